This is an optimization exercise on Yosys and OpenROAD, whose aim is small area, a short achievable clock period and few clock cycles, not a production implementation. Only simulation tests tie the RTL to the original design; equivalence was not proved. Order is by start time. A run may have started before the one above it ended, and the first run may already hold edits. Not every run is shown, and edits may drop behaviour that the tests do not exercise. Power figures rest on the tool's default switching activity, not on a simulated workload.

<file path="flow/run.sh">
#!/bin/bash
# synth_recipe.tcl (not shown) runs the flow's synth.tcl, then flattens the netlist and writes it again
# the make line also repeats each setting of config.mk as NAME=value (left out here)
make -C /OpenROAD-flow-scripts/flow DESIGN_CONFIG=/design/flow/config.mk WORK_HOME=/design/flow/orfs CLKGATE_MAP_FILE= SYNTH_SCRIPT=/design/flow/synth_recipe.tcl finish
</file>
<file path="flow/config.mk">
export PLATFORM = sky130hd
export DESIGN_NAME = ft300_stream
export DESIGN_NICKNAME = ft300_stream
export VERILOG_FILES = /design/flow/design.v
export SDC_FILE = /design/flow/constraint.sdc
export NUM_CORES = 4
export LEC_CHECK = 0
export CAP_MARGIN = 20
export CORE_MARGIN = 2
export CORE_UTILIZATION = 40
export SLEW_MARGIN = 20
</file>
<file path="flow/constraint.sdc">
create_clock -name core_clock -period 15.0 [get_ports {clk}]
set_input_delay 3.0000 -clock core_clock [delete_from_list [all_inputs] [get_ports {clk}]]
set_output_delay 3.0000 -clock core_clock [all_outputs]
set_load 0.01 [all_outputs]
</file>
<file path="flow/design.v">
module ft300_stream (
    input  wire         clk,
    input  wire         rst,             
    input  wire         ev_valid,
    input  wire [10:0]  ev,              
    input  wire [31:0]  now,             
    output wire         ev_ready,
    output reg          meas_valid,
    output reg  [107:0] meas_h,          
    output reg  [383:0] meas_f,          
    output reg  [31:0]  meas_freq,       
    output reg          stop_valid,
    output wire [2:0]   st,
    output wire [1:0]   err,
    output wire [1:0]   err_detail,
    output wire         xport_held,
    output wire         zero_valid,
    output wire         cancel_pending,
    output wire [4:0]   clen,
    output wire [31:0]  count
);
    localparam [2:0] OP_IDLE    = 3'b000;
    localparam [2:0] OP_BYTE    = 3'b001;
    localparam [2:0] OP_TIMEOUT = 3'b010;
    localparam [2:0] OP_START   = 3'b011;
    localparam [2:0] OP_CANCEL  = 3'b100;
    localparam [2:0] OP_RESET   = 3'b101;
    localparam [2:0] ST_UNINIT  = 3'd0;
    localparam [2:0] ST_WARM    = 3'd1;
    localparam [2:0] ST_ZERO    = 3'd2;
    localparam [2:0] ST_STREAM  = 3'd3;
    localparam [2:0] ST_STOP    = 3'd4;
    localparam [1:0] ERR_NONE      = 2'b00;
    localparam [1:0] ERR_CANCELLED = 2'b01;
    localparam [1:0] ERR_TRANSPORT = 2'b10;
    localparam [1:0] ERR_PROTOCOL  = 2'b11;
    localparam [1:0] DET_NONE    = 2'b00;
    localparam [1:0] DET_TIMEOUT = 2'b01;
    localparam [1:0] DET_LENGTH  = 2'b10;
    localparam [1:0] DET_CRC     = 2'b11;
    localparam [7:0]  MARKER0 = 8'h20;
    localparam [7:0]  MARKER1 = 8'h4E;
    localparam [15:0] CRC_AFTER_MARKER = 16'h4498;
    localparam [5:0]  DIV_STEPS = 6'd61;
    reg [2:0]   st_q;
    reg [4:0]   clen_q;
    reg         m1_q;
    reg [7:0]   buf_q [0:13];
    reg [15:0]  crc_q;
    reg [15:0]  zero_q [0:5];
    reg         zero_valid_q;
    reg [31:0]  count_q;
    reg [31:0]  t0_q;
    reg [1:0]   err_q;
    reg [1:0]   det_q;
    reg         cancel_q;
    reg         xport_q;
    reg         busy_q;          
    reg         load_q;          
    reg [5:0]   step_q;
    reg [17:0]  m_q [0:5];       
    reg [31:0]  elapsed_q;
    assign st             = st_q;
    assign err            = err_q;
    assign err_detail     = det_q;
    assign xport_held     = xport_q;
    assign zero_valid     = zero_valid_q;
    assign cancel_pending = cancel_q;
    assign clen           = clen_q;
    assign count          = count_q;
    assign ev_ready = !busy_q;
    wire        accept = ev_valid && ev_ready;
    wire [2:0]  op     = ev[10:8];
    wire [7:0]  b      = ev[7:0];
    wire        active = (st_q == ST_WARM) || (st_q == ST_ZERO) || (st_q == ST_STREAM);
    wire [4:0]  chunk_len = (clen_q == 5'd17) ? 5'd17 : clen_q + 5'd1;
    wire        hit       = m1_q && (b == MARKER1);
    reg [15:0]  crc_next;
    integer     k;
    always @* begin
        crc_next = (clen_q == 5'd0) ? CRC_AFTER_MARKER : crc_q;
        crc_next = crc_next ^ {8'h00, b};
        for (k = 0; k < 8; k = k + 1)
            crc_next = crc_next[0] ? ((crc_next >> 1) ^ 16'hA001) : (crc_next >> 1);
    end
    wire [15:0] crc_field = {buf_q[13], buf_q[12]};
    wire        crc_ok    = (crc_q == crc_field);
    reg signed [15:0] raw   [0:5];
    reg signed [15:0] hund  [0:5];
    reg signed [17:0] meas  [0:5];
    reg signed [15:0] tq, tr;
    reg signed [15:0] fl;
    reg        [3:0]  dig;
    integer           i;
    always @* begin
        for (i = 0; i < 6; i = i + 1) begin
            raw[i] = {buf_q[2*i+1], buf_q[2*i]};
            if (i < 3) begin
                hund[i] = raw[i];
            end else begin
                tq = raw[i] / 16'sd10;
                tr = raw[i] % 16'sd10;
                if (tr < 0) begin
                    fl  = tq - 16'sd1;
                    dig = tr + 16'sd10;
                end else begin
                    fl  = tq;
                    dig = tr[3:0];
                end
                if (dig > 4'd5 || (dig == 4'd5 && fl[0]))
                    hund[i] = fl + 16'sd1;
                else
                    hund[i] = fl;
            end
            meas[i] = {{2{hund[i][15]}}, hund[i]} - {{2{zero_q[i][15]}}, zero_q[i]};
        end
    end
    wire        conv_done = busy_q && !load_q && (step_q == DIV_STEPS);
    integer j;
    always @(posedge clk) begin
        meas_valid <= 1'b0;
        stop_valid <= 1'b0;
        if (rst) begin
            st_q         <= ST_UNINIT;
            clen_q       <= 5'd0;
            m1_q         <= 1'b0;
            zero_valid_q <= 1'b0;
            count_q      <= 32'd0;
            t0_q         <= 32'd0;
            err_q        <= ERR_NONE;
            det_q        <= DET_NONE;
            cancel_q     <= 1'b0;
            xport_q      <= 1'b0;
            busy_q       <= 1'b0;
            load_q       <= 1'b0;
            for (j = 0; j < 6; j = j + 1)
                zero_q[j] <= 16'd0;
        end else if (busy_q) begin
            load_q <= 1'b0;
            if (conv_done) begin
                busy_q     <= 1'b0;
                meas_valid <= 1'b1;
                if (cancel_q) begin
                    st_q       <= ST_STOP;
                    err_q      <= ERR_CANCELLED;
                    det_q      <= DET_NONE;
                    cancel_q   <= 1'b0;
                    xport_q    <= 1'b0;
                    stop_valid <= 1'b1;
                end
            end
        end else if (accept) begin
            case (op)
            OP_START: begin
                if (st_q == ST_UNINIT) begin
                    st_q    <= ST_WARM;
                    xport_q <= 1'b1;
                    clen_q  <= 5'd0;
                    m1_q    <= 1'b0;
                end
            end
            OP_CANCEL: begin
                if (st_q == ST_STREAM && clen_q == 5'd0) begin
                    st_q       <= ST_STOP;
                    err_q      <= ERR_CANCELLED;
                    det_q      <= DET_NONE;
                    cancel_q   <= 1'b0;
                    xport_q    <= 1'b0;
                    stop_valid <= 1'b1;
                end else if (active) begin
                    cancel_q <= 1'b1;
                end
            end
            OP_TIMEOUT: begin
                if (active) begin
                    st_q       <= ST_STOP;
                    err_q      <= ERR_TRANSPORT;
                    det_q      <= DET_TIMEOUT;
                    clen_q     <= 5'd0;
                    m1_q       <= 1'b0;
                    cancel_q   <= 1'b0;
                    xport_q    <= 1'b0;
                    stop_valid <= 1'b1;
                end
            end
            OP_RESET: begin
                st_q         <= ST_UNINIT;
                clen_q       <= 5'd0;
                m1_q         <= 1'b0;
                zero_valid_q <= 1'b0;
                count_q      <= 32'd0;
                t0_q         <= 32'd0;
                err_q        <= ERR_NONE;
                det_q        <= DET_NONE;
                cancel_q     <= 1'b0;
                xport_q      <= 1'b0;
                for (j = 0; j < 6; j = j + 1)
                    zero_q[j] <= 16'd0;
            end
            OP_BYTE: begin
                if (active) begin
                    if (clen_q < 5'd14)
                        buf_q[clen_q] <= b;
                    if (clen_q < 5'd12)
                        crc_q <= crc_next;
                    if (!hit) begin
                        m1_q   <= (b == MARKER0);
                        clen_q <= chunk_len;
                    end else begin
                        clen_q <= 5'd0;
                        m1_q   <= 1'b0;
                        if (st_q == ST_WARM) begin
                            st_q <= ST_ZERO;
                        end else if (chunk_len != 5'd16 || !crc_ok) begin
                            st_q       <= ST_STOP;
                            err_q      <= ERR_PROTOCOL;
                            det_q      <= (chunk_len != 5'd16) ? DET_LENGTH : DET_CRC;
                            cancel_q   <= 1'b0;
                            xport_q    <= 1'b0;
                            stop_valid <= 1'b1;
                        end else if (st_q == ST_ZERO) begin
                            for (j = 0; j < 6; j = j + 1)
                                zero_q[j] <= hund[j];
                            zero_valid_q <= 1'b1;
                            count_q      <= 32'd0;
                            t0_q         <= now;
                            if (cancel_q) begin
                                st_q       <= ST_STOP;
                                err_q      <= ERR_CANCELLED;
                                det_q      <= DET_NONE;
                                cancel_q   <= 1'b0;
                                xport_q    <= 1'b0;
                                stop_valid <= 1'b1;
                            end else begin
                                st_q <= ST_STREAM;
                            end
                        end else begin
                            for (j = 0; j < 6; j = j + 1)
                                m_q[j] <= meas[j];
                            count_q   <= count_q + 32'd1;
                            elapsed_q <= now - t0_q;
                            busy_q    <= 1'b1;
                            load_q    <= 1'b1;
                        end
                    end
                end
            end
            default: ;  
            endcase
        end
    end
    reg [15:0]  fmag   [0:5];    
    reg [3:0]   fmsb   [0:5];    
    reg [15:0]  fnorm  [0:5];    
    reg [60:0]  fnum_q [0:5];    
    reg [6:0]   frem_q [0:5];    
    reg [54:0]  fquo_q [0:5];
    reg [3:0]   fexp_q [0:5];    
    reg         fsgn_q [0:5];
    reg         fzero_q[0:5];
    reg [60:0]  qnum_q;
    reg [32:0]  qrem_q;
    reg [52:0]  qquo_q;
    integer a, s;
    always @* begin
        for (a = 0; a < 6; a = a + 1) begin
            fmag[a] = m_q[a][17] ? (~m_q[a][15:0] + 16'd1) : m_q[a][15:0];
            fmsb[a] = 4'd0;
            for (s = 0; s < 16; s = s + 1)
                if (fmag[a][s])
                    fmsb[a] = s[3:0];
            fnorm[a] = fmag[a] << (4'd15 - fmsb[a]);
        end
    end
    reg [7:0]  ftrial [0:5];
    reg [33:0] qtrial;
    always @* begin
        for (a = 0; a < 6; a = a + 1)
            ftrial[a] = {frem_q[a], fnum_q[a][60]};
        qtrial = {qrem_q, qnum_q[60]};
    end
    always @(posedge clk) begin
        if (busy_q) begin
            if (load_q) begin
                step_q <= 6'd0;
                for (j = 0; j < 6; j = j + 1) begin
                    fnum_q[j]  <= {fnorm[j], 45'd0};
                    frem_q[j]  <= 7'd0;
                    fquo_q[j]  <= 55'd0;
                    fexp_q[j]  <= fmsb[j];
                    fsgn_q[j]  <= m_q[j][17];
                    fzero_q[j] <= (fmag[j] == 16'd0);
                end
                qnum_q <= {9'd0, {20'd0, count_q} * 52'd1000000};
                qrem_q <= 33'd0;
                qquo_q <= 53'd0;
            end else if (step_q != DIV_STEPS) begin
                step_q <= step_q + 6'd1;
                for (j = 0; j < 6; j = j + 1) begin
                    fnum_q[j] <= fnum_q[j] << 1;
                    if (ftrial[j] >= 8'd100) begin
                        frem_q[j] <= ftrial[j] - 8'd100;
                        fquo_q[j] <= {fquo_q[j][53:0], 1'b1};
                    end else begin
                        frem_q[j] <= ftrial[j][6:0];
                        fquo_q[j] <= {fquo_q[j][53:0], 1'b0};
                    end
                end
                qnum_q <= qnum_q << 1;
                if (qtrial >= {2'b00, elapsed_q}) begin
                    qrem_q <= qtrial - {2'b00, elapsed_q};
                    qquo_q <= {qquo_q[51:0], 1'b1};
                end else begin
                    qrem_q <= qtrial[32:0];
                    qquo_q <= {qquo_q[51:0], 1'b0};
                end
            end
        end
    end
    reg [52:0]  mant   [0:5];
    reg         guard  [0:5];
    reg         sticky [0:5];
    reg [53:0]  mrnd   [0:5];
    reg [10:0]  bexp   [0:5];
    reg [63:0]  fpack  [0:5];
    reg [33:0]  qtwice;
    reg         qinc;
    reg [53:0]  qrnd;
    reg [31:0]  freq_val;
    always @* begin
        for (a = 0; a < 6; a = a + 1) begin
            if (fquo_q[a][54]) begin
                mant[a]   = fquo_q[a][54:2];
                guard[a]  = fquo_q[a][1];
                sticky[a] = fquo_q[a][0] || (frem_q[a] != 7'd0);
                bexp[a]   = 11'd1017 + {7'd0, fexp_q[a]};
            end else begin
                mant[a]   = fquo_q[a][53:1];
                guard[a]  = fquo_q[a][0];
                sticky[a] = (frem_q[a] != 7'd0);
                bexp[a]   = 11'd1016 + {7'd0, fexp_q[a]};
            end
            mrnd[a] = {1'b0, mant[a]} + {53'd0, guard[a] && (sticky[a] || mant[a][0])};
            if (fzero_q[a])
                fpack[a] = 64'd0;
            else if (mrnd[a][53])
                fpack[a] = {fsgn_q[a], bexp[a] + 11'd1, 52'd0};
            else
                fpack[a] = {fsgn_q[a], bexp[a], mrnd[a][51:0]};
        end
        qtwice = {qrem_q, 1'b0};
        qinc   = (qtwice > {2'b00, elapsed_q}) ||
                 ((qtwice == {2'b00, elapsed_q}) && qquo_q[0]);
        qrnd   = {1'b0, qquo_q} + {53'd0, qinc};
        if (elapsed_q == 32'd0 || qrnd[53:32] != 22'd0)
            freq_val = 32'hFFFF_FFFF;
        else
            freq_val = qrnd[31:0];
    end
    always @(posedge clk) begin
        if (conv_done) begin
            for (j = 0; j < 6; j = j + 1) begin
                meas_h[18*j +: 18] <= m_q[j];
                meas_f[64*j +: 64] <= fpack[j];
            end
            meas_freq <= freq_val;
        end
    end
endmodule
</file>
==> results of run 1 <==
==> cells by family (layout without fill, tap and decap cells) <==
group | count (synthesis) | count (layout) | synth area share, %
buf+inv | 1022 | 1628 | 3.856
fa+ha+maj | 568 | 568 | 7.923
other cells | 0 | 11 | 0
mux | 497 | 497 | 5.036
simple gates | 3592 | 3592 | 17.04
flops | 1611 | 1611 | 45.16
compound gates | 1949 | 1949 | 12.84
xor+xnor | 955 | 955 | 8.143
==> worst register-to-register path, delay by kind of cell, from the launching register on <==
kind / cells / cell delay, ps
adder cells (fa/ha/maj): 6 / 1740
XOR/XNOR: 3 / 580
multiplexers: 3 / 690
flip-flops: 1 / 530
AND/OR/NAND/NOR: 12 / 3730
AO/OA/AOI/OAI: 22 / 5560
buffers and inverters: 5 / 780
==> cell usage after synthesis (35+ instances only) <==
cell type | number | area [um^2]
a211oi_1 | 169 | 1269
a21boi_0 | 57 | 427.9
a21o_1 | 121 | 908.4
a21oi_1 | 470 | 2352
a22oi_1 | 102 | 765.7
a31oi_1 | 78 | 488.0
and2_1 | 84 | 525.5
and3_1 | 168 | 1051
buf_1 | 35 | 131.4
clkbuf_1 | 368 | 1381
dfxtp_1 | 180 | 3603
edfxtp_1 | 1431 | 42970
fa_1 | 143 | 2863
ha_1 | 421 | 5268
inv_1 | 548 | 2057
mux2_2 | 160 | 1802
mux2i_1 | 334 | 3343
nand2_1 | 812 | 3048
nand2b_1 | 80 | 500.5
nand3_1 | 300 | 1501
nand4_1 | 88 | 550.5
nor2_1 | 1053 | 3953
nor2b_1 | 530 | 3316
nor3_1 | 152 | 760.7
nor4_1 | 61 | 381.6
o211ai_1 | 62 | 465.5
o21ai_0 | 333 | 1667
o21bai_1 | 56 | 420.4
o31ai_1 | 67 | 503.0
or3_1 | 70 | 437.9
xnor2_1 | 468 | 4099
xor2_1 | 485 | 4248
==> per-layer routing <==
metal | global-route usage, % | part of all wire, % | vias up | wire length, um
li1 | - | - | 37580 | -
met2 | 32.67 | 46 | 1787 | 125100
met4 | 7.008 | 3.2 | 0 | 8814
met5 | 0 | 0 | - | 0
met1 | 27.94 | 46 | 37540 | 126000
met3 | 2.238 | 4.4 | 389 | 12000
==> timing repair <==
| action | CTS | global route |
|---|---|---|
| gates resized for setup | 0 | 3 |
| setup endpoints to repair | 0 | 3 |
| setup buffers | 0 | 3 |
==> state kept, by name, indices dropped and copies added (netlist names), 53 cells and up <==
| name | count |
|---|---|
| qnum_q | 55 |
| fquo_q | 330 |
| meas_f | 384 |
| zero_q | 96 |
| meas_h | 102 |
| qquo_q | 53 |
| buf_q | 112 |
| m_q | 102 |
| fnum_q | 96 |
==> layout make-up <==
| class | count | area [um^2] | area share, % |
|---|---|---|---|
| clock inverter | 103 | 1186 | 0.9961 |
| inverter | 568 | 2142 | 1.799 |
| tap | 3384 | 4234 | 3.556 |
| sequential | 1611 | 46580 | 39.11 |
| antenna | 11 | 27.53 | 0.02312 |
| clock buffer | 249 | 5299 | 4.450 |
| timing repair buffer | 708 | 6923 | 5.814 |
| multi-input combinational | 7561 | 52690 | 44.25 |
==> stage by stage <==
| step | util, % | std cells | hold WS (ps) | cell area, um^2 | worst slack (ps) |
|---|---|---|---|---|---|
| after floorplan | - | 10190 | 425.1 | 103100 | 884.5 |
| after global placement | 43.82 | 13830 | 441.9 | 112500 | 1500 |
| after detailed placement | 43.83 | 13830 | 446.1 | 112500 | 1111 |
| after CTS | 46.35 | 14180 | 458.0 | 119000 | 985.2 |
| after global routing | 46.39 | 14190 | 484.7 | 119100 | 140.9 |
| final | 46.39 | 14200 | 459.3 | 119100 | 1304 |
==> worst min-delay path by stage <==
stage / startpoint / end / slack, ps / cells past startpoint
2_1_floorplan: zero_q[5][12]$_SDFFE_PP0P_ / zero_q[5][12]$_SDFFE_PP0P_ / 430 / 2
3_3_place_gp: m1_q$_SDFFE_PP0P_ / m1_q$_SDFFE_PP0P_ / 440 / 2
3_5_place_dp: zero_q[5][14]$_SDFFE_PP0P_ / zero_q[5][14]$_SDFFE_PP0P_ / 450 / 2
4_1_cts: zero_q[5][14]$_SDFFE_PP0P_ / zero_q[5][14]$_SDFFE_PP0P_ / 460 / 2
5_1_grt: zero_q[4][10]$_SDFFE_PP0P_ / zero_q[4][10]$_SDFFE_PP0P_ / 480 / 1
6_report: zero_q[5][12]$_SDFFE_PP0P_ / zero_q[5][12]$_SDFFE_PP0P_ / 460 / 2
==> results_dict.tcl, run 1 <==
set metrics [dict create \
    worstSetupStartpointType "register" \
    final-setup-viol-count 0 \
    chipWidth_um 511.8 \
    layout_common_cells "edfxtp_1, nor2_1, nand2_1" \
    cp.buffers_inverters 5 \
    hold_violations 0 \
    cp_slowest_cell "or2_1" \
    synth.distinct_cells 130 \
    reg2reg_to "m_q[5][16]$_DFFE_PP_" \
    ys_ff_latch 1611 \
    die_h_um 511.8 \
    slowest_delay_ps 590 \
    r2r_cells 51 \
    wl_per_cell_um 19.16 \
    grt_overflow_total 0 \
    cts_tree "built" \
    num_rows 186 \
    antenna_left 0 \
    yosysWarnings 22 \
    port_buffers 619 \
    htreeDepth 4 \
    crit_type "register to register" \
    min_period_ps 13700 \
    netlist_instances 10190 \
    fin_nets 11250 \
    clkTransAtPathRegs_ps 60 \
    critPathTopFamily "compound AO/OA/AOI/OAI gates" \
    grt_pass1_wl_um 428000 \
    core_area_um2 256700 \
    drt-vias-per-instance 5.445 \
    cts_sinks 1611 \
    synth_edf_count 1431 \
    detailed_place_hpwl_um 194900 \
    n_fill_cell 23740 \
    clock_skew_ps 83.96 \
    cts_root_buffer "clkbuf_16" \
    avgSynthCellArea_um2 10.12 \
    via_count 77300 \
    syn_nets 10800 \
    antenna_found_initial 21 \
    hold_path.class "register to register" \
    start_util_pct 40.18 \
    rsz0062_at_grt "false" \
    min_period_over_period_pct 91.31 \
    end_kind "register" \
    slew_headroom_pct 11.52 \
    die_area_um2 261900 \
    syn_area_um2 103100 \
    setup_tns_ps 0 \
    final_common_cell "edfxtp_1" \
    holdBufCountCts 0 \
    cts_buffers 194 \
    crit_path_end "m_q[5][16]$_DFFE_PP_" \
    finalWirelength_um 272000 \
    yosysSeqAreaShare_pct 45.16 \
    status "no timing/DRC/antenna violations" \
    grt_max_degree 196 \
    max_freq_mhz 73.02 \
    drv_cap 0 \
    drc_errors 0 \
    finalMaxSlewViolations 0 \
    synthArstFlopShare_pct 0 \
    yosys_most_used_dff "edfxtp_1" \
    crit_start "buf_q[10][0]$_DFFE_PP_" \
    rrSetupSlack_ps 1300 \
    boundaryPins 620 \
    cp_max_fo 20 \
    area.growth.synth_to_final_pct 15.47 \
    place.gp.congestion 0.9024 \
    cp_data_arrival_time_ps 14430 \
    first_pass_iters 6 \
    drtIter0Drc 5994 \
    clockBufferDepth 4 \
    grtUsageTotal_pct 20.17 \
    worst_pin_slew_ps 1327 \
    clock_latency_ps 880 \
    grt_pass1_vias 74530 \
    post_route_cells_drive_above_1_share_pct 6.194 \
    r2r-start "buf_q[10][0]$_DFFE_PP_" \
    crit_required_ps 15730 \
    cp_num_cells 51 \
]
Testbench counts, summed over its fixed seeds: cycles 51,061.
Power of run 1 is not shown: the default activity estimate is doubtful for this run.
==> inputs of run 2 (changes only) <==
==> flow/design.v (replaced) <==
module ft300_stream (
    input  wire         clk,
    input  wire         rst,             
    input  wire         ev_valid,
    input  wire [10:0]  ev,              
    input  wire [31:0]  now,             
    output wire         ev_ready,
    output reg          meas_valid,
    output reg  [107:0] meas_h,          
    output wire [383:0] meas_f,          
    output reg  [31:0]  meas_freq,       
    output reg          stop_valid,
    output wire [2:0]   st,
    output wire [1:0]   err,
    output wire [1:0]   err_detail,
    output wire         xport_held,
    output wire         zero_valid,
    output wire         cancel_pending,
    output wire [4:0]   clen,
    output wire [31:0]  count
);
    localparam [2:0] OP_BYTE    = 3'b001;
    localparam [2:0] OP_TIMEOUT = 3'b010;
    localparam [2:0] OP_START   = 3'b011;
    localparam [2:0] OP_CANCEL  = 3'b100;
    localparam [2:0] OP_RESET   = 3'b101;
    localparam [2:0] ST_UNINIT  = 3'd0;
    localparam [2:0] ST_WARM    = 3'd1;
    localparam [2:0] ST_ZERO    = 3'd2;
    localparam [2:0] ST_STREAM  = 3'd3;
    localparam [2:0] ST_STOP    = 3'd4;
    localparam [1:0] ERR_NONE      = 2'b00;
    localparam [1:0] ERR_CANCELLED = 2'b01;
    localparam [1:0] ERR_TRANSPORT = 2'b10;
    localparam [1:0] ERR_PROTOCOL  = 2'b11;
    localparam [1:0] DET_NONE    = 2'b00;
    localparam [1:0] DET_TIMEOUT = 2'b01;
    localparam [1:0] DET_LENGTH  = 2'b10;
    localparam [1:0] DET_CRC     = 2'b11;
    localparam [15:0] CRC_AFTER_MARKER = 16'h4498;
    localparam [51:0] N_ONE  = 52'd1000000;               
    localparam [51:0] N_ONEN = 52'd1000000 << 32;         
    reg [2:0]   st_q;
    reg [4:0]   clen_q;
    reg         m1_q;
    reg [15:0]  crc_q;
    reg         zero_valid_q;
    reg [31:0]  count_q;
    reg [31:0]  t0_q;
    reg [1:0]   err_q;
    reg [1:0]   det_q;
    reg         cancel_q;
    reg         xport_q;
    reg         busy_q;
    assign st             = st_q;
    assign err            = err_q;
    assign err_detail     = det_q;
    assign xport_held     = xport_q;
    assign zero_valid     = zero_valid_q;
    assign cancel_pending = cancel_q;
    assign clen           = clen_q;
    assign count          = count_q;
    assign ev_ready = !busy_q;
    wire        accept  = ev_valid && !busy_q;
    wire [2:0]  op      = ev[10:8];
    wire [7:0]  b       = ev[7:0];
    wire        active  = (st_q == ST_WARM) || (st_q == ST_ZERO) || (st_q == ST_STREAM);
    wire        is_byte = accept && (op == OP_BYTE) && active;
    wire        hit     = m1_q && (b == 8'h4E);
    wire [4:0]  chunk_len = (clen_q == 5'd17) ? 5'd17 : clen_q + 5'd1;
    wire        crc_ok  = (crc_q == 16'd0);
    wire        frame_ok = (clen_q == 5'd15) && crc_ok;    
    function [4:0] step10;
        input [4:0] t;
        begin
            case (t)
            5'd0: step10 = {1'b0, 4'd0};
            5'd1: step10 = {1'b0, 4'd1};
            5'd2: step10 = {1'b0, 4'd2};
            5'd3: step10 = {1'b0, 4'd3};
            5'd4: step10 = {1'b0, 4'd4};
            5'd5: step10 = {1'b0, 4'd5};
            5'd6: step10 = {1'b0, 4'd6};
            5'd7: step10 = {1'b0, 4'd7};
            5'd8: step10 = {1'b0, 4'd8};
            5'd9: step10 = {1'b0, 4'd9};
            5'd10: step10 = {1'b1, 4'd0};
            5'd11: step10 = {1'b1, 4'd1};
            5'd12: step10 = {1'b1, 4'd2};
            5'd13: step10 = {1'b1, 4'd3};
            5'd14: step10 = {1'b1, 4'd4};
            5'd15: step10 = {1'b1, 4'd5};
            5'd16: step10 = {1'b1, 4'd6};
            5'd17: step10 = {1'b1, 4'd7};
            5'd18: step10 = {1'b1, 4'd8};
            5'd19: step10 = {1'b1, 4'd9};
            default: step10 = 5'd0;
            endcase
        end
    endfunction
    function [5:0] step25;
        input [5:0] t;
        begin
            case (t)
            6'd0: step25 = {1'b0, 5'd0};
            6'd1: step25 = {1'b0, 5'd1};
            6'd2: step25 = {1'b0, 5'd2};
            6'd3: step25 = {1'b0, 5'd3};
            6'd4: step25 = {1'b0, 5'd4};
            6'd5: step25 = {1'b0, 5'd5};
            6'd6: step25 = {1'b0, 5'd6};
            6'd7: step25 = {1'b0, 5'd7};
            6'd8: step25 = {1'b0, 5'd8};
            6'd9: step25 = {1'b0, 5'd9};
            6'd10: step25 = {1'b0, 5'd10};
            6'd11: step25 = {1'b0, 5'd11};
            6'd12: step25 = {1'b0, 5'd12};
            6'd13: step25 = {1'b0, 5'd13};
            6'd14: step25 = {1'b0, 5'd14};
            6'd15: step25 = {1'b0, 5'd15};
            6'd16: step25 = {1'b0, 5'd16};
            6'd17: step25 = {1'b0, 5'd17};
            6'd18: step25 = {1'b0, 5'd18};
            6'd19: step25 = {1'b0, 5'd19};
            6'd20: step25 = {1'b0, 5'd20};
            6'd21: step25 = {1'b0, 5'd21};
            6'd22: step25 = {1'b0, 5'd22};
            6'd23: step25 = {1'b0, 5'd23};
            6'd24: step25 = {1'b0, 5'd24};
            6'd25: step25 = {1'b1, 5'd0};
            6'd26: step25 = {1'b1, 5'd1};
            6'd27: step25 = {1'b1, 5'd2};
            6'd28: step25 = {1'b1, 5'd3};
            6'd29: step25 = {1'b1, 5'd4};
            6'd30: step25 = {1'b1, 5'd5};
            6'd31: step25 = {1'b1, 5'd6};
            6'd32: step25 = {1'b1, 5'd7};
            6'd33: step25 = {1'b1, 5'd8};
            6'd34: step25 = {1'b1, 5'd9};
            6'd35: step25 = {1'b1, 5'd10};
            6'd36: step25 = {1'b1, 5'd11};
            6'd37: step25 = {1'b1, 5'd12};
            6'd38: step25 = {1'b1, 5'd13};
            6'd39: step25 = {1'b1, 5'd14};
            6'd40: step25 = {1'b1, 5'd15};
            6'd41: step25 = {1'b1, 5'd16};
            6'd42: step25 = {1'b1, 5'd17};
            6'd43: step25 = {1'b1, 5'd18};
            6'd44: step25 = {1'b1, 5'd19};
            6'd45: step25 = {1'b1, 5'd20};
            6'd46: step25 = {1'b1, 5'd21};
            6'd47: step25 = {1'b1, 5'd22};
            6'd48: step25 = {1'b1, 5'd23};
            6'd49: step25 = {1'b1, 5'd24};
            default: step25 = 6'd0;
            endcase
        end
    endfunction
    reg  [7:0]  b_q;
    reg  [7:0]  lo_q;
    reg         crc_en_q, crc_init_q, lo_en_q;
    reg         v0_q;
    reg  [2:0]  ax0_q;
    always @(posedge clk) begin
        b_q        <= b;
        crc_en_q   <= is_byte && (clen_q < 5'd14);
        crc_init_q <= (clen_q == 5'd0);
        lo_en_q    <= is_byte && !clen_q[0];
        v0_q       <= is_byte && clen_q[0] && (clen_q < 5'd12);
        ax0_q      <= clen_q[3:1];
        if (lo_en_q)
            lo_q <= b_q;
    end
    reg [15:0] crc_next;
    integer    k;
    always @* begin
        crc_next = crc_init_q ? CRC_AFTER_MARKER : crc_q;
        crc_next = crc_next ^ {8'h00, b_q};
        for (k = 0; k < 8; k = k + 1)
            crc_next = crc_next[0] ? ((crc_next >> 1) ^ 16'hA001) : (crc_next >> 1);
    end
    always @(posedge clk)
        if (crc_en_q)
            crc_q <= crc_next;
    wire [15:0] hf    = {~b_q[7], b_q[6:0], lo_q};
    wire        tq0   = (ax0_q >= 3'd3);
    reg  [12:0] q10;
    reg  [3:0]  r10;
    integer     i10;
    always @* begin
        r10 = {1'b0, hf[15:13]};
        for (i10 = 12; i10 >= 0; i10 = i10 - 1)
            {q10[i10], r10} = step10({r10, hf[i10]});
    end
    reg  [15:0] hA_q;
    reg  [3:0]  rA_q;
    reg         tqA_q, vA_q;
    reg  [2:0]  axA_q;
    always @(posedge clk) begin
        hA_q  <= tq0 ? {3'd0, q10} : hf;
        rA_q  <= r10;
        tqA_q <= tq0;
        vA_q  <= v0_q;
        axA_q <= ax0_q;
    end
    wire        incA  = (rA_q >= 4'd4) || ((rA_q == 4'd3) && !hA_q[0]);
    wire [12:0] hTA   = hA_q[12:0] + {12'd0, incA};
    reg [15:0] zf_q [0:2];
    reg [12:0] zt_q [0:2];
    reg [15:0] zsel;
    always @* begin
        case (axA_q)
        3'd0: zsel = zf_q[0];
        3'd1: zsel = zf_q[1];
        3'd2: zsel = zf_q[2];
        3'd3: zsel = {3'd0, zt_q[0]};
        3'd4: zsel = {3'd0, zt_q[1]};
        default: zsel = {3'd0, zt_q[2]};
        endcase
    end
    reg  [15:0] hB_q;
    reg  [15:0] zB_q;
    reg         vB_q;
    reg  [2:0]  axB_q;
    always @(posedge clk) begin
        hB_q  <= tqA_q ? {3'd0, hTA} : hA_q;
        zB_q  <= zsel;
        vB_q  <= vA_q;
        axB_q <= axA_q;
    end
    always @(posedge clk) begin
        if (vB_q && (st_q == ST_ZERO)) begin
            case (axB_q)
            3'd0: zf_q[0] <= hB_q;
            3'd1: zf_q[1] <= hB_q;
            3'd2: zf_q[2] <= hB_q;
            3'd3: zt_q[0] <= hB_q[12:0];
            3'd4: zt_q[1] <= hB_q[12:0];
            default: zt_q[2] <= hB_q[12:0];
            endcase
        end
    end
    wire [16:0] dC1 = {1'b0, hB_q} - {1'b0, zB_q};      
    wire [16:0] dC2 = {1'b0, zB_q} - {1'b0, hB_q};      
    wire [15:0] aC  = dC1[16] ? dC2[15:0] : dC1[15:0];
    integer j;
    always @(posedge clk) begin
        if (vB_q) begin
            for (j = 0; j < 6; j = j + 1)
                if (axB_q == j[2:0])
                    meas_h[18*j +: 18] <= {dC1[16], dC1};
        end
    end
    reg  [15:0] aC_q;
    reg         vC_q;
    reg  [2:0]  axC_q;
    always @(posedge clk) begin
        aC_q  <= aC;
        vC_q  <= vB_q;
        axC_q <= axB_q;
    end
    reg [3:0] lzc;
    integer   s;
    always @* begin
        lzc = 4'd0;
        for (s = 0; s < 16; s = s + 1)
            if (aC_q[s])
                lzc = 4'd15 - s[3:0];
    end
    wire [15:0] xD = aC_q << lzc;
    reg  [1:0]  qd;
    reg  [4:0]  rd;
    always @* begin
        {qd[1], rd} = step25({1'b0, xD[15:11]});
        {qd[0], rd} = step25({rd, xD[10]});
    end
    reg  [1:0]  qD_q;
    reg  [4:0]  rD_q;
    reg  [9:0]  xD_q;
    reg  [3:0]  lzD_q;
    reg         nzD_q, vD_q;
    reg  [2:0]  axD_q;
    always @(posedge clk) begin
        qD_q  <= qd;
        rD_q  <= rd;
        xD_q  <= xD[9:0];
        lzD_q <= lzc;
        nzD_q <= (aC_q != 16'd0);
        vD_q  <= vC_q;
        axD_q <= axC_q;
    end
    reg  [4:0]  qe;
    reg  [4:0]  re;
    integer     ie;
    always @* begin
        re = rD_q;
        for (ie = 4; ie >= 0; ie = ie - 1)
            {qe[ie], re} = step25({re, xD_q[5 + ie]});
    end
    reg  [6:0]  qE_q;
    reg  [4:0]  rE_q;
    reg  [4:0]  xE_q;
    reg  [3:0]  lzE_q;
    reg         nzE_q, vE_q;
    reg  [2:0]  axE_q;
    always @(posedge clk) begin
        qE_q  <= {qD_q, qe};
        rE_q  <= re;
        xE_q  <= xD_q[4:0];
        lzE_q <= lzD_q;
        nzE_q <= nzD_q;
        vE_q  <= vD_q;
        axE_q <= axD_q;
    end
    reg  [4:0]  qf;
    reg  [4:0]  rf;
    integer     jf;
    always @* begin
        rf = rE_q;
        for (jf = 4; jf >= 0; jf = jf - 1)
            {qf[jf], rf} = step25({rf, xE_q[jf]});
    end
    reg  [11:0] qF_q;
    reg  [4:0]  rF_q;
    reg  [3:0]  lzF_q;
    reg         nzF_q, vF_q;
    reg  [2:0]  axF_q;
    always @(posedge clk) begin
        qF_q  <= {qE_q, qf};
        rF_q  <= rf;
        lzF_q <= lzE_q;
        nzF_q <= nzE_q;
        vF_q  <= vE_q;
        axF_q <= axE_q;
    end
    reg  [19:0] pat;
    always @* begin
        case (rF_q)
        5'd0:  pat = 20'd0;       5'd1:  pat = 20'd41943;   5'd2:  pat = 20'd83886;
        5'd3:  pat = 20'd125829;  5'd4:  pat = 20'd167772;  5'd5:  pat = 20'd209715;
        5'd6:  pat = 20'd251658;  5'd7:  pat = 20'd293601;  5'd8:  pat = 20'd335544;
        5'd9:  pat = 20'd377487;  5'd10: pat = 20'd419430;  5'd11: pat = 20'd461373;
        5'd12: pat = 20'd503316;  5'd13: pat = 20'd545259;  5'd14: pat = 20'd587202;
        5'd15: pat = 20'd629145;  5'd16: pat = 20'd671088;  5'd17: pat = 20'd713031;
        5'd18: pat = 20'd754974;  5'd19: pat = 20'd796917;  5'd20: pat = 20'd838860;
        5'd21: pat = 20'd880803;  5'd22: pat = 20'd922746;  5'd23: pat = 20'd964689;
        5'd24: pat = 20'd1006632;
        default: pat = 20'd0;
        endcase
    end
    wire        q12  = qF_q[11];
    wire [10:0] mhiG = q12 ? qF_q[10:0] : {qF_q[9:0], pat[19]};
    wire [19:0] mmdG = q12 ? pat : {pat[18:0], pat[19]};
    wire [3:0]  l4G  = q12 ? {pat[2:0], pat[19]} : {pat[1:0], pat[19:18]};
    wire        gG   = q12 ? pat[18] : pat[17];
    wire [3:0]  mloG = l4G + {3'd0, gG};
    wire [4:0]  exG  = 5'd16 - {1'b0, lzF_q} - {4'd0, !q12};    
    reg [10:0] mhi_q [0:5];
    reg [19:0] mmd_q [0:5];
    reg [3:0]  mlo_q [0:5];
    reg [5:0]  ex_q  [0:5];      
    always @(posedge clk) begin
        if (vF_q) begin
            for (j = 0; j < 6; j = j + 1)
                if (axF_q == j[2:0]) begin
                    mhi_q[j] <= mhiG;
                    mmd_q[j] <= mmdG;
                    mlo_q[j] <= mloG;
                    ex_q[j]  <= {nzF_q && exG[4:3] != 2'b00,
                                 nzF_q && exG[4:3] == 2'b00,
                                 nzF_q && (exG[4:3] == 2'b00 || exG[4]),
                                 nzF_q ? exG[2:0] : 3'b000};
                end
        end
    end
    genvar g;
    generate
        for (g = 0; g < 6; g = g + 1) begin : gf
            assign meas_f[64*g +: 64] = {meas_h[18*g+17],
                                         ex_q[g][5], {6{ex_q[g][4]}}, ex_q[g][3], ex_q[g][2:0],
                                         mhi_q[g], mmd_q[g], mmd_q[g][19:3], mlo_q[g]};
        end
    endgenerate
    reg [1:0]  dph_q;            
    reg [31:0] now_q;
    reg [31:0] d_q;              
    reg [31:0] p_q;              
    reg [21:0] s_q;              
    reg [33:0] q_q;              
    reg [4:0]  cnt_q;
    reg        sat_q, zres_q, cwrap_q;
    reg [51:0] nacc_q;           
    reg [51:0] nn_q;             
    reg [5:0]  lzn_q;
    reg        tcap_q;
    always @(posedge clk)
        now_q <= now;
    wire [51:0] nacc_nx = cwrap_q ? N_ONE : nacc_q + N_ONE;
    reg nreset;      
    always @(posedge clk) begin
        meas_valid <= 1'b0;
        stop_valid <= 1'b0;
        tcap_q     <= 1'b0;
        nreset      = 1'b0;
        if (tcap_q)
            t0_q <= now_q;
        if (rst) begin
            st_q         <= ST_UNINIT;
            clen_q       <= 5'd0;
            m1_q         <= 1'b0;
            zero_valid_q <= 1'b0;
            count_q      <= 32'd0;
            err_q        <= ERR_NONE;
            det_q        <= DET_NONE;
            cancel_q     <= 1'b0;
            xport_q      <= 1'b0;
            busy_q       <= 1'b0;
            nreset        = 1'b1;
        end else if (busy_q) begin
            if (dph_q == 2'd0) begin
                count_q <= count_q + 32'd1;
                cwrap_q <= (count_q == 32'hFFFF_FFFF);
            end
            if (dph_q == 2'd3) begin
                busy_q     <= 1'b0;
                meas_valid <= 1'b1;
                if (cancel_q) begin
                    st_q       <= ST_STOP;
                    err_q      <= ERR_CANCELLED;
                    det_q      <= DET_NONE;
                    cancel_q   <= 1'b0;
                    xport_q    <= 1'b0;
                    stop_valid <= 1'b1;
                end
            end
        end else if (accept) begin
            case (op)
            OP_START: begin
                if (st_q == ST_UNINIT) begin
                    st_q    <= ST_WARM;
                    xport_q <= 1'b1;
                    clen_q  <= 5'd0;
                    m1_q    <= 1'b0;
                end
            end
            OP_CANCEL: begin
                if (st_q == ST_STREAM && clen_q == 5'd0) begin
                    st_q       <= ST_STOP;
                    err_q      <= ERR_CANCELLED;
                    det_q      <= DET_NONE;
                    cancel_q   <= 1'b0;
                    xport_q    <= 1'b0;
                    stop_valid <= 1'b1;
                end else if (active) begin
                    cancel_q <= 1'b1;
                end
            end
            OP_TIMEOUT: begin
                if (active) begin
                    st_q       <= ST_STOP;
                    err_q      <= ERR_TRANSPORT;
                    det_q      <= DET_TIMEOUT;
                    clen_q     <= 5'd0;
                    m1_q       <= 1'b0;
                    cancel_q   <= 1'b0;
                    xport_q    <= 1'b0;
                    stop_valid <= 1'b1;
                end
            end
            OP_RESET: begin
                st_q         <= ST_UNINIT;
                clen_q       <= 5'd0;
                m1_q         <= 1'b0;
                zero_valid_q <= 1'b0;
                count_q      <= 32'd0;
                err_q        <= ERR_NONE;
                det_q        <= DET_NONE;
                cancel_q     <= 1'b0;
                xport_q      <= 1'b0;
                nreset        = 1'b1;
            end
            OP_BYTE: begin
                if (active) begin
                    if (!hit) begin
                        m1_q   <= (b == 8'h20);
                        clen_q <= chunk_len;
                    end else begin
                        clen_q <= 5'd0;
                        m1_q   <= 1'b0;
                        if (st_q == ST_WARM) begin
                            st_q <= ST_ZERO;
                        end else if (!frame_ok) begin
                            st_q       <= ST_STOP;
                            err_q      <= ERR_PROTOCOL;
                            det_q      <= (clen_q != 5'd15) ? DET_LENGTH : DET_CRC;
                            cancel_q   <= 1'b0;
                            xport_q    <= 1'b0;
                            stop_valid <= 1'b1;
                        end else if (st_q == ST_ZERO) begin
                            zero_valid_q <= 1'b1;
                            tcap_q       <= 1'b1;
                            if (cancel_q) begin
                                st_q       <= ST_STOP;
                                err_q      <= ERR_CANCELLED;
                                det_q      <= DET_NONE;
                                cancel_q   <= 1'b0;
                                xport_q    <= 1'b0;
                                stop_valid <= 1'b1;
                            end else begin
                                st_q <= ST_STREAM;
                            end
                        end else begin
                            busy_q <= 1'b1;
                        end
                    end
                end
            end
            default: ;  
            endcase
        end
        if (nreset) begin
            nacc_q <= N_ONE;
            nn_q   <= N_ONEN;
            lzn_q  <= 6'd32;
        end else if (busy_q && dph_q == 2'd1) begin
            nacc_q <= nacc_nx;
            nn_q   <= nacc_nx;
            lzn_q  <= 6'd0;
        end else if (nn_q[51:44] == 8'd0) begin
            nn_q   <= nn_q << 8;
            lzn_q  <= lzn_q + 6'd8;
        end else if (!nn_q[51]) begin
            nn_q   <= nn_q << 1;
            lzn_q  <= lzn_q + 6'd1;
        end
    end
    reg [4:0]  lze;
    always @* begin
        lze = 5'd0;
        for (s = 0; s < 32; s = s + 1)
            if (d_q[s])
                lze = 5'd31 - s[4:0];
    end
    wire       ezero = (d_q == 32'd0);
    wire [6:0] stepsb = 7'd38 + {2'd0, lze} - {1'b0, lzn_q};
    wire       odd   = stepsb[0];
    wire       satc  = ezero || (stepsb > 7'd50);
    wire       zresc = cwrap_q || (stepsb <= 7'd16);
    wire [33:0] tr  = {p_q, s_q[21:20]};
    wire [34:0] r1  = {1'b0, tr} - {3'b000, d_q};
    wire [34:0] r2  = {1'b0, tr} - {2'b00, d_q, 1'b0};
    wire [34:0] r3  = {1'b0, tr} - {3'b000, d_q} - {2'b00, d_q, 1'b0};
    wire        ge1 = !r1[34];
    wire        ge2 = !r2[34];
    wire        ge3 = !r3[34];
    wire [31:0] pn  = ge3 ? r3[31:0] : ge2 ? r2[31:0] : ge1 ? r1[31:0] : tr[31:0];
    wire [1:0]  dg  = ge3 ? 2'd3 : ge2 ? 2'd2 : ge1 ? 2'd1 : 2'd0;
    wire        gq   = q_q[0];
    wire [32:0] qi   = q_q[33:1];
    wire        incq = gq && ((p_q != 32'd0) || qi[0]);
    wire [33:0] qr   = {1'b0, qi} + {33'd0, incq};
    wire [31:0] p_init = odd ? {2'b00, nn_q[51:22]} : {1'b0, nn_q[51:21]};
    wire [21:0] s_init = odd ? nn_q[21:0] : {nn_q[20:0], 1'b0};
    wire [6:0]  c_rnd  = stepsb - 7'd15;                   
    wire [4:0]  c_init = c_rnd[5:1];
    always @(posedge clk) begin
        p_q   <= (dph_q == 2'd1) ? p_init : pn;
        s_q   <= (dph_q == 2'd1) ? s_init : {s_q[19:0], 2'b00};
        q_q   <= (dph_q == 2'd1) ? 34'd0  : {q_q[31:0], dg};
        cnt_q <= (dph_q == 2'd1) ? c_init : cnt_q - 5'd1;
        if (sat_q || qr[33] || qr[32])
            meas_freq <= 32'hFFFF_FFFF;
        else if (zres_q)
            meas_freq <= 32'd0;
        else
            meas_freq <= qr[31:0];
    end
    always @(posedge clk) begin
        if (!busy_q) begin
            dph_q <= 2'd0;
        end else begin
            case (dph_q)
            2'd0: begin
                d_q   <= now_q - t0_q;
                dph_q <= 2'd1;
            end
            2'd1: begin
                d_q    <= d_q << lze;
                sat_q  <= satc;
                zres_q <= zresc;
                dph_q  <= (satc || zresc) ? 2'd3 : 2'd2;
            end
            2'd2: begin
                if (cnt_q == 5'd1)
                    dph_q <= 2'd3;
            end
            default: ;
            endcase
        end
    end
endmodule
==> results_dict.tcl, run 2 <==
set metrics [dict create \
    holdBufCountCts 0 \
    ys_ff_latch 1021 \
    crit_path_end "p_q[17]$_DFF_P_" \
    r2r-start "d_q[0]$_DFFE_PP_" \
    min_from "axE_q[2]$_DFF_P_" \
    power.leakage_nw 24.83 \
    largest_register_ffs 120 \
    yosys_most_used_dff "edfxtp_1" \
    grt_pass1_wl_um 238000 \
    detailed_place_hpwl_um 112800 \
    worst_pin_slew_ps 1067 \
    layout_common_cells "clkdlybuf4s50_1, edfxtp_1, dfxtp_1" \
    hold_path.class "register to register" \
    cts_setup_buffers 0 \
    slowest_delay_ps 630 \
    place.gp.congestion 0.9271 \
    syn_nets 5891 \
    cts_resized 0 \
    topRoutingLayerUsed "met5" \
    start_util_pct 40.36 \
    core_area_um2 135600 \
    grt_pass1_vias 40270 \
    cts_sinks 1021 \
    synth_most_common_cell "edfxtp_1" \
    r2r_cells 25 \
    netlist.area_leader.share_pct 28.86 \
    syn_area_um2 54740 \
    wl_met3_um 8559 \
    cts_root_buffer "clkbuf_16" \
    top_register "mmd_q" \
    final-setup-viol-count 0 \
    cp_slowest_cell "o31ai_1" \
    drtIter0Drc 3323 \
    yosysSeqAreaShare_pct 46.96 \
    status "no timing/DRC/antenna violations" \
    synth_edf_count 526 \
    hold_ws_ps 325.3 \
    vdd_drop_max_mv 0.1798 \
    boundaryPins 620 \
    min_period_ps 6747 \
    cts_buffers 110 \
    synthArstFlopShare_pct 0 \
    die_area_um2 139800 \
    final_common_cell "clkdlybuf4s50_1" \
    power_density_nw_per_um2 187.2 \
    via_count 43140 \
    crit_start "d_q[0]$_DFFE_PP_" \
    cp_max_fo 16 \
    area.growth.synth_to_final_pct 19.81 \
    worstSetupStartpointType "register" \
    avgSynthCellArea_um2 9.822 \
    cts_tree "built" \
    grtUsageTotal_pct 21.23 \
    crit_type "register to register" \
    min_period_over_period_pct 44.98 \
    drv_cap 0 \
    met1_length_um 68240 \
    netlist_instances 5573 \
    num_rows 135 \
    finalMaxSlewViolations 0 \
    cp_data_arrival_time_ps 7370 \
    synth_commonest_cells "edfxtp_1, dfxtp_1, nor2_1" \
    max_freq_mhz 148.2 \
    setup_tns_ps 0 \
    synth.distinct_cells 107 \
    hold_violations 0 \
    slew_headroom_pct 28.58 \
    clkTransAtPathRegs_ps 70 \
    grt_max_degree 75 \
    yosys.area.top_type "edfxtp_1" \
    placed_area_um2 61650 \
    clockBufferDepth 3 \
    reg.largest.list "mmd_q (120), meas_h (102), mhi_q (66)" \
    clock_latency_ps 750 \
    design_area_um2 65580 \
    htreeDepth 3 \
    crit_required_ps 15630 \
    drc_errors 0 \
    port_buffers 619 \
    yosysWarnings 7 \
    chipWidth_um 373.9 \
    synth.top_cells.by_area "edfxtp_1, dfxtp_1, ha_1, a21oi_1, mux2i_1" \
    fin_nets 6283 \
    first_pass_iters 6 \
    wl_met2_um 74390 \
    antenna_found_initial 8 \
    n_fill_cell 12500 \
    antenna_left 0 \
    end_kind "register" \
    grt_overflow_total 0 \
    finalWirelength_um 154500 \
    clock_skew_ps 73.55 \
    reg2reg_to "p_q[17]$_DFF_P_" \
    post_route_cells_drive_above_1_share_pct 6.538 \
    cpMostUsedCell "a211oi_1" \
    drt-vias-per-instance 5.502 \
    wl_per_cell_um 19.71 \
    die_h_um 373.9 \
    rrSetupSlack_ps 8250 \
    rsz0062_at_grt "false" \
]
## run 2: how the worst min path moves through the flow
stage	to	slack, ps	cells after the start
finish	axF_q[2]$_DFF_P_	330	0
global route	axF_q[1]$_DFF_P_	330	0
CTS	vD_q$_DFF_P_	330	0
detailed placement	axF_q[2]$_DFF_P_	310	0
global placement	axF_q[2]$_DFF_P_	310	0
floorplan	axD_q[0]$_DFF_P_	310	0
## run 2: kinds of logic (layout without fill, tap and decap cells)
family,Yosys count,after routing,share of synthesized area (%)
compound gates,1421,1421,16.91
xor+xnor,292,292,4.697
fa+ha+maj,274,274,6.350
buf+inv,670,1154,5.705
flops,1021,1021,46.96
mux,244,244,4.807
other cells,0,2,0
simple gates,1651,1651,14.57
## run 2: layout make-up
class	instances	area [um^2]	share of cell area, %
Antenna cell	2	5.005	0.007632
Clock buffer	142	3069	4.680
Clock inverter	62	829.5	1.265
Inverter	267	1002	1.528
Multi-Input combinational cell	3882	26050	39.73
Sequential cell	1021	25710	39.20
Tap cell	1781	2228	3.398
Timing Repair Buffer	683	6684	10.19
## run 2: power breakdown
group	leakage [nW]	internal (mW)	switching (mW)	total, mW
clock	1.88	1.67	1.18	2.85
sequential	8.81	3.34	0.220	3.56
combinational	14.1	2.26	3.60	5.87
total	24.8	7.27	5.00	12.3
## run 2: critical path, delay by kind of cell (launching register included)
family,cells,cell delay [ps]
AO/OA/AOI/OAI,13,3020
AND/OR/NAND/NOR,6,1110
flip-flops,1,550
buffers and inverters,2,410
adder cells (fa/ha/maj),3,1000
XOR/XNOR,1,550
## run 2: stage by stage
step	utilization, %	std cells	setup WS [ps]	power (mW)
6_report	48.35	7840	8253	12.28
4_1_cts	48.33	7837	7975	12.30
5_1_grt	48.35	7838	7697	13.16
3_3_place_gp	45.45	7633	8257	9.345
2_1_floorplan	-	5573	9627	7.955
3_5_place_dp	45.45	7633	8064	9.392
## run 2: metal layers
layer | track usage [%] | up-vias
met5 | 0 | -
met4 | 5.599 | 8
met3 | 3.085 | 189
met2 | 36.23 | 1325
met1 | 28.07 | 20650
li1 | - | 20970
Testbench counts for the RTL of run 2, summed over its fixed seeds: cycles 15,609.
==> inputs of run 3 (changes only) <==
--- a/flow/design.v
+++ b/flow/design.v
@@ -382,20 +382,83 @@
         end
     endgenerate
     reg [1:0]  dph_q;            
-    reg [31:0] now_q;
     reg [31:0] d_q;              
     reg [31:0] p_q;              
     reg [21:0] s_q;              
-    reg [33:0] q_q;              
-    reg [4:0]  cnt_q;
-    reg        sat_q, zres_q, cwrap_q;
+    reg [32:0] q_q;              
+    reg [32:0] qp_q;             
+    reg [4:0]  cnt_q;            
+    reg        sat_q, zres_q;    
     reg [51:0] nacc_q;           
     reg [51:0] nn_q;             
     reg [5:0]  lzn_q;
     reg        tcap_q;
-    always @(posedge clk)
-        now_q <= now;
-    wire [51:0] nacc_nx = cwrap_q ? N_ONE : nacc_q + N_ONE;
+    wire       cwrap   = (count_q == 32'hFFFF_FFFF);
+    wire [51:0] nacc_nx = cwrap ? N_ONE : nacc_q + N_ONE;
+    reg [4:0]  lze;
+    integer    s2;
+    always @* begin
+        lze = 5'd0;
+        for (s2 = 0; s2 < 32; s2 = s2 + 1)
+            if (d_q[s2])
+                lze = 5'd31 - s2[4:0];
+    end
+    wire       ezero = (d_q == 32'd0);
+    wire [6:0] stepsb = 7'd38 + {2'd0, lze} - {1'b0, lzn_q};
+    wire       odd    = stepsb[0];
+    wire       satc   = ezero || (!cwrap && stepsb > 7'd50);
+    wire       zresc  = cwrap || (stepsb <= 7'd16);
+    wire [6:0] c_rnd  = stepsb - 7'd15;
+    wire [4:0] c_init = c_rnd[5:1];
+    wire [33:0] tr  = {p_q, s_q[21:20]};
+    wire [34:0] r1  = {1'b0, tr} - {3'b000, d_q};
+    wire [34:0] r2  = {1'b0, tr} - {2'b00, d_q, 1'b0};
+    wire [34:0] r3  = {1'b0, tr} - {3'b000, d_q} - {2'b00, d_q, 1'b0};
+    wire        ge1 = !r1[34];
+    wire        ge2 = !r2[34];
+    wire        ge3 = !r3[34];
+    wire [31:0] pn  = ge3 ? r3[31:0] : ge2 ? r2[31:0] : ge1 ? r1[31:0] : tr[31:0];
+    wire [1:0]  dg  = ge3 ? 2'd3 : ge2 ? 2'd2 : ge1 ? 2'd1 : 2'd0;
+    wire        nzp = ge3 ? (r3[31:0] != 32'd0) : ge2 ? (r2[31:0] != 32'd0) :
+                      ge1 ? (r1[31:0] != 32'd0) : (tr[31:0] != 32'd0);
+    wire [32:0] qlast = {q_q[31:0], dg[1]};
+    wire [32:0] qlinc = dg[1] ? {qp_q[31:0], 1'b0} : {q_q[31:0], 1'b1};
+    wire        rinc  = dg[0] && (nzp || dg[1]);
+    wire        qovf  = q_q[32] || q_q[31] || (rinc && (qp_q[32] || qp_q[31] && dg[1]));
+    wire [31:0] qres  = rinc ? qlinc[31:0] : qlast[31:0];
+    wire [31:0] p_init = odd ? {2'b00, nn_q[51:22]} : {1'b0, nn_q[51:21]};
+    wire [21:0] s_init = odd ? nn_q[21:0] : {nn_q[20:0], 1'b0};
+    wire        done    = busy_q && dph_q[1] && (cnt_q == 5'd1);
+    always @(posedge clk) begin
+        p_q   <= dph_q[1] ? pn : p_init;
+        s_q   <= dph_q[1] ? {s_q[19:0], 2'b00} : s_init;
+        q_q   <= dph_q[1] ? {q_q[30:0], dg} : 33'd0;
+        qp_q  <= dph_q[1] ? ((dg == 2'd3) ? {qp_q[30:0], 2'b00} : {q_q[30:0], dg + 2'd1}) : 33'd1;
+        cnt_q <= dph_q[1] ? cnt_q - 5'd1 : ((satc || zresc) ? 5'd1 : c_init);
+        sat_q <= dph_q[1] ? sat_q : satc;
+        zres_q <= dph_q[1] ? zres_q : zresc;
+        if (sat_q || (!zres_q && qovf))
+            meas_freq <= 32'hFFFF_FFFF;
+        else if (zres_q)
+            meas_freq <= 32'd0;
+        else
+            meas_freq <= qres;
+    end
+    always @(posedge clk) begin
+        if (!busy_q) begin
+            d_q   <= now;                
+            dph_q <= 2'd0;
+        end else begin
+            if (dph_q == 2'd0) begin
+                d_q   <= d_q - t0_q;
+                dph_q <= 2'd1;
+            end
+            if (dph_q == 2'd1) begin
+                d_q   <= d_q << lze;
+                dph_q <= 2'd2;
+            end
+        end
+    end
     reg nreset;      
     always @(posedge clk) begin
         meas_valid <= 1'b0;
@@ -403,7 +466,7 @@
         tcap_q     <= 1'b0;
         nreset      = 1'b0;
         if (tcap_q)
-            t0_q <= now_q;
+            t0_q <= d_q;
         if (rst) begin
             st_q         <= ST_UNINIT;
             clen_q       <= 5'd0;
@@ -417,11 +480,9 @@
             busy_q       <= 1'b0;
             nreset        = 1'b1;
         end else if (busy_q) begin
-            if (dph_q == 2'd0) begin
+            if (dph_q == 2'd1)
                 count_q <= count_q + 32'd1;
-                cwrap_q <= (count_q == 32'hFFFF_FFFF);
-            end
-            if (dph_q == 2'd3) begin
+            if (done) begin
                 busy_q     <= 1'b0;
                 meas_valid <= 1'b1;
                 if (cancel_q) begin
@@ -534,68 +595,4 @@
             lzn_q  <= lzn_q + 6'd1;
         end
     end
-    reg [4:0]  lze;
-    always @* begin
-        lze = 5'd0;
-        for (s = 0; s < 32; s = s + 1)
-            if (d_q[s])
-                lze = 5'd31 - s[4:0];
-    end
-    wire       ezero = (d_q == 32'd0);
-    wire [6:0] stepsb = 7'd38 + {2'd0, lze} - {1'b0, lzn_q};
-    wire       odd   = stepsb[0];
-    wire       satc  = ezero || (stepsb > 7'd50);
-    wire       zresc = cwrap_q || (stepsb <= 7'd16);
-    wire [33:0] tr  = {p_q, s_q[21:20]};
-    wire [34:0] r1  = {1'b0, tr} - {3'b000, d_q};
-    wire [34:0] r2  = {1'b0, tr} - {2'b00, d_q, 1'b0};
-    wire [34:0] r3  = {1'b0, tr} - {3'b000, d_q} - {2'b00, d_q, 1'b0};
-    wire        ge1 = !r1[34];
-    wire        ge2 = !r2[34];
-    wire        ge3 = !r3[34];
-    wire [31:0] pn  = ge3 ? r3[31:0] : ge2 ? r2[31:0] : ge1 ? r1[31:0] : tr[31:0];
-    wire [1:0]  dg  = ge3 ? 2'd3 : ge2 ? 2'd2 : ge1 ? 2'd1 : 2'd0;
-    wire        gq   = q_q[0];
-    wire [32:0] qi   = q_q[33:1];
-    wire        incq = gq && ((p_q != 32'd0) || qi[0]);
-    wire [33:0] qr   = {1'b0, qi} + {33'd0, incq};
-    wire [31:0] p_init = odd ? {2'b00, nn_q[51:22]} : {1'b0, nn_q[51:21]};
-    wire [21:0] s_init = odd ? nn_q[21:0] : {nn_q[20:0], 1'b0};
-    wire [6:0]  c_rnd  = stepsb - 7'd15;                   
-    wire [4:0]  c_init = c_rnd[5:1];
-    always @(posedge clk) begin
-        p_q   <= (dph_q == 2'd1) ? p_init : pn;
-        s_q   <= (dph_q == 2'd1) ? s_init : {s_q[19:0], 2'b00};
-        q_q   <= (dph_q == 2'd1) ? 34'd0  : {q_q[31:0], dg};
-        cnt_q <= (dph_q == 2'd1) ? c_init : cnt_q - 5'd1;
-        if (sat_q || qr[33] || qr[32])
-            meas_freq <= 32'hFFFF_FFFF;
-        else if (zres_q)
-            meas_freq <= 32'd0;
-        else
-            meas_freq <= qr[31:0];
-    end
-    always @(posedge clk) begin
-        if (!busy_q) begin
-            dph_q <= 2'd0;
-        end else begin
-            case (dph_q)
-            2'd0: begin
-                d_q   <= now_q - t0_q;
-                dph_q <= 2'd1;
-            end
-            2'd1: begin
-                d_q    <= d_q << lze;
-                sat_q  <= satc;
-                zres_q <= zresc;
-                dph_q  <= (satc || zresc) ? 2'd3 : 2'd2;
-            end
-            2'd2: begin
-                if (cnt_q == 5'd1)
-                    dph_q <= 2'd3;
-            end
-            default: ;
-            endcase
-        end
-    end
 endmodule
--- a/flow/config.mk
+++ b/flow/config.mk
@@ -5,6 +5,7 @@
 export SDC_FILE = /design/flow/constraint.sdc
 export NUM_CORES = 4
 export LEC_CHECK = 0
+export ABC_AREA = 1
 export CAP_MARGIN = 20
 export CORE_MARGIN = 2
 export CORE_UTILIZATION = 40
==> results_dict.tcl, run 3 <==
set metrics [dict create \
    status "no timing/DRC/antenna violations" \
    wl_per_cell_um 17.74 \
    stdcell_count 8255 \
    post_route_cells_drive_above_1_share_pct 6.572 \
    power_density_nw_per_um2 165.2 \
    syn_nets 6274 \
    slew_headroom_pct 24.03 \
    fin_nets 6729 \
    largest_register_ffs 120 \
    yosysWarnings 7 \
    drc_errors 0 \
    max_freq_mhz 128.5 \
    start_util_pct 40.30 \
    antenna_found_initial 7 \
    synth.distinct_cells 84 \
    crit_type "register to register" \
    detailed_place_hpwl_um 109300 \
    chipWidth_um 365.2 \
    finalWirelength_um 146400 \
    min_period_over_period_pct 51.87 \
    design_area_um2 62860 \
    ys_ff_latch 1020 \
    netlist.area_leader.share_pct 30.21 \
    core_area_um2 129500 \
    placed_area_um2 59030 \
    synth_commonest_cells "nand2_1, inv_1, o21ai_0" \
    antenna_left 0 \
    cp_max_fo 39 \
    netlist_instances 5960 \
    yosys_most_used_dff "edfxtp_1" \
    layout_common_cells "nand2_1, inv_1, clkdlybuf4s50_1" \
    clock_skew_ps 50.14 \
    vdd_drop_max_mv 0.1677 \
    boundaryPins 620 \
    clkTransAtPathRegs_ps 60 \
    synth_edf_count 525 \
    holdBufCountCts 0 \
    worstSetupStartpointType "register" \
    place.gp.congestion 0.9201 \
    synth.top_cells.by_area "edfxtp_1, dfxtp_1, nand2_1, ha_1, o21ai_0" \
    cts_root_buffer "clkbuf_16" \
    top_register "mmd_q" \
    cp_data_arrival_time_ps 8360 \
    synth_most_common_cell "nand2_1" \
    grt_pass1_wl_um 225100 \
    cts_resized 0 \
    grtUsageTotal_pct 21.27 \
    die_area_um2 133400 \
    end_kind "register" \
    num_rows 132 \
    drtIter0Drc 3149 \
    drv_cap 0 \
    cpMostUsedCell "nand2_1" \
    finalMaxSlewViolations 0 \
    min_period_ps 7780 \
    grt_pass1_vias 39720 \
    yosysSeqAreaShare_pct 49.20 \
    power.leakage_nw 25.33 \
    slowest_delay_ps 510 \
    reg.largest.list "mmd_q (120), meas_h (102), mhi_q (66)" \
    rsz0062_at_grt "false" \
    port_buffers 619 \
    hold_path.class "register to register" \
    cp_slowest_cell "edfxtp_1" \
    die_h_um 365.2 \
    grt_overflow_total 0 \
    cts_sinks 1020 \
    cts_setup_buffers 0 \
    area.growth.synth_to_final_pct 20.47 \
    via_count 42170 \
    syn_area_um2 52180 \
    setup_tns_ps 0 \
    first_pass_iters 6 \
    drt-vias-per-instance 5.109 \
    worst_pin_slew_ps 1136 \
    cts_buffers 110 \
    clock_latency_ps 760 \
    synthArstFlopShare_pct 0 \
    grt_max_degree 97 \
    yosys.area.top_type "edfxtp_1" \
    final_common_cell "nand2_1" \
    crit_required_ps 15580 \
    cts_tree "built" \
    hold_violations 0 \
    final-setup-viol-count 0 \
    avgSynthCellArea_um2 8.756 \
    clockBufferDepth 3 \
    dp_cells 8045 \
    htreeDepth 3 \
]
-- run 3: cell count changes after synthesis, sizes merged, moves of 56 or more --
cell    before   now
a21o        69     6
nand2b      86     0
nand2      406  1097
o21ai      334   585
mux2i      186    12
nor2b      102     0
and3        59     3
xnor2      160    54
inv        260   706
nand3      152   252
-- run 3: cells by family (layout without fill, tap and decap cells) --
group | Yosys count | after routing | synth area share [%]
other | 0 | 1 | 0
XOR/XNOR | 169 | 169 | 2.872
buffers and inverters | 1048 | 1600 | 9.037
AND/OR/NAND/NOR | 2039 | 2039 | 16.56
adder cells (fa/ha/maj) | 268 | 268 | 6.526
flip-flops | 1020 | 1020 | 49.20
multiplexers | 12 | 12 | 0.2302
AO/OA/AOI/OAI | 1404 | 1404 | 15.57
-- run 3: power by group --
group	switching (mW)	leakage [nW]	internal [mW]
clock network	1.18	1.85	1.64
logic	2.79	14.6	1.33
registers	0.124	8.85	3.32
-- run 3: path summary, 6_finish.rpt --
path	slack [ps]	start	depth (start not counted)	end
min reg2reg	330	axE_q[0]$_DFF_P_	0	axF_q[0]$_DFF_P_
max reg2reg	7220	d_q[1]$_DFFE_PP_	40	meas_freq[31]$_SDFF_PP1_
min	330	axE_q[0]$_DFF_P_	0	axF_q[0]$_DFF_P_
max	7220	d_q[1]$_DFFE_PP_	40	meas_freq[31]$_SDFF_PP1_
-- run 3: worst max-delay path: cells and delay by family, from the launching register on --
| kind | cells | cell delay, ps |
|---|---|---|
| AOI/OAI and AO/OA | 10 | 1560 |
| buffers and inverters | 5 | 1700 |
| adders and majority gates | 2 | 840 |
| and+or+nand+nor | 21 | 2490 |
| xor gates and xnor gates | 2 | 400 |
| DFF | 1 | 510 |
-- run 3: cell type report --
class                           count  area (um^2)
Antenna cell                        1        2.502
Clock buffer                      137         3040
Clock inverter                     72        785.8
Fill cell                       12330        66620
Inverter                          713         2679
Multi-Input combinational cell   3892        21860
Sequential cell                  1020        25680
Tap cell                         1742         2180
Timing Repair Buffer              678         6639
-- run 3: through the flow --
stage	util, %	setup WS [ps]	power (mW)	hold WS, ps
after CTS	48.55	6814	10.46	326.5
final	48.55	7220	10.39	326.1
after global routing	48.55	6460	11.20	329.1
after floorplan	-	9294	6.551	309.6
after detailed placement	45.59	6885	7.608	312.1
after global placement	45.59	7160	7.523	311.2
-- run 3: routing by layer --
layer | up-vias | track usage, % | part of all wire, %
met3 | 183 | 4.122 | 6.2
met4 | 12 | 5.858 | 2.2
li1 | 21070 | - | -
met5 | - | 0 | 0.053
met1 | 19780 | 27.28 | 44
met2 | 1128 | 36.43 | 48
Testbench counts for the RTL of run 3, summed over its fixed seeds: cycles 14,969.
==> inputs of run 4 (changes only) <==
--- a/flow/design.v
+++ b/flow/design.v
@@ -52,6 +52,9 @@
     reg         cancel_q;
     reg         xport_q;
     reg         busy_q;
+    reg         clr_q;           
+    reg         rdy_q;           
+    reg         crcok_q;         
     assign st             = st_q;
     assign err            = err_q;
     assign err_detail     = det_q;
@@ -59,8 +62,8 @@
     assign zero_valid     = zero_valid_q;
     assign cancel_pending = cancel_q;
     assign clen           = clen_q;
-    assign count          = count_q;
-    assign ev_ready = !busy_q;
+    assign count          = clr_q ? 32'd0 : count_q;
+    assign ev_ready = rdy_q;
     wire        accept  = ev_valid && !busy_q;
     wire [2:0]  op      = ev[10:8];
     wire [7:0]  b       = ev[7:0];
@@ -68,7 +71,7 @@
     wire        is_byte = accept && (op == OP_BYTE) && active;
     wire        hit     = m1_q && (b == 8'h4E);
     wire [4:0]  chunk_len = (clen_q == 5'd17) ? 5'd17 : clen_q + 5'd1;
-    wire        crc_ok  = (crc_q == 16'd0);
+    wire        crc_ok  = crcok_q;
     wire        frame_ok = (clen_q == 5'd15) && crc_ok;    
     function [4:0] step10;
         input [4:0] t;
@@ -180,8 +183,10 @@
             crc_next = crc_next[0] ? ((crc_next >> 1) ^ 16'hA001) : (crc_next >> 1);
     end
     always @(posedge clk)
-        if (crc_en_q)
-            crc_q <= crc_next;
+        if (crc_en_q) begin
+            crc_q   <= crc_next;
+            crcok_q <= (crc_next == 16'd0);
+        end
     wire [15:0] hf    = {~b_q[7], b_q[6:0], lo_q};
     wire        tq0   = (ax0_q >= 3'd3);
     reg  [12:0] q10;
@@ -384,15 +389,16 @@
     reg [1:0]  dph_q;            
     reg [31:0] d_q;              
     reg [31:0] p_q;              
-    reg [21:0] s_q;              
+    reg [20:0] s_q;              
     reg [32:0] q_q;              
     reg [32:0] qp_q;             
-    reg [4:0]  cnt_q;            
+    reg [5:0]  cnt_q;            
     reg        sat_q, zres_q;    
     reg [51:0] nacc_q;           
     reg [51:0] nn_q;             
-    reg [5:0]  lzn_q;
+    reg [6:0]  kn_q;             
     reg        tcap_q;
+    reg        nrst_q;           
     wire       cwrap   = (count_q == 32'hFFFF_FFFF);
     wire [51:0] nacc_nx = cwrap ? N_ONE : nacc_q + N_ONE;
     reg [4:0]  lze;
@@ -404,45 +410,32 @@
                 lze = 5'd31 - s2[4:0];
     end
     wire       ezero = (d_q == 32'd0);
-    wire [6:0] stepsb = 7'd38 + {2'd0, lze} - {1'b0, lzn_q};
-    wire       odd    = stepsb[0];
+    wire [6:0] stepsb = kn_q + {2'd0, lze};
     wire       satc   = ezero || (!cwrap && stepsb > 7'd50);
     wire       zresc  = cwrap || (stepsb <= 7'd16);
-    wire [6:0] c_rnd  = stepsb - 7'd15;
-    wire [4:0] c_init = c_rnd[5:1];
-    wire [33:0] tr  = {p_q, s_q[21:20]};
-    wire [34:0] r1  = {1'b0, tr} - {3'b000, d_q};
-    wire [34:0] r2  = {1'b0, tr} - {2'b00, d_q, 1'b0};
-    wire [34:0] r3  = {1'b0, tr} - {3'b000, d_q} - {2'b00, d_q, 1'b0};
-    wire        ge1 = !r1[34];
-    wire        ge2 = !r2[34];
-    wire        ge3 = !r3[34];
-    wire [31:0] pn  = ge3 ? r3[31:0] : ge2 ? r2[31:0] : ge1 ? r1[31:0] : tr[31:0];
-    wire [1:0]  dg  = ge3 ? 2'd3 : ge2 ? 2'd2 : ge1 ? 2'd1 : 2'd0;
-    wire        nzp = ge3 ? (r3[31:0] != 32'd0) : ge2 ? (r2[31:0] != 32'd0) :
-                      ge1 ? (r1[31:0] != 32'd0) : (tr[31:0] != 32'd0);
-    wire [32:0] qlast = {q_q[31:0], dg[1]};
-    wire [32:0] qlinc = dg[1] ? {qp_q[31:0], 1'b0} : {q_q[31:0], 1'b1};
-    wire        rinc  = dg[0] && (nzp || dg[1]);
-    wire        qovf  = q_q[32] || q_q[31] || (rinc && (qp_q[32] || qp_q[31] && dg[1]));
-    wire [31:0] qres  = rinc ? qlinc[31:0] : qlast[31:0];
-    wire [31:0] p_init = odd ? {2'b00, nn_q[51:22]} : {1'b0, nn_q[51:21]};
-    wire [21:0] s_init = odd ? nn_q[21:0] : {nn_q[20:0], 1'b0};
-    wire        done    = busy_q && dph_q[1] && (cnt_q == 5'd1);
-    always @(posedge clk) begin
-        p_q   <= dph_q[1] ? pn : p_init;
-        s_q   <= dph_q[1] ? {s_q[19:0], 2'b00} : s_init;
-        q_q   <= dph_q[1] ? {q_q[30:0], dg} : 33'd0;
-        qp_q  <= dph_q[1] ? ((dg == 2'd3) ? {qp_q[30:0], 2'b00} : {q_q[30:0], dg + 2'd1}) : 33'd1;
-        cnt_q <= dph_q[1] ? cnt_q - 5'd1 : ((satc || zresc) ? 5'd1 : c_init);
+    wire [6:0] c_init = stepsb - 7'd16;
+    wire [32:0] tr  = {p_q, s_q[20]};
+    wire [33:0] r1  = {1'b0, tr} - {2'b00, d_q};
+    wire        dg  = !r1[33];
+    wire [31:0] pn  = dg ? r1[31:0] : tr[31:0];
+    wire        nzp = dg ? (tr != {1'b0, d_q}) : (tr != 33'd0);
+    wire        rinc  = dg && (nzp || q_q[0]);
+    wire [32:0] qres  = rinc ? qp_q : q_q;
+    wire        done  = busy_q && dph_q[1] && (cnt_q == 6'd1);
+    always @(posedge clk) begin
+        p_q   <= dph_q[1] ? pn : {1'b0, nn_q[51:21]};
+        s_q   <= dph_q[1] ? {s_q[19:0], 1'b0} : nn_q[20:0];
+        q_q   <= dph_q[1] ? {q_q[31:0], dg} : 33'd0;
+        qp_q  <= dph_q[1] ? (dg ? {qp_q[31:0], 1'b0} : {q_q[31:0], 1'b1}) : 33'd1;
+        cnt_q <= dph_q[1] ? cnt_q - 6'd1 : ((satc || zresc) ? 6'd1 : c_init[5:0]);
         sat_q <= dph_q[1] ? sat_q : satc;
         zres_q <= dph_q[1] ? zres_q : zresc;
-        if (sat_q || (!zres_q && qovf))
+        if (sat_q || (!zres_q && qres[32]))
             meas_freq <= 32'hFFFF_FFFF;
         else if (zres_q)
             meas_freq <= 32'd0;
         else
-            meas_freq <= qres;
+            meas_freq <= qres[31:0];
     end
     always @(posedge clk) begin
         if (!busy_q) begin
@@ -464,7 +457,10 @@
         meas_valid <= 1'b0;
         stop_valid <= 1'b0;
         tcap_q     <= 1'b0;
+        clr_q      <= 1'b0;
         nreset      = 1'b0;
+        if (clr_q)
+            count_q <= 32'd0;
         if (tcap_q)
             t0_q <= d_q;
         if (rst) begin
@@ -478,12 +474,14 @@
             cancel_q     <= 1'b0;
             xport_q      <= 1'b0;
             busy_q       <= 1'b0;
+            rdy_q        <= 1'b1;
             nreset        = 1'b1;
         end else if (busy_q) begin
             if (dph_q == 2'd1)
                 count_q <= count_q + 32'd1;
             if (done) begin
                 busy_q     <= 1'b0;
+                rdy_q      <= 1'b1;
                 meas_valid <= 1'b1;
                 if (cancel_q) begin
                     st_q       <= ST_STOP;
@@ -533,7 +531,7 @@
                 clen_q       <= 5'd0;
                 m1_q         <= 1'b0;
                 zero_valid_q <= 1'b0;
-                count_q      <= 32'd0;
+                clr_q        <= 1'b1;
                 err_q        <= ERR_NONE;
                 det_q        <= DET_NONE;
                 cancel_q     <= 1'b0;
@@ -572,6 +570,7 @@
                             end
                         end else begin
                             busy_q <= 1'b1;
+                            rdy_q  <= 1'b0;
                         end
                     end
                 end
@@ -579,20 +578,21 @@
             default: ;  
             endcase
         end
-        if (nreset) begin
+        nrst_q <= nreset;
+        if (nrst_q) begin
             nacc_q <= N_ONE;
             nn_q   <= N_ONEN;
-            lzn_q  <= 6'd32;
+            kn_q   <= 7'd6;
         end else if (busy_q && dph_q == 2'd1) begin
             nacc_q <= nacc_nx;
             nn_q   <= nacc_nx;
-            lzn_q  <= 6'd0;
+            kn_q   <= 7'd38;
         end else if (nn_q[51:44] == 8'd0) begin
             nn_q   <= nn_q << 8;
-            lzn_q  <= lzn_q + 6'd8;
+            kn_q   <= kn_q - 7'd8;
         end else if (!nn_q[51]) begin
             nn_q   <= nn_q << 1;
-            lzn_q  <= lzn_q + 6'd1;
+            kn_q   <= kn_q - 7'd1;
         end
     end
 endmodule
==> results_dict.tcl, run 4 <==
set metrics [dict create \
    die_area_um2 124500 \
    cts_setup_buffers 0 \
    drv_cap 0 \
    grt_overflow_total 0 \
    cts_tree "built" \
    dp_cells 7387 \
    cp_num_cells 32 \
    wl_per_cell_um 17.52 \
    cp_data_arrival_time_ps 6150 \
    num_rows 127 \
    power.leakage_nw 23.53 \
    min_period_ps 5609 \
    clkTransAtPathRegs_ps 60 \
    synth_most_common_cell "nand2_1" \
    slowest_delay_ps 760 \
    p_clk_share_pct 29.6 \
    antenna_left 0 \
    cts_buffers 110 \
    r2r_cells 32 \
    drtIter0Drc 2813 \
    clock_skew_ps 22.46 \
    hold_ws_ps 325.0 \
    p_sw_mw 3.742 \
    critPathTopFamily "simple AND/OR/NAND/NOR gates" \
    finalWirelength_um 133100 \
    layout_setup_ws_ps 9391 \
    pre_cts_slack_ps 8855 \
    yosysWarnings 7 \
    core_area_um2 120300 \
    cp_slowest_cell "inv_2" \
    crit_start "d_q[1]$_DFFE_PP_" \
    end_kind "register" \
    vdd_drop_max_mv 0.2397 \
    hold_path.class "register to register" \
    netlist.area_leader.share_pct 32.46 \
    syn_nets 5668 \
    avgSynthCellArea_um2 8.969 \
    hold_violations 0 \
    port_buffers 619 \
    power_frac_comb_pct 36.2 \
    max_freq_mhz 178.3 \
    cts_sinks 1025 \
    place.gp.congestion 0.9047 \
    clockBufferDepth 3 \
    r2r-start "d_q[1]$_DFFE_PP_" \
    reg.largest.list "mmd_q (120), meas_h (102), mhi_q (66)" \
    grt_max_degree 86 \
    cts_resized 0 \
    layout_common_cells "nand2_1, inv_1, clkdlybuf4s50_1" \
    grt_pass1_vias 36460 \
    hold_depth 0 \
    grtUsageTotal_pct 20.72 \
    final_common_cell "nand2_1" \
    synth_commonest_cells "nand2_1, inv_1, edfxtp_1" \
    min_period_over_period_pct 37.40 \
    clock_latency_ps 710 \
    cp_max_fo 29 \
    worst_pin_slew_ps 1021 \
    synth.distinct_cells 73 \
    stdcell_count 7598 \
    p_int_mw 6.233 \
    crit_required_ps 15540 \
    drt-vias-per-instance 5.056 \
    largest_register_ffs 120 \
    fin_nets 6131 \
    seqPwrFrac_pct 34.2 \
    yosys.area.top_type "edfxtp_1" \
    netlist_instances 5426 \
    swShare_pct 37.51 \
    crit_path_end "cnt_q[0]$_DFF_P_" \
    start_util_pct 40.46 \
    reg2reg_to "cnt_q[0]$_DFF_P_" \
    htreeDepth 3 \
    power_density_nw_per_um2 167.4 \
    synth_edf_count 526 \
    finalMaxSlewViolations 0 \
    final_core_util_pct 49.55 \
    yosysSeqAreaShare_pct 52.99 \
    grt_pass1_wl_um 206300 \
    holdBufCountCts 0 \
    final-setup-viol-count 0 \
    first_pass_iters 6 \
    detailed_place_hpwl_um 97920 \
    rrSetupSlack_ps 9390 \
    slew_headroom_pct 31.68 \
    cts_root_buffer "clkbuf_16" \
    crit_type "register to register" \
    synth.top_cells.by_area "edfxtp_1, dfxtp_1, nand2_1, inv_1, ha_1" \
    antenna_found_initial 13 \
    syn_area_um2 48660 \
    via_count 38410 \
    worstSetupStartpointType "register" \
    rsz0062_at_grt "false" \
    drc_errors 0 \
    ys_ff_latch 1025 \
    boundaryPins 620 \
    yosys_most_used_dff "edfxtp_1" \
    fin_total_pwr_mw 9.975 \
    post_route_cells_drive_above_1_share_pct 6.367 \
    synthArstFlopShare_pct 0 \
    chipWidth_um 352.8 \
    cp.buffers_inverters 4 \
    top_register "mmd_q" \
    setup_tns_ps 0 \
    die_h_um 352.8 \
    cpMostUsedCell "nand3_1" \
    design_area_um2 59610 \
    status "no timing/DRC/antenna violations" \
    placed_area_um2 55520 \
    area.growth.synth_to_final_pct 22.49 \
]
-- run 4: worst min path at each step --
stage,endpoint,from,slack [ps]
floorplan,axD_q[0]$_DFF_P_,axC_q[0]$_DFF_P_,310
global placement,vA_q$_DFF_P_,v0_q$_DFF_P_,310
detailed placement,axE_q[1]$_DFF_P_,axD_q[1]$_DFF_P_,310
CTS,axE_q[1]$_DFF_P_,axD_q[1]$_DFF_P_,330
global route,lzF_q[3]$_DFF_P_,lzE_q[3]$_DFF_P_,330
finish,axE_q[1]$_DFF_P_,axD_q[1]$_DFF_P_,320
-- run 4: worst reg2reg max path, delay by kind of cell, from the launching register on --
kind | cells | cell delay [ps]
xor gates and xnor gates | 1 | 180
AOI/OAI and AO/OA | 8 | 1190
buffers and inverters | 4 | 1020
and+or+nand+nor | 17 | 2030
DFF | 1 | 500
adders and majority gates | 2 | 490
-- run 4: cells by family after synthesis --
logic type               count (synthesis)  synth area share (%)
AND/OR/NAND/NOR                       1841                 15.79
multiplexers                            13                0.2674
adder cells (fa/ha/maj)                196                 5.116
flip-flops                            1025                 52.99
XOR/XNOR                               127                 2.286
AO/OA/AOI/OAI                         1195                 14.35
buffers and inverters                 1029                 9.205
-- run 4: routing by layer --
metal	vias to the layer above	routed length (um)	track usage [%]	part of all wire (%)
met1	17860	56850	26.29	43
met3	192	8765	4.134	6.6
met5	-	136	0	0.10
met4	20	3024	5.590	2.3
met2	1182	64360	35.87	48
li1	19160	-	-	-
-- run 4: area by class of cell --
class	instances	area, um^2
clock buffers	141	3085
inverters	717	2691
clock inverters	66	925.9
flip-flops and latches	1025	25790
multi-input cells	3372	18520
diodes	2	5.005
well taps	1612	2017
repair buffers	663	6566
fillers	11250	60680
-- run 4: power by group through the flow --
stage          clock network [mW]  registers (mW)  logic [mW]
2_1_floorplan                   0            3.42        2.75
3_3_place_gp                    0            3.47        3.54
4_1_cts                      3.03            3.41        3.61
5_1_grt                      3.14            3.43        4.16
6_report                     2.95            3.41        3.61
3_5_place_dp                    0            3.47        3.59
Testbench counts for the RTL of run 4, summed over its fixed seeds: cycles 17,529.
==> inputs of run 5 (changes only) <==
--- a/flow/design.v
+++ b/flow/design.v
@@ -38,8 +38,8 @@
     localparam [1:0] DET_LENGTH  = 2'b10;
     localparam [1:0] DET_CRC     = 2'b11;
     localparam [15:0] CRC_AFTER_MARKER = 16'h4498;
-    localparam [51:0] N_ONE  = 52'd1000000;               
-    localparam [51:0] N_ONEN = 52'd1000000 << 32;         
+    localparam [45:0] N_ONE  = 46'd15625;                 
+    localparam [45:0] N_ONEN = 46'd15625 << 32;           
     reg [2:0]   st_q;
     reg [4:0]   clen_q;
     reg         m1_q;
@@ -394,13 +394,13 @@
     reg [32:0] qp_q;             
     reg [5:0]  cnt_q;            
     reg        sat_q, zres_q;    
-    reg [51:0] nacc_q;           
-    reg [51:0] nn_q;             
+    reg [45:0] nacc_q;           
+    reg [45:0] nn_q;             
     reg [6:0]  kn_q;             
     reg        tcap_q;
     reg        nrst_q;           
     wire       cwrap   = (count_q == 32'hFFFF_FFFF);
-    wire [51:0] nacc_nx = cwrap ? N_ONE : nacc_q + N_ONE;
+    wire [45:0] nacc_nx = cwrap ? N_ONE : nacc_q + N_ONE;
     reg [4:0]  lze;
     integer    s2;
     always @* begin
@@ -423,8 +423,8 @@
     wire [32:0] qres  = rinc ? qp_q : q_q;
     wire        done  = busy_q && dph_q[1] && (cnt_q == 6'd1);
     always @(posedge clk) begin
-        p_q   <= dph_q[1] ? pn : {1'b0, nn_q[51:21]};
-        s_q   <= dph_q[1] ? {s_q[19:0], 1'b0} : nn_q[20:0];
+        p_q   <= dph_q[1] ? pn : {1'b0, nn_q[45:15]};
+        s_q   <= dph_q[1] ? {s_q[19:0], 1'b0} : {nn_q[14:0], 6'd0};
         q_q   <= dph_q[1] ? {q_q[31:0], dg} : 33'd0;
         qp_q  <= dph_q[1] ? (dg ? {qp_q[31:0], 1'b0} : {q_q[31:0], 1'b1}) : 33'd1;
         cnt_q <= dph_q[1] ? cnt_q - 6'd1 : ((satc || zresc) ? 6'd1 : c_init[5:0]);
@@ -587,10 +587,10 @@
             nacc_q <= nacc_nx;
             nn_q   <= nacc_nx;
             kn_q   <= 7'd38;
-        end else if (nn_q[51:44] == 8'd0) begin
+        end else if (nn_q[45:38] == 8'd0) begin
             nn_q   <= nn_q << 8;
             kn_q   <= kn_q - 7'd8;
-        end else if (!nn_q[51]) begin
+        end else if (!nn_q[45]) begin
             nn_q   <= nn_q << 1;
             kn_q   <= kn_q - 7'd1;
         end
==> results_dict.tcl, run 5 <==
set metrics [dict create \
    avgSynthCellArea_um2 8.909 \
    antenna_found_initial 0 \
    max_freq_mhz 182.1 \
    die_area_um2 122900 \
    wl_per_cell_um 17.86 \
    chipWidth_um 350.6 \
    htreeDepth 3 \
    top_register "mmd_q" \
    drc_errors 0 \
    cts_tree "built" \
    dp_cells 7373 \
    drtIter0Drc 2819 \
    crit_type "register to register" \
    min_from "qE_q[0]$_DFF_P_" \
    synth.top_cells.by_area "edfxtp_1, dfxtp_1, nand2_1, inv_1, ha_1" \
    hold_path.class "register to register" \
    drt-vias-per-instance 5.086 \
    cp_data_arrival_time_ps 6110 \
    reg.largest.list "mmd_q (120), meas_h (102), mhi_q (66)" \
    cts_root_buffer "clkbuf_16" \
    num_rows 127 \
    final-setup-viol-count 0 \
    crit_start "d_q[2]$_DFFE_PP_" \
    power_density_nw_per_um2 164.6 \
    netlist.area_leader.share_pct 32.88 \
    netlist_instances 5393 \
    detailed_place_hpwl_um 99490 \
    stdcell_count 7578 \
    die_h_um 350.6 \
    cts_setup_buffers 0 \
    cts_buffers 108 \
    holdBufCountCts 0 \
    final_common_cell "nand2_1" \
    power.leakage_nw 23.37 \
    cts_sinks 1007 \
    synth_edf_count 526 \
    drv_cap 0 \
    cp_slowest_cell "nand2_2" \
    slew_headroom_pct 26.99 \
    synth_commonest_cells "nand2_1, inv_1, edfxtp_1" \
    r2r-start "d_q[2]$_DFFE_PP_" \
    worstSetupStartpointType "register" \
    cpMostUsedCell "inv_1" \
    setup_tns_ps 0 \
    grt_pass1_vias 36640 \
    end_kind "register" \
    start_util_pct 40.21 \
    yosysWarnings 7 \
    clock_latency_ps 710 \
    rsz0062_at_grt "false" \
    min_period_over_period_pct 36.61 \
    status "no timing/DRC/antenna violations" \
    yosys_most_used_dff "edfxtp_1" \
    antenna_cells 0 \
    yosys.area.top_type "edfxtp_1" \
    slowest_delay_ps 760 \
    cp_max_fo 63 \
    finalMaxSlewViolations 0 \
    via_count 38540 \
    synth_most_common_cell "nand2_1" \
    clockBufferDepth 3 \
    first_pass_iters 6 \
    cts_resized 0 \
    place.gp.congestion 0.8963 \
    yosysSeqAreaShare_pct 52.92 \
    antenna_left 0 \
    min_period_ps 5492 \
    boundaryPins 620 \
    syn_nets 5635 \
    clock_skew_ps 41.22 \
    post_route_cells_drive_above_1_share_pct 5.766 \
    area.growth.synth_to_final_pct 22.36 \
    clkTransAtPathRegs_ps 60 \
    ys_ff_latch 1007 \
    worst_pin_slew_ps 1084 \
    n_fill_cell 11240 \
    crit_required_ps 15620 \
    layout_common_cells "nand2_1, inv_1, clkdlybuf4s50_1" \
    synth.distinct_cells 70 \
    grt_overflow_total 0 \
    fin_nets 6113 \
    hold_violations 0 \
    finalWirelength_um 135400 \
    synthArstFlopShare_pct 0 \
    port_buffers 619 \
    grtUsageTotal_pct 21.42 \
    core_area_um2 119500 \
    grt_pass1_wl_um 208900 \
    syn_area_um2 48050 \
    largest_register_ffs 120 \
    grt_max_degree 82 \
    vdd_drop_max_mv 0.2228 \
]
run 5: cell types whose count changed in the layout (fill, tap and decap cells not counted), moves of 17 or more:
cell,delta
dfxtp_1,-17
nor2_1,-17
nand3_1,+48
o21ai_0,+20
o21ai_1,-51
nand2_1,+42
run 5: logic make-up (layout without fill, tap and decap cells):
kind of cell               Yosys count  after routing  synth area share, %
and+or+nand+nor                   1881           1881                16.20
AOI/OAI and AO/OA                 1157           1157                14.13
buffers and inverters             1018           1591                9.117
DFF                               1007           1007                52.92
adders and majority gates          196            196                5.182
xor gates and xnor gates           129            129                2.352
muxes                                5              5               0.1042
run 5: critical path, delay by kind of cell (launching register included):
kind,cells,cell delay [ps]
and+or+nand+nor,9,1890
AOI/OAI and AO/OA,10,1800
buffers and inverters,5,890
DFF,1,440
adders and majority gates,1,360
run 5: layer usage:
metal  vias up  global-route usage, %  routed length, um
li1      19070                      -                  -
met2      1127                  37.96              66930
met5         -                      0                  0
met3       183                  3.610               7678
met4         0                  5.763               3042
met1     18160                  26.83              57710
run 5: area by class of cell:
cell class / instances / area [um^2] / area share (%)
clock buffers: 141 / 2972 / 5.055
clock inverters: 64 / 724.4 / 1.232
inverters: 709 / 2664 / 4.531
multi-input cells: 3368 / 18350 / 31.22
flip-flops and latches: 1007 / 25430 / 43.25
well taps: 1612 / 2017 / 3.431
repair buffers: 677 / 6631 / 11.28
run 5: path summary, 6_finish.rpt:
kind,to,slack (ps),cells after the start
hold reg to reg,qF_q[5]$_DFF_P_,320,0
setup reg to reg,meas_freq[4]$_SDFF_PP1_,9510,25
hold / removal,qF_q[5]$_DFF_P_,320,0
setup / recovery,meas_freq[4]$_SDFF_PP1_,9510,25
run 5: where the power goes:
| part | leakage, nW | switching, mW | internal, mW |
|---|---|---|---|
| sequential | 8.73 | 0.106 | 3.26 |
| combinational | 12.8 | 2.43 | 1.14 |
| clock | 1.79 | 1.15 | 1.59 |
run 5: per-stage QoR:
| step | hold slack (ps) | setup WS (ps) | cell area (um^2) | utilization, % | total power, mW |
|---|---|---|---|---|---|
| final | 323.1 | 9508 | 58790 | 49.20 | 9.674 |
| after global routing | 328.2 | 8929 | 58790 | 49.20 | 10.44 |
| after CTS | 325.5 | 9568 | 58790 | 49.20 | 9.740 |
| after detailed placement | 312.1 | 9254 | 55090 | 46.10 | 6.975 |
| after global placement | 310.1 | 9266 | 55090 | 46.10 | 6.915 |
| after floorplan | 309.6 | 10240 | 48050 | - | 6.109 |
Testbench counts for the RTL of run 5, summed over its fixed seeds: cycles 17,529.
==> inputs of run 6 (changes only) <==
--- a/flow/design.v
+++ b/flow/design.v
@@ -273,33 +273,34 @@
                 lzc = 4'd15 - s[3:0];
     end
     wire [15:0] xD = aC_q << lzc;
-    reg  [1:0]  qd;
+    reg  [2:0]  qd;
     reg  [4:0]  rd;
     always @* begin
-        {qd[1], rd} = step25({1'b0, xD[15:11]});
-        {qd[0], rd} = step25({rd, xD[10]});
+        {qd[2], rd} = step25({1'b0, xD[15:11]});
+        {qd[1], rd} = step25({rd, xD[10]});
+        {qd[0], rd} = step25({rd, xD[9]});
     end
-    reg  [1:0]  qD_q;
+    reg  [2:0]  qD_q;
     reg  [4:0]  rD_q;
-    reg  [9:0]  xD_q;
+    reg  [8:0]  xD_q;
     reg  [3:0]  lzD_q;
     reg         nzD_q, vD_q;
     reg  [2:0]  axD_q;
     always @(posedge clk) begin
         qD_q  <= qd;
         rD_q  <= rd;
-        xD_q  <= xD[9:0];
+        xD_q  <= xD[8:0];
         lzD_q <= lzc;
         nzD_q <= (aC_q != 16'd0);
         vD_q  <= vC_q;
         axD_q <= axC_q;
     end
-    reg  [4:0]  qe;
+    reg  [3:0]  qe;
     reg  [4:0]  re;
     integer     ie;
     always @* begin
         re = rD_q;
-        for (ie = 4; ie >= 0; ie = ie - 1)
+        for (ie = 3; ie >= 0; ie = ie - 1)
             {qe[ie], re} = step25({re, xD_q[5 + ie]});
     end
     reg  [6:0]  qE_q;
@@ -317,30 +318,36 @@
         vE_q  <= vD_q;
         axE_q <= axD_q;
     end
-    reg  [4:0]  qf;
+    reg  [3:0]  qf;
     reg  [4:0]  rf;
     integer     jf;
     always @* begin
         rf = rE_q;
-        for (jf = 4; jf >= 0; jf = jf - 1)
-            {qf[jf], rf} = step25({rf, xE_q[jf]});
+        for (jf = 3; jf >= 0; jf = jf - 1)
+            {qf[jf], rf} = step25({rf, xE_q[jf + 1]});
     end
-    reg  [11:0] qF_q;
+    reg  [10:0] qF_q;
     reg  [4:0]  rF_q;
+    reg         xF_q;
     reg  [3:0]  lzF_q;
     reg         nzF_q, vF_q;
     reg  [2:0]  axF_q;
     always @(posedge clk) begin
         qF_q  <= {qE_q, qf};
         rF_q  <= rf;
+        xF_q  <= xE_q[0];
         lzF_q <= lzE_q;
         nzF_q <= nzE_q;
         vF_q  <= vE_q;
         axF_q <= axE_q;
     end
+    wire        qg0;
+    wire [4:0]  rG;
+    assign {qg0, rG} = step25({rF_q, xF_q});
+    wire [11:0] qG = {qF_q, qg0};
     reg  [19:0] pat;
     always @* begin
-        case (rF_q)
+        case (rG)
         5'd0:  pat = 20'd0;       5'd1:  pat = 20'd41943;   5'd2:  pat = 20'd83886;
         5'd3:  pat = 20'd125829;  5'd4:  pat = 20'd167772;  5'd5:  pat = 20'd209715;
         5'd6:  pat = 20'd251658;  5'd7:  pat = 20'd293601;  5'd8:  pat = 20'd335544;
@@ -353,8 +360,8 @@
         default: pat = 20'd0;
         endcase
     end
-    wire        q12  = qF_q[11];
-    wire [10:0] mhiG = q12 ? qF_q[10:0] : {qF_q[9:0], pat[19]};
+    wire        q12  = qG[11];
+    wire [10:0] mhiG = q12 ? qG[10:0] : {qG[9:0], pat[19]};
     wire [19:0] mmdG = q12 ? pat : {pat[18:0], pat[19]};
     wire [3:0]  l4G  = q12 ? {pat[2:0], pat[19]} : {pat[1:0], pat[19:18]};
     wire        gG   = q12 ? pat[18] : pat[17];
@@ -396,7 +403,10 @@
     reg        sat_q, zres_q;    
     reg [45:0] nacc_q;           
     reg [45:0] nn_q;             
-    reg [6:0]  kn_q;             
+    reg [6:0]  kc_q;             
+    reg [6:0]  khi_q;            
+    reg [6:0]  klo_q;            
+    reg        fast_q;           
     reg        tcap_q;
     reg        nrst_q;           
     wire       cwrap   = (count_q == 32'hFFFF_FFFF);
@@ -410,10 +420,9 @@
                 lze = 5'd31 - s2[4:0];
     end
     wire       ezero = (d_q == 32'd0);
-    wire [6:0] stepsb = kn_q + {2'd0, lze};
-    wire       satc   = ezero || (!cwrap && stepsb > 7'd50);
-    wire       zresc  = cwrap || (stepsb <= 7'd16);
-    wire [6:0] c_init = stepsb - 7'd16;
+    wire       satc   = ezero || (!cwrap && {2'd0, lze} > khi_q);       
+    wire       zresc  = cwrap || ({2'd1, lze} <= klo_q);                
+    wire [6:0] c_init = kc_q + {2'd0, lze};
     wire [32:0] tr  = {p_q, s_q[20]};
     wire [33:0] r1  = {1'b0, tr} - {2'b00, d_q};
     wire        dg  = !r1[33];
@@ -421,15 +430,16 @@
     wire        nzp = dg ? (tr != {1'b0, d_q}) : (tr != 33'd0);
     wire        rinc  = dg && (nzp || q_q[0]);
     wire [32:0] qres  = rinc ? qp_q : q_q;
-    wire        done  = busy_q && dph_q[1] && (cnt_q == 6'd1);
+    wire        done  = busy_q && dph_q[1] && (fast_q || cnt_q == 6'd1);
     always @(posedge clk) begin
         p_q   <= dph_q[1] ? pn : {1'b0, nn_q[45:15]};
         s_q   <= dph_q[1] ? {s_q[19:0], 1'b0} : {nn_q[14:0], 6'd0};
         q_q   <= dph_q[1] ? {q_q[31:0], dg} : 33'd0;
         qp_q  <= dph_q[1] ? (dg ? {qp_q[31:0], 1'b0} : {q_q[31:0], 1'b1}) : 33'd1;
-        cnt_q <= dph_q[1] ? cnt_q - 6'd1 : ((satc || zresc) ? 6'd1 : c_init[5:0]);
+        cnt_q <= dph_q[1] ? cnt_q - 6'd1 : c_init[5:0];
         sat_q <= dph_q[1] ? sat_q : satc;
         zres_q <= dph_q[1] ? zres_q : zresc;
+        fast_q <= dph_q[1] ? fast_q : (satc || zresc);
         if (sat_q || (!zres_q && qres[32]))
             meas_freq <= 32'hFFFF_FFFF;
         else if (zres_q)
@@ -582,17 +592,25 @@
         if (nrst_q) begin
             nacc_q <= N_ONE;
             nn_q   <= N_ONEN;
-            kn_q   <= 7'd6;
+            kc_q   <= 7'd6 - 7'd16;
+            khi_q  <= 7'd50 - 7'd6;
+            klo_q  <= 7'd48 - 7'd6;
         end else if (busy_q && dph_q == 2'd1) begin
             nacc_q <= nacc_nx;
             nn_q   <= nacc_nx;
-            kn_q   <= 7'd38;
+            kc_q   <= 7'd38 - 7'd16;
+            khi_q  <= 7'd50 - 7'd38;
+            klo_q  <= 7'd48 - 7'd38;
         end else if (nn_q[45:38] == 8'd0) begin
             nn_q   <= nn_q << 8;
-            kn_q   <= kn_q - 7'd8;
+            kc_q   <= kc_q - 7'd8;
+            khi_q  <= khi_q + 7'd8;
+            klo_q  <= klo_q + 7'd8;
         end else if (!nn_q[45]) begin
             nn_q   <= nn_q << 1;
-            kn_q   <= kn_q - 7'd1;
+            kc_q   <= kc_q - 7'd1;
+            khi_q  <= khi_q + 7'd1;
+            klo_q  <= klo_q + 7'd1;
         end
     end
 endmodule
==> results_dict.tcl, run 6 <==
set metrics [dict create \
    finalWirelength_um 133500 \
    cts_tree "built" \
    yosys.area.top_type "edfxtp_1" \
    wl_per_cell_um 17.31 \
    start_util_pct 40.27 \
    worstHoldEndpoint "lzF_q[1]$_DFF_P_" \
    status "no timing/DRC/antenna violations" \
    synth.distinct_cells 70 \
    antenna_left 0 \
    yosys_most_used_dff "edfxtp_1" \
    yosysWarnings 7 \
    clock_skew_ps 40.93 \
    crit_type "register to output pin" \
    yosysSeqAreaShare_pct 52.53 \
    cts_sinks 1021 \
    largest_register_ffs 120 \
    area.growth.synth_to_final_pct 21.89 \
    cp_max_fo 32 \
    grt_pass1_wl_um 209600 \
    chipWidth_um 353.8 \
    top_register "mmd_q" \
    clkTransAtPathRegs_ps 60 \
    syn_area_um2 48950 \
    cts_setup_buffers 0 \
    min_period_over_period_pct 35.39 \
    max_freq_mhz 188.4 \
    drv_cap 0 \
    multi_input_area_um2 18850 \
    reg2reg_to "meas_freq[8]$_SDFF_PP1_" \
    r2r-start "d_q[13]$_DFFE_PP_" \
    syn_nets 5775 \
    grtUsageTotal_pct 20.84 \
    rsz0062_at_grt "false" \
    die_h_um 353.8 \
    r2r_cells 25 \
    cts_resized 0 \
    worstSetupStartpointType "register" \
    core_area_um2 121600 \
    pre_cts_slack_ps 9359 \
    synthSimpleGateAreaFrac_pct 16.96 \
    layout_setup_ws_ps 9692 \
    holdBufCountCts 0 \
    final-setup-viol-count 0 \
    die_area_um2 125200 \
    netlist.area_leader.share_pct 32.33 \
    layout_common_cells "nand2_1, inv_1, clkdlybuf4s50_1" \
    netlist_instances 5524 \
    yosys.area_share.adder_pct 5.316 \
    num_rows 128 \
    power.leakage_nw 24.05 \
    min_from "lzE_q[1]$_DFF_P_" \
    power_density_nw_per_um2 154.9 \
    synth_edf_count 527 \
    boundaryPins 620 \
    cts_buffers 108 \
    synth_comb_area_leader "simple AND/OR/NAND/NOR gates" \
    via_count 38880 \
    port_buffers 619 \
    setup_tns_ps 0 \
    ys_ff_latch 1021 \
    n_fill_cell 11220 \
    antenna_cells 0 \
    avgSynthCellArea_um2 8.862 \
    synth.top_cells.by_area "edfxtp_1, dfxtp_1, nand2_1, inv_1, ha_1" \
    detailed_place_hpwl_um 98500 \
    rrSetupSlack_ps 9990 \
    synth_xor_area_share_pct 2.308 \
    synthArstFlopShare_pct 0 \
    first_pass_iters 6 \
    cts_root_buffer "clkbuf_16" \
    hold_ws_ps 323.0 \
    worst_pin_slew_ps 1097 \
    design_area_um2 59670 \
    hold_path.class "register to register" \
    drt-vias-per-instance 5.042 \
    drc_errors 0 \
    hold_violations 0 \
    reg.largest.list "mmd_q (120), meas_h (102), mhi_q (66)" \
    crit_required_ps 12000 \
    grt_pass1_vias 37320 \
    htreeDepth 3 \
    place.gp.congestion 0.9052 \
    fin_nets 6243 \
    final_common_cell "nand2_1" \
    synthMuxAreaShare_pct 0.1661 \
    placed_area_um2 55930 \
    clockBufferDepth 3 \
    grt_overflow_total 0 \
    drtIter0Drc 2966 \
    antenna_found_initial 2 \
    vdd_drop_max_mv 0.1181 \
    synth_compound_area_share_pct 13.55 \
    seqCellArea_um2 25720 \
    synth_commonest_cells "nand2_1, inv_1, edfxtp_1" \
    min_period_ps 5308 \
    synth_most_common_cell "nand2_1" \
    clock_latency_ps 710 \
    post_route_cells_drive_above_1_share_pct 5.570 \
    hold_depth 0 \
    finalMaxSlewViolations 0 \
    grt_max_degree 86 \
    end_kind "output pin" \
    slew_headroom_pct 26.58 \
    cp_data_arrival_time_ps 2310 \
]
==> run 6: changes by cell type in the layout (fill, tap and decap cells not counted), moves of 12 or more <==
cell | before | now
nand4_1 | 35 | 47
nand2_1 | 1089 | 1119
a31oi_1 | 70 | 53
a21oi_1 | 301 | 271
o22ai_1 | 65 | 77
nand3_1 | 209 | 250
inv_1 | 681 | 710
o21ai_0 | 427 | 478
or2_2 | 18 | 32
dfxtp_1 | 478 | 490
==> run 6: layer usage <==
layer / track usage, % / up-vias / part of all wire [%] / wire, um
met4: 5.140 / 4 / 2.1 / 2793
met3: 3.794 / 169 / 5.9 / 7891
met2: 36.53 / 1075 / 49 / 65420
li1: - / 19450 / - / -
met1: 26.47 / 18180 / 43 / 57380
met5: 0 / - / 0.020 / 27
==> run 6: cell families (layout without fill, tap and decap cells) <==
logic type,Yosys count,after routing
buffers and inverters,1046,1608
flip-flops,1021,1021
AND/OR/NAND/NOR,1969,1969
AO/OA/AOI/OAI,1146,1146
multiplexers,8,8
XOR/XNOR,129,129
adder cells (fa/ha/maj),205,205
==> run 6: worst max path at each step <==
| stage | from | slack, ps | cells after the start | endpoint |
|---|---|---|---|---|
| 4_1_cts | clr_q$_SDFF_PP0_ | 9670 | 4 | count[15] |
| 3_3_place_gp | ev[0] | 9380 | 10 | det_q[0]$_SDFFE_PP0P_ |
| 5_1_grt | d_q[15]$_DFFE_PP_ | 9250 | 25 | meas_freq[9]$_SDFF_PP1_ |
| 3_5_place_dp | ev[0] | 9360 | 10 | det_q[0]$_SDFFE_PP0P_ |
| 6_report | clr_q$_SDFF_PP0_ | 9690 | 4 | count[15] |
| 2_1_floorplan | ev[8] | 10330 | 13 | det_q[0]$_SDFFE_PP0P_ |
==> run 6: layout make-up <==
cell class	instances	share of cell area, %
clock buffers	148	5.091
clock inverters	56	1.145
inverters	733	4.615
multi-input cells	3457	31.59
flip-flops and latches	1021	43.11
well taps	1625	3.408
repair buffers	671	11.04
==> run 6: critical path, stage by stage, from the launching register on <==
cell and delay, ps:
dfxtp_2 760, inv_1 160, nand2_1 130, inv_1 60, clkdlybuf4s50_1 470
==> run 6: power by group <==
| part | leakage, nW | total, mW | internal (mW) | switching, mW |
|---|---|---|---|---|
| sequential | 8.84 | 3.47 | 3.38 | 0.0903 |
| combinational | 13.4 | 3.01 | 0.907 | 2.10 |
| clock | 1.82 | 2.77 | 1.63 | 1.14 |
==> run 6: per-stage QoR <==
| stage | util (%) | instances | power [mW] |
|---|---|---|---|
| after detailed placement | 46.01 | 7507 | 6.532 |
| after global routing | 49.09 | 7711 | 9.912 |
| after CTS | 49.08 | 7711 | 9.334 |
| after floorplan | - | 5524 | 5.702 |
| final | 49.09 | 7711 | 9.243 |
| after global placement | 46.01 | 7507 | 6.469 |
Testbench counts for the RTL of run 6, summed over its fixed seeds: cycles 17,529.
==> inputs of run 7 (changes only) <==
==> flow/flow/run.sh (new file) <==
#!/bin/bash
# The standard layout (standard.sh: standard synthesis and ORFS flow),
# with two changes to how the layout is made:
#  - timing repair aims for 9.5 ns of setup slack at the design's clock, so
#    repair_timing keeps sizing and buffering paths the 15 ns clock alone
#    would leave as synthesized (SETUP_SLACK_MARGIN);
#  - ports are buffered with sky130_fd_sc_hd__buf_1 rather than the default
#    choice of buffer_ports (every port still gets its buffer).
# The clock, its period and the constraints are the design's (constraint.sdc).
set -euo pipefail
export SETUP_SLACK_MARGIN=9.5
export BUFFER_PORTS_ARGS="-buffer_cell sky130_fd_sc_hd__buf_1"
bash standard.sh > standard_flow.log 2>&1
==> flow/standard.sh (new file) <==
#!/bin/bash
# synth_recipe.tcl (not shown) runs the flow's synth.tcl, then flattens the netlist and writes it again
# the make line also repeats each setting of config.mk as NAME=value (left out here)
make -C /OpenROAD-flow-scripts/flow DESIGN_CONFIG=/design/flow/config.mk WORK_HOME=/design/flow/orfs CLKGATE_MAP_FILE= SYNTH_SCRIPT=/design/flow/synth_recipe.tcl "${@:-finish}"
--- a/flow/config.mk
+++ b/flow/config.mk
@@ -9,4 +9,5 @@
 export CAP_MARGIN = 20
 export CORE_MARGIN = 2
 export CORE_UTILIZATION = 40
+export CTS_BUF_LIST = sky130_fd_sc_hd__clkbuf_4
 export SLEW_MARGIN = 20
removed: flow/run.sh
==> results_dict.tcl, run 7 <==
set metrics [dict create \
    grt_max_degree 85 \
    crit_required_ps 12000 \
    syn_nets 5775 \
    clockBufferDepth 4 \
    cp_data_arrival_time_ps 2240 \
    cpMostUsedCell "inv_1" \
    finalWirelength_um 133900 \
    grtUsageTotal_pct 20.73 \
    end_kind "output pin" \
    cts_buffers 290 \
    hold_depth 0 \
    ys_ff_latch 1021 \
    area.growth.synth_to_final_pct 13.54 \
    rrSetupSlack_ps 10060 \
    cp_slowest_cell "dfxtp_4" \
    top_register "mmd_q" \
    place.gp.congestion 0.9039 \
    drc_errors 0 \
    power.leakage_nw 22.67 \
    netlist_instances 5524 \
    boundaryPins 620 \
    status "no timing/DRC/antenna violations" \
    stdcell_count 7998 \
    synth_xor_area_share_pct 2.308 \
    cts_resized 1 \
    hold_ws_ps 293.3 \
    clock_skew_ps 82.71 \
    cts_tree "built" \
    clkTransAtPathRegs_ps 70 \
    r2r_cells 25 \
    slew_headroom_pct 23.02 \
    rsz0062_at_grt "true" \
    drt-vias-per-instance 5.000 \
    htreeDepth 5 \
    core_area_um2 121600 \
    drv_cap 0 \
    grt_pass1_wl_um 207100 \
    avgSynthCellArea_um2 8.862 \
    die_area_um2 125200 \
    met1_usage_pct 25.51 \
    dp_cells 7507 \
    first_pass_iters 6 \
    syn_area_um2 48950 \
    chipWidth_um 353.8 \
    worst_pin_slew_ps 1143 \
    min_period_over_period_pct 34.92 \
    power_density_nw_per_um2 160.5 \
    fin_nets 6425 \
    yosysWarnings 7 \
    antenna_found_initial 2 \
    setup_tns_ps 0 \
    min_from "v0_q$_DFF_P_" \
    worstSetupStartpointType "register" \
    n_fill_cell 11890 \
    cts_sinks 1021 \
    via_count 39990 \
    fin_total_pwr_mw 8.922 \
    cts_root_buffer "clkbuf_4" \
    synth_most_common_cell "nand2_1" \
    antenna_left 0 \
    yosys_most_used_dff "edfxtp_1" \
    cts_setup_buffers 0 \
    grtUsageMet3_pct 4.753 \
    largest_register_ffs 120 \
    synth_compound_area_share_pct 13.55 \
    synth_commonest_cells "nand2_1, inv_1, edfxtp_1" \
    wl_per_cell_um 16.74 \
    synthSimpleGateAreaFrac_pct 16.96 \
    grt_overflow_total 0 \
    start_util_pct 40.27 \
    synth.top_cells.by_area "edfxtp_1, dfxtp_1, nand2_1, inv_1, ha_1" \
    detailed_place_hpwl_um 97230 \
    synthArstFlopShare_pct 0 \
    netlist.area_leader.share_pct 32.33 \
    grt_pass1_vias 38130 \
    worstPathCellList "inv_1, nand2_1, inv_1, buf_1" \
    yosys.area_share.adder_pct 5.316 \
    max_freq_mhz 190.9 \
    post_route_cells_drive_above_1_share_pct 9.588 \
    yosys.area.top_type "edfxtp_1" \
    hold_path.class "register to register" \
    layout_common_cells "nand2_1, inv_1, buf_1" \
    holdBufCountCts 0 \
    reg.largest.list "mmd_q (120), meas_h (102), mhi_q (66)" \
    grt_busiest_layer "met2" \
    synth_edf_count 527 \
    drtIter0Drc 3028 \
    crit_type "register to output pin" \
    vdd_drop_max_mv 0.1321 \
    grt_use_met2_pct 35.65 \
    port_buffers 619 \
    hold_violations 0 \
    reg2reg_to "meas_freq[25]$_SDFF_PP1_" \
    synth.distinct_cells 70 \
    worstHoldEndpoint "vA_q$_DFF_P_" \
    synthMuxAreaShare_pct 0.1661 \
    r2r-start "d_q[16]$_DFFE_PP_" \
    synth_comb_area_leader "simple AND/OR/NAND/NOR gates" \
    final-setup-viol-count 0 \
    die_h_um 353.8 \
    finalMaxSlewViolations 0 \
    min_period_ps 5239 \
    cp_max_fo 32 \
    multi_input_area_um2 18860 \
    final_core_util_pct 45.73 \
    final_common_cell "nand2_1" \
    slowest_delay_ps 570 \
    yosysSeqAreaShare_pct 52.53 \
    seqCellArea_um2 25720 \
    clock_latency_ps 1260 \
    num_rows 128 \
]
[run 7: cell counts after synthesis]
No cell type changed its count.
[run 7: final cells by class]
cell class | instances | share of cell area [%]
Tap cell | 1625 | 3.658
Multi-Input combinational cell | 3457 | 33.92
Inverter | 733 | 4.977
Timing Repair Buffer | 671 | 4.883
Sequential cell | 1021 | 46.28
Clock buffer | 424 | 5.727
Clock inverter | 56 | 0.4997
Antenna cell | 11 | 0.04952
[run 7: cells by family after synthesis]
group / count (synthesis)
and+or+nand+nor: 1969
AOI/OAI and AO/OA: 1146
buffers and inverters: 1046
DFF: 1021
adders and majority gates: 205
xor gates and xnor gates: 129
muxes: 8
[run 7: per-stage QoR]
stage | cell area (um^2) | setup slack, ps
6_report | 55580 | 9761
5_1_grt | 55580 | 9466
4_1_cts | 55520 | 9615
3_5_place_dp | 52060 | 9826
3_3_place_gp | 52060 | 9913
2_1_floorplan | 48950 | 10330
[run 7: worst max path at each step]
| stage | slack [ps] | cells past startpoint | from | end |
|---|---|---|---|---|
| 6_report | 9760 | 4 | clr_q$_SDFF_PP0_ | count[15] |
| 5_1_grt | 9470 | 25 | d_q[13]$_DFFE_PP_ | meas_freq[25]$_SDFF_PP1_ |
| 4_1_cts | 9610 | 4 | clr_q$_SDFF_PP0_ | count[15] |
| 3_5_place_dp | 9830 | 14 | ev[8] | err_q[0]$_SDFFE_PP0P_ |
| 3_3_place_gp | 9910 | 14 | ev[8] | det_q[0]$_SDFFE_PP0P_ |
| 2_1_floorplan | 10330 | 13 | ev[8] | det_q[0]$_SDFFE_PP0P_ |
[run 7: power breakdown]
part           internal [mW]  leakage [nW]  switching [mW]  total, mW
logic                  0.895          11.7            2.11       3.00
registers               3.38          8.84          0.0903       3.47
clock network           1.32          2.09            1.14       2.46
[run 7: critical path, delay by kind of cell, from the launching register on]
family / cells / cell delay, ps
flops: 1 / 570
simple gates: 1 / 100
buf+inv: 3 / 320
[run 7: metal layers]
metal | wire length [um] | share of wire [%]
met1 | 56270 | 42
met2 | 65860 | 49
met3 | 8489 | 6.3
met4 | 3282 | 2.5
met5 | 0 | 0
==> inputs of run 8 (changes only) <==
--- a/flow/design.v
+++ b/flow/design.v
@@ -6,7 +6,7 @@
     input  wire [31:0]  now,             
     output wire         ev_ready,
     output reg          meas_valid,
-    output reg  [107:0] meas_h,          
+    output wire [107:0] meas_h,          
     output wire [383:0] meas_f,          
     output reg  [31:0]  meas_freq,       
     output reg          stop_valid,
@@ -248,12 +248,16 @@
     wire [16:0] dC1 = {1'b0, hB_q} - {1'b0, zB_q};      
     wire [16:0] dC2 = {1'b0, zB_q} - {1'b0, hB_q};      
     wire [15:0] aC  = dC1[16] ? dC2[15:0] : dC1[15:0];
+    reg [16:0] mh_q [0:5];
+    assign meas_h = {{4{mh_q[5][16]}}, mh_q[5][13:0], {4{mh_q[4][16]}}, mh_q[4][13:0],
+                     {4{mh_q[3][16]}}, mh_q[3][13:0], mh_q[2][16], mh_q[2],
+                     mh_q[1][16], mh_q[1], mh_q[0][16], mh_q[0]};
     integer j;
     always @(posedge clk) begin
         if (vB_q) begin
             for (j = 0; j < 6; j = j + 1)
                 if (axB_q == j[2:0])
-                    meas_h[18*j +: 18] <= {dC1[16], dC1};
+                    mh_q[j] <= dC1;
         end
     end
     reg  [15:0] aC_q;
@@ -388,7 +392,7 @@
     genvar g;
     generate
         for (g = 0; g < 6; g = g + 1) begin : gf
-            assign meas_f[64*g +: 64] = {meas_h[18*g+17],
+            assign meas_f[64*g +: 64] = {mh_q[g][16],
                                          ex_q[g][5], {6{ex_q[g][4]}}, ex_q[g][3], ex_q[g][2:0],
                                          mhi_q[g], mmd_q[g], mmd_q[g][19:3], mlo_q[g]};
         end
@@ -409,7 +413,10 @@
     reg        fast_q;           
     reg        tcap_q;
     reg        nrst_q;           
-    wire       cwrap   = (count_q == 32'hFFFF_FFFF);
+    reg        cwrap_q;          
+    wire       cwrap   = cwrap_q;
+    always @(posedge clk)
+        cwrap_q <= (count_q == 32'hFFFF_FFFF);
     wire [45:0] nacc_nx = cwrap ? N_ONE : nacc_q + N_ONE;
     reg [4:0]  lze;
     integer    s2;
==> flow/flow/run.sh (replaced) <==
#!/bin/bash
# The standard layout (standard.sh: standard synthesis and ORFS flow),
# with two changes to how the layout is made:
#  - timing repair aims for 10.5 ns of setup slack at the design's clock, so
#    repair_timing keeps sizing and buffering paths the 15 ns clock alone
#    would leave as synthesized (SETUP_SLACK_MARGIN);
#  - ports are buffered with sky130_fd_sc_hd__buf_1 rather than the default
#    choice of buffer_ports (every port still gets its buffer).
# The clock, its period and the constraints are the design's (constraint.sdc).
set -euo pipefail
export SETUP_SLACK_MARGIN=10.5
export BUFFER_PORTS_ARGS="-buffer_cell sky130_fd_sc_hd__buf_1"
bash standard.sh > standard_flow.log 2>&1
==> results_dict.tcl, run 8 <==
set metrics [dict create \
    status "no timing/DRC/antenna violations" \
    synthSimpleGateAreaFrac_pct 16.05 \
    yosysWarnings 8 \
    netlist.area_leader.share_pct 32.34 \
    port_buffers 619 \
    boundaryPins 620 \
    cts_buffers 290 \
    detailed_place_hpwl_um 96340 \
    drtIter0Drc 3255 \
    clkTransAtPathRegs_ps 60 \
    cp_slowest_cell "dfxtp_4" \
    chipWidth_um 351.8 \
    core_area_um2 120000 \
    die_h_um 351.8 \
    vdd_drop_max_mv 0.1204 \
    post_route_cells_drive_above_1_share_pct 22.57 \
    grt_pass1_wl_um 210400 \
    multi_input_area_um2 19250 \
    yosys_most_used_dff "edfxtp_1" \
    min_period_over_period_pct 33.73 \
    crit_type "register to output pin" \
    top_register "mmd_q" \
    final_common_cell "nand2_1" \
    area.growth.synth_to_final_pct 20.16 \
    avgSynthCellArea_um2 8.907 \
    synth.distinct_cells 63 \
    layout_common_cells "nand2_1, inv_1, edfxtp_1" \
    finalWirelength_um 139800 \
    worstSetupStartpointType "register" \
    yosysSeqAreaShare_pct 52.82 \
    critPathTopFamily "flip-flops" \
    grtUsageTotal_pct 21.58 \
    fin_nets 6416 \
    hold_ws_ps 302.3 \
    netlist_instances 5432 \
    yosys.area_share.adder_pct 5.379 \
    rsz0062_at_grt "true" \
    largest_register_ffs 120 \
    drt-vias-per-instance 5.085 \
    drv_cap 0 \
    cp.buffers_inverters 4 \
    power.leakage_nw 24.82 \
    synthArstFlopShare_pct 0 \
    synth_most_common_cell "nand2_1" \
    cp_data_arrival_time_ps 2060 \
    clock_skew_ps 115.0 \
    finalMaxSlewViolations 0 \
    synthMuxAreaShare_pct 0.1862 \
    cts_tree "built" \
    seqCellArea_um2 25660 \
    final-setup-viol-count 0 \
    via_count 40580 \
    worst_pin_slew_ps 1018 \
    power_density_nw_per_um2 157.9 \
    worstPathCellList "buf_12, inv_8, nand2_4, inv_2, buf_6" \
    grt_overflow_total 0 \
    synth.top_cells.by_area "edfxtp_1, dfxtp_1, nand2_1, inv_1, ha_1" \
    clockBufferDepth 4 \
    yosys.area.top_type "edfxtp_1" \
    clock_latency_ps 1240 \
    synth_commonest_cells "nand2_1, inv_1, edfxtp_1" \
    reg.largest.list "mmd_q (120), mh_q (96), mhi_q (66)" \
    num_rows 127 \
    min_period_ps 5060 \
    ys_ff_latch 1016 \
    max_freq_mhz 197.6 \
    syn_area_um2 48380 \
    syn_nets 5683 \
    cts_sinks 1016 \
    drc_errors 0 \
    setup_tns_ps 0 \
    start_util_pct 40.33 \
    synth_xor_area_share_pct 2.172 \
    grt_pass1_vias 38230 \
    crit_required_ps 12000 \
    slew_headroom_pct 31.79 \
    fin_total_pwr_mw 9.180 \
    holdBufCountCts 0 \
    cts_root_buffer "clkbuf_4" \
    antenna_found_initial 4 \
    place.gp.congestion 0.9217 \
    cp_max_fo 8 \
    die_area_um2 123800 \
    slowest_delay_ps 450 \
    hold_violations 0 \
    htreeDepth 5 \
    synth_edf_count 521 \
    antenna_left 0 \
    first_pass_iters 6 \
    end_kind "output pin" \
    grt_max_degree 83 \
    hold_path.class "register to register" \
    synth_comb_area_leader "simple AND/OR/NAND/NOR gates" \
    wl_per_cell_um 17.51 \
    n_fill_cell 11370 \
    synth_compound_area_share_pct 14.27 \
]
[run 8: repair_timing]
action / CTS / global route
pin swaps: 12 / 42
setup endpoints to repair: 692 / 759
resized for setup: 363 / 710
cloned: 6 / 7
setup buffers: 27 / 42
[run 8: worst paths after layout]
kind,depth (start not counted),slack [ps],endpoint,start
max,5,9940,count[15],clr_q$_SDFF_PP0_
min,0,300,axA_q[2]$_DFF_P_,ax0_q[2]$_DFF_P_
min reg2reg,0,300,axA_q[2]$_DFF_P_,ax0_q[2]$_DFF_P_
max reg2reg,24,10700,d_q[18]$_DFFE_PP_,d_q[0]$_DFFE_PP_
[run 8: cell type report]
class / count / share of cell area, %
repair inverters: 3 / 0.03443
clock buffers: 437 / 5.643
well taps: 1612 / 3.469
flip-flops and latches: 1016 / 44.13
diodes: 5 / 0.02152
multi-input cells: 3393 / 33.11
clock inverters: 52 / 0.5380
repair buffers: 749 / 8.342
inverters: 712 / 4.705
[run 8: kinds of logic after synthesis]
kind of cell,after synthesis
and+or+nand+nor,1882
muxes,9
AOI/OAI and AO/OA,1175
xor gates and xnor gates,120
buffers and inverters,1025
adders and majority gates,205
DFF,1016
[run 8: per-stage QoR]
| stage | area (um^2) | std cells | setup slack [ps] | util [%] |
|---|---|---|---|---|
| 2_1_floorplan | 48430 | 5432 | 10390 | - |
| 3_3_place_gp | 51510 | 7401 | 9466 | 42.93 |
| 3_5_place_dp | 51510 | 7401 | 9379 | 42.94 |
| 4_1_cts | 56280 | 7923 | 9753 | 46.91 |
| 5_1_grt | 58130 | 7978 | 9766 | 48.46 |
| 6_report | 58140 | 7979 | 9940 | 48.46 |
[run 8: worst reg2reg max path: cells and delay by family (launching register included)]
family / cells / cell delay (ps)
compound gates: 12 / 2010
simple gates: 7 / 690
fa+ha+maj: 2 / 640
flops: 1 / 350
buf+inv: 3 / 300
[run 8: report_power, final]
part / switching (mW) / leakage (nW) / internal (mW) / total, mW
sequential: 0.0917 / 8.83 / 3.36 / 3.45
combinational: 2.20 / 13.8 / 0.990 / 3.18
clock: 1.15 / 2.16 / 1.39 / 2.54
[run 8: per-layer routing]
| metal | global-route usage (%) | routed length, um | up-vias |
|---|---|---|---|
| met4 | 7.448 | 3351 | 2 |
| met2 | 35.79 | 66560 | 1549 |
| met1 | 27.55 | 59680 | 18860 |
| li1 | - | - | 19930 |
| met3 | 5.047 | 10150 | 243 |
| met5 | 0 | 13 | - |
Testbench counts for the RTL of run 8, summed over its fixed seeds: cycles 17,529.
==> inputs of run 9 (changes only) <==
--- a/flow/config.mk
+++ b/flow/config.mk
@@ -8,6 +8,6 @@
 export ABC_AREA = 1
 export CAP_MARGIN = 20
 export CORE_MARGIN = 2
-export CORE_UTILIZATION = 40
+export CORE_UTILIZATION = 55
 export CTS_BUF_LIST = sky130_fd_sc_hd__clkbuf_4
 export SLEW_MARGIN = 20
==> results_dict.tcl, run 9 <==
set metrics [dict create \
    reg.largest.list "mmd_q (120), mh_q (96), mhi_q (66)" \
    synth_commonest_cells "nand2_1, inv_1, edfxtp_1" \
    worst_pin_slew_ps 1177 \
    clock_skew_ps 90.14 \
    cp.buffers_inverters 3 \
    die_h_um 300.6 \
    met1_length_um 60800 \
    drv_cap 0 \
    chipWidth_um 300.6 \
    worstPathCellList "buf_12, buf_4, nor2_4, buf_6" \
    cp_slowest_cell "dfxtp_4" \
    ys_ff_latch 1016 \
    via_count 40730 \
    finalMaxSlewViolations 0 \
    synth_most_common_cell "nand2_1" \
    seqCellArea_um2 25670 \
    crit_path_end "count[9]" \
    clock_latency_ps 1170 \
    syn_area_um2 48380 \
    synth.distinct_cells 63 \
    cp_num_cells 4 \
    holdBufCountCts 0 \
    p_int_mw 5.616 \
    seqPwrFrac_pct 38.6 \
    num_rows 108 \
    yosys.area.top_type "edfxtp_1" \
    hold_path.class "register to register" \
    critPathTopFamily "buffers and inverters" \
    cp_max_fo 8 \
    end_kind "output pin" \
    place.gp.congestion 0.9273 \
    drt-vias-per-instance 5.429 \
    pre_cts_slack_ps 9424 \
    netlist.area_leader.share_pct 32.34 \
    crit_type "register to output pin" \
    first_pass_iters 6 \
    min_period_ps 5008 \
    min_period_over_period_pct 33.39 \
    reg2reg_to "d_q[16]$_DFFE_PP_" \
    topRoutingLayerUsed "met5" \
    drc_errors 0 \
    syn_nets 5683 \
    yosysSeqAreaShare_pct 52.82 \
    max_freq_mhz 199.7 \
    power.leakage_nw 24.52 \
    avgSynthCellArea_um2 8.907 \
    crit_required_ps 12000 \
    finalWirelength_um 138600 \
    vdd_drop_max_mv 0.1324 \
    synth_edf_count 521 \
    cts_buffers 281 \
    antenna_left 0 \
    detailed_place_hpwl_um 97270 \
    worstSetupStartpointType "register" \
    final_common_cell "nand2_1" \
    rsz0062_at_grt "true" \
    r2r_cells 23 \
    cp_data_arrival_time_ps 2010 \
    grt_max_degree 90 \
    dp_cells 6940 \
    core_area_um2 87020 \
    post_route_cells_drive_above_1_share_pct 21.10 \
    antenna_found_initial 16 \
    clockBufferDepth 4 \
    start_util_pct 55.60 \
    p_sw_mw 3.352 \
    placed_area_um2 50910 \
    drtIter0Drc 3396 \
    boundaryPins 620 \
    power_frac_comb_pct 34.6 \
    largest_register_ffs 120 \
    rrSetupSlack_ps 10640 \
    synth.top_cells.by_area "edfxtp_1, dfxtp_1, nand2_1, inv_1, ha_1" \
    grt_overflow_total 0 \
    hold_violations 0 \
    grt_pass1_wl_um 207900 \
    multi_input_area_um2 19270 \
    cts_sinks 1016 \
    area.growth.synth_to_final_pct 18.39 \
    grt_pass1_vias 37650 \
    p_clk_share_pct 26.9 \
    grtUsageTotal_pct 29.37 \
    wl_met3_um 10760 \
    design_area_um2 57280 \
    port_buffers 619 \
    top_register "mmd_q" \
    crit_start "clr_q$_SDFF_PP0_" \
    layout_common_cells "nand2_1, inv_1, edfxtp_1" \
    power_density_nw_per_um2 156.6 \
    yosysWarnings 8 \
    n_fill_cell 7501 \
    stdcell_count 7503 \
    synthArstFlopShare_pct 0 \
    cts_root_buffer "clkbuf_4" \
    final-setup-viol-count 0 \
    wl_met2_um 63780 \
    layout_setup_ws_ps 9992 \
    status "no timing/DRC/antenna violations" \
    wl_per_cell_um 18.47 \
    swShare_pct 37.37 \
    hold_ws_ps 315.5 \
    slowest_delay_ps 380 \
    netlist_instances 5432 \
    cts_tree "built" \
    setup_tns_ps 0 \
    htreeDepth 5 \
    r2r-start "d_q[3]$_DFFE_PP_" \
    fin_nets 6405 \
    die_area_um2 90360 \
    yosys_most_used_dff "edfxtp_1" \
    clkTransAtPathRegs_ps 70 \
    slew_headroom_pct 20.73 \
]
run 9: cell type report:
| type | instances | share of cell area (%) |
|---|---|---|
| Timing Repair inverter | 3 | 0.03932 |
| Tap cell | 1155 | 2.523 |
| Clock inverter | 65 | 0.5963 |
| Inverter | 712 | 4.725 |
| Multi-Input combinational cell | 3393 | 33.65 |
| Timing Repair Buffer | 747 | 8.270 |
| Sequential cell | 1016 | 44.81 |
| Clock buffer | 410 | 5.374 |
| Antenna cell | 2 | 0.008737 |
run 9: worst min path at each step:
stage / slack [ps] / endpoint / cells after the start / start
final: 320 / axF_q[1]$_DFF_P_ / 0 / axE_q[1]$_DFF_P_
after global routing: 320 / axF_q[1]$_DFF_P_ / 0 / axE_q[1]$_DFF_P_
after CTS: 320 / axA_q[0]$_DFF_P_ / 0 / ax0_q[0]$_DFF_P_
after detailed placement: 310 / axE_q[2]$_DFF_P_ / 0 / axD_q[2]$_DFF_P_
after global placement: 310 / qE_q[4]$_DFF_P_ / 0 / qD_q[0]$_DFF_P_
after floorplan: 310 / axD_q[0]$_DFF_P_ / 0 / axC_q[0]$_DFF_P_
run 9: cell families after synthesis:
kind of cell,Yosys count,synth area share (%)
fa+ha+maj,205,5.379
compound gates,1175,14.27
simple gates,1882,16.05
xor+xnor,120,2.172
mux,9,0.1862
buf+inv,1025,9.131
flops,1016,52.82
run 9: power groups by stage:
stage | clock network, mW | logic (mW) | registers, mW
final | 2.41 | 3.10 | 3.46
after CTS | 2.48 | 2.95 | 3.46
after global placement | 0 | 2.87 | 3.51
after detailed placement | 0 | 2.90 | 3.52
after floorplan | 0 | 2.17 | 3.48
after global routing | 2.64 | 3.53 | 3.48
run 9: what timing repair did:
item	CTS	global route
endpoints found under the setup margin	714	761
cloned	6	7
setup buffers	26	47
pin swaps	9	55
resized for setup	386	607
run 9: through the flow:
stage	power [mW]	utilization [%]
global placement	6.386	58.50
finish	8.968	65.82
floorplan	5.647	-
global route	9.648	65.82
CTS	8.880	63.84
detailed placement	6.415	58.50
run 9: routing by layer:
layer | track usage [%] | vias up
met5 | 0.8466 | -
met4 | 8.860 | 18
met3 | 6.732 | 214
met2 | 46.25 | 1513
met1 | 40.45 | 19080
li1 | - | 19910
==> inputs of run 10 (changes only) <==
--- a/flow/design.v
+++ b/flow/design.v
@@ -402,11 +402,9 @@
     reg [31:0] p_q;              
     reg [20:0] s_q;              
     reg [32:0] q_q;              
-    reg [32:0] qp_q;             
     reg [5:0]  cnt_q;            
     reg        sat_q, zres_q;    
     reg [45:0] nacc_q;           
-    reg [45:0] nn_q;             
     reg [6:0]  kc_q;             
     reg [6:0]  khi_q;            
     reg [6:0]  klo_q;            
@@ -436,13 +434,11 @@
     wire [31:0] pn  = dg ? r1[31:0] : tr[31:0];
     wire        nzp = dg ? (tr != {1'b0, d_q}) : (tr != 33'd0);
     wire        rinc  = dg && (nzp || q_q[0]);
-    wire [32:0] qres  = rinc ? qp_q : q_q;
+    wire [32:0] qinc  = q_q + 33'd1;
+    wire [32:0] qres  = rinc ? qinc : q_q;
     wire        done  = busy_q && dph_q[1] && (fast_q || cnt_q == 6'd1);
     always @(posedge clk) begin
-        p_q   <= dph_q[1] ? pn : {1'b0, nn_q[45:15]};
-        s_q   <= dph_q[1] ? {s_q[19:0], 1'b0} : {nn_q[14:0], 6'd0};
         q_q   <= dph_q[1] ? {q_q[31:0], dg} : 33'd0;
-        qp_q  <= dph_q[1] ? (dg ? {qp_q[31:0], 1'b0} : {q_q[31:0], 1'b1}) : 33'd1;
         cnt_q <= dph_q[1] ? cnt_q - 6'd1 : c_init[5:0];
         sat_q <= dph_q[1] ? sat_q : satc;
         zres_q <= dph_q[1] ? zres_q : zresc;
@@ -596,25 +592,35 @@
             endcase
         end
         nrst_q <= nreset;
+        if (busy_q && dph_q == 2'd1)
+            nacc_q <= nacc_nx;
         if (nrst_q) begin
             nacc_q <= N_ONE;
-            nn_q   <= N_ONEN;
+            p_q    <= {1'b0, N_ONEN[45:15]};
+            s_q    <= {N_ONEN[14:0], 6'd0};
             kc_q   <= 7'd6 - 7'd16;
             khi_q  <= 7'd50 - 7'd6;
             klo_q  <= 7'd48 - 7'd6;
-        end else if (busy_q && dph_q == 2'd1) begin
-            nacc_q <= nacc_nx;
-            nn_q   <= nacc_nx;
-            kc_q   <= 7'd38 - 7'd16;
-            khi_q  <= 7'd50 - 7'd38;
-            klo_q  <= 7'd48 - 7'd38;
-        end else if (nn_q[45:38] == 8'd0) begin
-            nn_q   <= nn_q << 8;
+        end else if (busy_q) begin
+            if (done) begin
+                p_q    <= {1'b0, nacc_q[45:15]};
+                s_q    <= {nacc_q[14:0], 6'd0};
+                kc_q   <= 7'd38 - 7'd16;
+                khi_q  <= 7'd50 - 7'd38;
+                klo_q  <= 7'd48 - 7'd38;
+            end else if (dph_q[1]) begin
+                p_q    <= pn;
+                s_q    <= {s_q[19:0], 1'b0};
+            end
+        end else if (p_q[30:23] == 8'd0) begin
+            p_q    <= {1'b0, p_q[22:0], s_q[20:13]};
+            s_q    <= {s_q[12:0], 8'd0};
             kc_q   <= kc_q - 7'd8;
             khi_q  <= khi_q + 7'd8;
             klo_q  <= klo_q + 7'd8;
-        end else if (!nn_q[45]) begin
-            nn_q   <= nn_q << 1;
+        end else if (!p_q[30]) begin
+            p_q    <= {1'b0, p_q[29:0], s_q[20]};
+            s_q    <= {s_q[19:0], 1'b0};
             kc_q   <= kc_q - 7'd1;
             khi_q  <= khi_q + 7'd1;
             klo_q  <= klo_q + 7'd1;
==> flow/flow/run.sh (replaced) <==
#!/bin/bash
# The standard layout (standard.sh: standard synthesis and ORFS flow),
# with two changes to how the layout is made:
#  - timing repair aims for 9.5 ns of setup slack at the design's clock, so
#    repair_timing keeps sizing and buffering paths the 15 ns clock alone
#    would leave as synthesized (SETUP_SLACK_MARGIN);
#  - ports are buffered with sky130_fd_sc_hd__buf_1 rather than the default
#    choice of buffer_ports (every port still gets its buffer).
# The clock, its period and the constraints are the design's (constraint.sdc).
set -euo pipefail
export SETUP_SLACK_MARGIN=9.5
export BUFFER_PORTS_ARGS="-buffer_cell sky130_fd_sc_hd__buf_1"
bash standard.sh > standard_flow.log 2>&1
==> results_dict.tcl, run 10 <==
set metrics [dict create \
    status "no timing/DRC/antenna violations" \
    hold_path.class "register to register" \
    hold_violations 0 \
    synthArstFlopShare_pct 0 \
    slew_headroom_pct 26.35 \
    grtUsageTotal_pct 29.05 \
    swShare_pct 38.02 \
    antenna_found_initial 13 \
    core_area_um2 85150 \
    detailed_place_hpwl_um 96130 \
    cp_data_arrival_time_ps 2100 \
    cts_root_buffer "clkbuf_4" \
    synth_commonest_cells "nand2_1, inv_1, edfxtp_1" \
    cp_max_fo 34 \
    p_sw_mw 3.152 \
    cts_sinks 937 \
    seqPwrFrac_pct 39.0 \
    num_rows 107 \
    clock_latency_ps 1130 \
    grt_max_degree 67 \
    p_int_mw 5.138 \
    drv_cap 0 \
    cts_buffers 233 \
    yosysWarnings 8 \
    final_common_cell "nand2_1" \
    min_period_ps 5104 \
    setup_tns_ps 0 \
    antenna_left 0 \
    slowest_delay_ps 300 \
    netlist_instances 5465 \
    crit_type "register to output pin" \
    finalWirelength_um 131600 \
    start_util_pct 55.57 \
    fin_nets 6325 \
    rsz0062_at_grt "false" \
    place.gp.congestion 0.9309 \
    htreeDepth 4 \
    yosys_most_used_dff "edfxtp_1" \
    power.leakage_nw 21.92 \
    ys_ff_latch 937 \
    synth.distinct_cells 74 \
    yosysSeqAreaShare_pct 50.67 \
    power_frac_comb_pct 35.0 \
    netlist.area_leader.share_pct 33.06 \
    min_period_over_period_pct 34.03 \
    cp_slowest_cell "dfxtp_1" \
    synth.top_cells.by_area "edfxtp_1, dfxtp_1, nand2_1, inv_1, ha_1" \
    clkTransAtPathRegs_ps 60 \
    p_clk_share_pct 26.0 \
    syn_nets 5717 \
    grt_pass1_vias 37180 \
    drc_errors 0 \
    drt-vias-per-instance 5.367 \
    worstSetupStartpointType "register" \
    area.growth.synth_to_final_pct 12.13 \
    drtIter0Drc 3107 \
    dp_cells 6975 \
    layout_common_cells "nand2_1, inv_1, buf_1" \
    boundaryPins 620 \
    max_freq_mhz 195.9 \
    vdd_drop_max_mv 0.1135 \
    clockBufferDepth 3 \
    end_kind "output pin" \
    stdcell_count 7416 \
    synth_edf_count 521 \
    crit_required_ps 12000 \
    syn_area_um2 47320 \
    via_count 39800 \
    yosys.area.top_type "edfxtp_1" \
    cts_tree "built" \
    chipWidth_um 297.3 \
    finalMaxSlewViolations 0 \
    wl_per_cell_um 17.75 \
    avgSynthCellArea_um2 8.658 \
    synth_most_common_cell "nand2_1" \
    first_pass_iters 6 \
    layout_setup_ws_ps 9896 \
    power_density_nw_per_um2 156.2 \
    final-setup-viol-count 0 \
    grt_pass1_wl_um 203700 \
    worstPathCellList "buf_4, nor2_1, buf_1" \
    clock_skew_ps 68.41 \
    top_register "mmd_q" \
    worst_pin_slew_ps 1097 \
    largest_register_ffs 120 \
    grt_overflow_total 0 \
    die_h_um 297.3 \
    port_buffers 619 \
    post_route_cells_drive_above_1_share_pct 8.744 \
    fin_total_pwr_mw 8.290 \
    die_area_um2 88390 \
    reg.largest.list "mmd_q (120), mh_q (96), mhi_q (66)" \
    pre_cts_slack_ps 9045 \
]
[run 10: per-layer routing]
layer  routed length (um)  global-route usage, %  share of wire [%]  vias to the layer above
li1                     -                      -                  -                    19720
met1                56780                  38.07                 43                    18460
met2                62430                  48.11                 47                     1389
met3                 9249                  6.179                7.0                      216
met4                 3044                  9.367                2.3                       20
met5                  124                      0              0.094                        -
[run 10: worst paths after layout]
check / slack, ps / start / depth (start not counted) / endpoint
max: 9900 / clr_q$_SDFF_PP0_ / 3 / count[23]
min: 320 / qE_q[0]$_DFF_P_ / 0 / qF_q[4]$_DFF_P_
min reg2reg: 320 / qE_q[0]$_DFF_P_ / 0 / qF_q[4]$_DFF_P_
max reg2reg: 9930 / d_q[1]$_DFFE_PP_ / 28 / meas_freq[5]$_SDFF_PP1_
[run 10: power groups by stage]
stage	clock network [mW]	logic, mW	registers, mW
5_1_grt	2.35	3.34	3.25
6_report	2.16	2.90	3.23
2_1_floorplan	0	2.15	3.24
3_5_place_dp	0	2.86	3.29
3_3_place_gp	0	2.85	3.29
4_1_cts	2.22	2.88	3.23
[run 10: critical path: cells and delay by family, from the launching register on]
kind | cells | cell delay [ps]
buf+inv | 2 | 470
flops | 1 | 300
simple gates | 1 | 210
[run 10: per-stage QoR]
stage | hold slack [ps] | util [%] | cell area [um^2]
after CTS | 311.6 | 62.17 | 52940
after detailed placement | 312.1 | 58.54 | 49850
after global routing | 297.4 | 62.31 | 53050
final | 319.8 | 62.31 | 53060
after global placement | 310.9 | 58.53 | 49840
after floorplan | 309.6 | - | 47320
[run 10: timing repair]
action	4_1_cts	5_1_grt
endpoints found under the setup margin	32	45
gates resized for setup	3	17
cloned	0	0
setup buffers	0	7
hold buffers	0	0
[run 10: cells by family after synthesis]
kind of cell | share of synthesized area (%)
buffers and inverters | 9.290
adders and majority gates | 5.527
DFF | 50.67
and+or+nand+nor | 17.66
AOI/OAI and AO/OA | 14.24
xor gates and xnor gates | 2.517
muxes | 0.1058
[run 10: cell type report]
cell class	count	area, um^2
Fill cell	7592	32090
Inverter	702	2653
Clock buffer	358	2688
Sequential cell	937	23970
Clock inverter	71	391.6
Tap cell	1144	1431
Timing Repair Buffer	681	2805
Multi-Input combinational cell	3518	19100
Antenna cell	5	12.51
Testbench counts for the RTL of run 10, summed over its fixed seeds: cycles 17,529.
==> inputs of run 11 (changes only) <==
==> flow/flow/run.sh (replaced) <==
#!/bin/bash
# The standard layout (standard.sh: standard synthesis and ORFS flow),
# with two changes to how the layout is made:
#  - timing repair aims for 9.0 ns of setup slack at the design's clock, so
#    repair_timing keeps sizing and buffering paths the 15 ns clock alone
#    would leave as synthesized (SETUP_SLACK_MARGIN);
#  - ports are buffered with sky130_fd_sc_hd__buf_1 rather than the default
#    choice of buffer_ports (every port still gets its buffer).
# The clock, its period and the constraints are the design's (constraint.sdc).
set -euo pipefail
export SETUP_SLACK_MARGIN=9.0
export BUFFER_PORTS_ARGS="-buffer_cell sky130_fd_sc_hd__buf_1"
bash standard.sh > standard_flow.log 2>&1
==> results_dict.tcl, run 11 <==
set metrics [dict create \
    cts_root_buffer "clkbuf_4" \
    vdd_drop_max_mv 0.1133 \
    netlist_instances 5465 \
    rsz0062_at_grt "false" \
    final-setup-viol-count 0 \
    place.gp.congestion 0.9309 \
    area.growth.synth_to_final_pct 11.92 \
    top_register "mmd_q" \
    grt_max_degree 67 \
    grtUsageTotal_pct 29.05 \
    grt_overflow_total 0 \
    power_density_nw_per_um2 156.5 \
    drt-vias-per-instance 5.356 \
    end_kind "register" \
    p_clk_share_pct 26.0 \
    boundaryPins 620 \
    hold_violations 0 \
    ys_ff_latch 937 \
    power.leakage_nw 21.88 \
    cp_max_fo 66 \
    start_util_pct 55.57 \
    finalMaxSlewViolations 0 \
    core_area_um2 85150 \
    grt_pass1_vias 37170 \
    slew_headroom_pct 26.73 \
    worstSetupStartpointType "register" \
    drv_cap 0 \
    cpMostUsedCell "o21ai_1" \
    met1_length_um 57040 \
    antenna_found_initial 13 \
    die_area_um2 88390 \
    reg.largest.list "mmd_q (120), mh_q (96), mhi_q (66)" \
    wl_per_cell_um 17.79 \
    chipWidth_um 297.3 \
    cts_sinks 937 \
    yosys.area.top_type "edfxtp_1" \
    cts_buffers 233 \
    cp_data_arrival_time_ps 6510 \
    rrSetupSlack_ps 9520 \
    via_count 39680 \
    first_pass_iters 6 \
    finalWirelength_um 131800 \
    synth.top_cells.by_area "edfxtp_1, dfxtp_1, nand2_1, inv_1, ha_1" \
    max_freq_mhz 182.3 \
    setup_tns_ps 0 \
    synth_most_common_cell "nand2_1" \
    seqPwrFrac_pct 39.0 \
    yosysWarnings 8 \
    power_frac_comb_pct 35.0 \
    r2r_cells 28 \
    fin_nets 6318 \
    wl_met2_um 62450 \
    clock_latency_ps 1130 \
    drtIter0Drc 3111 \
    detailed_place_hpwl_um 96130 \
    largest_register_ffs 120 \
    num_rows 107 \
    yosysSeqAreaShare_pct 50.67 \
    clock_skew_ps 66.27 \
    cts_tree "built" \
    synthArstFlopShare_pct 0 \
    htreeDepth 4 \
    antenna_left 0 \
    clkTransAtPathRegs_ps 70 \
    min_period_over_period_pct 36.56 \
    cp_slowest_cell "edfxtp_1" \
    synth.distinct_cells 74 \
    yosys_most_used_dff "edfxtp_1" \
    netlist.area_leader.share_pct 33.06 \
    hold_ws_ps 320.1 \
    syn_area_um2 47320 \
    drc_errors 0 \
    clockBufferDepth 3 \
    avgSynthCellArea_um2 8.658 \
    crit_type "register to register" \
    die_h_um 297.3 \
    min_period_ps 5484 \
    crit_required_ps 16030 \
    p_sw_mw 3.156 \
    status "no timing/DRC/antenna violations" \
    post_route_cells_drive_above_1_share_pct 8.546 \
    port_buffers 619 \
    swShare_pct 38.08 \
    p_int_mw 5.132 \
    layout_common_cells "nand2_1, inv_1, buf_1" \
    syn_nets 5717 \
    holdBufCountCts 0 \
    synth_commonest_cells "nand2_1, inv_1, edfxtp_1" \
    hold_depth 0 \
    wl_met3_um 9115 \
    final_common_cell "nand2_1" \
    slowest_delay_ps 480 \
    grt_pass1_wl_um 203700 \
    topRoutingLayerUsed "met5" \
    hold_path.class "register to register" \
    worst_pin_slew_ps 1095 \
    synth_edf_count 521 \
]
run 11: cell counts after synthesis:
Identical to the previous run, type by type.
run 11: repair_timing:
item                                    4_1_cts  5_1_grt
gates resized for setup                       0        6
endpoints found under the hold margin         0        0
endpoints found under the setup margin        0       32
setup buffers                                 0        0
run 11: kinds of logic (layout without fill, tap and decap cells):
| kind of cell | count (synthesis) | count (layout) | share of synthesized area, % |
|---|---|---|---|
| buf+inv | 1010 | 1805 | 9.290 |
| mux | 5 | 5 | 0.1058 |
| compound gates | 1170 | 1170 | 14.24 |
| other cells | 0 | 5 | 0 |
| simple gates | 2001 | 2001 | 17.66 |
| flops | 937 | 937 | 50.67 |
| fa+ha+maj | 206 | 206 | 5.527 |
| xor+xnor | 136 | 136 | 2.517 |
run 11: worst paths after layout:
| kind | to | start |
|---|---|---|
| setup / recovery | meas_freq[18]$_SDFF_PP1_ | d_q[1]$_DFFE_PP_ |
| hold / removal | lzF_q[2]$_DFF_P_ | lzE_q[2]$_DFF_P_ |
| setup reg to reg | meas_freq[18]$_SDFF_PP1_ | d_q[1]$_DFFE_PP_ |
| hold reg to reg | lzF_q[2]$_DFF_P_ | lzE_q[2]$_DFF_P_ |
run 11: area by class of cell:
cell class	instances	area [um^2]
multi-input cells	3518	19070
clock inverters	71	391.6
clock buffers	358	2688
repair buffers	674	2743
well taps	1144	1431
fillers	7602	32190
diodes	5	12.51
inverters	702	2643
flip-flops and latches	937	23970
run 11: through the flow:
| stage | power, mW | instances | utilization (%) | instance area (um^2) | setup slack [ps] |
|---|---|---|---|---|---|
| final | 8.289 | 7409 | 62.19 | 52950 | 9516 |
| after global routing | 8.922 | 7407 | 62.19 | 52950 | 9018 |
| after CTS | 8.328 | 7404 | 62.16 | 52930 | 9010 |
| after detailed placement | 6.150 | 6975 | 58.54 | 49850 | 9045 |
| after global placement | 6.135 | 6975 | 58.53 | 49840 | 9178 |
| after floorplan | 5.393 | 5465 | - | 47320 | 10240 |
run 11: power by group through the flow:
stage               registers (mW)  logic, mW  clock network, mW
floorplan                     3.24       2.15                  0
global placement              3.29       2.85                  0
detailed placement            3.29       2.86                  0
CTS                           3.23       2.88               2.22
global route                  3.25       3.33               2.35
finish                        3.23       2.90               2.16
run 11: per-layer routing:
metal / up-vias / GRT usage [%]
met1: 18380 / 38.09
met4: 20 / 9.380
met2: 1357 / 48.09
li1: 19720 / -
met3: 212 / 6.179
met5: - / 0
run 11: worst max-delay path, delay by kind of cell, from the launching register on:
family	cells	cell delay (ps)
AOI/OAI and AO/OA	16	2690
adders and majority gates	1	320
buffers and inverters	4	1040
DFF	1	480
and+or+nand+nor	7	780
==> inputs of run 12 (changes only) <==
==> flow/flow/run.sh (replaced) <==
#!/bin/bash
# The standard layout (standard.sh: standard synthesis and ORFS flow),
# with two changes to how the layout is made:
#  - timing repair aims for 9.5 ns of setup slack at the design's clock, so
#    repair_timing keeps sizing and buffering paths the 15 ns clock alone
#    would leave as synthesized (SETUP_SLACK_MARGIN);
#  - ports are buffered with sky130_fd_sc_hd__buf_1 rather than the default
#    choice of buffer_ports (every port still gets its buffer).
# The clock, its period and the constraints are the design's (constraint.sdc).
set -euo pipefail
export SETUP_SLACK_MARGIN=9.5
export BUFFER_PORTS_ARGS="-buffer_cell sky130_fd_sc_hd__buf_1"
bash standard.sh > standard_flow.log 2>&1
--- a/flow/config.mk
+++ b/flow/config.mk
@@ -8,6 +8,6 @@
 export ABC_AREA = 1
 export CAP_MARGIN = 20
 export CORE_MARGIN = 2
-export CORE_UTILIZATION = 55
+export CORE_UTILIZATION = 65
 export CTS_BUF_LIST = sky130_fd_sc_hd__clkbuf_4
 export SLEW_MARGIN = 20
==> results_dict.tcl, run 12 <==
set metrics [dict create \
    layout_setup_ws_ps 9863 \
    synth_edf_count 521 \
    fin_nets 6312 \
    final_common_cell "nand2_1" \
    cp_slowest_cell "nor2_1" \
    end_kind "output pin" \
    synth_commonest_cells "nand2_1, inv_1, edfxtp_1" \
    hold_violations 0 \
    yosysSeqAreaShare_pct 50.67 \
    dp_cells 6780 \
    worstSetupStartpointType "register" \
    stdcell_count 7211 \
    critPathTopFamily "buffers and inverters" \
    yosys_most_used_dff "edfxtp_1" \
    first_pass_iters 6 \
    drv_cap 0 \
    htreeDepth 4 \
    cp.buffers_inverters 2 \
    via_count 40690 \
    grt_max_degree 67 \
    largest_register_ffs 120 \
    synth.top_cells.by_area "edfxtp_1, dfxtp_1, nand2_1, inv_1, ha_1" \
    design_area_um2 52740 \
    clock_skew_ps 84.80 \
    cp_data_arrival_time_ps 2140 \
    syn_area_um2 47320 \
    post_route_cells_drive_above_1_share_pct 8.456 \
    worst_pin_slew_ps 1081 \
    grt_pass1_wl_um 199000 \
    placed_area_um2 49570 \
    slowest_delay_ps 310 \
    syn_nets 5717 \
    final-setup-viol-count 0 \
    setup_tns_ps 0 \
    clock_latency_ps 1130 \
    cp_max_fo 34 \
    cts_sinks 937 \
    drt-vias-per-instance 5.643 \
    die_area_um2 74970 \
    max_freq_mhz 194.7 \
    finalMaxSlewViolations 0 \
    avgSynthCellArea_um2 8.658 \
    vdd_drop_max_mv 0.1349 \
    fin_total_pwr_mw 8.339 \
    min_period_over_period_pct 34.25 \
    power.leakage_nw 21.89 \
    start_util_pct 65.96 \
    power_density_nw_per_um2 158.1 \
    reg.largest.list "mmd_q (120), mh_q (96), mhi_q (66)" \
    netlist.area_leader.share_pct 33.06 \
    die_h_um 273.8 \
    cts_buffers 225 \
    antenna_found_initial 5 \
    crit_required_ps 12000 \
    synth_most_common_cell "nand2_1" \
    antenna_left 0 \
    top_register "mmd_q" \
    port_buffers 619 \
    rrSetupSlack_ps 9930 \
    grt_overflow_total 0 \
    num_rows 98 \
    cts_tree "built" \
    ys_ff_latch 937 \
    crit_type "register to output pin" \
    pre_cts_slack_ps 8975 \
    core_area_um2 71730 \
    drtIter0Drc 4111 \
    clkTransAtPathRegs_ps 70 \
    min_period_ps 5137 \
    grtUsageTotal_pct 33.61 \
    finalWirelength_um 130000 \
    netlist_instances 5465 \
    hold_path.class "register to register" \
    grt_pass1_vias 37310 \
    area.growth.synth_to_final_pct 11.46 \
    wl_per_cell_um 18.02 \
    drc_errors 0 \
    cts_root_buffer "clkbuf_4" \
    chipWidth_um 273.8 \
    synth.distinct_cells 74 \
    boundaryPins 620 \
    clockBufferDepth 3 \
    rsz0062_at_grt "false" \
    detailed_place_hpwl_um 93890 \
    yosys.area.top_type "edfxtp_1" \
    status "no timing/DRC/antenna violations" \
    synthArstFlopShare_pct 0 \
    place.gp.congestion 0.9653 \
    yosysWarnings 8 \
    layout_common_cells "nand2_1, inv_1, buf_1" \
    worstPathCellList "buf_4, nor2_1, buf_1" \
    slew_headroom_pct 27.84 \
]
==> run 12: changes by cell type in the layout (fill, tap and decap cells not counted), sizes merged <==
| cell | previous run | this run |
|---|---|---|
| clkbuf | 359 | 344 |
| clkinv | 71 | 77 |
| inv | 697 | 702 |
| buf | 673 | 676 |
| clkinvlp | 3 | 0 |
==> run 12: per-layer routing <==
metal / wire length (um) / vias to the layer above / share of wire (%) / GRT usage (%)
met5: 28 / - / 0.022 / 0
met4: 3702 / 4 / 2.8 / 12.42
met3: 11860 / 255 / 9.1 / 6.789
met2: 61450 / 1994 / 47 / 55.50
met1: 52920 / 18740 / 41 / 43.88
li1: - / 19700 / - / -
==> run 12: through the flow <==
stage | util, % | hold WS, ps
after floorplan | - | 309.6
after global placement | 69.10 | 310.8
after detailed placement | 69.10 | 312.1
after CTS | 73.40 | 272.3
after global routing | 73.52 | 282.7
final | 73.52 | 285.5
==> run 12: worst register-to-register path, delay by kind of cell, from the launching register on <==
family                     cells  cell delay, ps
buffers and inverters          4             740
and+or+nand+nor                6             650
adders and majority gates      1             360
DFF                            1             430
AOI/OAI and AO/OA             17            2760
==> run 12: power breakdown <==
part | switching (mW) | internal, mW
sequential | 0.0939 | 3.13
combinational | 2.06 | 0.877
clock | 1.07 | 1.10
==> run 12: logic make-up (layout without fill, tap and decap cells) <==
kind of cell | count (synthesis) | after routing | synth area share, %
AND/OR/NAND/NOR | 2001 | 2001 | 17.66
adder cells (fa/ha/maj) | 206 | 206 | 5.527
multiplexers | 5 | 5 | 0.1058
AO/OA/AOI/OAI | 1170 | 1170 | 14.24
flip-flops | 937 | 937 | 50.67
XOR/XNOR | 136 | 136 | 2.517
buffers and inverters | 1010 | 1801 | 9.290
other | 0 | 5 | 0
==> run 12: cell type report <==
class	count	area, um^2
well taps	950	1189
inverters	702	2650
clock inverters	79	490.5
flip-flops and latches	937	23970
diodes	5	12.51
clock buffers	344	2582
multi-input cells	3518	19070
repair buffers	676	2771
fillers	5586	18990
==> run 12: final timing paths <==
kind | start | depth (start not counted) | to
setup reg to reg | d_q[2]$_DFFE_PP_ | 28 | meas_freq[18]$_SDFF_PP1_
hold / removal | qD_q[2]$_SDFF_PN0_ | 0 | qE_q[6]$_DFF_P_
setup / recovery | clr_q$_SDFF_PP0_ | 3 | count[15]
hold reg to reg | qD_q[2]$_SDFF_PN0_ | 0 | qE_q[6]$_DFF_P_
==> run 12: timing repair <==
item,in CTS,in global routing
hold buffers,0,0
setup endpoints to repair,32,43
setup buffers,0,3
pin swaps,0,0
gates resized for setup,4,14
==> inputs of run 13 (changes only) <==
==> flow/flow/run.sh (replaced) <==
#!/bin/bash
# The standard layout (standard.sh: standard synthesis and ORFS flow),
# with two changes to how the layout is made:
#  - timing repair aims for 10.0 ns of setup slack at the design's clock, so
#    repair_timing keeps sizing and buffering paths the 15 ns clock alone
#    would leave as synthesized (SETUP_SLACK_MARGIN);
#  - ports are buffered with sky130_fd_sc_hd__buf_1 rather than the default
#    choice of buffer_ports (every port still gets its buffer).
# The clock, its period and the constraints are the design's (constraint.sdc).
set -euo pipefail
export SETUP_SLACK_MARGIN=10.0
export BUFFER_PORTS_ARGS="-buffer_cell sky130_fd_sc_hd__buf_1"
bash standard.sh > standard_flow.log 2>&1
--- a/flow/config.mk
+++ b/flow/config.mk
@@ -8,6 +8,6 @@
 export ABC_AREA = 1
 export CAP_MARGIN = 20
 export CORE_MARGIN = 2
-export CORE_UTILIZATION = 65
+export CORE_UTILIZATION = 55
 export CTS_BUF_LIST = sky130_fd_sc_hd__clkbuf_4
 export SLEW_MARGIN = 20
==> results_dict.tcl, run 13 <==
set metrics [dict create \
    largest_register_ffs 120 \
    clock_skew_ps 74.99 \
    antenna_left 0 \
    hold_ws_ps 319.2 \
    first_pass_iters 5 \
    end_kind "output pin" \
    setup_tns_ps 0 \
    wl_per_cell_um 18.02 \
    final_common_cell "nand2_1" \
    syn_area_um2 47320 \
    max_freq_mhz 200.9 \
    via_count 40080 \
    clkTransAtPathRegs_ps 70 \
    top_register "mmd_q" \
    synth.distinct_cells 74 \
    r2r_cells 28 \
    yosys.area.top_type "edfxtp_1" \
    synthArstFlopShare_pct 0 \
    drv_cap 0 \
    netlist_instances 5465 \
    drt-vias-per-instance 5.385 \
    power_frac_comb_pct 35.3 \
    holdBufCountCts 0 \
    drtIter0Drc 3192 \
    final_core_util_pct 63.37 \
    clock_latency_ps 1140 \
    die_h_um 297.3 \
    crit_required_ps 12000 \
    seqCellArea_um2 23980 \
    port_buffers 619 \
    die_area_um2 88390 \
    p_int_mw 5.158 \
    power_density_nw_per_um2 154.5 \
    reg.largest.list "mmd_q (120), mh_q (96), mhi_q (66)" \
    worstSetupStartpointType "register" \
    crit_type "register to output pin" \
    multi_input_area_um2 19440 \
    grtUsageTotal_pct 29.08 \
    min_period_ps 4978 \
    hold_violations 0 \
    cp_max_fo 8 \
    syn_nets 5717 \
    synth_most_common_cell "nand2_1" \
    hold_path.class "register to register" \
    finalMaxSlewViolations 0 \
    grt_pass1_vias 37240 \
    rsz0062_at_grt "true" \
    finalWirelength_um 134100 \
    clockBufferDepth 3 \
    start_util_pct 55.57 \
    num_rows 107 \
    cp_slowest_cell "dfxtp_4" \
    htreeDepth 4 \
    p_clk_share_pct 25.9 \
    grt_pass1_wl_um 204000 \
    worst_pin_slew_ps 1096 \
    worstPathCellList "clkbuf_16, nor2_2, buf_2" \
    netlist.area_leader.share_pct 33.06 \
    swShare_pct 38.12 \
    yosysSeqAreaShare_pct 50.67 \
    ys_ff_latch 937 \
    yosysWarnings 8 \
    cts_root_buffer "clkbuf_4" \
    post_route_cells_drive_above_1_share_pct 10.44 \
    grt_overflow_total 0 \
    chipWidth_um 297.3 \
    cts_sinks 937 \
    core_area_um2 85150 \
    antenna_found_initial 13 \
    place.gp.congestion 0.9309 \
    avgSynthCellArea_um2 8.658 \
    cts_buffers 233 \
    final-setup-viol-count 0 \
    vdd_drop_max_mv 0.1132 \
    cts_tree "built" \
    slowest_delay_ps 390 \
    hold_depth 0 \
    slew_headroom_pct 26.40 \
    drc_errors 0 \
    crit_start "clr_q$_SDFF_PP0_" \
    layout_common_cells "nand2_1, inv_1, buf_1" \
    boundaryPins 620 \
    seqPwrFrac_pct 38.8 \
    fin_nets 6352 \
    r2r-start "d_q[2]$_DFFE_PP_" \
    yosys_most_used_dff "edfxtp_1" \
    synth_edf_count 521 \
    area.growth.synth_to_final_pct 14.03 \
    detailed_place_hpwl_um 96130 \
    rrSetupSlack_ps 10200 \
    status "no timing/DRC/antenna violations" \
    crit_path_end "count[5]" \
    grt_max_degree 67 \
    p_sw_mw 3.177 \
    synth_commonest_cells "nand2_1, inv_1, edfxtp_1" \
    reg2reg_to "meas_freq[20]$_SDFF_PP1_" \
    min_period_over_period_pct 33.19 \
    n_fill_cell 7514 \
    cp_data_arrival_time_ps 1980 \
    power.leakage_nw 22.25 \
    synth.top_cells.by_area "edfxtp_1, dfxtp_1, nand2_1, inv_1, ha_1" \
]
-- run 13: cell counts after synthesis --
No cell type changed its count.
-- run 13: logic make-up (layout without fill, tap and decap cells) --
logic type | Yosys count | after routing | share of synthesized area (%)
and+or+nand+nor | 2001 | 2003 | 17.66
AOI/OAI and AO/OA | 1170 | 1170 | 14.24
buffers and inverters | 1010 | 1837 | 9.290
DFF | 937 | 937 | 50.67
adders and majority gates | 206 | 206 | 5.527
xor gates and xnor gates | 136 | 136 | 2.517
muxes | 5 | 5 | 0.1058
other | 0 | 5 | 0
-- run 13: metal layers --
layer  wire, um  share of wire [%]  global-route usage, %  vias up
met3       9593                7.2                  6.077      239
met1      57540                 43                  38.19    18640
met4       3364                2.5                  9.343       22
li1           -                  -                      -    19770
met2      63490                 47                  48.15     1411
met5        138               0.10                      0        -
-- run 13: worst min path at each step --
stage          slack, ps                to             start
2_1_floorplan        310  axD_q[0]$_DFF_P_  axC_q[0]$_DFF_P_
3_3_place_gp         310   qF_q[6]$_DFF_P_   qE_q[2]$_DFF_P_
3_5_place_dp         310  lzF_q[2]$_DFF_P_  lzE_q[2]$_DFF_P_
4_1_cts              310  axD_q[2]$_DFF_P_  axC_q[2]$_DFF_P_
5_1_grt              300  axD_q[2]$_DFF_P_  axC_q[2]$_DFF_P_
6_report             320      vD_q$_DFF_P_      vC_q$_DFF_P_
-- run 13: power groups by stage --
stage          clock, mW  combinational [mW]  sequential, mW
2_1_floorplan          0                2.15            3.24
3_3_place_gp           0                2.85            3.29
3_5_place_dp           0                2.86            3.29
4_1_cts             2.22                2.88            3.23
5_1_grt             2.35                3.37            3.25
6_report            2.16                2.95            3.23
-- run 13: through the flow --
step / area, um^2 / instances / setup slack [ps] / total power [mW]
2_1_floorplan: 47320 / 5465 / 10240 / 5.393
3_3_place_gp: 49840 / 6975 / 9178 / 6.135
3_5_place_dp: 49850 / 6975 / 9045 / 6.150
4_1_cts: 53060 / 7405 / 9897 / 8.330
5_1_grt: 53950 / 7441 / 9852 / 8.969
6_report: 53950 / 7443 / 10020 / 8.335
-- run 13: layout make-up --
cell class                 count  share of cell area [%]
clock inverter                71                  0.7258
multi-input combinational   3520                   36.03
sequential                   937                   44.44
clock buffer                 358                   4.981
antenna                        5                 0.02319
tap                         1144                   2.653
timing repair buffer         706                   6.215
inverter                     702                   4.928
-- run 13: repair_timing --
item | CTS | global route
endpoints found under the hold margin | 0 | 0
pin swaps | 0 | 33
setup buffers | 1 | 24
resized for setup | 62 | 134
cloned | 0 | 9
endpoints found under the setup margin | 67 | 114
-- run 13: critical path, delay by kind of cell, from the launching register on --
family	cells	cell delay [ps]
flops	1	390
buf+inv	2	340
simple gates	1	120
==> inputs of run 14 (changes only) <==
--- a/flow/config.mk
+++ b/flow/config.mk
@@ -8,6 +8,6 @@
 export ABC_AREA = 1
 export CAP_MARGIN = 20
 export CORE_MARGIN = 2
-export CORE_UTILIZATION = 55
+export CORE_UTILIZATION = 65
 export CTS_BUF_LIST = sky130_fd_sc_hd__clkbuf_4
 export SLEW_MARGIN = 20
==> results_dict.tcl, run 14 <==
set metrics [dict create \
    status "no timing/DRC/antenna violations" \
    first_pass_iters 6 \
    boundaryPins 620 \
    clkTransAtPathRegs_ps 70 \
    power.leakage_nw 22.11 \
    holdBufCountCts 0 \
    finalMaxSlewViolations 0 \
    antenna_left 0 \
    netlist_instances 5465 \
    rrSetupSlack_ps 10270 \
    grt_max_degree 67 \
    drc_errors 0 \
    chipWidth_um 273.8 \
    power_density_nw_per_um2 157.7 \
    ys_ff_latch 937 \
    cts_sinks 937 \
    min_period_over_period_pct 33.17 \
    port_buffers 619 \
    fin_nets 6322 \
    hold_violations 0 \
    place.gp.congestion 0.9653 \
    crit_required_ps 12000 \
    layout_common_cells "nand2_1, inv_1, buf_1" \
    rsz0062_at_grt "true" \
    drtIter0Drc 4284 \
    cp_max_fo 34 \
    n_fill_cell 5542 \
    cp_data_arrival_time_ps 1980 \
    cp.buffers_inverters 2 \
    via_count 40950 \
    final_common_cell "nand2_1" \
    antenna_found_initial 5 \
    wl_per_cell_um 18.15 \
    grtUsageTotal_pct 33.67 \
    cp_slowest_cell "dfxtp_1" \
    clockBufferDepth 3 \
    grt_pass1_wl_um 199300 \
    cts_root_buffer "clkbuf_4" \
    final_core_util_pct 73.95 \
    r2r-start "d_q[0]$_DFFE_PP_" \
    clock_skew_ps 79.09 \
    min_period_ps 4976 \
    netlist.area_leader.share_pct 33.06 \
    drv_cap 0 \
    cts_buffers 225 \
    area.growth.synth_to_final_pct 12.11 \
    yosysSeqAreaShare_pct 50.67 \
    reg2reg_to "d_q[30]$_DFFE_PP_" \
    yosys_most_used_dff "edfxtp_1" \
    grt_overflow_total 0 \
    worstSetupStartpointType "register" \
    top_register "mmd_q" \
    cp_num_cells 3 \
    die_h_um 273.8 \
    max_freq_mhz 201.0 \
    synth_commonest_cells "nand2_1, inv_1, edfxtp_1" \
    synth_most_common_cell "nand2_1" \
    crit_path_end "count[6]" \
    clock_latency_ps 1120 \
    crit_start "clr_q$_SDFF_PP0_" \
    drt-vias-per-instance 5.672 \
    critPathTopFamily "buffers and inverters" \
    end_kind "output pin" \
    vdd_drop_max_mv 0.1343 \
    grt_pass1_vias 37360 \
    core_area_um2 71730 \
    post_route_cells_drive_above_1_share_pct 9.544 \
    syn_nets 5717 \
    finalWirelength_um 131000 \
    num_rows 98 \
    syn_area_um2 47320 \
    start_util_pct 65.96 \
    hold_path.class "register to register" \
    die_area_um2 74970 \
    yosysWarnings 8 \
    slowest_delay_ps 320 \
    cts_tree "built" \
    setup_tns_ps 0 \
    synth.top_cells.by_area "edfxtp_1, dfxtp_1, nand2_1, inv_1, ha_1" \
    r2r_cells 30 \
    synth.distinct_cells 74 \
    synthArstFlopShare_pct 0 \
    yosys.area.top_type "edfxtp_1" \
    avgSynthCellArea_um2 8.658 \
    final-setup-viol-count 0 \
    slew_headroom_pct 27.39 \
    synth_edf_count 521 \
    htreeDepth 4 \
    largest_register_ffs 120 \
    worstPathCellList "buf_12, nor2_1, buf_1" \
    worst_pin_slew_ps 1088 \
    reg.largest.list "mmd_q (120), mh_q (96), mhi_q (66)" \
    detailed_place_hpwl_um 93890 \
    crit_type "register to output pin" \
]
run 14: cell count changes in the layout (fill, tap and decap cells not counted), moves of 13 or more:
cell	delta
buf_6	-30
nor2_4	-29
buf_2	+25
nor2_1	+24
clkbuf_4	-14
buf_4	-13
run 14: kinds of logic (layout without fill, tap and decap cells):
group	count (synthesis)	in the layout	synth area share, %
AND/OR/NAND/NOR	2001	2002	17.66
buffers and inverters	1010	1810	9.290
adder cells (fa/ha/maj)	206	206	5.527
multiplexers	5	5	0.1058
flip-flops	937	937	50.67
other	0	4	0
XOR/XNOR	136	136	2.517
AO/OA/AOI/OAI	1170	1170	14.24
run 14: repair_timing:
item / CTS / global route
setup buffers: 3 / 6
setup endpoints to repair: 66 / 127
gates cloned: 0 / 4
gates resized for setup: 53 / 46
hold endpoints to repair: 0 / 0
pin swaps: 1 / 5
run 14: final cells by class:
class	instances	area, um^2	area share, %
sequential	937	23970	45.19
clock inverter	79	490.5	0.9246
clock buffer	344	2582	4.868
antenna	4	10.01	0.01887
multi-input combinational	3519	19200	36.20
timing repair inverter	1	7.507	0.01415
tap	950	1189	2.241
inverter	702	2654	5.003
timing repair buffer	684	2937	5.536
run 14: worst min path at each step:
| stage | start | to | slack, ps | cells past startpoint |
|---|---|---|---|---|
| 6_report | qD_q[2]$_SDFF_PN0_ | qE_q[6]$_DFF_P_ | 290 | 0 |
| 5_1_grt | qD_q[2]$_SDFF_PN0_ | qE_q[6]$_DFF_P_ | 280 | 0 |
| 4_1_cts | lzD_q[0]$_DFF_P_ | lzE_q[0]$_DFF_P_ | 270 | 0 |
| 3_5_place_dp | lzE_q[3]$_DFF_P_ | lzF_q[3]$_DFF_P_ | 310 | 0 |
| 3_3_place_gp | qE_q[0]$_DFF_P_ | qF_q[4]$_DFF_P_ | 310 | 0 |
| 2_1_floorplan | axC_q[0]$_DFF_P_ | axD_q[0]$_DFF_P_ | 310 | 0 |
run 14: per-layer routing:
metal	vias to the layer above	global-route usage, %	share of wire [%]
met4	4	12.57	3.1
met5	-	0	0.021
met1	18930	44.00	41
met2	2002	55.54	47
li1	19720	-	-
met3	302	6.702	9.0
run 14: metrics by stage:
stage / setup slack (ps) / instance area [um^2] / total power [mW] / cells / hold slack [ps]
after floorplan: 10240 / 47320 / 5.393 / 5465 / 309.6
after global placement: 9171 / 49570 / 6.078 / 6780 / 310.8
after detailed placement: 8975 / 49570 / 6.149 / 6780 / 312.1
after CTS: 9935 / 52780 / 8.331 / 7206 / 272.3
after global routing: 9851 / 53050 / 8.947 / 7220 / 282.7
final: 10020 / 53050 / 8.364 / 7220 / 293.7
run 14: where the power goes:
group          total, mW  switching [mW]  internal (mW)
Sequential          3.23          0.0943           3.13
Clock               2.18            1.07           1.10
Combinational       2.96            2.07          0.887
Total               8.36            3.24           5.13
==> inputs of run 15 (changes only) <==
==> flow/flow/run.sh (replaced) <==
#!/bin/bash
# The standard layout (standard.sh: standard synthesis and ORFS flow),
# with two changes to how the layout is made:
#  - timing repair aims for 10.25 ns of setup slack at the design's clock, so
#    repair_timing keeps sizing and buffering paths the 15 ns clock alone
#    would leave as synthesized (SETUP_SLACK_MARGIN);
#  - ports are buffered with sky130_fd_sc_hd__buf_1 rather than the default
#    choice of buffer_ports (every port still gets its buffer).
# The clock, its period and the constraints are the design's (constraint.sdc).
set -euo pipefail
export SETUP_SLACK_MARGIN=10.25
export BUFFER_PORTS_ARGS="-buffer_cell sky130_fd_sc_hd__buf_1"
bash standard.sh > standard_flow.log 2>&1
--- a/flow/config.mk
+++ b/flow/config.mk
@@ -8,6 +8,6 @@
 export ABC_AREA = 1
 export CAP_MARGIN = 20
 export CORE_MARGIN = 2
-export CORE_UTILIZATION = 65
+export CORE_UTILIZATION = 55
 export CTS_BUF_LIST = sky130_fd_sc_hd__clkbuf_4
 export SLEW_MARGIN = 20
==> results_dict.tcl, run 15 <==
set metrics [dict create \
    synthArstFlopShare_pct 0 \
    syn_area_um2 47320 \
    grt_overflow_total 0 \
    htreeDepth 4 \
    synth_commonest_cells "nand2_1, inv_1, edfxtp_1" \
    clockBufferDepth 3 \
    synth.distinct_cells 74 \
    power_density_nw_per_um2 153.4 \
    cts_buffers 233 \
    swShare_pct 38.53 \
    finalMaxSlewViolations 0 \
    layout_common_cells "nand2_1, inv_1, edfxtp_1" \
    boundaryPins 620 \
    worstPathCellList "buf_12, nor2_2, buf_2" \
    netlist.area_leader.share_pct 33.06 \
    yosys_most_used_dff "edfxtp_1" \
    worstSetupStartpointType "register" \
    finalWirelength_um 134900 \
    cp_max_fo 9 \
    power.leakage_nw 23.56 \
    drc_errors 0 \
    area.growth.synth_to_final_pct 15.90 \
    p_int_mw 5.170 \
    cp_slowest_cell "dfxtp_4" \
    netlist_instances 5465 \
    clock_latency_ps 1170 \
    drt-vias-per-instance 5.373 \
    synth_edf_count 521 \
    grt_pass1_vias 37300 \
    chipWidth_um 297.3 \
    drtIter0Drc 3040 \
    avgSynthCellArea_um2 8.658 \
    cp.buffers_inverters 2 \
    synthSimpleGateAreaFrac_pct 17.66 \
    cp_data_arrival_time_ps 1990 \
    yosysWarnings 8 \
    cts_sinks 937 \
    power_frac_comb_pct 35.9 \
    holdBufCountCts 0 \
    num_rows 107 \
    critPathTopFamily "flip-flops" \
    detailed_place_hpwl_um 96270 \
    seqPwrFrac_pct 38.4 \
    min_period_over_period_pct 33.26 \
    synthMuxAreaShare_pct 0.1058 \
    yosysSeqAreaShare_pct 50.67 \
    dp_cells 6977 \
    stdcell_count 7473 \
    port_buffers 619 \
    p_sw_mw 3.240 \
    slew_headroom_pct 26.99 \
    crit_required_ps 12000 \
    cts_root_buffer "clkbuf_4" \
    final_common_cell "nand2_1" \
    drv_cap 0 \
    wl_per_cell_um 18.05 \
    fin_nets 6372 \
    final-setup-viol-count 0 \
    start_util_pct 55.57 \
    reg.largest.list "mmd_q (120), mh_q (96), mhi_q (66)" \
    grt_max_degree 66 \
    core_area_um2 85150 \
    rsz0062_at_grt "true" \
    hold_violations 0 \
    grtUsageTotal_pct 29.27 \
    n_fill_cell 7498 \
    antenna_left 0 \
    synth_most_common_cell "nand2_1" \
    top_register "mmd_q" \
    ys_ff_latch 937 \
    hold_path.class "register to register" \
    worst_pin_slew_ps 1084 \
    rrSetupSlack_ps 10520 \
    clkTransAtPathRegs_ps 70 \
    p_clk_share_pct 25.7 \
    min_period_ps 4989 \
    die_area_um2 88390 \
    grt_pass1_wl_um 205000 \
    via_count 40150 \
    end_kind "output pin" \
    yosys.area.top_type "edfxtp_1" \
    cts_tree "built" \
    first_pass_iters 6 \
    crit_type "register to output pin" \
    largest_register_ffs 120 \
    synth.top_cells.by_area "edfxtp_1, dfxtp_1, nand2_1, inv_1, ha_1" \
    vdd_drop_max_mv 0.1250 \
    place.gp.congestion 0.9395 \
    clock_skew_ps 83.60 \
    synth_compound_area_share_pct 14.24 \
    setup_tns_ps 0 \
    post_route_cells_drive_above_1_share_pct 17.17 \
    antenna_found_initial 11 \
    yosys.area_share.adder_pct 5.527 \
    status "no timing/DRC/antenna violations" \
    max_freq_mhz 200.5 \
    synth_xor_area_share_pct 2.517 \
    syn_nets 5717 \
    slowest_delay_ps 390 \
    die_h_um 297.3 \
    synth_comb_area_leader "simple AND/OR/NAND/NOR gates" \
]
-- run 15: cell counts after synthesis --
No cell type changed its count.
-- run 15: final cells by class --
cell class	count	area (um^2)	area share, %
antenna	5	12.51	0.02282
clock buffer	348	2613	4.764
clock inverter	91	495.5	0.9035
inverter	702	2660	4.851
multi-input combinational	3520	19500	35.55
sequential	937	24030	43.82
tap	1144	1431	2.610
timing repair buffer	726	4099	7.474
-- run 15: timing repair --
action                     4_1_cts  5_1_grt
setup endpoints to repair      623      576
resized for setup              310      366
gates cloned                     1        8
pin swaps                        1       35
setup buffers                   14       29
-- run 15: through the flow --
stage	power (mW)	hold WS (ps)	worst slack [ps]	utilization, %	cell area, um^2
after floorplan	5.393	309.6	10300	-	47320
after global placement	6.133	310.2	9640	58.54	49840
after detailed placement	6.150	312.1	9542	58.54	49840
after CTS	8.349	318.7	9874	63.15	53770
after global routing	9.055	326.3	9886	64.39	54830
final	8.410	303.1	10010	64.41	54840
-- run 15: power groups by stage --
stage / Clock [mW] / Combinational [mW] / Sequential (mW)
final: 2.16 / 3.02 / 3.23
after global routing: 2.35 / 3.46 / 3.24
after global placement: 0 / 2.85 / 3.29
after floorplan: 0 / 2.15 / 3.24
after CTS: 2.22 / 2.90 / 3.23
after detailed placement: 0 / 2.86 / 3.29
-- run 15: cell families (layout without fill, tap and decap cells) --
family,count (synthesis),count (layout)
AO/OA/AOI/OAI,1170,1170
XOR/XNOR,136,136
adder cells (fa/ha/maj),206,206
buffers and inverters,1010,1867
flip-flops,937,937
multiplexers,5,5
other,0,5
AND/OR/NAND/NOR,2001,2003
-- run 15: final timing paths --
kind | to | cells past startpoint | start
worst min-delay path | lzE_q[3]$_DFF_P_ | 0 | lzD_q[3]$_DFF_P_
worst max register to register | meas_freq[18]$_SDFF_PP1_ | 28 | d_q[1]$_DFFE_PP_
worst min register to register | lzE_q[3]$_DFF_P_ | 0 | lzD_q[3]$_DFF_P_
worst max-delay path | count[11] | 3 | clr_q$_SDFF_PP0_
-- run 15: routing by layer --
metal | GRT usage, % | up-vias | routed length (um)
li1 | - | 19820 | -
met1 | 38.28 | 18610 | 57300
met2 | 48.55 | 1491 | 64350
met3 | 5.865 | 219 | 9774
met4 | 10.04 | 12 | 3413
met5 | 0 | - | 81
==> inputs of run 16 (changes only) <==
==> flow/flow/run.sh (replaced) <==
#!/bin/bash
# The standard layout (standard.sh: standard synthesis and ORFS flow),
# with two changes to how the layout is made:
#  - timing repair aims for 10.0 ns of setup slack at the design's clock, so
#    repair_timing keeps sizing and buffering paths the 15 ns clock alone
#    would leave as synthesized (SETUP_SLACK_MARGIN);
#  - ports are buffered with sky130_fd_sc_hd__buf_1 rather than the default
#    choice of buffer_ports (every port still gets its buffer).
# The clock, its period and the constraints are the design's (constraint.sdc).
set -euo pipefail
export SETUP_SLACK_MARGIN=10.0
export BUFFER_PORTS_ARGS="-buffer_cell sky130_fd_sc_hd__buf_1"
bash standard.sh > standard_flow.log 2>&1
--- a/flow/config.mk
+++ b/flow/config.mk
@@ -8,6 +8,6 @@
 export ABC_AREA = 1
 export CAP_MARGIN = 20
 export CORE_MARGIN = 2
-export CORE_UTILIZATION = 55
+export CORE_UTILIZATION = 75
 export CTS_BUF_LIST = sky130_fd_sc_hd__clkbuf_4
 export SLEW_MARGIN = 20
==> results_dict.tcl, run 16 <==
set metrics [dict create \
    status "no timing/DRC/antenna violations" \
    power_frac_comb_pct 36.8 \
    worstSetupStartpointType "register" \
    synth.distinct_cells 74 \
    reg.largest.list "mmd_q (120), mh_q (96), mhi_q (66)" \
    ys_ff_latch 937 \
    drt-vias-per-instance 6.025 \
    first_pass_iters 7 \
    netlist.area_leader.share_pct 33.06 \
    clock_skew_ps 100.8 \
    max_freq_mhz 199.4 \
    synth.top_cells.by_area "edfxtp_1, dfxtp_1, nand2_1, inv_1, ha_1" \
    setup_tns_ps 0 \
    wl_per_cell_um 20.25 \
    yosys_most_used_dff "edfxtp_1" \
    slew_headroom_pct 22.64 \
    layout_common_cells "nand2_1, inv_1, buf_1" \
    chipWidth_um 255.2 \
    final-setup-viol-count 0 \
    yosysSeqAreaShare_pct 50.67 \
    worst_pin_slew_ps 1148 \
    seqPwrFrac_pct 38.2 \
    swShare_pct 40.32 \
    synthArstFlopShare_pct 0 \
    final_core_util_pct 84.44 \
    drc_errors 0 \
    detailed_place_hpwl_um 98610 \
    drv_cap 0 \
    holdBufCountCts 0 \
    num_rows 92 \
    syn_nets 5717 \
    grtUsageTotal_pct 42.62 \
    synth_edf_count 521 \
    finalWirelength_um 144000 \
    largest_register_ffs 120 \
    antenna_found_initial 6 \
    grt_pass1_vias 39880 \
    top_register "mmd_q" \
    netlist_instances 5465 \
    avgSynthCellArea_um2 8.658 \
    crit_type "register to output pin" \
    place.gp.congestion 0.9879 \
    die_h_um 255.2 \
    power.leakage_nw 22.03 \
    fin_total_pwr_mw 8.488 \
    yosysWarnings 8 \
    core_area_um2 62740 \
    clockBufferDepth 3 \
    die_area_um2 65110 \
    cts_sinks 937 \
    htreeDepth 4 \
    yosys.area.top_type "edfxtp_1" \
    rsz0062_at_grt "true" \
    min_period_ps 5015 \
    cts_buffers 220 \
    power_density_nw_per_um2 160.2 \
    finalMaxSlewViolations 0 \
    p_sw_mw 3.423 \
    antenna_left 0 \
    hold_path.class "register to register" \
    hold_ws_ps 261.5 \
    start_util_pct 75.42 \
    grt_pass1_wl_um 215300 \
    cp_data_arrival_time_ps 2010 \
    clkTransAtPathRegs_ps 70 \
    syn_area_um2 47320 \
    p_int_mw 5.065 \
    grt_max_degree 67 \
    cts_root_buffer "clkbuf_4" \
    cts_tree "built" \
    dp_cells 6678 \
    crit_required_ps 12000 \
    final_common_cell "nand2_1" \
    fin_nets 6324 \
    cp_max_fo 9 \
    synth_most_common_cell "nand2_1" \
    port_buffers 619 \
    stdcell_count 7111 \
    clock_latency_ps 1150 \
    via_count 42840 \
    boundaryPins 620 \
    post_route_cells_drive_above_1_share_pct 9.695 \
    min_period_over_period_pct 33.43 \
    end_kind "output pin" \
    vdd_drop_max_mv 0.1380 \
    grt_overflow_total 0 \
    hold_violations 0 \
    p_clk_share_pct 25.0 \
    synth_commonest_cells "nand2_1, inv_1, edfxtp_1" \
    area.growth.synth_to_final_pct 11.95 \
    drtIter0Drc 5542 \
]
run 16: cell counts after synthesis:
No cell type changed its count.
run 16: final cells by class:
type / instances / area [um^2]
diodes: 4 / 10.01
clock buffers: 317 / 2380
clock inverters: 94 / 544.3
fillers: 3644 / 9764
inverters: 702 / 2658
multi-input cells: 3519 / 19310
flip-flops and latches: 937 / 23980
well taps: 846 / 1059
repair buffers: 691 / 3029
repair inverters: 1 / 5.005
run 16: power by group through the flow:
stage	Combinational, mW	Clock, mW	Sequential [mW]
after global placement	2.81	0	3.28
final	3.12	2.12	3.24
after CTS	2.96	2.13	3.23
after global routing	3.49	2.25	3.25
after detailed placement	2.91	0	3.29
after floorplan	2.15	0	3.24
run 16: cell families (layout without fill, tap and decap cells):
logic type / after synthesis / in the layout / synth area share (%)
AND/OR/NAND/NOR: 2001 / 2002 / 17.66
flip-flops: 937 / 937 / 50.67
buffers and inverters: 1010 / 1805 / 9.290
other: 0 / 4 / 0
XOR/XNOR: 136 / 136 / 2.517
multiplexers: 5 / 5 / 0.1058
adder cells (fa/ha/maj): 206 / 206 / 5.527
AO/OA/AOI/OAI: 1170 / 1170 / 14.24
run 16: per-layer routing:
metal | GRT usage [%] | vias up | routed length [um]
met4 | 24.09 | 4 | 8463
met2 | 67.82 | 3028 | 66440
li1 | - | 19680 | -
met3 | 13.73 | 623 | 18550
met5 | 0 | - | 27
met1 | 51.33 | 19500 | 50490
run 16: path summary, 6_finish.rpt:
kind	startpoint	end	slack, ps	cells after the start
worst max-delay path	clr_q$_SDFF_PP0_	count[23]	9990	3
worst min-delay path	lzE_q[2]$_DFF_P_	lzF_q[2]$_DFF_P_	260	0
worst max register to register	aC_q[0]$_DFF_P_	rD_q[0]$_DFF_P_	10200	37
worst min register to register	lzE_q[2]$_DFF_P_	lzF_q[2]$_DFF_P_	260	0
run 16: worst max-delay path, cell delays in order, from the launching register on:
cell and delay [ps]:
dfxtp_4 380, clkbuf_16 190, nor2_2 180, buf_2 160
run 16: repair_timing:
item	4_1_cts	5_1_grt
setup endpoints to repair	79	153
gates cloned	0	7
pin swaps	0	6
resized for setup	52	100
setup buffers	0	11
run 16: per-stage QoR:
step	area, um^2	setup slack, ps
after floorplan	47320	10240
after global placement	49440	9653
after detailed placement	49440	9490
after CTS	52480	9954
after global routing	52970	9680
final	52970	9985

[static timing again, ports no longer ideal]
In the flow no input, the clock included, has a driving cell. The finished layouts below were timed again as built, in two steps.
Step 1, drivers: a clkbuf_16 drives clk and a buf_2 each remaining input, both assumed.
Step 2 moves the port delays by t, midway between the first and last clock arrival at a register: inputs arrive t later, outputs are due t later. That takes back most of the time a late clock gives input paths.
a / b / c = no drivers / after step 1 / after step 2; a / b = the first two.
run	t (ns)	setup slack, ns	worst hold slack (ns)	latest minus earliest clock arrival (ns)	pins driven straight from the clock port
run 1	0.929	1.304 / 1.304 / 1.304	0.459 / 0.459 / 0.459	0.084 / 0.084	1
run 2	0.795	8.253 / 8.253 / 8.253	0.325 / 0.325 / 0.325	0.074 / 0.075	1
run 3	0.817	7.220 / 7.220 / 7.220	0.326 / 0.326 / 0.326	0.054 / 0.055	1
run 4	0.774	9.391 / 9.391 / 8.893	0.325 / 0.325 / 0.325	0.028 / 0.028	1
run 5	0.765	9.508 / 9.508 / 9.170	0.323 / 0.323 / 0.323	0.044 / 0.044	1
run 6	0.759	9.692 / 9.619 / 9.271	0.323 / 0.323 / 0.323	0.045 / 0.044	1
run 7	1.292	9.761 / 9.690 / 9.698	0.293 / 0.293 / 0.293	0.092 / 0.091	1
run 8	1.256	9.940 / 9.868 / 9.801	0.302 / 0.302 / 0.302	0.120 / 0.120	1
run 9	1.194	9.992 / 9.921 / 9.830	0.316 / 0.316 / 0.316	0.096 / 0.096	1
run 10	1.167	9.896 / 9.825 / 9.490	0.320 / 0.320 / 0.320	0.069 / 0.069	1
run 11	1.171	9.516 / 9.516 / 9.437	0.320 / 0.320 / 0.320	0.067 / 0.067	1
run 12	1.148	9.863 / 9.796 / 9.648	0.286 / 0.286 / 0.286	0.090 / 0.090	1
run 13	1.180	10.022 / 9.948 / 9.490	0.319 / 0.319 / 0.319	0.076 / 0.076	1
run 14	1.145	10.025 / 9.958 / 9.598	0.294 / 0.294 / 0.294	0.085 / 0.085	1
run 15	1.196	10.011 / 9.940 / 9.619	0.303 / 0.303 / 0.303	0.091 / 0.091	1
run 16	1.155	9.985 / 9.925 / 9.677	0.262 / 0.262 / 0.262	0.106 / 0.106	1
After both steps every run listed still meets setup and hold. For run 13, which loses most, drivers alone change the setup slack by -0.074 ns; drivers and shift together by -0.532 ns.
